Source: an optimization exercise on an open RTL-to-GDS flow (aim: small area, a short achievable clock period and few clock cycles per item). Production flows keep margins and buffers that such runs may drop.
Function was checked by simulation only, so behaviour that the tests miss may differ from the original.
Order is by start time. A run may have started before the one above it ended, and the first run may already hold edits.
Some runs may be left out. An edit can pass the tests and still lose a function that they never use.

==> design.v <==
module ltae_fpack (
    input  wire        sign,
    input  wire [10:0] exp,       
    input  wire [26:0] mant,
    input  wire        sticky,
    output wire [31:0] res
);
    wire        exp_neg  = exp[10] | (exp == 11'd0);
    wire [10:0] rsh      = 11'd1 - exp;            
    reg  [26:0] shifted;
    reg         sticky_d;
    reg  [7:0]  ef;
    integer     i;
    always @* begin
        shifted  = mant;
        sticky_d = sticky;
        ef       = exp[7:0];
        if (exp_neg) begin
            ef = 8'd0;
            if (rsh > 11'd27) begin
                shifted  = 27'd0;
                sticky_d = sticky | (|mant);
            end else begin
                for (i = 0; i < 27; i = i + 1)
                    if (i < rsh) sticky_d = sticky_d | mant[i];
                shifted = mant >> rsh[4:0];
            end
        end
    end
    wire        guard  = shifted[2];
    wire        rest   = shifted[1] | shifted[0] | sticky_d;
    wire        lsb    = shifted[3];
    wire        rnd_up = guard & (rest | lsb);
    wire [30:0] base   = {ef, shifted[25:3]};
    wire [30:0] rounded = base + {30'd0, rnd_up};
    wire        ovf    = ~exp_neg & (exp >= 11'd255);
    assign res = ovf ? {sign, 8'hFF, 23'd0} : {sign, rounded};
endmodule
module ltae_fmul (
    input  wire [31:0] a,
    input  wire [31:0] b,
    output reg  [31:0] y
);
    wire        sa = a[31], sb = b[31];
    wire [7:0]  ea = a[30:23], eb = b[30:23];
    wire [22:0] fa = a[22:0],  fb = b[22:0];
    wire a_nan  = (ea == 8'hFF) & (fa != 0);
    wire b_nan  = (eb == 8'hFF) & (fb != 0);
    wire a_inf  = (ea == 8'hFF) & (fa == 0);
    wire b_inf  = (eb == 8'hFF) & (fb == 0);
    wire a_zero = (ea == 8'd0) & (fa == 0);
    wire b_zero = (eb == 8'd0) & (fb == 0);
    wire sign   = sa ^ sb;
    wire [23:0] ma_raw = {ea != 8'd0, fa};
    wire [23:0] mb_raw = {eb != 8'd0, fb};
    reg  [4:0]  lza, lzb;
    integer     i;
    always @* begin
        lza = 5'd0;
        for (i = 0; i < 24; i = i + 1)
            if (ma_raw[i]) lza = 5'd23 - i[4:0];
        lzb = 5'd0;
        for (i = 0; i < 24; i = i + 1)
            if (mb_raw[i]) lzb = 5'd23 - i[4:0];
    end
    wire [23:0] ma = ma_raw << lza;
    wire [23:0] mb = mb_raw << lzb;
    wire [10:0] xa = {3'd0, (ea == 8'd0) ? 8'd1 : ea} - {6'd0, lza};
    wire [10:0] xb = {3'd0, (eb == 8'd0) ? 8'd1 : eb} - {6'd0, lzb};
    wire [47:0] prod = ma * mb;
    wire [10:0] pexp = xa + xb - 11'd127 + {10'd0, prod[47]};
    wire [26:0] pmant = prod[47] ? prod[47:21] : prod[46:20];
    wire        pstk  = prod[47] ? (|prod[20:0]) : (|prod[19:0]);
    wire [31:0] pk_res;
    ltae_fpack u_pack (.sign(sign), .exp(pexp), .mant(pmant), .sticky(pstk), .res(pk_res));
    always @* begin
        if (a_nan | b_nan | (a_inf & b_zero) | (b_inf & a_zero))
            y = 32'h7FC00000;
        else if (a_inf | b_inf)
            y = {sign, 8'hFF, 23'd0};
        else if (a_zero | b_zero)
            y = {sign, 31'd0};
        else
            y = pk_res;
    end
endmodule
module ltae_fadd (
    input  wire [31:0] a,
    input  wire [31:0] b,
    output reg  [31:0] y
);
    wire a_nan = (a[30:23] == 8'hFF) & (a[22:0] != 0);
    wire b_nan = (b[30:23] == 8'hFF) & (b[22:0] != 0);
    wire a_inf = (a[30:23] == 8'hFF) & (a[22:0] == 0);
    wire b_inf = (b[30:23] == 8'hFF) & (b[22:0] == 0);
    wire        swap = b[30:0] > a[30:0];
    wire [31:0] x = swap ? b : a;
    wire [31:0] z = swap ? a : b;
    wire [7:0]  ex = (x[30:23] == 8'd0) ? 8'd1 : x[30:23];
    wire [7:0]  ez = (z[30:23] == 8'd0) ? 8'd1 : z[30:23];
    wire [26:0] mx = {x[30:23] != 8'd0, x[22:0], 3'b000};
    wire [26:0] mz0 = {z[30:23] != 8'd0, z[22:0], 3'b000};
    wire [7:0]  d  = ex - ez;
    wire        sub = x[31] ^ z[31];
    reg  [26:0] mz;
    reg         stk;
    integer     i;
    always @* begin
        if (d > 8'd26) begin
            mz  = 27'd0;
            stk = |mz0;
        end else begin
            stk = 1'b0;
            for (i = 0; i < 27; i = i + 1)
                if (i < d) stk = stk | mz0[i];
            mz = mz0 >> d[4:0];
        end
        mz[0] = mz[0] | stk;
    end
    wire [27:0] sum = sub ? ({1'b0, mx} - {1'b0, mz}) : ({1'b0, mx} + {1'b0, mz});
    reg  [4:0]  lz;
    always @* begin
        lz = 5'd0;
        for (i = 0; i < 27; i = i + 1)
            if (sum[i]) lz = 5'd26 - i[4:0];
    end
    wire [26:0] nmant = sum[27] ? {sum[27:2], sum[1] | sum[0]} : (sum[26:0] << lz);
    wire [10:0] nexp  = sum[27] ? ({3'd0, ex} + 11'd1) : ({3'd0, ex} - {6'd0, lz});
    wire [31:0] pk_res;
    ltae_fpack u_pack (.sign(x[31]), .exp(nexp), .mant(nmant), .sticky(1'b0), .res(pk_res));
    always @* begin
        if (a_nan | b_nan | (a_inf & b_inf & (a[31] != b[31])))
            y = 32'h7FC00000;
        else if (a_inf)
            y = a;
        else if (b_inf)
            y = b;
        else if (sum == 28'd0)
            y = {a[31] & b[31], 31'd0};
        else
            y = pk_res;
    end
endmodule
module ltae_fdiv (
    input  wire        clk,
    input  wire        rst,
    input  wire        start,
    input  wire [31:0] a,
    input  wire [31:0] b,
    output reg         done,
    output reg  [31:0] y
);
    localparam NBITS = 26;            
    reg         busy;
    reg  [4:0]  count;
    reg  [25:0] rem;                  
    reg  [23:0] dsr;                  
    reg  [25:0] quo;
    reg  [10:0] qexp;
    reg         qsign;
    reg         qzero;
    wire [23:0] ma_raw = {a[30:23] != 8'd0, a[22:0]};
    reg  [4:0]  lza;
    integer     i;
    always @* begin
        lza = 5'd0;
        for (i = 0; i < 24; i = i + 1)
            if (ma_raw[i]) lza = 5'd23 - i[4:0];
    end
    wire [23:0] ma = ma_raw << lza;
    wire [10:0] xa = {3'd0, (a[30:23] == 8'd0) ? 8'd1 : a[30:23]} - {6'd0, lza};
    wire [23:0] mb = {1'b1, b[22:0]};
    wire        a_lt_b = ma < mb;
    wire [25:0] diff = rem - {2'b00, dsr};
    wire        q_bit = ~diff[25];
    wire [31:0] pk_res;
    ltae_fpack u_pack (.sign(qsign), .exp(qexp), .mant({quo, 1'b0}),
                       .sticky(rem != 26'd0), .res(pk_res));
    always @(posedge clk) begin
        if (rst) begin
            busy <= 1'b0;
            done <= 1'b0;
        end else begin
            done <= 1'b0;
            if (start) begin
                busy  <= 1'b1;
                count <= 5'd0;
                dsr   <= mb;
                rem   <= a_lt_b ? {1'b0, ma, 1'b0} : {2'b00, ma};
                qexp  <= xa - {3'd0, b[30:23]} + 11'd127 - {10'd0, a_lt_b};
                qsign <= a[31] ^ b[31];
                qzero <= (a[30:0] == 31'd0);
                quo   <= 26'd0;
            end else if (busy) begin
                quo <= {quo[24:0], q_bit};
                rem <= q_bit ? {diff[24:0], 1'b0} : {rem[24:0], 1'b0};
                count <= count + 5'd1;
                if (count == NBITS - 1) begin
                    busy <= 1'b0;
                    done <= 1'b1;
                end
            end
        end
    end
    always @* begin
        if (qzero)
            y = {qsign, 31'd0};
        else
            y = pk_res;
    end
endmodule
module ltae_rom_sin (
    input  wire [7:0] idx,
    output reg  [31:0] val
);
    always @* begin
        case (idx)
        8'd0: val = 32'h00000000;
        8'd1: val = 32'h3CC90AB0;
        8'd2: val = 32'h3D48FB30;
        8'd3: val = 32'h3D96A905;
        8'd4: val = 32'h3DC8BD36;
        8'd5: val = 32'h3DFAB273;
        8'd6: val = 32'h3E164083;
        8'd7: val = 32'h3E2F10A2;
        8'd8: val = 32'h3E47C5C2;
        8'd9: val = 32'h3E605C13;
        8'd10: val = 32'h3E78CFCC;
        8'd11: val = 32'h3E888E93;
        8'd12: val = 32'h3E94A031;
        8'd13: val = 32'h3EA09AE5;
        8'd14: val = 32'h3EAC7CD4;
        8'd15: val = 32'h3EB8442A;
        8'd16: val = 32'h3EC3EF15;
        8'd17: val = 32'h3ECF7BCA;
        8'd18: val = 32'h3EDAE880;
        8'd19: val = 32'h3EE63375;
        8'd20: val = 32'h3EF15AEA;
        8'd21: val = 32'h3EFC5D27;
        8'd22: val = 32'h3F039C3D;
        8'd23: val = 32'h3F08F59B;
        8'd24: val = 32'h3F0E39DA;
        8'd25: val = 32'h3F13682A;
        8'd26: val = 32'h3F187FC0;
        8'd27: val = 32'h3F1D7FD1;
        8'd28: val = 32'h3F226799;
        8'd29: val = 32'h3F273656;
        8'd30: val = 32'h3F2BEB4A;
        8'd31: val = 32'h3F3085BB;
        8'd32: val = 32'h3F3504F3;
        8'd33: val = 32'h3F396842;
        8'd34: val = 32'h3F3DAEF9;
        8'd35: val = 32'h3F41D870;
        8'd36: val = 32'h3F45E403;
        8'd37: val = 32'h3F49D112;
        8'd38: val = 32'h3F4D9F02;
        8'd39: val = 32'h3F514D3D;
        8'd40: val = 32'h3F54DB31;
        8'd41: val = 32'h3F584853;
        8'd42: val = 32'h3F5B941A;
        8'd43: val = 32'h3F5EBE05;
        8'd44: val = 32'h3F61C598;
        8'd45: val = 32'h3F64AA59;
        8'd46: val = 32'h3F676BD8;
        8'd47: val = 32'h3F6A09A7;
        8'd48: val = 32'h3F6C835E;
        8'd49: val = 32'h3F6ED89E;
        8'd50: val = 32'h3F710908;
        8'd51: val = 32'h3F731447;
        8'd52: val = 32'h3F74FA0B;
        8'd53: val = 32'h3F76BA07;
        8'd54: val = 32'h3F7853F8;
        8'd55: val = 32'h3F79C79D;
        8'd56: val = 32'h3F7B14BE;
        8'd57: val = 32'h3F7C3B28;
        8'd58: val = 32'h3F7D3AAC;
        8'd59: val = 32'h3F7E1324;
        8'd60: val = 32'h3F7EC46D;
        8'd61: val = 32'h3F7F4E6D;
        8'd62: val = 32'h3F7FB10F;
        8'd63: val = 32'h3F7FEC43;
        8'd64: val = 32'h3F800000;
        8'd65: val = 32'h3F7FEC43;
        8'd66: val = 32'h3F7FB10F;
        8'd67: val = 32'h3F7F4E6D;
        8'd68: val = 32'h3F7EC46D;
        8'd69: val = 32'h3F7E1324;
        8'd70: val = 32'h3F7D3AAC;
        8'd71: val = 32'h3F7C3B28;
        8'd72: val = 32'h3F7B14BE;
        8'd73: val = 32'h3F79C79D;
        8'd74: val = 32'h3F7853F8;
        8'd75: val = 32'h3F76BA07;
        8'd76: val = 32'h3F74FA0B;
        8'd77: val = 32'h3F731447;
        8'd78: val = 32'h3F710908;
        8'd79: val = 32'h3F6ED89E;
        8'd80: val = 32'h3F6C835E;
        8'd81: val = 32'h3F6A09A7;
        8'd82: val = 32'h3F676BD8;
        8'd83: val = 32'h3F64AA59;
        8'd84: val = 32'h3F61C598;
        8'd85: val = 32'h3F5EBE05;
        8'd86: val = 32'h3F5B941A;
        8'd87: val = 32'h3F584853;
        8'd88: val = 32'h3F54DB31;
        8'd89: val = 32'h3F514D3D;
        8'd90: val = 32'h3F4D9F02;
        8'd91: val = 32'h3F49D112;
        8'd92: val = 32'h3F45E403;
        8'd93: val = 32'h3F41D870;
        8'd94: val = 32'h3F3DAEF9;
        8'd95: val = 32'h3F396842;
        8'd96: val = 32'h3F3504F3;
        8'd97: val = 32'h3F3085BB;
        8'd98: val = 32'h3F2BEB4A;
        8'd99: val = 32'h3F273656;
        8'd100: val = 32'h3F226799;
        8'd101: val = 32'h3F1D7FD1;
        8'd102: val = 32'h3F187FC0;
        8'd103: val = 32'h3F13682A;
        8'd104: val = 32'h3F0E39DA;
        8'd105: val = 32'h3F08F59B;
        8'd106: val = 32'h3F039C3D;
        8'd107: val = 32'h3EFC5D27;
        8'd108: val = 32'h3EF15AEA;
        8'd109: val = 32'h3EE63375;
        8'd110: val = 32'h3EDAE880;
        8'd111: val = 32'h3ECF7BCA;
        8'd112: val = 32'h3EC3EF15;
        8'd113: val = 32'h3EB8442A;
        8'd114: val = 32'h3EAC7CD4;
        8'd115: val = 32'h3EA09AE5;
        8'd116: val = 32'h3E94A031;
        8'd117: val = 32'h3E888E93;
        8'd118: val = 32'h3E78CFCC;
        8'd119: val = 32'h3E605C13;
        8'd120: val = 32'h3E47C5C2;
        8'd121: val = 32'h3E2F10A2;
        8'd122: val = 32'h3E164083;
        8'd123: val = 32'h3DFAB273;
        8'd124: val = 32'h3DC8BD36;
        8'd125: val = 32'h3D96A905;
        8'd126: val = 32'h3D48FB30;
        8'd127: val = 32'h3CC90AB0;
        8'd128: val = 32'h00000000;
        8'd129: val = 32'hBCC90AB0;
        8'd130: val = 32'hBD48FB30;
        8'd131: val = 32'hBD96A905;
        8'd132: val = 32'hBDC8BD36;
        8'd133: val = 32'hBDFAB273;
        8'd134: val = 32'hBE164083;
        8'd135: val = 32'hBE2F10A2;
        8'd136: val = 32'hBE47C5C2;
        8'd137: val = 32'hBE605C13;
        8'd138: val = 32'hBE78CFCC;
        8'd139: val = 32'hBE888E93;
        8'd140: val = 32'hBE94A031;
        8'd141: val = 32'hBEA09AE5;
        8'd142: val = 32'hBEAC7CD4;
        8'd143: val = 32'hBEB8442A;
        8'd144: val = 32'hBEC3EF15;
        8'd145: val = 32'hBECF7BCA;
        8'd146: val = 32'hBEDAE880;
        8'd147: val = 32'hBEE63375;
        8'd148: val = 32'hBEF15AEA;
        8'd149: val = 32'hBEFC5D27;
        8'd150: val = 32'hBF039C3D;
        8'd151: val = 32'hBF08F59B;
        8'd152: val = 32'hBF0E39DA;
        8'd153: val = 32'hBF13682A;
        8'd154: val = 32'hBF187FC0;
        8'd155: val = 32'hBF1D7FD1;
        8'd156: val = 32'hBF226799;
        8'd157: val = 32'hBF273656;
        8'd158: val = 32'hBF2BEB4A;
        8'd159: val = 32'hBF3085BB;
        8'd160: val = 32'hBF3504F3;
        8'd161: val = 32'hBF396842;
        8'd162: val = 32'hBF3DAEF9;
        8'd163: val = 32'hBF41D870;
        8'd164: val = 32'hBF45E403;
        8'd165: val = 32'hBF49D112;
        8'd166: val = 32'hBF4D9F02;
        8'd167: val = 32'hBF514D3D;
        8'd168: val = 32'hBF54DB31;
        8'd169: val = 32'hBF584853;
        8'd170: val = 32'hBF5B941A;
        8'd171: val = 32'hBF5EBE05;
        8'd172: val = 32'hBF61C598;
        8'd173: val = 32'hBF64AA59;
        8'd174: val = 32'hBF676BD8;
        8'd175: val = 32'hBF6A09A7;
        8'd176: val = 32'hBF6C835E;
        8'd177: val = 32'hBF6ED89E;
        8'd178: val = 32'hBF710908;
        8'd179: val = 32'hBF731447;
        8'd180: val = 32'hBF74FA0B;
        8'd181: val = 32'hBF76BA07;
        8'd182: val = 32'hBF7853F8;
        8'd183: val = 32'hBF79C79D;
        8'd184: val = 32'hBF7B14BE;
        8'd185: val = 32'hBF7C3B28;
        8'd186: val = 32'hBF7D3AAC;
        8'd187: val = 32'hBF7E1324;
        8'd188: val = 32'hBF7EC46D;
        8'd189: val = 32'hBF7F4E6D;
        8'd190: val = 32'hBF7FB10F;
        8'd191: val = 32'hBF7FEC43;
        8'd192: val = 32'hBF800000;
        8'd193: val = 32'hBF7FEC43;
        8'd194: val = 32'hBF7FB10F;
        8'd195: val = 32'hBF7F4E6D;
        8'd196: val = 32'hBF7EC46D;
        8'd197: val = 32'hBF7E1324;
        8'd198: val = 32'hBF7D3AAC;
        8'd199: val = 32'hBF7C3B28;
        8'd200: val = 32'hBF7B14BE;
        8'd201: val = 32'hBF79C79D;
        8'd202: val = 32'hBF7853F8;
        8'd203: val = 32'hBF76BA07;
        8'd204: val = 32'hBF74FA0B;
        8'd205: val = 32'hBF731447;
        8'd206: val = 32'hBF710908;
        8'd207: val = 32'hBF6ED89E;
        8'd208: val = 32'hBF6C835E;
        8'd209: val = 32'hBF6A09A7;
        8'd210: val = 32'hBF676BD8;
        8'd211: val = 32'hBF64AA59;
        8'd212: val = 32'hBF61C598;
        8'd213: val = 32'hBF5EBE05;
        8'd214: val = 32'hBF5B941A;
        8'd215: val = 32'hBF584853;
        8'd216: val = 32'hBF54DB31;
        8'd217: val = 32'hBF514D3D;
        8'd218: val = 32'hBF4D9F02;
        8'd219: val = 32'hBF49D112;
        8'd220: val = 32'hBF45E403;
        8'd221: val = 32'hBF41D870;
        8'd222: val = 32'hBF3DAEF9;
        8'd223: val = 32'hBF396842;
        8'd224: val = 32'hBF3504F3;
        8'd225: val = 32'hBF3085BB;
        8'd226: val = 32'hBF2BEB4A;
        8'd227: val = 32'hBF273656;
        8'd228: val = 32'hBF226799;
        8'd229: val = 32'hBF1D7FD1;
        8'd230: val = 32'hBF187FC0;
        8'd231: val = 32'hBF13682A;
        8'd232: val = 32'hBF0E39DA;
        8'd233: val = 32'hBF08F59B;
        8'd234: val = 32'hBF039C3D;
        8'd235: val = 32'hBEFC5D27;
        8'd236: val = 32'hBEF15AEA;
        8'd237: val = 32'hBEE63375;
        8'd238: val = 32'hBEDAE880;
        8'd239: val = 32'hBECF7BCA;
        8'd240: val = 32'hBEC3EF15;
        8'd241: val = 32'hBEB8442A;
        8'd242: val = 32'hBEAC7CD4;
        8'd243: val = 32'hBEA09AE5;
        8'd244: val = 32'hBE94A031;
        8'd245: val = 32'hBE888E93;
        8'd246: val = 32'hBE78CFCC;
        8'd247: val = 32'hBE605C13;
        8'd248: val = 32'hBE47C5C2;
        8'd249: val = 32'hBE2F10A2;
        8'd250: val = 32'hBE164083;
        8'd251: val = 32'hBDFAB273;
        8'd252: val = 32'hBDC8BD36;
        8'd253: val = 32'hBD96A905;
        8'd254: val = 32'hBD48FB30;
        8'd255: val = 32'hBCC90AB0;
        default: val = 32'h00000000;
        endcase
    end
endmodule
module ltae_rom_cos (
    input  wire [7:0] idx,
    output reg  [31:0] val
);
    always @* begin
        case (idx)
        8'd0: val = 32'h3F800000;
        8'd1: val = 32'h3F7FEC43;
        8'd2: val = 32'h3F7FB10F;
        8'd3: val = 32'h3F7F4E6D;
        8'd4: val = 32'h3F7EC46D;
        8'd5: val = 32'h3F7E1324;
        8'd6: val = 32'h3F7D3AAC;
        8'd7: val = 32'h3F7C3B28;
        8'd8: val = 32'h3F7B14BE;
        8'd9: val = 32'h3F79C79D;
        8'd10: val = 32'h3F7853F8;
        8'd11: val = 32'h3F76BA07;
        8'd12: val = 32'h3F74FA0B;
        8'd13: val = 32'h3F731447;
        8'd14: val = 32'h3F710908;
        8'd15: val = 32'h3F6ED89E;
        8'd16: val = 32'h3F6C835E;
        8'd17: val = 32'h3F6A09A7;
        8'd18: val = 32'h3F676BD8;
        8'd19: val = 32'h3F64AA59;
        8'd20: val = 32'h3F61C598;
        8'd21: val = 32'h3F5EBE05;
        8'd22: val = 32'h3F5B941A;
        8'd23: val = 32'h3F584853;
        8'd24: val = 32'h3F54DB31;
        8'd25: val = 32'h3F514D3D;
        8'd26: val = 32'h3F4D9F02;
        8'd27: val = 32'h3F49D112;
        8'd28: val = 32'h3F45E403;
        8'd29: val = 32'h3F41D870;
        8'd30: val = 32'h3F3DAEF9;
        8'd31: val = 32'h3F396842;
        8'd32: val = 32'h3F3504F3;
        8'd33: val = 32'h3F3085BB;
        8'd34: val = 32'h3F2BEB4A;
        8'd35: val = 32'h3F273656;
        8'd36: val = 32'h3F226799;
        8'd37: val = 32'h3F1D7FD1;
        8'd38: val = 32'h3F187FC0;
        8'd39: val = 32'h3F13682A;
        8'd40: val = 32'h3F0E39DA;
        8'd41: val = 32'h3F08F59B;
        8'd42: val = 32'h3F039C3D;
        8'd43: val = 32'h3EFC5D27;
        8'd44: val = 32'h3EF15AEA;
        8'd45: val = 32'h3EE63375;
        8'd46: val = 32'h3EDAE880;
        8'd47: val = 32'h3ECF7BCA;
        8'd48: val = 32'h3EC3EF15;
        8'd49: val = 32'h3EB8442A;
        8'd50: val = 32'h3EAC7CD4;
        8'd51: val = 32'h3EA09AE5;
        8'd52: val = 32'h3E94A031;
        8'd53: val = 32'h3E888E93;
        8'd54: val = 32'h3E78CFCC;
        8'd55: val = 32'h3E605C13;
        8'd56: val = 32'h3E47C5C2;
        8'd57: val = 32'h3E2F10A2;
        8'd58: val = 32'h3E164083;
        8'd59: val = 32'h3DFAB273;
        8'd60: val = 32'h3DC8BD36;
        8'd61: val = 32'h3D96A905;
        8'd62: val = 32'h3D48FB30;
        8'd63: val = 32'h3CC90AB0;
        8'd64: val = 32'h00000000;
        8'd65: val = 32'hBCC90AB0;
        8'd66: val = 32'hBD48FB30;
        8'd67: val = 32'hBD96A905;
        8'd68: val = 32'hBDC8BD36;
        8'd69: val = 32'hBDFAB273;
        8'd70: val = 32'hBE164083;
        8'd71: val = 32'hBE2F10A2;
        8'd72: val = 32'hBE47C5C2;
        8'd73: val = 32'hBE605C13;
        8'd74: val = 32'hBE78CFCC;
        8'd75: val = 32'hBE888E93;
        8'd76: val = 32'hBE94A031;
        8'd77: val = 32'hBEA09AE5;
        8'd78: val = 32'hBEAC7CD4;
        8'd79: val = 32'hBEB8442A;
        8'd80: val = 32'hBEC3EF15;
        8'd81: val = 32'hBECF7BCA;
        8'd82: val = 32'hBEDAE880;
        8'd83: val = 32'hBEE63375;
        8'd84: val = 32'hBEF15AEA;
        8'd85: val = 32'hBEFC5D27;
        8'd86: val = 32'hBF039C3D;
        8'd87: val = 32'hBF08F59B;
        8'd88: val = 32'hBF0E39DA;
        8'd89: val = 32'hBF13682A;
        8'd90: val = 32'hBF187FC0;
        8'd91: val = 32'hBF1D7FD1;
        8'd92: val = 32'hBF226799;
        8'd93: val = 32'hBF273656;
        8'd94: val = 32'hBF2BEB4A;
        8'd95: val = 32'hBF3085BB;
        8'd96: val = 32'hBF3504F3;
        8'd97: val = 32'hBF396842;
        8'd98: val = 32'hBF3DAEF9;
        8'd99: val = 32'hBF41D870;
        8'd100: val = 32'hBF45E403;
        8'd101: val = 32'hBF49D112;
        8'd102: val = 32'hBF4D9F02;
        8'd103: val = 32'hBF514D3D;
        8'd104: val = 32'hBF54DB31;
        8'd105: val = 32'hBF584853;
        8'd106: val = 32'hBF5B941A;
        8'd107: val = 32'hBF5EBE05;
        8'd108: val = 32'hBF61C598;
        8'd109: val = 32'hBF64AA59;
        8'd110: val = 32'hBF676BD8;
        8'd111: val = 32'hBF6A09A7;
        8'd112: val = 32'hBF6C835E;
        8'd113: val = 32'hBF6ED89E;
        8'd114: val = 32'hBF710908;
        8'd115: val = 32'hBF731447;
        8'd116: val = 32'hBF74FA0B;
        8'd117: val = 32'hBF76BA07;
        8'd118: val = 32'hBF7853F8;
        8'd119: val = 32'hBF79C79D;
        8'd120: val = 32'hBF7B14BE;
        8'd121: val = 32'hBF7C3B28;
        8'd122: val = 32'hBF7D3AAC;
        8'd123: val = 32'hBF7E1324;
        8'd124: val = 32'hBF7EC46D;
        8'd125: val = 32'hBF7F4E6D;
        8'd126: val = 32'hBF7FB10F;
        8'd127: val = 32'hBF7FEC43;
        8'd128: val = 32'hBF800000;
        8'd129: val = 32'hBF7FEC43;
        8'd130: val = 32'hBF7FB10F;
        8'd131: val = 32'hBF7F4E6D;
        8'd132: val = 32'hBF7EC46D;
        8'd133: val = 32'hBF7E1324;
        8'd134: val = 32'hBF7D3AAC;
        8'd135: val = 32'hBF7C3B28;
        8'd136: val = 32'hBF7B14BE;
        8'd137: val = 32'hBF79C79D;
        8'd138: val = 32'hBF7853F8;
        8'd139: val = 32'hBF76BA07;
        8'd140: val = 32'hBF74FA0B;
        8'd141: val = 32'hBF731447;
        8'd142: val = 32'hBF710908;
        8'd143: val = 32'hBF6ED89E;
        8'd144: val = 32'hBF6C835E;
        8'd145: val = 32'hBF6A09A7;
        8'd146: val = 32'hBF676BD8;
        8'd147: val = 32'hBF64AA59;
        8'd148: val = 32'hBF61C598;
        8'd149: val = 32'hBF5EBE05;
        8'd150: val = 32'hBF5B941A;
        8'd151: val = 32'hBF584853;
        8'd152: val = 32'hBF54DB31;
        8'd153: val = 32'hBF514D3D;
        8'd154: val = 32'hBF4D9F02;
        8'd155: val = 32'hBF49D112;
        8'd156: val = 32'hBF45E403;
        8'd157: val = 32'hBF41D870;
        8'd158: val = 32'hBF3DAEF9;
        8'd159: val = 32'hBF396842;
        8'd160: val = 32'hBF3504F3;
        8'd161: val = 32'hBF3085BB;
        8'd162: val = 32'hBF2BEB4A;
        8'd163: val = 32'hBF273656;
        8'd164: val = 32'hBF226799;
        8'd165: val = 32'hBF1D7FD1;
        8'd166: val = 32'hBF187FC0;
        8'd167: val = 32'hBF13682A;
        8'd168: val = 32'hBF0E39DA;
        8'd169: val = 32'hBF08F59B;
        8'd170: val = 32'hBF039C3D;
        8'd171: val = 32'hBEFC5D27;
        8'd172: val = 32'hBEF15AEA;
        8'd173: val = 32'hBEE63375;
        8'd174: val = 32'hBEDAE880;
        8'd175: val = 32'hBECF7BCA;
        8'd176: val = 32'hBEC3EF15;
        8'd177: val = 32'hBEB8442A;
        8'd178: val = 32'hBEAC7CD4;
        8'd179: val = 32'hBEA09AE5;
        8'd180: val = 32'hBE94A031;
        8'd181: val = 32'hBE888E93;
        8'd182: val = 32'hBE78CFCC;
        8'd183: val = 32'hBE605C13;
        8'd184: val = 32'hBE47C5C2;
        8'd185: val = 32'hBE2F10A2;
        8'd186: val = 32'hBE164083;
        8'd187: val = 32'hBDFAB273;
        8'd188: val = 32'hBDC8BD36;
        8'd189: val = 32'hBD96A905;
        8'd190: val = 32'hBD48FB30;
        8'd191: val = 32'hBCC90AB0;
        8'd192: val = 32'h00000000;
        8'd193: val = 32'h3CC90AB0;
        8'd194: val = 32'h3D48FB30;
        8'd195: val = 32'h3D96A905;
        8'd196: val = 32'h3DC8BD36;
        8'd197: val = 32'h3DFAB273;
        8'd198: val = 32'h3E164083;
        8'd199: val = 32'h3E2F10A2;
        8'd200: val = 32'h3E47C5C2;
        8'd201: val = 32'h3E605C13;
        8'd202: val = 32'h3E78CFCC;
        8'd203: val = 32'h3E888E93;
        8'd204: val = 32'h3E94A031;
        8'd205: val = 32'h3EA09AE5;
        8'd206: val = 32'h3EAC7CD4;
        8'd207: val = 32'h3EB8442A;
        8'd208: val = 32'h3EC3EF15;
        8'd209: val = 32'h3ECF7BCA;
        8'd210: val = 32'h3EDAE880;
        8'd211: val = 32'h3EE63375;
        8'd212: val = 32'h3EF15AEA;
        8'd213: val = 32'h3EFC5D27;
        8'd214: val = 32'h3F039C3D;
        8'd215: val = 32'h3F08F59B;
        8'd216: val = 32'h3F0E39DA;
        8'd217: val = 32'h3F13682A;
        8'd218: val = 32'h3F187FC0;
        8'd219: val = 32'h3F1D7FD1;
        8'd220: val = 32'h3F226799;
        8'd221: val = 32'h3F273656;
        8'd222: val = 32'h3F2BEB4A;
        8'd223: val = 32'h3F3085BB;
        8'd224: val = 32'h3F3504F3;
        8'd225: val = 32'h3F396842;
        8'd226: val = 32'h3F3DAEF9;
        8'd227: val = 32'h3F41D870;
        8'd228: val = 32'h3F45E403;
        8'd229: val = 32'h3F49D112;
        8'd230: val = 32'h3F4D9F02;
        8'd231: val = 32'h3F514D3D;
        8'd232: val = 32'h3F54DB31;
        8'd233: val = 32'h3F584853;
        8'd234: val = 32'h3F5B941A;
        8'd235: val = 32'h3F5EBE05;
        8'd236: val = 32'h3F61C598;
        8'd237: val = 32'h3F64AA59;
        8'd238: val = 32'h3F676BD8;
        8'd239: val = 32'h3F6A09A7;
        8'd240: val = 32'h3F6C835E;
        8'd241: val = 32'h3F6ED89E;
        8'd242: val = 32'h3F710908;
        8'd243: val = 32'h3F731447;
        8'd244: val = 32'h3F74FA0B;
        8'd245: val = 32'h3F76BA07;
        8'd246: val = 32'h3F7853F8;
        8'd247: val = 32'h3F79C79D;
        8'd248: val = 32'h3F7B14BE;
        8'd249: val = 32'h3F7C3B28;
        8'd250: val = 32'h3F7D3AAC;
        8'd251: val = 32'h3F7E1324;
        8'd252: val = 32'h3F7EC46D;
        8'd253: val = 32'h3F7F4E6D;
        8'd254: val = 32'h3F7FB10F;
        8'd255: val = 32'h3F7FEC43;
        default: val = 32'h00000000;
        endcase
    end
endmodule
module ltae_rom_sqrt (
    input  wire [6:0] idx,
    output reg  [31:0] val
);
    always @* begin
        case (idx)
        7'd0: val = 32'h00000000;
        7'd1: val = 32'h3F800000;
        7'd2: val = 32'h3FB504F3;
        7'd3: val = 32'h3FDDB3D7;
        7'd4: val = 32'h40000000;
        7'd5: val = 32'h400F1BBD;
        7'd6: val = 32'h401CC471;
        7'd7: val = 32'h402953FD;
        7'd8: val = 32'h403504F3;
        7'd9: val = 32'h40400000;
        7'd10: val = 32'h404A62C2;
        7'd11: val = 32'h40544395;
        7'd12: val = 32'h405DB3D7;
        7'd13: val = 32'h4066C15A;
        7'd14: val = 32'h406F7751;
        7'd15: val = 32'h4077DEF6;
        7'd16: val = 32'h40800000;
        7'd17: val = 32'h4083F07B;
        7'd18: val = 32'h4087C3B6;
        7'd19: val = 32'h408B7C1A;
        7'd20: val = 32'h408F1BBD;
        7'd21: val = 32'h4092A476;
        7'd22: val = 32'h409617E3;
        7'd23: val = 32'h40997774;
        7'd24: val = 32'h409CC471;
        7'd25: val = 32'h40A00000;
        7'd26: val = 32'h40A32B2B;
        7'd27: val = 32'h40A646E1;
        7'd28: val = 32'h40A953FD;
        7'd29: val = 32'h40AC5345;
        7'd30: val = 32'h40AF456F;
        7'd31: val = 32'h40B22B20;
        7'd32: val = 32'h40B504F3;
        7'd33: val = 32'h40B7D375;
        7'd34: val = 32'h40BA9728;
        7'd35: val = 32'h40BD5087;
        7'd36: val = 32'h40C00000;
        7'd37: val = 32'h40C2A5FE;
        7'd38: val = 32'h40C542E1;
        7'd39: val = 32'h40C7D706;
        7'd40: val = 32'h40CA62C2;
        7'd41: val = 32'h40CCE665;
        7'd42: val = 32'h40CF623A;
        7'd43: val = 32'h40D1D689;
        7'd44: val = 32'h40D44395;
        7'd45: val = 32'h40D6A99B;
        7'd46: val = 32'h40D908D9;
        7'd47: val = 32'h40DB6186;
        7'd48: val = 32'h40DDB3D7;
        7'd49: val = 32'h40E00000;
        7'd50: val = 32'h40E24630;
        7'd51: val = 32'h40E48695;
        7'd52: val = 32'h40E6C15A;
        7'd53: val = 32'h40E8F6A9;
        7'd54: val = 32'h40EB26A9;
        7'd55: val = 32'h40ED517F;
        7'd56: val = 32'h40EF7751;
        7'd57: val = 32'h40F1983E;
        7'd58: val = 32'h40F3B46A;
        7'd59: val = 32'h40F5CBF2;
        7'd60: val = 32'h40F7DEF6;
        7'd61: val = 32'h40F9ED91;
        7'd62: val = 32'h40FBF7DF;
        7'd63: val = 32'h40FDFDFC;
        7'd64: val = 32'h41000000;
        7'd65: val = 32'h4100FF02;
        7'd66: val = 32'h4101FC10;
        7'd67: val = 32'h4102F734;
        7'd68: val = 32'h4103F07B;
        7'd69: val = 32'h4104E7EE;
        7'd70: val = 32'h4105DD98;
        7'd71: val = 32'h4106D182;
        7'd72: val = 32'h4107C3B6;
        7'd73: val = 32'h4108B43D;
        7'd74: val = 32'h4109A320;
        7'd75: val = 32'h410A9067;
        7'd76: val = 32'h410B7C1A;
        7'd77: val = 32'h410C6641;
        7'd78: val = 32'h410D4EE4;
        7'd79: val = 32'h410E360B;
        7'd80: val = 32'h410F1BBD;
        7'd81: val = 32'h41100000;
        7'd82: val = 32'h4110E2DC;
        7'd83: val = 32'h4111C456;
        7'd84: val = 32'h4112A476;
        7'd85: val = 32'h41138341;
        7'd86: val = 32'h411460BE;
        7'd87: val = 32'h41153CF2;
        7'd88: val = 32'h411617E3;
        7'd89: val = 32'h4116F196;
        7'd90: val = 32'h4117CA11;
        7'd91: val = 32'h4118A15A;
        7'd92: val = 32'h41197774;
        7'd93: val = 32'h411A4C65;
        7'd94: val = 32'h411B2032;
        7'd95: val = 32'h411BF2DF;
        7'd96: val = 32'h411CC471;
        7'd97: val = 32'h411D94EC;
        7'd98: val = 32'h411E6455;
        7'd99: val = 32'h411F32AF;
        default: val = 32'h00000000;
        endcase
    end
endmodule
module ltae_lut (
    input  wire        clk,
    input  wire        rst,
    input  wire        start,
    input  wire [1:0]  op,        
    input  wire [31:0] arg0,
    input  wire [31:0] arg1,
    output wire        busy,
    output reg         done,
    output reg  [31:0] result,
    output reg         dom_err
);
    localparam OP_SIN = 2'd0, OP_COS = 2'd1, OP_SQRT = 2'd2, OP_HYPOT = 2'd3;
    localparam S_IDLE  = 4'd0,
               S_TDIV  = 4'd1,    
               S_TMUL  = 4'd2,    
               S_TMOD  = 4'd3,    
               S_TIDX  = 4'd4,    
               S_HSQA  = 4'd5,    
               S_HSQB  = 4'd6,    
               S_HADD  = 4'd7,    
               S_RCHK  = 4'd8,    
               S_RLOOP = 4'd9,    
               S_RDIV  = 4'd10,   
               S_RFIN  = 4'd11,   
               S_HANG  = 4'd12;   
    localparam [31:0] F_TWO_PI = 32'h40C90FDB,
                      F_256    = 32'h43800000,
                      F_100    = 32'h42C80000,
                      F_10     = 32'h41200000,
                      F_1      = 32'h3F800000;
    reg [3:0]  state;
    reg [1:0]  cmd;
    reg [31:0] ra, rb;      
    reg [31:0] t;           
    reg [31:0] p;           
    assign busy = (state != S_IDLE);
    reg  [31:0] mul_a, mul_b, add_a, add_b;
    wire [31:0] mul_y, add_y;
    ltae_fmul u_mul (.a(mul_a), .b(mul_b), .y(mul_y));
    ltae_fadd u_add (.a(add_a), .b(add_b), .y(add_y));
    reg         div_start;
    reg  [31:0] div_a, div_b;
    wire        div_done;
    wire [31:0] div_y;
    ltae_fdiv u_div (.clk(clk), .rst(rst), .start(div_start), .a(div_a), .b(div_b),
                     .done(div_done), .y(div_y));
    wire [7:0]  te = t[30:23];
    wire [23:0] tm = {te != 8'd0, t[22:0]};
    wire [45:0] tfix = {22'd0, tm} << (te - 8'd135);    
    wire [22:0] ffix = tfix[22:0];                      
    reg  [4:0]  fpos;
    integer     i;
    always @* begin
        fpos = 5'd0;
        for (i = 0; i < 23; i = i + 1)
            if (ffix[i]) fpos = i[4:0];
    end
    wire [22:0] fnorm = ffix << (5'd23 - fpos);
    reg  [31:0] m1;
    always @* begin
        if (te < 8'd135)
            m1 = t;
        else if (te >= 8'd158 || ffix == 23'd0)
            m1 = {t[31], 31'd0};
        else
            m1 = {t[31], {3'd0, fpos} + 8'd112, fnorm};
    end
    wire [23:0] t_int  = tm >> (8'd150 - te);
    wire [7:0]  trig_idx = (te < 8'd127) ? 8'd0 : t_int[7:0];
    wire [6:0]  root_idx = (te < 8'd127) ? 7'd0 : t_int[6:0];
    wire [31:0] sin_v, cos_v, sqrt_v;
    ltae_rom_sin  u_sin  (.idx(trig_idx), .val(sin_v));
    ltae_rom_cos  u_cos  (.idx(trig_idx), .val(cos_v));
    ltae_rom_sqrt u_sqrt (.idx(root_idx), .val(sqrt_v));
    wire t_nonfinite = (t[30:23] == 8'hFF);
    wire t_nan       = t_nonfinite & (t[22:0] != 23'd0);
    wire t_neg       = t[31] & (t[30:0] != 31'd0);
    wire t_ge_100    = (t[30:0] >= F_100[30:0]);         
    always @* begin
        mul_a = t;  mul_b = F_256;
        add_a = t;  add_b = F_256;
        div_start = 1'b0;
        div_a = arg0;  div_b = F_TWO_PI;
        case (state)
            S_IDLE:  begin div_start = start & (op[1] == 1'b0) & (arg0[30:23] != 8'hFF); end
            S_TMUL:  begin mul_a = t;  mul_b = F_256; end
            S_TMOD:  begin add_a = m1; add_b = F_256; end
            S_HSQA:  begin mul_a = ra; mul_b = ra; end
            S_HSQB:  begin mul_a = rb; mul_b = rb; end
            S_HADD:  begin add_a = t;  add_b = p; end
            S_RLOOP: begin div_start = t_ge_100; div_a = t; div_b = F_100;
                           mul_a = p; mul_b = F_10; end
            S_RFIN:  begin mul_a = sqrt_v; mul_b = p; end
            default: ;
        endcase
    end
    always @(posedge clk) begin
        if (rst) begin
            state   <= S_IDLE;
            done    <= 1'b0;
            dom_err <= 1'b0;
            result  <= 32'd0;
        end else begin
            done <= 1'b0;
            case (state)
                S_IDLE: if (start) begin
                    cmd <= op;
                    ra  <= arg0;
                    rb  <= arg1;
                    t   <= arg0;
                    case (op)
                        OP_SIN, OP_COS:
                            if (arg0[30:23] == 8'hFF) begin    
                                done    <= 1'b1;
                                dom_err <= 1'b1;
                                result  <= 32'd0;
                            end else
                                state <= S_TDIV;
                        OP_SQRT:  state <= S_RCHK;
                        default:  state <= S_HSQA;
                    endcase
                end
                S_TDIV: if (div_done) begin
                    t     <= div_y;
                    state <= S_TMUL;
                end
                S_TMUL: begin
                    t     <= mul_y;
                    state <= S_TMOD;
                end
                S_TMOD: begin
                    if (t_nonfinite) begin                 
                        done    <= 1'b1;
                        dom_err <= 1'b1;
                        result  <= 32'd0;
                        state   <= S_IDLE;
                    end else begin
                        t     <= add_y;
                        state <= S_TIDX;
                    end
                end
                S_TIDX: begin
                    done    <= 1'b1;
                    dom_err <= 1'b0;
                    result  <= (cmd == OP_SIN) ? sin_v : cos_v;
                    state   <= S_IDLE;
                end
                S_HSQA: begin
                    t     <= mul_y;
                    state <= S_HSQB;
                end
                S_HSQB: begin
                    p     <= mul_y;                        
                    state <= S_HADD;
                end
                S_HADD: begin
                    t     <= add_y;
                    state <= S_RCHK;
                end
                S_RCHK: begin
                    p <= F_1;
                    if (t_nan | t_neg) begin
                        done    <= 1'b1;
                        dom_err <= 1'b1;
                        result  <= 32'd0;
                        state   <= S_IDLE;
                    end else if (t_nonfinite)
                        state <= S_HANG;
                    else
                        state <= S_RLOOP;
                end
                S_RLOOP: begin
                    if (t_ge_100) begin
                        p     <= mul_y;
                        state <= S_RDIV;
                    end else
                        state <= S_RFIN;
                end
                S_RDIV: if (div_done) begin
                    t     <= div_y;
                    state <= S_RLOOP;
                end
                S_RFIN: begin
                    done    <= 1'b1;
                    dom_err <= 1'b0;
                    result  <= mul_y;
                    state   <= S_IDLE;
                end
                S_HANG: ;
                default: state <= S_IDLE;
            endcase
        end
    end
endmodule
==> constraint.sdc <==
create_clock -name core_clock -period 24.0 [get_ports {clk}]
set_input_delay 4.8000 -clock core_clock [delete_from_list [all_inputs] [get_ports {clk}]]
set_output_delay 4.8000 -clock core_clock [all_outputs]
set_load 0.01 [all_outputs]
==> config.mk <==
export PLATFORM = sky130hd
export DESIGN_NAME = ltae_lut
export DESIGN_NICKNAME = ltae_lut
export VERILOG_FILES = /design/flow/design.v
export SDC_FILE = /design/flow/constraint.sdc
export NUM_CORES = 4
export LEC_CHECK = 0
export CAP_MARGIN = 40
export CORE_MARGIN = 2
export CORE_UTILIZATION = 35
export SLEW_MARGIN = 40
export SYNTH_MEMORY_MAX_BITS = 65536
==> run.sh <==
#!/bin/bash
# synth_recipe.tcl (not shown) runs the flow's synth.tcl, then flattens the netlist and writes it again
# the make line also repeats each setting of config.mk as NAME=value (left out here)
make -C /OpenROAD-flow-scripts/flow DESIGN_CONFIG=/design/flow/config.mk WORK_HOME=/design/flow/orfs CLKGATE_MAP_FILE= SYNTH_SCRIPT=/design/flow/synth_recipe.tcl finish
==> reports/qor.csv, run 1 <==
stage,metric,value,unit
layout,final_core_util,39.6,%
timing,finalHoldViolations,0,
yosys,synth_fp_nets,10342,
timing,max_freq,0.0436,GHz
critical_path,start_kind,register,
placed_design,place.gp.congestion,1.06,
yosys,seq_area_frac_synth,9.85,%
route,drt_iter0_drc,10951,
yosys,synthAdderAreaFrac,21.0,%
yosys,synth_ff_type,edfxtp_1,
route,via_per_inst,6.45,
route,wl_per_cell,30.8,µm
yosys,synth_cell_type_count,146,
clock_network,cts_tree,done,
clock_network,htree_levels,1,
clock_network,cts_buffers,30,
timing,min_period,22.93,ns
placed_design,portBuffers,102,
yosys,synth_simple_gate_area_share,24.3,%
grt,grt_util_all_layers,36.5,%
clock_network,cts.sinks,239,
route,via_count,79139,
yosys,synth_seq_cells,239,
critical_path,max_stage_delay,0.73,ns
critical_path,path_class,reg2reg,
clock_network,clock_path_buffers,3,
route,ant_nets,0,
floorplan,core_area,0.195,mm²
status,status,"complete, no violations",
yosys,synth.area.mux_share,6.62,%
grt,antenna_found_initial,47,
critical_path,critPathMaxFanout,16,
layout,nFillCells,20625,
floorplan,dieArea,0.200,mm²
timing,skew,0.0217,ns
critical_path,crit_top_cell,buf_4,
clock_network,clkTransAtPathRegs,0.06,ns
grt,first_global_vias,75610,
grt,grt_max_degree,85,
grt,grt_overflow_total,0,
critical_path,worstSetupEndpointType,register,
yosys,syn_avg_cell_area,7.31,µm²
run,drv_cap,0,
route,finalWirelength,378000,µm
route,drc_errors,0,
floorplan,start_util,35.2,%
floorplan,die_h,447,µm
yosys,synth-compound-area-share,27.4,%
critical_path,crit_buf_inv,17,
floorplan,io_pins,104,
floorplan,row_count,162,
timing,slew_headroom,33.2,%
route,firstDrtPassIters,12,
timing,setup_tns,0,ns
critical_path,critPathTopFamily,compound AO/OA/AOI/OAI gates,
timing,period_share,95.6,%
critical_path,cp.arrival,23.25,ns
layout,layout-drive-gt1-share,11.9,%
yosys,netlist_instances,9412,
yosys,async_flop_share,0,%
timing,final-max-slew-violation-count,0,
floorplan,die_w,447,µm
min_path,hp-class,reg2reg,
grt,grt_pass1_wl,542000,µm
timing,worstMarginPinSlew,0.990,ns
yosys,synth_comb_area_leader,compound AO/OA/AOI/OAI gates,
critical_path,required,24.32,ns
clock_network,root_buffer,clkbuf_16,
yosys,synth-xor-area-share,2.78,%
yosys,netlist_area,0.0688,mm²
layout,area_growth_syn_to_layout,12.4,%
yosys,synth_warnings,8,
timing,rsz0062_at_grt,no,
timing,setup_violations,0,
clock_network,insertion_delay,0.60,ns
placed_design,dp_hpwl,300000,µm
yosys,synth_edf_count,199,
layout,num-nets-final,10515,
critical_path,critPathSlowestCell,a211oi_1,
## stage by stage
stage / hold slack (ns) / worst slack, ns / std cells / area (µm²)
final: 0.496 / 1.07 / 12266 / 77300
after global routing: 0.533 / 0.00709 / 12261 / 77300
after CTS: 0.497 / 0.564 / 12210 / 76900
after detailed placement: 0.485 / 0.707 / 12154 / 75900
after global placement: 0.469 / 0.783 / 12144 / 75700
after floorplan: 0.491 / 0.522 / 9412 / 68800
## area by class of cell
| cell class | count | area [µm²] | area share, % |
|---|---|---|---|
| antenna | 33 | 82.6 | 0.107 |
| timing repair buffer | 773 | 6210 | 8.03 |
| clock inverter | 20 | 191 | 0.248 |
| clock buffer | 36 | 802 | 1.04 |
| inverter | 737 | 2770 | 3.58 |
| tap | 2624 | 3280 | 4.25 |
| multi-input combinational | 7804 | 57200 | 74.0 |
| sequential | 239 | 6780 | 8.76 |
## cell families after synthesis
group	after synthesis
mux	390
fa+ha+maj	862
buf+inv	1369
other cells	1
flops	239
simple gates	3608
compound gates	2727
xor+xnor	216
## synthesized netlist by cell type, types with 35 or more instances
library cell  count  share of area [%]
nor3_1          240                1.7
mux2_2           77                1.3
nand2_1        1337                7.3
dfxtp_1          40                1.2
inv_1           714                3.9
a211oi_1        134                1.5
a21o_1          106                1.2
a221oi_1         97                1.2
nand3_1         253                1.8
o221ai_1         57               0.73
a222oi_1         58               0.84
o22ai_1          69               0.63
or2_2            38               0.35
a21oi_1         629                4.6
buf_4            47               0.51
o211ai_1        124                1.4
edfxtp_1        199                8.7
a21boi_0         42               0.46
xnor2_1         138                1.8
clkbuf_1        447                2.4
nor2b_1          57               0.52
o21ai_1          37               0.27
nor4_1           75               0.68
mux2i_1         266                3.9
and2_1          155                1.4
mux4_2           41                1.3
o21ai_0         491                3.6
o31ai_1          52               0.57
nand2b_1        131                1.2
buf_1            71               0.39
or3_1            61               0.55
nand4_1         104               0.95
a31oi_1         132                1.2
and3_1           89               0.81
ha_1            371                6.7
o21a_1           46               0.50
fa_1            490                 14
a311oi_1         35               0.45
xor2_1           75               0.95
a2111oi_0        42               0.53
nor2_1          915                5.0
buf_2            51               0.37
a22oi_1          66               0.72
o311ai_0         40               0.51
## final timing paths
kind / depth (start not counted) / to / slack (ns) / from
setup / recovery: 93 / t[24] / 1.07 / t[25]
hold / removal: 2 / dom_err / 0.50 / dom_err
setup reg to reg: 93 / t[24] / 1.07 / t[25]
hold reg to reg: 2 / dom_err / 0.50 / dom_err
## worst register-to-register path, delay by kind of cell, from the launching register on
kind,cells,cell delay (ns)
AO/OA/AOI/OAI,40,10.03
adder cells (fa/ha/maj),12,4.08
AND/OR/NAND/NOR,20,3.94
buffers and inverters,17,2.73
multiplexers,2,0.66
flip-flops,1,0.62
XOR/XNOR,2,0.60
## state kept, by name (all words and copies together), names as in the netlist, 2 cells and up
signal	count
u_div.count	5
result	32
rb	31
u_div.rem	26
cmd	2
state	4
p	32
ra	31
u_div.quo	26
u_div.qexp	11
t	32
## per-layer routing
| metal | vias to the layer above | GRT usage (%) | wire, µm |
|---|---|---|---|
| li1 | 34465 | - | - |
| met2 | 4848 | 54.5 | 161000 |
| met4 | 12 | 22.7 | 27900 |
| met3 | 1044 | 7.92 | 38300 |
| met5 | - | 0 | 220 |
| met1 | 38770 | 47.7 | 150000 |
## cell usage in the layout, fill, tap and decap left out, types with 70 or more instances in the layout
master / count
and3_1: 89
o211ai_1: 124
a21oi_1: 618
xnor2_1: 129
edfxtp_1: 199
fa_1: 490
nand4_1: 104
buf_4: 635
mux2i_1: 262
a221oi_1: 93
a31oi_1: 127
nor3_1: 226
nand3_1: 251
nor2_1: 896
nand2b_1: 131
a21o_1: 105
nand2_1: 1331
o21ai_0: 480
nor4_1: 70
inv_1: 714
ha_1: 370
a211oi_1: 131
clkdlybuf4s50_1: 101
mux2_2: 77
and2_1: 153
## what timing repair did
action,4_1_cts,5_1_grt
gates resized for setup,0,27
endpoints found under the setup margin,0,79
setup buffers,0,13
endpoints found under the hold margin,0,0
hold buffers,0,0
Testbench counts, summed over its fixed seeds: cycles 211,909, items 4,000.
Power of run 1 is left out: the tool's default activity adds up to more than one toggle a clock period on the data nets, which glitch-free logic cannot reach.
==> run 2: changes to the inputs <==
==> design.v (replaced) <==
module ltae_fpack (
    input  wire        sa,
    input  wire [7:0]  ea,
    input  wire [25:0] q,
    output wire [7:0]  idx,
    output wire        dom
);
    wire        hi  = q[25];
    wire [23:0] m   = (hi ? q[25:2] : q[24:1]) + {23'd0, hi ? q[1] : q[0]};
    wire [8:0]  es  = {1'b0, ea} - (hi ? 9'd2 : 9'd3);     
    wire        tiny = (ea < 8'd97);                       
    assign dom = ~tiny & (es >= 9'd247);
    wire [8:0]  sh  = es - 9'd94;
    wire [55:0] wide = {32'd0, m} << sh;                    
    wire [32:0] G   = wide[55:23];
    wire        st  = |wide[22:0];
    wire [7:0]  fl  = G[32:25];
    wire [24:0] h   = G[24:0];
    wire [7:0]  ipos = fl + {7'd0, &h[24:9]};
    wire [7:0]  nf  = ~fl;
    reg  [3:0]  tp;                                        
    integer     k;
    always @* begin
        tp = 4'd0;
        for (k = 0; k < 8; k = k + 1)
            if (nf[k]) tp = k[3:0] + 4'd1;
    end
    wire [8:0]  lo  = h[8:0];
    wire [8:0]  t   = 9'd1 << tp;
    wire        c   = (h[24:9] == 16'd0) & ((lo < t) | ((lo == t) & ~st));
    wire [7:0]  ineg = nf + {7'd0, c};
    assign idx = tiny ? 8'd0 : (sa ? ineg : ipos);
endmodule
module ltae_fmul (
    input  wire [23:0] x,
    input  wire [23:0] y,
    output wire [47:0] p
);
    assign p = x * y;
endmodule
module ltae_fmul_rnd (
    input  wire [47:0] p,
    input  wire [9:0]  e,         
    output wire [31:0] y
);
    wire        hi   = p[47];
    wire [23:0] m    = hi ? p[47:24] : p[46:23];
    wire        g    = hi ? p[23] : p[22];
    wire        st   = hi ? (|p[22:0]) : (|p[21:0]);
    wire        up   = g & (st | m[0]);
    wire [24:0] mr   = {1'b0, m} + {24'd0, up};
    wire [9:0]  er   = e + {9'd0, hi} + {9'd0, mr[24]};
    wire        ovf  = ~er[9] & (er[8] | (er[7:0] == 8'hFF));
    assign y = ovf ? 32'h7F800000 : {1'b0, er[7:0], mr[22:0]};
endmodule
module ltae_fadd (
    input  wire [31:0] a,
    input  wire [31:0] b,
    output wire [31:0] y
);
    wire        swap = b[30:0] > a[30:0];
    wire [30:0] x    = swap ? b[30:0] : a[30:0];    
    wire [30:0] z    = swap ? a[30:0] : b[30:0];    
    wire        x_inf = (x[30:23] == 8'hFF);
    wire        z_zero = (z[30:23] == 8'd0);
    wire [7:0]  d    = x[30:23] - z[30:23];
    wire [26:0] mx   = {1'b1, x[22:0], 3'b000};
    wire [26:0] mz0  = {1'b1, z[22:0], 3'b000};
    wire [26:0] mzs  = (d > 8'd26) ? 27'd0 : (mz0 >> d[4:0]);
    wire        stk  = (d > 8'd26) ? 1'b1 : |(mz0 & ~({27{1'b1}} << d[4:0]));
    wire [27:0] sum  = {1'b0, mx} + {1'b0, mzs[26:1], mzs[0] | stk};
    wire        c    = sum[27];
    wire [23:0] m    = c ? sum[27:4] : sum[26:3];
    wire        g    = c ? sum[3] : sum[2];
    wire        st   = c ? (|sum[2:0]) : (|sum[1:0]);
    wire        up   = g & (st | m[0]);
    wire [24:0] mr   = {1'b0, m} + {24'd0, up};
    wire [8:0]  e    = {1'b0, x[30:23]} + {8'd0, c} + {8'd0, mr[24]};
    wire        ovf  = (e >= 9'd255);
    assign y = (x_inf | ovf) ? 32'h7F800000 :
               z_zero        ? {1'b0, x} :
                               {1'b0, e[7:0], mr[22:0]};
endmodule
module ltae_div100 (
    input  wire [7:0]  eu,        
    input  wire [25:0] qt,
    output wire [31:0] y
);
    wire [5:0]  rem  = qt[5:0] * 6'd39;           
    wire        j    = (rem >= 6'd25);
    wire        rnz  = (rem != 6'd0) & (rem != 6'd25);
    wire [25:0] q    = qt + {25'd0, j};
    wire        hi   = q[25];
    wire [23:0] m    = hi ? q[25:2] : q[24:1];
    wire        g    = hi ? q[1] : q[0];
    wire        st   = hi ? (q[0] | rnz) : rnz;
    wire        up   = g & (st | m[0]);
    wire [23:0] mr   = m + {23'd0, up};          
    wire [7:0]  e    = eu - (hi ? 8'd6 : 8'd7);
    assign y = {1'b0, e, mr[22:0]};
endmodule
module ltae_div2pi_fix (
    input  wire [23:0] ma,
    input  wire [25:0] qt,
    output wire [25:0] q
);
    localparam [26:0] MC = 27'd13176795;           
    wire [26:0] qm  = {1'b0, qt} * MC;             
    wire [26:0] rem = {ma[1:0], 25'd0} - qm;       
    wire [2:0]  j   = {2'd0, rem >= MC} + {2'd0, rem >= 2*MC}
                    + {2'd0, rem >= 3*MC} + {2'd0, rem >= 4*MC};
    assign q = qt + {23'd0, j};
endmodule
module ltae_rom_sin (
    input  wire [6:0]  idx,
    output reg  [30:0] val
);
    always @* begin
        case (idx)
        7'd0: val = 31'h00000000;
        7'd1: val = 31'h3CC90AB0;
        7'd2: val = 31'h3D48FB30;
        7'd3: val = 31'h3D96A905;
        7'd4: val = 31'h3DC8BD36;
        7'd5: val = 31'h3DFAB273;
        7'd6: val = 31'h3E164083;
        7'd7: val = 31'h3E2F10A2;
        7'd8: val = 31'h3E47C5C2;
        7'd9: val = 31'h3E605C13;
        7'd10: val = 31'h3E78CFCC;
        7'd11: val = 31'h3E888E93;
        7'd12: val = 31'h3E94A031;
        7'd13: val = 31'h3EA09AE5;
        7'd14: val = 31'h3EAC7CD4;
        7'd15: val = 31'h3EB8442A;
        7'd16: val = 31'h3EC3EF15;
        7'd17: val = 31'h3ECF7BCA;
        7'd18: val = 31'h3EDAE880;
        7'd19: val = 31'h3EE63375;
        7'd20: val = 31'h3EF15AEA;
        7'd21: val = 31'h3EFC5D27;
        7'd22: val = 31'h3F039C3D;
        7'd23: val = 31'h3F08F59B;
        7'd24: val = 31'h3F0E39DA;
        7'd25: val = 31'h3F13682A;
        7'd26: val = 31'h3F187FC0;
        7'd27: val = 31'h3F1D7FD1;
        7'd28: val = 31'h3F226799;
        7'd29: val = 31'h3F273656;
        7'd30: val = 31'h3F2BEB4A;
        7'd31: val = 31'h3F3085BB;
        7'd32: val = 31'h3F3504F3;
        7'd33: val = 31'h3F396842;
        7'd34: val = 31'h3F3DAEF9;
        7'd35: val = 31'h3F41D870;
        7'd36: val = 31'h3F45E403;
        7'd37: val = 31'h3F49D112;
        7'd38: val = 31'h3F4D9F02;
        7'd39: val = 31'h3F514D3D;
        7'd40: val = 31'h3F54DB31;
        7'd41: val = 31'h3F584853;
        7'd42: val = 31'h3F5B941A;
        7'd43: val = 31'h3F5EBE05;
        7'd44: val = 31'h3F61C598;
        7'd45: val = 31'h3F64AA59;
        7'd46: val = 31'h3F676BD8;
        7'd47: val = 31'h3F6A09A7;
        7'd48: val = 31'h3F6C835E;
        7'd49: val = 31'h3F6ED89E;
        7'd50: val = 31'h3F710908;
        7'd51: val = 31'h3F731447;
        7'd52: val = 31'h3F74FA0B;
        7'd53: val = 31'h3F76BA07;
        7'd54: val = 31'h3F7853F8;
        7'd55: val = 31'h3F79C79D;
        7'd56: val = 31'h3F7B14BE;
        7'd57: val = 31'h3F7C3B28;
        7'd58: val = 31'h3F7D3AAC;
        7'd59: val = 31'h3F7E1324;
        7'd60: val = 31'h3F7EC46D;
        7'd61: val = 31'h3F7F4E6D;
        7'd62: val = 31'h3F7FB10F;
        7'd63: val = 31'h3F7FEC43;
        7'd64: val = 31'h3F800000;
        default: val = 31'h00000000;
        endcase
    end
endmodule
module ltae_rom_pow10 (
    input  wire [4:0]  k,
    output reg  [31:0] val
);
    always @* begin
        case (k)
        5'd0: val = 32'h3F800000;
        5'd1: val = 32'h41200000;
        5'd2: val = 32'h42C80000;
        5'd3: val = 32'h447A0000;
        5'd4: val = 32'h461C4000;
        5'd5: val = 32'h47C35000;
        5'd6: val = 32'h49742400;
        5'd7: val = 32'h4B189680;
        5'd8: val = 32'h4CBEBC20;
        5'd9: val = 32'h4E6E6B28;
        5'd10: val = 32'h501502F9;
        5'd11: val = 32'h51BA43B7;
        5'd12: val = 32'h5368D4A5;
        5'd13: val = 32'h551184E7;
        5'd14: val = 32'h56B5E621;
        5'd15: val = 32'h58635FA9;
        5'd16: val = 32'h5A0E1BCA;
        5'd17: val = 32'h5BB1A2BC;
        5'd18: val = 32'h5D5E0B6B;
        5'd19: val = 32'h5F0AC723;
        default: val = 32'h00000000;
        endcase
    end
endmodule
module ltae_rom_sqrt (
    input  wire [6:0]  idx,
    output reg  [31:0] val
);
    always @* begin
        case (idx)
        7'd0: val = 32'h00000000;
        7'd1: val = 32'h3F800000;
        7'd2: val = 32'h3FB504F3;
        7'd3: val = 32'h3FDDB3D7;
        7'd4: val = 32'h40000000;
        7'd5: val = 32'h400F1BBD;
        7'd6: val = 32'h401CC471;
        7'd7: val = 32'h402953FD;
        7'd8: val = 32'h403504F3;
        7'd9: val = 32'h40400000;
        7'd10: val = 32'h404A62C2;
        7'd11: val = 32'h40544395;
        7'd12: val = 32'h405DB3D7;
        7'd13: val = 32'h4066C15A;
        7'd14: val = 32'h406F7751;
        7'd15: val = 32'h4077DEF6;
        7'd16: val = 32'h40800000;
        7'd17: val = 32'h4083F07B;
        7'd18: val = 32'h4087C3B6;
        7'd19: val = 32'h408B7C1A;
        7'd20: val = 32'h408F1BBD;
        7'd21: val = 32'h4092A476;
        7'd22: val = 32'h409617E3;
        7'd23: val = 32'h40997774;
        7'd24: val = 32'h409CC471;
        7'd25: val = 32'h40A00000;
        7'd26: val = 32'h40A32B2B;
        7'd27: val = 32'h40A646E1;
        7'd28: val = 32'h40A953FD;
        7'd29: val = 32'h40AC5345;
        7'd30: val = 32'h40AF456F;
        7'd31: val = 32'h40B22B20;
        7'd32: val = 32'h40B504F3;
        7'd33: val = 32'h40B7D375;
        7'd34: val = 32'h40BA9728;
        7'd35: val = 32'h40BD5087;
        7'd36: val = 32'h40C00000;
        7'd37: val = 32'h40C2A5FE;
        7'd38: val = 32'h40C542E1;
        7'd39: val = 32'h40C7D706;
        7'd40: val = 32'h40CA62C2;
        7'd41: val = 32'h40CCE665;
        7'd42: val = 32'h40CF623A;
        7'd43: val = 32'h40D1D689;
        7'd44: val = 32'h40D44395;
        7'd45: val = 32'h40D6A99B;
        7'd46: val = 32'h40D908D9;
        7'd47: val = 32'h40DB6186;
        7'd48: val = 32'h40DDB3D7;
        7'd49: val = 32'h40E00000;
        7'd50: val = 32'h40E24630;
        7'd51: val = 32'h40E48695;
        7'd52: val = 32'h40E6C15A;
        7'd53: val = 32'h40E8F6A9;
        7'd54: val = 32'h40EB26A9;
        7'd55: val = 32'h40ED517F;
        7'd56: val = 32'h40EF7751;
        7'd57: val = 32'h40F1983E;
        7'd58: val = 32'h40F3B46A;
        7'd59: val = 32'h40F5CBF2;
        7'd60: val = 32'h40F7DEF6;
        7'd61: val = 32'h40F9ED91;
        7'd62: val = 32'h40FBF7DF;
        7'd63: val = 32'h40FDFDFC;
        7'd64: val = 32'h41000000;
        7'd65: val = 32'h4100FF02;
        7'd66: val = 32'h4101FC10;
        7'd67: val = 32'h4102F734;
        7'd68: val = 32'h4103F07B;
        7'd69: val = 32'h4104E7EE;
        7'd70: val = 32'h4105DD98;
        7'd71: val = 32'h4106D182;
        7'd72: val = 32'h4107C3B6;
        7'd73: val = 32'h4108B43D;
        7'd74: val = 32'h4109A320;
        7'd75: val = 32'h410A9067;
        7'd76: val = 32'h410B7C1A;
        7'd77: val = 32'h410C6641;
        7'd78: val = 32'h410D4EE4;
        7'd79: val = 32'h410E360B;
        7'd80: val = 32'h410F1BBD;
        7'd81: val = 32'h41100000;
        7'd82: val = 32'h4110E2DC;
        7'd83: val = 32'h4111C456;
        7'd84: val = 32'h4112A476;
        7'd85: val = 32'h41138341;
        7'd86: val = 32'h411460BE;
        7'd87: val = 32'h41153CF2;
        7'd88: val = 32'h411617E3;
        7'd89: val = 32'h4116F196;
        7'd90: val = 32'h4117CA11;
        7'd91: val = 32'h4118A15A;
        7'd92: val = 32'h41197774;
        7'd93: val = 32'h411A4C65;
        7'd94: val = 32'h411B2032;
        7'd95: val = 32'h411BF2DF;
        7'd96: val = 32'h411CC471;
        7'd97: val = 32'h411D94EC;
        7'd98: val = 32'h411E6455;
        7'd99: val = 32'h411F32AF;
        default: val = 32'h00000000;
        endcase
    end
endmodule
module ltae_lut (
    input  wire        clk,
    input  wire        rst,
    input  wire        start,
    input  wire [1:0]  op,        
    input  wire [31:0] arg0,
    input  wire [31:0] arg1,
    output wire        busy,
    output reg         done,
    output wire [31:0] result,
    output reg         dom_err
);
    localparam OP_SIN = 2'd0, OP_COS = 2'd1, OP_SQRT = 2'd2, OP_HYPOT = 2'd3;
    localparam [3:0] S_IDLE = 4'd0,
                     S_T1   = 4'd1,    
                     S_T2   = 4'd2,    
                     S_H1   = 4'd3,    
                     S_H2   = 4'd4,    
                     S_H3   = 4'd5,    
                     S_L    = 4'd6,    
                     S_F    = 4'd7,    
                     S_HANG = 4'd8;    
    localparam [1:0] O_SIN = 2'd0, O_SQRT = 2'd1, O_RES = 2'd2;
    localparam [23:0] R_2PI = 24'hA2F983,      
                      R_25  = 24'hA3D70A;      
    localparam [30:0] F_100 = 31'h42C80000;
    reg [3:0]  state;
    reg        cosf;
    reg [31:0] ra, rb;     
    reg [4:0]  k;          
    reg [7:0]  idx;        
    reg [1:0]  osel;
    assign busy = (state != S_IDLE);
    function [6:0] trunc100;
        input [30:0] v;
        begin
            if (v[30:23] < 8'd127)
                trunc100 = 7'd0;
            else
                trunc100 = {1'b1, v[22:17]} >> (8'd133 - v[30:23]);
        end
    endfunction
    wire [31:0] sqrt_v, pk_v;
    wire [30:0] sin_mag;
    ltae_rom_sqrt  u_sqrt (.idx(idx[6:0]), .val(sqrt_v));
    ltae_rom_pow10 u_pow  (.k(k), .val(pk_v));
    wire [6:0] sin_j = idx[6] ? (7'd64 - {1'b0, idx[5:0]}) : {1'b0, idx[5:0]};
    ltae_rom_sin   u_sin  (.idx(sin_j), .val(sin_mag));
    wire [31:0] sin_v = {idx[7] & (sin_mag != 31'd0), sin_mag};
    assign result = (osel == O_SIN)  ? sin_v :
                    (osel == O_SQRT) ? sqrt_v : rb;
    wire [23:0] ma = {1'b1, ra[22:0]};
    reg  [23:0] mx, my;
    always @* begin
        mx = ma;
        my = ma;
        case (state)
            S_T1: my = R_2PI;
            S_L:  my = R_25;
            S_F:  begin mx = {1'b1, sqrt_v[22:0]}; my = {1'b1, pk_v[22:0]}; end
            default: ;
        endcase
    end
    wire [47:0] prod;
    ltae_fmul u_mul (.x(mx), .y(my), .p(prod));
    wire [9:0]  pe = (state == S_F) ? ({2'd0, sqrt_v[30:23]} + {2'd0, pk_v[30:23]} - 10'd127)
                                    : ({1'b0, ra[30:23], 1'b0} - 10'd127);
    wire [31:0] prnd;
    ltae_fmul_rnd u_rnd (.p(prod), .e(pe), .y(prnd));
    wire [31:0] sq = (ra[30:23] < 8'd114) ? 32'd0 : prnd;    
    wire [31:0] u_next;
    ltae_div100 u_d100 (.eu(ra[30:23]), .qt(prod[47:22]), .y(u_next));
    wire [25:0] q2pi;
    wire [7:0]  tidx;
    wire        tdom;
    ltae_div2pi_fix u_fix (.ma(ma), .qt(rb[25:0]), .q(q2pi));
    ltae_fpack      u_idx (.sa(ra[31]), .ea(ra[30:23]), .q(q2pi), .idx(tidx), .dom(tdom));
    wire [31:0] v_sum;
    ltae_fadd u_add (.a(ra), .b(rb), .y(v_sum));
    wire a_nan = (arg0[30:23] == 8'hFF) & (arg0[22:0] != 23'd0);
    wire a_inf = (arg0[30:23] == 8'hFF) & (arg0[22:0] == 23'd0);
    wire b_nan = (arg1[30:23] == 8'hFF) & (arg1[22:0] != 23'd0);
    wire b_inf = (arg1[30:23] == 8'hFF) & (arg1[22:0] == 23'd0);
    wire a_neg = arg0[31] & (arg0[30:0] != 31'd0);
    always @(posedge clk) begin
        if (rst) begin
            state   <= S_IDLE;
            done    <= 1'b0;
            dom_err <= 1'b0;
        end else begin
            done    <= 1'b0;
            dom_err <= 1'b0;
            case (state)
                S_IDLE: if (start) begin
                    cosf <= op[0];
                    ra   <= arg0;
                    rb   <= arg1;
                    k    <= 5'd0;
                    idx  <= {1'b0, trunc100(arg0[30:0])};
                    osel <= O_SQRT;
                    case (op)
                        OP_SIN, OP_COS:
                            if (arg0[30:23] == 8'hFF) begin
                                done    <= 1'b1;
                                dom_err <= 1'b1;
                            end else
                                state <= S_T1;
                        OP_SQRT:
                            if (a_nan | a_neg) begin
                                done    <= 1'b1;
                                dom_err <= 1'b1;
                            end else if (a_inf)
                                state <= S_HANG;
                            else if (arg0[30:0] >= F_100)
                                state <= S_L;
                            else
                                done  <= 1'b1;
                        default:
                            if (a_nan | b_nan) begin
                                done    <= 1'b1;
                                dom_err <= 1'b1;
                            end else if (a_inf | b_inf)
                                state <= S_HANG;
                            else
                                state <= S_H1;
                    endcase
                end
                S_T1: begin
                    rb[25:0] <= prod[47:22];
                    state    <= S_T2;
                end
                S_T2: begin
                    idx     <= {tidx[7:6] + {1'b0, cosf}, tidx[5:0]};
                    osel    <= O_SIN;
                    done    <= 1'b1;
                    dom_err <= tdom;
                    state   <= S_IDLE;
                end
                S_H1: begin
                    rb    <= sq;
                    ra    <= rb;
                    state <= S_H2;
                end
                S_H2: begin
                    ra    <= sq;
                    state <= S_H3;
                end
                S_H3: begin
                    ra  <= v_sum;
                    idx <= {1'b0, trunc100(v_sum[30:0])};
                    if (v_sum[30:23] == 8'hFF)
                        state <= S_HANG;
                    else if (v_sum[30:0] >= F_100)
                        state <= S_L;
                    else begin
                        done  <= 1'b1;
                        state <= S_IDLE;
                    end
                end
                S_L: begin
                    ra  <= u_next;
                    k   <= k + 5'd1;
                    idx <= {1'b0, trunc100(u_next[30:0])};
                    if (u_next[30:0] < F_100)
                        state <= S_F;
                end
                S_F: begin
                    rb    <= prnd;
                    osel  <= O_RES;
                    done  <= 1'b1;
                    state <= S_IDLE;
                end
                S_HANG: ;
                default: state <= S_IDLE;
            endcase
        end
    end
endmodule
==> reports/qor.csv, run 2 <==
stage,metric,value,unit,change
route,via_per_inst,6.25,,was 6.45
yosys,synth_cell_type_count,125,,was 146
critical_path,reg2reg_from,state[2],,was t[25]
critical_path,crit_top_cell,fa_1,,was buf_4
grt,grt_max_degree,61,,was 85
layout,num-nets-final,8883,,"was 10,515"
clock_network,cts_resized,0,,unchanged
critical_path,r2r-end,sqrt_v[0],,was t[24]
timing,max_freq,0.0443,GHz,was 0.0436 GHz
yosys,synth_edf_count,80,,was 199
yosys,synth.largest_area_cell,fa_1,,unchanged
yosys,netlist_area,0.0581,mm²,was 0.0688 mm²
clock_network,post_cts_buffers,0,,unchanged
clock_network,root_buffer,clkbuf_16,,unchanged
critical_path,critPathLaunch,state[2],,was t[25]
timing,period_share,94.0,%,was 95.6%
layout,final_cell_mix,"inv_1, nand2_1, nor2_1",,"was nand2_1, nor2_1, inv_1"
route,ant_nets,0,,unchanged
timing,worstMarginPinSlew,0.963,ns,was 0.990 ns
yosys,syn_avg_cell_area,7.47,µm²,was 7.31 µm²
min_path,hp-class,reg2reg,,unchanged
critical_path,cp.arrival,22.99,ns,was 23.25 ns
grt,grt_overflow_total,0,,unchanged
route,drt_iter0_drc,7976,,"was 10,951"
yosys,synth_most_common_cell,inv_1,,was nand2_1
grt,grt_util_all_layers,33.0,%,was 36.5%
yosys,synth_top_area_share,22.0,%,was 14.3%
floorplan,die_h,412,µm,was 447 µm
layout,nFillCells,17294,,"was 20,625"
route,firstDrtPassIters,28,,was 12
critical_path,required,24.43,ns,was 24.32 ns
floorplan,core_area,0.165,mm²,was 0.195 mm²
clock_network,cts_buffers,17,,was 30
clock_network,clkTransAtPathRegs,0.09,ns,was 0.06 ns
yosys,synth_warnings,5,,was 8
critical_path,critPathSlowestCell,nor2b_1,,was a211oi_1
route,wl_per_cell,28.9,µm,was 30.8 µm
floorplan,row_count,149,,was 162
grt,grt_pass1_wl,414000,µm,"was 542,000 µm"
timing,setup_tns,0,ns,unchanged
yosys,seq_area_frac_synth,6.34,%,was 9.85%
placed_design,dp_hpwl,228000,µm,"was 300,000 µm"
layout,layout-drive-gt1-share,6.51,%,was 11.9%
floorplan,die_w,412,µm,was 447 µm
clock_network,cts.sinks,144,,was 239
yosys,yosys-top-cells-area,"fa_1, ha_1, inv_1",,"was fa_1, edfxtp_1, nand2_1"
yosys,synth_fp_nets,8982,,"was 10,342"
min_path,holdPathStages,1,,was 2
critical_path,crit_end,sqrt_v[0],,was t[24]
placed_design,place.gp.congestion,1.10,,was 1.06
timing,slew_headroom,35.8,%,was 33.2%
layout,area_growth_syn_to_layout,8.62,%,was 12.4%
yosys,synth_seq_cells,144,,was 239
clock_network,htree_levels,4,,was 1
status,status,"complete, no violations",,unchanged
timing,finalHoldViolations,0,,unchanged
critical_path,reg2reg_depth,67,,was 93
grt,first_global_vias,59677,,"was 75,610"
clock_network,ctsHoldBuffers,0,,unchanged
critical_path,start_kind,register,,unchanged
timing,setup_violations,0,,unchanged
route,via_count,61874,,"was 79,139"
clock_network,cts_tree,done,,unchanged
route,drc_errors,0,,unchanged
grt,antenna_found_initial,18,,was 47
critical_path,path_class,reg2reg,,unchanged
clock_network,clock_path_buffers,2,,was 3
yosys,netlist_instances,7780,,"was 9,412"
yosys,synth_ff_type,edfxtp_1,,unchanged
critical_path,max_stage_delay,0.75,ns,was 0.73 ns
timing,rsz0062_at_grt,no,,unchanged
timing,min_period,22.55,ns,was 22.93 ns
placed_design,portBuffers,103,,was 102
critical_path,critPathMaxFanout,45,,was 16
route,finalWirelength,286000,µm,"was 378,000 µm"
critical_path,worstSetupEndpointType,register,,unchanged
floorplan,start_util,35.2,%,about the same
floorplan,dieArea,0.169,mm²,was 0.200 mm²
run,drv_cap,0,,unchanged
layout,final_common_cell,inv_1,,was nand2_1
floorplan,io_pins,104,,unchanged
timing,final-max-slew-violation-count,0,,unchanged
clock_network,insertion_delay,0.54,ns,was 0.60 ns
yosys,async_flop_share,0,%,unchanged
timing,skew,0.0310,ns,was 0.0217 ns
yosys,yosys-top-cells-count,"inv_1, nand2_1, nor2_1",,"was nand2_1, nor2_1, inv_1"
critical_path,reg2reg_slack,1.45,ns,was 1.07 ns
==> run 2: area by class of cell <==
cell class	instances	area, µm²	area share [%]
multi-input combinational	6196	49500	78.4
antenna	16	40.0	0.0634
sequential	144	3680	5.83
clock buffer	19	464	0.735
inverter	989	3710	5.88
clock inverter	13	140	0.222
timing repair buffer	333	2860	4.53
tap	2189	2740	4.34
==> run 2: routing by layer <==
layer | vias up | routed length [µm] | global-route usage [%]
met3 | 886 | 28500 | 6.84
li1 | 26835 | - | -
met1 | 30398 | 110000 | 41.7
met5 | - | 71 | 0
met2 | 3745 | 123000 | 50.2
met4 | 10 | 24300 | 23.0
==> run 2: cell families (layout without fill, tap and decap cells) <==
logic type / after synthesis / in the layout / share of synthesized area (%)
compound gates: 1953 / 1953 / 22.3
buf+inv: 1440 / 1354 / 9.45
flops: 144 / 144 / 6.34
fa+ha+maj: 1136 / 1136 / 32.7
simple gates: 2638 / 2638 / 21.1
xor+xnor: 304 / 304 / 4.69
other cells: 0 / 16 / 0
mux: 165 / 165 / 3.48
==> run 2: through the flow <==
step           std cells  cell area, µm²  setup slack (ns)  util (%)  hold WS [ns]
2_1_floorplan       7780           58100              4.18         -         0.545
3_3_place_gp        9840           62100             0.541      37.6         0.661
3_5_place_dp        9851           62400              1.87      37.8         0.666
4_1_cts             9883           63000              1.85      38.2         0.677
5_1_grt             9885           63100             0.520      38.2         0.721
6_report            9899           63100              1.45      38.3         0.684
==> run 2: critical path: cells and delay by family, from the launching register on <==
family	cells	cell delay, ns
AO/OA/AOI/OAI	15	3.56
XOR/XNOR	6	1.90
adder cells (fa/ha/maj)	15	6.69
buffers and inverters	16	3.95
flip-flops	1	0.68
multiplexers	1	0.57
AND/OR/NAND/NOR	14	5.06
==> run 2: worst min path at each step <==
| stage | slack, ns | to | from |
|---|---|---|---|
| after floorplan | 0.54 | ra[31] | rb[31] |
| after global placement | 0.66 | k[0] | k[0] |
| after detailed placement | 0.67 | k[0] | k[0] |
| after CTS | 0.68 | k[0] | k[0] |
| after global routing | 0.72 | k[0] | k[0] |
| final | 0.68 | k[0] | k[0] |
Testbench counts for the RTL of run 2, summed over its fixed seeds: cycles 16,662, items 4,000.
Power of run 2 is left out for the same reason.
==> run 3: changes to the inputs <==
==> design.v (replaced) <==
module ltae_fpack (
    input  wire        sa,
    input  wire [7:0]  ea,
    input  wire [25:0] qt,
    input  wire        j,
    output wire [7:0]  idx,
    output wire        dom
);
    wire        hi   = qt[25] | (j & (&qt[24:0]));
    wire        inc1 = qt[0] | j;
    wire        inc2 = qt[1] | (qt[0] & j);
    wire [23:0] p1, p2;
    ltae_inc #(24) u_i1 (.a(qt[24:1]), .y(p1));
    ltae_inc #(24) u_i2 (.a(qt[25:2]), .y(p2));
    wire [24:0] mw   = hi ? {(inc2 ? p2 : qt[25:2]), 1'b0}
                          : {1'b0, (inc1 ? p1 : qt[24:1])};
    wire        tiny = (ea < 8'd97);                       
    assign dom = (ea >= 8'd250) | ((ea == 8'd249) & hi);   
    wire [7:0]  sh   = ea - 8'd97;
    wire [55:0] wide = {31'd0, mw} << sh;
    wire [32:0] G    = wide[55:23];
    wire        st   = |wide[22:0];
    wire [7:0]  fl   = G[32:25];
    wire [24:0] h    = G[24:0];
    wire [7:0]  fl1, nf1;
    ltae_inc #(8) u_i3 (.a(fl), .y(fl1));
    wire [7:0]  ipos = (&h[24:9]) ? fl1 : fl;
    wire [7:0]  nf   = ~fl;
    wire [8:0]  lo   = h[8:0];
    reg         c_lo;
    always @* begin
        casez (nf)
            8'b1???????: c_lo = (lo[8] == 1'b0)  | ((lo == 9'h100) & ~st);
            8'b01??????: c_lo = (lo[8:7] == 2'd0) | ((lo == 9'h080) & ~st);
            8'b001?????: c_lo = (lo[8:6] == 3'd0) | ((lo == 9'h040) & ~st);
            8'b0001????: c_lo = (lo[8:5] == 4'd0) | ((lo == 9'h020) & ~st);
            8'b00001???: c_lo = (lo[8:4] == 5'd0) | ((lo == 9'h010) & ~st);
            8'b000001??: c_lo = (lo[8:3] == 6'd0) | ((lo == 9'h008) & ~st);
            8'b0000001?: c_lo = (lo[8:2] == 7'd0) | ((lo == 9'h004) & ~st);
            8'b00000001: c_lo = (lo[8:1] == 8'd0) | ((lo == 9'h002) & ~st);
            default:     c_lo = (lo == 9'd0)      | ((lo == 9'h001) & ~st);
        endcase
    end
    wire        c    = (h[24:9] == 16'd0) & c_lo;
    ltae_inc #(8) u_i4 (.a(nf), .y(nf1));
    wire [7:0]  ineg = c ? nf1 : nf;
    assign idx = tiny ? 8'd0 : (sa ? ineg : ipos);
endmodule
module ltae_fmul (
    input  wire [23:0] x,
    input  wire [23:0] y,
    output wire [47:0] p
);
    assign p = x * y;
endmodule
module ltae_fmul_rnd (
    input  wire [47:0] p,
    input  wire [9:0]  e,         
    output wire [31:0] y
);
    wire        hi   = p[47];
    wire [23:0] m    = hi ? p[47:24] : p[46:23];
    wire        g    = hi ? p[23] : p[22];
    wire        st   = hi ? (|p[22:0]) : (|p[21:0]);
    wire        up   = g & (st | m[0]);
    wire [23:0] m1, m0;
    ltae_inc #(24) u_i1 (.a(p[47:24]), .y(m1));
    ltae_inc #(24) u_i0 (.a(p[46:23]), .y(m0));
    wire [23:0] mr   = up ? (hi ? m1 : m0) : m;
    wire [9:0]  er   = e + {9'd0, hi} + {9'd0, up & (&m)};
    wire        ovf  = ~er[9] & (er[8] | (er[7:0] == 8'hFF));
    assign y = ovf ? 32'h7F800000 : {1'b0, er[7:0], mr[22:0]};
endmodule
module ltae_fadd (
    input  wire [31:0] a,
    input  wire [31:0] b,
    output wire [31:0] y
);
    wire [7:0]  ea   = a[30:23], eb = b[30:23];
    wire        ge   = (ea >= eb);
    wire [7:0]  dab  = ea - eb;
    wire [7:0]  dba  = eb - ea;
    wire        x_inf = (ea == 8'hFF) | (eb == 8'hFF);
    wire [26:0] ma   = {ea != 8'd0, a[22:0], 3'b000};
    wire [26:0] mb   = {eb != 8'd0, b[22:0], 3'b000};
    wire [27:0] sab, sba;
    ltae_fadd_al u_ab (.mx(ma), .mz(mb), .d(dab), .sum(sab));
    ltae_fadd_al u_ba (.mx(mb), .mz(ma), .d(dba), .sum(sba));
    wire [27:0] sum  = ge ? sab : sba;
    wire [7:0]  ex   = ge ? ea : eb;
    wire        c    = sum[27];
    wire [23:0] m    = c ? sum[27:4] : sum[26:3];
    wire        g    = c ? sum[3] : sum[2];
    wire        st   = c ? (|sum[2:0]) : (|sum[1:0]);
    wire        up   = g & (st | m[0]);
    wire [23:0] m1;
    ltae_inc #(24) u_i (.a(m), .y(m1));
    wire [23:0] mr   = up ? m1 : m;
    wire [8:0]  e    = {1'b0, ex} + {8'd0, c} + {8'd0, up & (&m)};
    wire        ovf  = (e >= 9'd255);
    assign y = (x_inf | ovf) ? 32'h7F800000 : {1'b0, e[7:0], mr[22:0]};
endmodule
module ltae_fadd_al (
    input  wire [26:0] mx,
    input  wire [26:0] mz,
    input  wire [7:0]  d,
    output wire [27:0] sum
);
    reg  [4:0]  tz;                        
    integer     i;
    always @* begin
        tz = 5'd24;
        for (i = 26; i >= 3; i = i - 1)
            if (mz[i]) tz = i[4:0] - 5'd3;
    end
    wire        far  = (d > 8'd26);
    wire [26:0] mzs  = far ? 27'd0 : (mz >> d[4:0]);
    wire        stk  = (tz != 5'd24) & (far | ({3'd0, d[4:0]} > {3'd0, tz} + 8'd3));
    assign sum = {1'b0, mx} + {1'b0, mzs[26:1], mzs[0] | stk};
endmodule
module ltae_inc #(parameter W = 24) (
    input  wire [W-1:0] a,
    output wire [W-1:0] y
);
    genvar i;
    assign y[0] = ~a[0];
    generate
        for (i = 1; i < W; i = i + 1) begin : b
            assign y[i] = a[i] ^ (&a[i-1:0]);
        end
    endgenerate
endmodule
module ltae_div100 (
    input  wire [7:0]  eu,        
    input  wire [25:0] qt,
    output wire [31:0] y
);
    localparam [63:0] JT = 64'hDAD6B6B5AD6D6B5A;    
    wire [5:0]  q6   = qt[5:0];
    wire        j    = JT[q6];
    wire        rnz  = (q6 != 6'd0) & (q6 != 6'd63);   
    wire        b0 = qt[0], b1 = qt[1], b2 = qt[2];
    wire        inc1 = j ? (b0 | rnz | b1) : (b0 & (rnz | b1));
    wire        inc2 = j ? ((b1 & b0) | (b1 & ~b0) | (~b1 & b0 & (rnz | b2)))
                         : (b1 & (b0 | rnz | b2));
    wire        hi   = qt[25] | (j & (&qt[24:0]));
    wire [23:0] p1, p2;
    ltae_inc #(24) u_i1 (.a(qt[24:1]), .y(p1));
    ltae_inc #(24) u_i2 (.a(qt[25:2]), .y(p2));
    wire [23:0] mr   = hi ? (inc2 ? p2 : qt[25:2])
                          : (inc1 ? p1 : qt[24:1]);   
    wire [7:0]  e    = eu - (hi ? 8'd6 : 8'd7);
    assign y = {1'b0, e, mr[22:0]};
endmodule
module ltae_div2pi_fix (
    input  wire [25:0] qt,
    output wire        j
);
    localparam [24:0] MC = 25'd13176795;           
    localparam [24:0] KC = 25'd4 + 25'h0FFFFFF + 25'h007FFFF + 25'h000FFFF + 25'h0000FFF;
    wire [24:0] t  = qt[24:0];
    wire [24:0] nt = ~t;
    function [49:0] csa;
        input [24:0] a, b, c;
        begin
            csa = {((a & b) | (a & c) | (b & c)) << 1, a ^ b ^ c};
        end
    endfunction
    wire [24:0] r0 = t, r1 = t << 2, r2 = t << 5, r3 = t << 22;
    wire [24:0] r4 = nt << 24, r5 = nt << 19, r6 = nt << 16, r7 = nt << 12, r8 = KC;
    wire [24:0] a0, a1, a2, a3, a4, a5, b0, b1, b2, b3, c0, c1, d0, d1;
    assign {a1, a0} = csa(r0, r1, r2);
    assign {a3, a2} = csa(r3, r4, r5);
    assign {a5, a4} = csa(r6, r7, r8);
    assign {b1, b0} = csa(a0, a1, a2);
    assign {b3, b2} = csa(a3, a4, a5);
    assign {c1, c0} = csa(b0, b1, b2);
    assign {d1, d0} = csa(c0, c1, b3);
    wire [24:0] rem = d0 + d1;                     
    assign j = (rem >= MC);
endmodule
module ltae_rom_sin (
    input  wire [6:0]  idx,
    output wire [30:0] val
);
    localparam [4095:0] TAB = 4096'h0000000000000000000000000000000000000000000000000000000000000000000000000000000000000000000000000000000000000000000000000000000000000000000000000000000000000000000000000000000000000000000000000000000000000000000000000000000000000000000000000000000000000000000000000000000000000000000000000000000000000000000000000000000000000000000000000000000000000000000000000000000000000000000000000000000000000000000000000000000000000000000000000000000000000000000000000000000000000000000000000000000000000000000000003F8000003F7FEC433F7FB10F3F7F4E6D3F7EC46D3F7E13243F7D3AAC3F7C3B283F7B14BE3F79C79D3F7853F83F76BA073F74FA0B3F7314473F7109083F6ED89E3F6C835E3F6A09A73F676BD83F64AA593F61C5983F5EBE053F5B941A3F5848533F54DB313F514D3D3F4D9F023F49D1123F45E4033F41D8703F3DAEF93F3968423F3504F33F3085BB3F2BEB4A3F2736563F2267993F1D7FD13F187FC03F13682A3F0E39DA3F08F59B3F039C3D3EFC5D273EF15AEA3EE633753EDAE8803ECF7BCA3EC3EF153EB8442A3EAC7CD43EA09AE53E94A0313E888E933E78CFCC3E605C133E47C5C23E2F10A23E1640833DFAB2733DC8BD363D96A9053D48FB303CC90AB000000000;
    assign val = TAB[{idx, 5'd0} +: 31];
endmodule
module ltae_rom_pow10 (
    input  wire [4:0]  k,
    output wire [31:0] val
);
    localparam [1023:0] TAB = 1024'h0000000000000000000000000000000000000000000000000000000000000000000000000000000000000000000000005F0AC7235D5E0B6B5BB1A2BC5A0E1BCA58635FA956B5E621551184E75368D4A551BA43B7501502F94E6E6B284CBEBC204B1896804974240047C35000461C4000447A000042C80000412000003F800000;
    assign val = TAB[{k, 5'd0} +: 32];
endmodule
module ltae_rom_sqrt (
    input  wire [6:0]  idx,
    output wire [31:0] val
);
    localparam [4095:0] TAB = 4096'h00000000000000000000000000000000000000000000000000000000000000000000000000000000000000000000000000000000000000000000000000000000000000000000000000000000000000000000000000000000000000000000000000000000000000000000000000000000411F32AF411E6455411D94EC411CC471411BF2DF411B2032411A4C65411977744118A15A4117CA114116F196411617E341153CF2411460BE411383414112A4764111C4564110E2DC41100000410F1BBD410E360B410D4EE4410C6641410B7C1A410A90674109A3204108B43D4107C3B64106D1824105DD984104E7EE4103F07B4102F7344101FC104100FF024100000040FDFDFC40FBF7DF40F9ED9140F7DEF640F5CBF240F3B46A40F1983E40EF775140ED517F40EB26A940E8F6A940E6C15A40E4869540E2463040E0000040DDB3D740DB618640D908D940D6A99B40D4439540D1D68940CF623A40CCE66540CA62C240C7D70640C542E140C2A5FE40C0000040BD508740BA972840B7D37540B504F340B22B2040AF456F40AC534540A953FD40A646E140A32B2B40A00000409CC47140997774409617E34092A476408F1BBD408B7C1A4087C3B64083F07B408000004077DEF6406F77514066C15A405DB3D740544395404A62C240400000403504F3402953FD401CC471400F1BBD400000003FDDB3D73FB504F33F80000000000000;
    assign val = TAB[{idx, 5'd0} +: 32];
endmodule
module ltae_lut (
    input  wire        clk,
    input  wire        rst,
    input  wire        start,
    input  wire [1:0]  op,        
    input  wire [31:0] arg0,
    input  wire [31:0] arg1,
    output wire        busy,
    output reg         done,
    output wire [31:0] result,
    output reg         dom_err
);
    localparam OP_SIN = 2'd0, OP_COS = 2'd1, OP_SQRT = 2'd2, OP_HYPOT = 2'd3;
    localparam I_IDLE = 0,
               I_T1   = 1,    
               I_T2   = 2,    
               I_H1   = 3,    
               I_H2   = 4,    
               I_H3   = 5,    
               I_L    = 6,    
               I_F1   = 7,    
               I_F    = 8,    
               I_HANG = 9;    
    localparam NS = 10;
    localparam [1:0] O_SIN = 2'd0, O_SQRT = 2'd1, O_RES = 2'd2;
    localparam [23:0] R_2PI = 24'hA2F983,      
                      R_25  = 24'hA3D70A;      
    localparam [30:0] F_100   = 31'h42C80000,
                      F_10000 = 31'h461C4000;  
    reg [NS-1:0] st;
    reg        cosf;
    reg        sa;         
    reg [7:0]  ea;         
    reg [23:0] mxr, myr;   
    reg [31:0] rb;         
    reg [4:0]  k;          
    reg [7:0]  idx;        
    reg [1:0]  osel;
    assign busy = ~st[I_IDLE];
    function [6:0] trunc100;
        input [30:0] v;
        begin
            if (v[30:23] < 8'd127)
                trunc100 = 7'd0;
            else
                trunc100 = {1'b1, v[22:17]} >> (8'd133 - v[30:23]);
        end
    endfunction
    wire [31:0] sqrt_v, pk_v, pk1_v;
    wire [30:0] sin_mag;
    ltae_rom_sqrt  u_sqrt (.idx(idx[6:0]), .val(sqrt_v));
    ltae_rom_pow10 u_pow  (.k(k), .val(pk_v));
    ltae_rom_pow10 u_pow1 (.k(k + 5'd1), .val(pk1_v));
    wire [6:0] sin_j = idx[6] ? (7'd64 - {1'b0, idx[5:0]}) : {1'b0, idx[5:0]};
    ltae_rom_sin   u_sin  (.idx(sin_j), .val(sin_mag));
    wire [31:0] sin_v = {idx[7] & (sin_mag != 31'd0), sin_mag};
    wire [23:0] fin_m = rb[23:0] + {23'd0, rb[24]};
    wire [7:0]  fin_e = ea + {7'd0, fin_m[23] ^ rb[23]};
    wire [31:0] fin_v = {1'b0, fin_e, fin_m[22:0]};
    assign result = (osel == O_SIN)  ? sin_v :
                    (osel == O_SQRT) ? sqrt_v : fin_v;
    wire [47:0] prod;
    ltae_fmul u_mul (.x(mxr), .y(myr), .p(prod));
    wire [31:0] sq_r;
    ltae_fmul_rnd u_rnd (.p(prod), .e({1'b0, ea, 1'b0} - 10'd127), .y(sq_r));
    wire [31:0] sq = (ea < 8'd114) ? 32'd0 : sq_r;
    wire        f_hi = prod[47];
    wire [23:0] f_m  = f_hi ? prod[47:24] : prod[46:23];
    wire        f_g  = f_hi ? prod[23] : prod[22];
    wire        f_st = f_hi ? (|prod[22:0]) : (|prod[21:0]);
    wire        f_up = f_g & (f_st | f_m[0]);
    wire [7:0]  f_e  = sqrt_v[30:23] + pk_v[30:23] - 8'd127 + {7'd0, f_hi};
    wire [31:0] u_next;
    ltae_div100 u_d100 (.eu(ea), .qt(prod[47:22]), .y(u_next));
    wire        ge_next = ({ea, mxr[22:0]} >= F_10000);
    wire        j2pi;
    wire [7:0]  tidx;
    wire        tdom;
    ltae_div2pi_fix u_fix (.qt(rb[25:0]), .j(j2pi));
    ltae_fpack      u_idx (.sa(sa), .ea(ea), .qt(rb[25:0]), .j(j2pi), .idx(tidx), .dom(tdom));
    wire [31:0] v_sum;
    ltae_fadd u_add (.a(rb), .b({1'b0, ea, mxr[22:0]}), .y(v_sum));
    wire a_nan = (arg0[30:23] == 8'hFF) & (arg0[22:0] != 23'd0);
    wire a_inf = (arg0[30:23] == 8'hFF) & (arg0[22:0] == 23'd0);
    wire b_nan = (arg1[30:23] == 8'hFF) & (arg1[22:0] != 23'd0);
    wire b_inf = (arg1[30:23] == 8'hFF) & (arg1[22:0] == 23'd0);
    wire a_neg = arg0[31] & (arg0[30:0] != 31'd0);
    always @(posedge clk) begin
        if (rst) begin
            st      <= {{(NS-1){1'b0}}, 1'b1};
            done    <= 1'b0;
            dom_err <= 1'b0;
        end else begin
            done    <= 1'b0;
            dom_err <= 1'b0;
            if (st[I_IDLE] & start) begin
                cosf <= op[0];
                sa   <= arg0[31];
                ea   <= arg0[30:23];
                mxr  <= {1'b1, arg0[22:0]};
                myr  <= (op == OP_HYPOT) ? {1'b1, arg0[22:0]} :
                        (op == OP_SQRT)  ? R_25 : R_2PI;
                rb   <= arg1;
                k    <= 5'd0;
                idx  <= {1'b0, trunc100(arg0[30:0])};
                osel <= O_SQRT;
                st[I_IDLE] <= 1'b0;
                case (op)
                    OP_SIN, OP_COS:
                        if (arg0[30:23] == 8'hFF) begin
                            done    <= 1'b1;
                            dom_err <= 1'b1;
                            st[I_IDLE] <= 1'b1;
                        end else
                            st[I_T1] <= 1'b1;
                    OP_SQRT:
                        if (a_nan | a_neg) begin
                            done    <= 1'b1;
                            dom_err <= 1'b1;
                            st[I_IDLE] <= 1'b1;
                        end else if (a_inf)
                            st[I_HANG] <= 1'b1;
                        else if (arg0[30:0] >= F_100)
                            st[I_L] <= 1'b1;
                        else begin
                            done <= 1'b1;
                            st[I_IDLE] <= 1'b1;
                        end
                    default:
                        if (a_nan | b_nan) begin
                            done    <= 1'b1;
                            dom_err <= 1'b1;
                            st[I_IDLE] <= 1'b1;
                        end else if (a_inf | b_inf)
                            st[I_HANG] <= 1'b1;
                        else
                            st[I_H1] <= 1'b1;
                endcase
            end
            if (st[I_T1]) begin
                rb[25:0] <= prod[47:22];
                st[I_T1] <= 1'b0;
                st[I_T2] <= 1'b1;
            end
            if (st[I_T2]) begin
                idx     <= {tidx[7:6] + {1'b0, cosf}, tidx[5:0]};
                osel    <= O_SIN;
                done    <= 1'b1;
                dom_err <= tdom;
                st[I_T2]   <= 1'b0;
                st[I_IDLE] <= 1'b1;
            end
            if (st[I_H1]) begin
                rb  <= sq;                          
                mxr <= {1'b1, rb[22:0]};            
                myr <= {1'b1, rb[22:0]};
                ea  <= rb[30:23];
                st[I_H1] <= 1'b0;
                st[I_H2] <= 1'b1;
            end
            if (st[I_H2]) begin
                ea         <= sq[30:23];            
                mxr[22:0]  <= sq[22:0];
                st[I_H2] <= 1'b0;
                st[I_H3] <= 1'b1;
            end
            if (st[I_H3]) begin
                mxr <= {1'b1, v_sum[22:0]};
                ea  <= v_sum[30:23];
                myr <= R_25;
                idx <= {1'b0, trunc100(v_sum[30:0])};
                st[I_H3] <= 1'b0;
                if (v_sum[30:23] == 8'hFF)
                    st[I_HANG] <= 1'b1;
                else if (v_sum[30:0] >= F_100)
                    st[I_L] <= 1'b1;
                else begin
                    done <= 1'b1;
                    st[I_IDLE] <= 1'b1;
                end
            end
            if (st[I_L]) begin
                mxr <= {1'b1, u_next[22:0]};
                ea  <= u_next[30:23];
                k   <= k + 5'd1;
                idx <= {1'b0, trunc100(u_next[30:0])};
                if (!ge_next) begin
                    myr <= {1'b1, pk1_v[22:0]};
                    st[I_L]  <= 1'b0;
                    st[I_F1] <= 1'b1;
                end
            end
            if (st[I_F1]) begin
                mxr <= {1'b1, sqrt_v[22:0]};
                st[I_F1] <= 1'b0;
                st[I_F]  <= 1'b1;
            end
            if (st[I_F]) begin
                rb[24:0] <= {f_up, f_m};
                ea       <= f_e;
                osel     <= O_RES;
                done     <= 1'b1;
                st[I_F]    <= 1'b0;
                st[I_IDLE] <= 1'b1;
            end
        end
    end
endmodule
--- a/config.mk
+++ b/config.mk
@@ -9,3 +9,3 @@
 export CORE_MARGIN = 2
-export CORE_UTILIZATION = 35
+export CORE_UTILIZATION = 45
 export SLEW_MARGIN = 40
==> reports/qor.csv, run 3 <==
stage,metric,value,unit,change
status,status,"complete, no violations",,unchanged
placed_design,dp_hpwl,172000,µm,"was 228,000 µm"
clock_network,root_buffer,clkbuf_16,,unchanged
yosys,synth_warnings,4,,was 5
clock_network,clock_path_buffers,2,,unchanged
floorplan,start_util,45.1,%,was 35.2%
min_path,hp-class,reg2reg,,unchanged
timing,min_period,15.09,ns,was 22.55 ns
yosys,syn_avg_cell_area,7.28,µm²,was 7.47 µm²
grt,first_global_vias,55054,,"was 59,677"
placed_design,place.gp.congestion,1.06,,was 1.10
route,firstDrtPassIters,9,,was 28
route,drt_iter0_drc,8133,,"was 7,976"
floorplan,die_h,350,µm,was 412 µm
timing,period_share,62.9,%,was 94.0%
critical_path,critPathMaxFanout,29,,was 45
timing,max_freq,0.0663,GHz,was 0.0443 GHz
critical_path,max_stage_delay,0.81,ns,was 0.75 ns
timing,rsz0062_at_grt,no,,unchanged
floorplan,io_pins,104,,unchanged
grt,antenna_found_initial,8,,was 18
yosys,yosys-top-cells-area,"fa_1, ha_1, nand2_1",,"was fa_1, ha_1, inv_1"
timing,setup_tns,0,ns,unchanged
layout,area_growth_syn_to_layout,6.26,%,was 8.62%
layout,nFillCells,12235,,"was 17,294"
layout,largest_register_ffs,25,,
yosys,synth_edf_count,103,,was 80
yosys,synth.largest_area_cell,fa_1,,unchanged
yosys,yosys-top-cells-count,"nand2_1, inv_1, nor2_1",,"was inv_1, nand2_1, nor2_1"
clock_network,cts_resized,0,,unchanged
layout,layout-drive-gt1-share,5.39,%,was 6.51%
timing,skew,0.0144,ns,was 0.0310 ns
timing,fin_hold_ws,0.514,ns,was 0.684 ns
yosys,seq_area_frac_synth,6.14,%,was 6.34%
grt,grt_util_all_layers,37.2,%,was 33.0%
clock_network,ctsHoldBuffers,0,,unchanged
yosys,netlist_area,0.0539,mm²,was 0.0581 mm²
timing,slew_headroom,37.6,%,was 35.8%
layout,final_common_cell,nand2_1,,was inv_1
clock_network,insertion_delay,0.47,ns,was 0.54 ns
route,via_count,57833,,"was 61,874"
placed_design,post-place-ws,9.34,ns,was 1.87 ns
yosys,synth_ff_type,edfxtp_1,,unchanged
floorplan,dieArea,0.123,mm²,was 0.169 mm²
timing,worstMarginPinSlew,0.929,ns,was 0.963 ns
timing,finalHoldViolations,0,,unchanged
clock_network,clkTransAtPathRegs,0.06,ns,was 0.09 ns
floorplan,die_w,350,µm,was 412 µm
critical_path,required,24.32,ns,was 24.43 ns
run,drv_cap,0,,unchanged
floorplan,row_count,127,,was 149
yosys,synth_most_common_cell,nand2_1,,was inv_1
route,via_per_inst,6.56,,was 6.25
clock_network,cts_tree,done,,unchanged
timing,setup_violations,0,,unchanged
critical_path,critPathSlowestCell,ha_2,,was nor2b_1
critical_path,path_class,reg2reg,,unchanged
clock_network,cts.sinks,114,,was 144
clock_network,post_cts_buffers,0,,unchanged
yosys,synth_seq_cells,114,,was 144
timing,final-max-slew-violation-count,0,,unchanged
layout,final_cell_mix,"nand2_1, inv_1, nor2_1",,"was inv_1, nand2_1, nor2_1"
yosys,async_flop_share,0,%,unchanged
yosys,netlist_instances,7413,,"was 7,780"
route,wl_per_cell,26.4,µm,was 28.9 µm
yosys,synth_cell_type_count,108,,was 125
yosys,synth_top_area_share,19.8,%,was 22.0%
grt,grt_max_degree,130,,was 61
placed_design,portBuffers,102,,was 103
route,finalWirelength,233000,µm,"was 286,000 µm"
layout,num-nets-final,8226,,"was 8,883"
grt,grt_overflow_total,0,,unchanged
critical_path,start_kind,register,,unchanged
floorplan,core_area,0.119,mm²,was 0.165 mm²
route,drc_errors,0,,unchanged
yosys,synth_fp_nets,8456,,"was 8,982"
critical_path,worstSetupEndpointType,register,,unchanged
route,ant_nets,0,,unchanged
timing,timing.final.ws_setup,8.91,ns,was 1.45 ns
clock_network,htree_levels,4,,unchanged
grt,grt_pass1_wl,348000,µm,"was 414,000 µm"
layout,final_core_util,48.0,%,was 38.3%
clock_network,cts_buffers,17,,unchanged
critical_path,cp.arrival,15.41,ns,was 22.99 ns
## run 3: layout make-up
cell class	instances	area [µm²]	share of cell area [%]
clock inverters	14	190	0.332
flip-flops and latches	114	3320	5.80
inverters	727	2730	4.76
multi-input cells	6027	46100	80.4
repair buffers	296	2520	4.40
clock buffers	17	425	0.742
diodes	4	10.0	0.0175
well taps	1612	2020	3.52
## run 3: per-layer routing
| metal | up-vias | part of all wire [%] | GRT usage [%] |
|---|---|---|---|
| li1 | 25432 | - | - |
| met1 | 27958 | 40 | 50.7 |
| met2 | 3723 | 42 | 55.2 |
| met3 | 708 | 12 | 8.96 |
| met4 | 12 | 5.8 | 17.9 |
| met5 | - | 0.074 | 0.628 |
## run 3: worst max-delay path: cells and delay by family, from the launching register on
family                     cells  cell delay (ns)
muxes                          1             0.45
buffers and inverters          7             1.98
adders and majority gates      7             2.63
xor gates and xnor gates       1             0.15
AOI/OAI and AO/OA             20             6.32
and+or+nand+nor               13             3.02
DFF                            1             0.32
## run 3: logic make-up after synthesis
group                    count (synthesis)  synth area share (%)
AND/OR/NAND/NOR                       2648                  22.5
AO/OA/AOI/OAI                         1938                  23.6
buffers and inverters                 1272                  8.95
adder cells (fa/ha/maj)                977                  30.1
XOR/XNOR                               262                  4.27
multiplexers                           202                  4.47
flip-flops                             114                  6.14
## run 3: final timing paths
kind         start    end  slack (ns)  depth (start not counted)
max          ea[0]   done        8.91                         49
min          st[0]  st[0]        0.51                          2
max reg2reg  ea[0]   done        8.91                         49
min reg2reg  st[0]  st[0]        0.51                          2
## run 3: per-stage QoR
stage / cells / cell area [µm²]
finish: 8811 / 57300
CTS: 8802 / 57200
floorplan: 7413 / 53900
global placement: 8767 / 56500
detailed placement: 8771 / 56600
global route: 8807 / 57300
Testbench counts for the RTL of run 3, summed over its fixed seeds: cycles 17,410, items 4,000.
Power of run 3 is left out for the same reason.
==> run 4: changes to the inputs <==
--- a/design.v
+++ b/design.v
@@ -85,6 +85,4 @@
     wire [26:0] mb   = {eb != 8'd0, b[22:0], 3'b000};
-    wire [27:0] sab, sba;
-    ltae_fadd_al u_ab (.mx(ma), .mz(mb), .d(dab), .sum(sab));
-    ltae_fadd_al u_ba (.mx(mb), .mz(ma), .d(dba), .sum(sba));
-    wire [27:0] sum  = ge ? sab : sba;
+    wire [27:0] sum;
+    ltae_fadd_al u_al (.mx(ge ? ma : mb), .mz(ge ? mb : ma), .d(ge ? dab : dba), .sum(sum));
     wire [7:0]  ex   = ge ? ea : eb;
@@ -181,2 +179,42 @@
 endmodule
+module ltae_fastchk (
+    input  wire [47:0] p,
+    input  wire [2:0]  zs,
+    output wire [6:0]  n,
+    output wire        ok
+);
+    wire [19:0] w  = p[47:28] >> zs;              
+    wire [7:0]  ni = w[19:12];
+    wire [11:0] fr = w[11:0];
+    assign n  = ni[6:0];
+    assign ok = (ni != 8'd0) & (ni <= 8'd99) & (fr != 12'd0) & (fr != 12'hFFF);
+endmodule
+module ltae_mul2pi (
+    input  wire [23:0] ma,
+    output wire [25:0] qt
+);
+    function [95:0] csa;
+        input [47:0] a, b, c;
+        begin
+            csa = {((a & b) | (a & c) | (b & c)) << 1, a ^ b ^ c};
+        end
+    endfunction
+    wire [47:0] m  = {24'd0, ma};
+    wire [47:0] nm = {24'd0, ~ma};
+    localparam [47:0] K = 48'd0 - (48'hFFFFFF << 0) - (48'hFFFFFF << 7)
+                               - (48'hFFFFFF << 11) - (48'hFFFFFF << 16);
+    wire [47:0] r0 = m << 23, r1 = m << 21, r2 = m << 18, r3 = m << 9, r4 = m << 2;
+    wire [47:0] r5 = nm, r6 = nm << 7, r7 = nm << 11, r8 = nm << 16, r9 = K;
+    wire [47:0] a0, a1, a2, a3, a4, a5, b0, b1, b2, b3, c0, c1, d0, d1, e0, e1;
+    assign {a1, a0} = csa(r0, r1, r2);
+    assign {a3, a2} = csa(r3, r4, r5);
+    assign {a5, a4} = csa(r6, r7, r8);
+    assign {b1, b0} = csa(a0, a1, a2);
+    assign {b3, b2} = csa(a3, a4, a5);
+    assign {c1, c0} = csa(b0, b1, r9);
+    assign {d1, d0} = csa(c0, c1, b2);
+    assign {e1, e0} = csa(d0, d1, b3);
+    wire [47:0] p = e0 + e1;
+    assign qt = p[47:22];
+endmodule
 module ltae_rom_sin (
@@ -195,2 +233,32 @@
 endmodule
+module ltae_fastk (
+    input  wire [30:0] u,
+    output reg  [4:0]  k,
+    output reg  [23:0] ck,
+    output wire [2:0]  zs
+);
+    reg [7:0] zc;
+    always @* begin
+        k = 5'd1; ck = 24'd0; zc = 8'd0;
+        if (u >= 31'h7E967699) begin k = 5'd19; ck = 24'hD9C7DD; zc = 8'd4; end
+        else if (u >= 31'h7B4097CE) begin k = 5'd18; ck = 24'hAA2425; zc = 8'd253; end
+        else if (u >= 31'h77F684DF) begin k = 5'd17; ck = 24'h84EC3D; zc = 8'd246; end
+        else if (u >= 31'h749DC5AE) begin k = 5'd16; ck = 24'hCFB11F; zc = 8'd240; end
+        else if (u >= 31'h7149F2CA) begin k = 5'd15; ck = 24'hA24260; zc = 8'd233; end
+        else if (u >= 31'h6E013F39) begin k = 5'd14; ck = 24'hFD87B6; zc = 8'd227; end
+        else if (u >= 31'h6AA56FA6) begin k = 5'd13; ck = 24'hC61206; zc = 8'd220; end
+        else if (u >= 31'h6753C21C) begin k = 5'd12; ck = 24'h9ABE15; zc = 8'd213; end
+        else if (u >= 31'h64078678) begin k = 5'd11; ck = 24'hF1C901; zc = 8'd207; end
+        else if (u >= 31'h60AD78EC) begin k = 5'd10; ck = 24'hBCE508; zc = 8'd200; end
+        else if (u >= 31'h5D5E0B6B) begin k = 5'd9; ck = 24'h9392EF; zc = 8'd193; end
+        else if (u >= 31'h5A0E1BCA) begin k = 5'd8; ck = 24'hE69595; zc = 8'd187; end
+        else if (u >= 31'h56B5E621) begin k = 5'd7; ck = 24'hB424DC; zc = 8'd180; end
+        else if (u >= 31'h5368D4A5) begin k = 5'd6; ck = 24'h8CBCCC; zc = 8'd173; end
+        else if (u >= 31'h501502F9) begin k = 5'd5; ck = 24'hDBE6FF; zc = 8'd167; end
+        else if (u >= 31'h4CBEBC20) begin k = 5'd4; ck = 24'hABCC77; zc = 8'd160; end
+        else if (u >= 31'h49742400) begin k = 5'd3; ck = 24'h8637BD; zc = 8'd153; end
+        else if (u >= 31'h461C4000) begin k = 5'd2; ck = 24'hD1B717; zc = 8'd147; end
+    end
+    assign zs = zc[2:0] - u[25:23];
+endmodule
 module ltae_rom_sqrt (
@@ -224,4 +292,6 @@
                I_F    = 8,    
-               I_HANG = 9;    
-    localparam NS = 10;
+               I_HANG = 9,    
+               I_K    = 10,   
+               I_P    = 11;   
+    localparam NS = 12;
     localparam [1:0] O_SIN = 2'd0, O_SQRT = 2'd1, O_RES = 2'd2;
@@ -240,2 +310,3 @@
     reg [1:0]  osel;
+    reg [2:0]  zs;         
     assign busy = ~st[I_IDLE];
@@ -250,3 +321,3 @@
     endfunction
-    wire [31:0] sqrt_v, pk_v, pk1_v;
+    wire [31:0] sqrt_v, pk_v;
     wire [30:0] sin_mag;
@@ -254,3 +325,2 @@
     ltae_rom_pow10 u_pow  (.k(k), .val(pk_v));
-    ltae_rom_pow10 u_pow1 (.k(k + 5'd1), .val(pk1_v));
     wire [6:0] sin_j = idx[6] ? (7'd64 - {1'b0, idx[5:0]}) : {1'b0, idx[5:0]};
@@ -273,3 +343,4 @@
     wire        f_up = f_g & (f_st | f_m[0]);
-    wire [7:0]  f_e  = sqrt_v[30:23] + pk_v[30:23] - 8'd127 + {7'd0, f_hi};
+    wire [7:0]  f_e0 = sqrt_v[30:23] + pk_v[30:23] - 8'd127;
+    wire [7:0]  f_e  = ea + {7'd0, f_hi};
     wire [31:0] u_next;
@@ -277,2 +348,12 @@
     wire        ge_next = ({ea, mxr[22:0]} >= F_10000);
+    wire [30:0] fk_u = st[I_IDLE] ? arg0[30:0] : {ea, mxr[22:0]};
+    wire [4:0]  fk_k;
+    wire [23:0] fk_c;
+    wire [2:0]  fk_z;
+    ltae_fastk u_fk (.u(fk_u), .k(fk_k), .ck(fk_c), .zs(fk_z));
+    wire [6:0]  fp_n;
+    wire        fp_ok;
+    ltae_fastchk u_fc (.p(prod), .zs(zs), .n(fp_n), .ok(fp_ok));
+    wire [25:0] q2pi_in;
+    ltae_mul2pi u_m2p (.ma({1'b1, arg0[22:0]}), .qt(q2pi_in));
     wire        j2pi;
@@ -302,5 +383,4 @@
                 mxr  <= {1'b1, arg0[22:0]};
-                myr  <= (op == OP_HYPOT) ? {1'b1, arg0[22:0]} :
-                        (op == OP_SQRT)  ? R_25 : R_2PI;
-                rb   <= arg1;
+                myr  <= (op == OP_HYPOT) ? {1'b1, arg0[22:0]} : R_25;
+                rb   <= op[1] ? arg1 : {6'd0, q2pi_in};
                 k    <= 5'd0;
@@ -316,3 +396,3 @@
                         end else
-                            st[I_T1] <= 1'b1;
+                            st[I_T2] <= 1'b1;
                     OP_SQRT:
@@ -324,3 +404,8 @@
                             st[I_HANG] <= 1'b1;
-                        else if (arg0[30:0] >= F_100)
+                        else if (arg0[30:0] >= F_10000) begin
+                            myr <= fk_c;
+                            k   <= fk_k;
+                            zs  <= fk_z;
+                            st[I_P] <= 1'b1;
+                        end else if (arg0[30:0] >= F_100)
                             st[I_L] <= 1'b1;
@@ -341,7 +426,2 @@
             end
-            if (st[I_T1]) begin
-                rb[25:0] <= prod[47:22];
-                st[I_T1] <= 1'b0;
-                st[I_T2] <= 1'b1;
-            end
             if (st[I_T2]) begin
@@ -376,2 +456,4 @@
                     st[I_HANG] <= 1'b1;
+                else if (v_sum[30:0] >= F_10000)
+                    st[I_K] <= 1'b1;
                 else if (v_sum[30:0] >= F_100)
@@ -389,3 +471,2 @@
                 if (!ge_next) begin
-                    myr <= {1'b1, pk1_v[22:0]};
                     st[I_L]  <= 1'b0;
@@ -394,4 +475,24 @@
             end
+            if (st[I_K]) begin
+                myr <= fk_c;
+                k   <= fk_k;
+                zs  <= fk_z;
+                st[I_K] <= 1'b0;
+                st[I_P] <= 1'b1;
+            end
+            if (st[I_P]) begin
+                st[I_P] <= 1'b0;
+                if (fp_ok) begin
+                    idx <= {1'b0, fp_n};
+                    st[I_F1] <= 1'b1;
+                end else begin                      
+                    myr <= R_25;
+                    k   <= 5'd0;
+                    st[I_L] <= 1'b1;
+                end
+            end
             if (st[I_F1]) begin
                 mxr <= {1'b1, sqrt_v[22:0]};
+                myr <= {1'b1, pk_v[22:0]};
+                ea  <= f_e0;
                 st[I_F1] <= 1'b0;
--- a/config.mk
+++ b/config.mk
@@ -7,2 +7,3 @@
 export LEC_CHECK = 0
+export ABC_AREA = 1
 export CAP_MARGIN = 40
==> reports/qor.csv, run 4 <==
stage,metric,value,unit,change
status,status,"complete, no violations",,unchanged
layout,finalNonFillerCells,11107,,"was 8,811"
critical_path,required,24.30,ns,was 24.32 ns
clock_network,post_cts_buffers,0,,unchanged
yosys,netlist_instances,9457,,"was 7,413"
min_path,hp-class,reg2reg,,unchanged
clock_network,clkTransAtPathRegs,0.07,ns,was 0.06 ns
grt,met1_usage,53.7,%,was 50.7%
grt,grt_util_all_layers,39.4,%,was 37.2%
timing,setup_violations,0,,unchanged
placed_design,portBuffers,102,,unchanged
floorplan,row_count,134,,was 127
timing,worstMarginPinSlew,0.978,ns,was 0.929 ns
grt,antenna_found_initial,16,,was 8
critical_path,critPathSlowestCell,edfxtp_1,,was ha_2
timing,max_freq,0.0714,GHz,was 0.0663 GHz
clock_network,clock_path_buffers,2,,unchanged
critical_path,crit_buf_inv,13,,was 7
placed_design,place.gp.congestion,1.08,,was 1.06
timing,skew,0.0154,ns,was 0.0144 ns
layout,area.sequential,0.00343,mm²,was 0.00332 mm²
yosys,yosys-top-cells-area,"fa_1, nand2_1, ha_1",,"was fa_1, ha_1, nand2_1"
grt,grt_max_degree,95,,was 130
floorplan,die_w,371,µm,was 350 µm
clock_network,ctsHoldBuffers,0,,unchanged
route,via_per_inst,6.00,,was 6.56
floorplan,start_util,45.4,%,was 45.1%
clock_network,cts_tree,done,,unchanged
yosys,synth_fp_nets,10749,,"was 8,456"
min_path,min-delay-start,st[11],,was st[0]
placed_design,placedCellCount,11069,,"was 8,771"
timing,setup_tns,0,ns,unchanged
route,drc_errors,0,,unchanged
yosys,netlist_area,0.0607,mm²,was 0.0539 mm²
timing,min_period,14.01,ns,was 15.09 ns
yosys,yosys-top-cells-count,"nand2_1, inv_1, nor2_1",,unchanged
clock_network,htree_levels,4,,unchanged
layout,final_cell_mix,"nand2_1, inv_1, nor2_1",,unchanged
yosys,seq_area_frac_synth,5.64,%,was 6.14%
route,via_count,66608,,"was 57,833"
floorplan,die_h,371,µm,was 350 µm
layout,largest_register_ffs,25,,unchanged
yosys,async_flop_share,0,%,unchanged
route,drt_iter0_drc,8149,,"was 8,133"
clock_network,cts.sinks,118,,was 114
yosys,synth_cell_type_count,82,,was 108
critical_path,max_stage_delay,0.85,ns,was 0.81 ns
route,finalWirelength,276000,µm,"was 233,000 µm"
timing,rsz0062_at_grt,no,,unchanged
critical_path,cp.arrival,14.31,ns,was 15.41 ns
floorplan,core_area,0.134,mm²,was 0.119 mm²
timing,period_share,58.4,%,was 62.9%
route,ant_nets,0,,unchanged
layout,stdcell_area,0.0643,mm²,was 0.0573 mm²
grt,met3_usage,9.43,%,was 8.96%
timing,slew_headroom,34.1,%,was 37.6%
yosys,synth.largest_area_cell,fa_1,,unchanged
critical_path,path_class,reg2reg,,unchanged
layout,num-nets-final,10613,,"was 8,226"
critical_path,critPathTopFamily,simple AND/OR/NAND/NOR gates,,was compound AO/OA/AOI/OAI gates
layout,final_common_cell,nand2_1,,unchanged
grt,grt_pass1_wl,407000,µm,"was 348,000 µm"
route,firstDrtPassIters,19,,was 9
yosys,synth_top_area_share,21.6,%,was 19.8%
run,drv_cap,0,,unchanged
critical_path,reg2reg_from,ea[4],,was ea[0]
critical_path,critPathLaunch,ea[4],,was ea[0]
grt,grt_overflow_total,0,,unchanged
critical_path,worstSetupEndpointType,register,,unchanged
yosys,syn_avg_cell_area,6.42,µm²,was 7.28 µm²
clock_network,cts_buffers,17,,unchanged
floorplan,dieArea,0.138,mm²,was 0.123 mm²
yosys,synth_ff_type,edfxtp_1,,unchanged
critical_path,start_kind,register,,unchanged
timing,final-max-slew-violation-count,0,,unchanged
yosys,synth_warnings,6,,was 4
layout,multi_input_area,0.0490,mm²,was 0.0461 mm²
clock_network,cts_resized,0,,unchanged
layout,nFillCells,14106,,"was 12,235"
yosys,synth_seq_cells,118,,was 114
critical_path,critPathMaxFanout,94,,was 29
grt,grt_util_met2,58.5,%,was 55.2%
timing,finalHoldViolations,0,,unchanged
layout,layout-drive-gt1-share,4.00,%,was 5.39%
grt,first_global_vias,62677,,"was 55,054"
floorplan,io_pins,104,,unchanged
critical_path,crit_top_cell,nand2_1,,
clock_network,insertion_delay,0.48,ns,was 0.47 ns
grt,grt.busiest_layer,met2,,unchanged
yosys,synth_edf_count,106,,was 103
route,wl_per_cell,24.9,µm,was 26.4 µm
layout,area_growth_syn_to_layout,5.94,%,was 6.26%
yosys,synth_most_common_cell,nand2_1,,unchanged
timing,fin_hold_ws,0.486,ns,was 0.514 ns
placed_design,place_area,0.0636,mm²,was 0.0566 mm²
placed_design,dp_hpwl,218000,µm,"was 172,000 µm"
clock_network,root_buffer,clkbuf_16,,unchanged
[run 4: cell types whose count changed after synthesis, moves of 122 or more]
| cell | delta |
|---|---|
| nand3_1 | +446 |
| and2_1 | -204 |
| mux2i_1 | -139 |
| clkbuf_1 | -147 |
| o21ai_0 | +288 |
| xnor2_1 | -151 |
| nand2_1 | +1221 |
| inv_1 | +1017 |
| ha_1 | +127 |
| fa_1 | +122 |
[run 4: cell type report]
cell class / instances / area share [%]
Antenna cell: 5 / 0.0195
Clock buffer: 18 / 0.668
Clock inverter: 14 / 0.239
Inverter: 1767 / 10.3
Multi-Input combinational cell: 7130 / 76.2
Sequential cell: 118 / 5.33
Tap cell: 1768 / 3.44
Timing Repair Buffer: 287 / 3.77
[run 4: kinds of logic (layout without fill, tap and decap cells)]
| logic type | after synthesis | count (layout) | share of synthesized area, % |
|---|---|---|---|
| XOR/XNOR | 182 | 182 | 2.74 |
| AND/OR/NAND/NOR | 3973 | 3973 | 27.4 |
| adder cells (fa/ha/maj) | 1223 | 1223 | 33.3 |
| multiplexers | 3 | 3 | 0.0495 |
| AO/OA/AOI/OAI | 1749 | 1749 | 16.9 |
| other | 0 | 5 | 0 |
| flip-flops | 118 | 118 | 5.64 |
| buffers and inverters | 2209 | 2086 | 13.9 |
[run 4: final timing paths]
| kind | cells after the start | slack [ns] | endpoint |
|---|---|---|---|
| worst max-delay path | 69 | 9.99 | idx[2] |
| worst min-delay path | 1 | 0.49 | st[11] |
| worst max register to register | 69 | 9.99 | idx[2] |
| worst min register to register | 1 | 0.49 | st[11] |
[run 4: routing by layer]
metal	wire length (µm)	share of wire (%)	up-vias
li1	-	-	30222
met1	113000	41	32046
met2	116000	42	3748
met3	32100	12	584
met4	15100	5.4	8
met5	42	0.015	-
[run 4: worst register-to-register path, delay by kind of cell, from the launching register on]
family / cells / cell delay, ns
flops: 1 / 0.85
xor+xnor: 2 / 0.36
fa+ha+maj: 4 / 1.42
compound gates: 10 / 1.89
buf+inv: 13 / 2.98
simple gates: 40 / 6.34
[run 4: through the flow]
step / worst slack (ns) / utilization, %
5_1_grt: 8.84 / 48.1
6_report: 9.99 / 48.1
4_1_cts: 10.26 / 48.1
3_3_place_gp: 10.39 / 47.5
3_5_place_dp: 10.32 / 47.6
2_1_floorplan: 13.49 / -
Testbench counts for the RTL of run 4, summed over its fixed seeds: cycles 11,381, items 4,000.
Power of run 4 is left out for the same reason.
==> run 5: changes to the inputs <==
==> flow/run.sh (new file) <==
#!/bin/bash
# Own flow: the standard layout (standard synthesis, floorplan, placement,
# CTS, routing) at the design's clock period and constraints, with timing
# repair asked to leave extra setup slack, so the layout is optimized for a
# shorter achieved period. Everything else is the standard flow unchanged.
set -euo pipefail
bash standard.sh synth > log_synth.txt 2>&1
bash standard.sh SETUP_SLACK_MARGIN=13 finish > log_layout.txt 2>&1
==> standard.sh (new file) <==
#!/bin/bash
# synth_recipe.tcl (not shown) runs the flow's synth.tcl, then flattens the netlist and writes it again
# the make line also repeats each setting of config.mk as NAME=value (left out here)
make -C /OpenROAD-flow-scripts/flow DESIGN_CONFIG=/design/flow/config.mk WORK_HOME=/design/flow/orfs CLKGATE_MAP_FILE= SYNTH_SCRIPT=/design/flow/synth_recipe.tcl "${@:-finish}"
removed: run.sh
==> reports/qor.csv, run 5 <==
stage,metric,value,unit,change
layout,nFillCells,13667,,"was 14,106"
yosys,yosys-top-cells-count,"nand2_1, inv_1, nor2_1",,unchanged
floorplan,io_pins,104,,unchanged
critical_path,worstSetupEndpointType,register,,unchanged
clock_network,ctsHoldBuffers,0,,unchanged
grt,grt_overflow_total,0,,unchanged
floorplan,core_area,0.134,mm²,unchanged
floorplan,dieArea,0.138,mm²,unchanged
grt,met3_usage,9.88,%,was 9.43%
grt,grt_max_degree,67,,was 95
yosys,synth_edf_count,106,,unchanged
yosys,synth_ff_type,edfxtp_1,,unchanged
layout,area.sequential,0.00343,mm²,unchanged
clock_network,root_buffer,clkbuf_16,,unchanged
yosys,async_flop_share,0,%,unchanged
placed_design,dp_hpwl,218000,µm,unchanged
route,drt_iter0_drc,8642,,"was 8,149"
layout,multi_input_area,0.0506,mm²,was 0.0490 mm²
yosys,yosys-top-cells-area,"fa_1, nand2_1, ha_1",,unchanged
status,status,"complete, no violations",,unchanged
yosys,synth_warnings,6,,unchanged
timing,period_share,45.6,%,was 58.4%
layout,area_growth_syn_to_layout,13.4,%,was 5.94%
timing,slew_headroom,28.7,%,was 34.1%
route,finalWirelength,290000,µm,"was 276,000 µm"
clock_network,clock_path_buffers,2,,unchanged
yosys,synth_seq_cells,118,,unchanged
route,via_per_inst,6.05,,was 6.00
timing,worstMarginPinSlew,1.06,ns,was 0.978 ns
route,wl_per_cell,25.6,µm,was 24.9 µm
clock_network,htree_levels,4,,unchanged
yosys,synth_top_area_share,21.6,%,unchanged
grt,antenna_found_initial,15,,was 16
layout,layout-drive-gt1-share,8.95,%,was 4.00%
layout,num-nets-final,10814,,"was 10,613"
timing,setup_violations,0,,unchanged
critical_path,cp.arrival,11.12,ns,was 14.31 ns
grt,grt_util_all_layers,40.5,%,was 39.4%
yosys,synth.largest_area_cell,fa_1,,unchanged
yosys,synth_fp_nets,10749,,unchanged
clock_network,cts_tree,done,,unchanged
timing,max_freq,0.0914,GHz,was 0.0714 GHz
route,ant_nets,0,,unchanged
timing,setup_tns,0,ns,unchanged
yosys,seq_area_frac_synth,5.64,%,unchanged
critical_path,required,24.19,ns,was 24.30 ns
timing,finalHoldViolations,0,,unchanged
timing,final-max-slew-violation-count,0,,unchanged
placed_design,portBuffers,102,,unchanged
min_path,holdPathStages,1,,unchanged
yosys,netlist_area,0.0607,mm²,unchanged
floorplan,start_util,45.4,%,unchanged
yosys,netlist_instances,9457,,unchanged
critical_path,start_kind,register,,unchanged
critical_path,max_stage_delay,0.59,ns,was 0.85 ns
floorplan,row_count,134,,unchanged
critical_path,critPathMaxFanout,13,,was 94
floorplan,die_h,371,µm,unchanged
critical_path,reg2reg_depth,51,,was 69
grt,grt_util_met2,59.6,%,was 58.5%
floorplan,die_w,371,µm,unchanged
timing,skew,0.0172,ns,was 0.0154 ns
yosys,syn_avg_cell_area,6.42,µm²,unchanged
route,via_count,68479,,"was 66,608"
grt,first_global_vias,63616,,"was 62,677"
clock_network,cts.sinks,118,,unchanged
grt,grt.busiest_layer,met2,,unchanged
timing,rsz0062_at_grt,yes,,was no
layout,final_common_cell,nand2_1,,unchanged
grt,grt_pass1_wl,417000,µm,"was 407,000 µm"
clock_network,clkTransAtPathRegs,0.07,ns,about the same
clock_network,cts_buffers,17,,unchanged
yosys,synth_most_common_cell,nand2_1,,unchanged
layout,final_cell_mix,"nand2_1, inv_1, nor2_1",,unchanged
critical_path,critPathSlowestCell,fa_1,,was edfxtp_1
min_path,hp-class,reg2reg,,unchanged
route,drc_errors,0,,unchanged
grt,met1_usage,55.2,%,was 53.7%
layout,largest_register_ffs,25,,unchanged
critical_path,path_class,reg2reg,,unchanged
yosys,synth_cell_type_count,82,,unchanged
timing,min_period,10.94,ns,was 14.01 ns
route,firstDrtPassIters,6,,was 19
placed_design,place.gp.congestion,1.08,,unchanged
clock_network,insertion_delay,0.47,ns,was 0.48 ns
run,drv_cap,0,,unchanged
==> run 5: changes by cell type in the layout (fill, tap and decap cells not counted), sizes merged, moves of 10 or more <==
cell and delta:
buf +170, inv -10, clkinvlp +14, clkbuf +13
bufbuf +12
==> run 5: worst max-delay path, delay by kind of cell, from the launching register on <==
kind / cells / cell delay (ns)
buf+inv: 13 / 1.66
compound gates: 13 / 2.13
simple gates: 15 / 2.13
flops: 1 / 0.45
fa+ha+maj: 10 / 4.22
==> run 5: routing by layer <==
metal | share of wire (%) | vias up
met5 | 0.024 | -
met4 | 6.2 | 10
met3 | 12 | 723
met2 | 42 | 4030
met1 | 40 | 33043
li1 | - | 30673
==> run 5: kinds of logic (layout without fill, tap and decap cells) <==
| logic type | count (synthesis) | in the layout | synth area share (%) |
|---|---|---|---|
| compound gates | 1749 | 1749 | 16.9 |
| xor+xnor | 182 | 182 | 2.74 |
| fa+ha+maj | 1223 | 1223 | 33.3 |
| buf+inv | 2209 | 2284 | 13.9 |
| flops | 118 | 118 | 5.64 |
| mux | 3 | 3 | 0.0495 |
| other cells | 0 | 8 | 0 |
| simple gates | 3973 | 3976 | 27.4 |
==> run 5: final cells by class <==
cell class,count,area share (%)
multi-input combinational,7133,73.5
inverter,1767,9.79
timing repair buffer,482,7.59
sequential,118,4.98
tap,1768,3.22
clock buffer,18,0.624
clock inverter,14,0.224
timing repair inverter,3,0.0309
antenna,8,0.0291
==> run 5: worst paths after layout <==
path / slack [ns] / startpoint / end
setup reg to reg: 13.06 / mxr[7] / u_fix.r0[5]
hold / removal: 0.48 / st[11] / st[11]
setup / recovery: 13.06 / mxr[7] / u_fix.r0[5]
hold reg to reg: 0.48 / st[11] / st[11]
==> run 5: repair_timing <==
action | 4_1_cts | 5_1_grt
pin swaps | 46 | 158
gates resized for setup | 264 | 360
setup buffers | 71 | 95
endpoints found under the setup margin | 98 | 69
endpoints found under the hold margin | 0 | 0
gates cloned | 23 | 13
==> run 5: stage by stage <==
| stage | util [%] | worst slack [ns] | std cells | area (µm²) | hold slack [ns] |
|---|---|---|---|---|---|
| after floorplan | - | 13.49 | 9457 | 60700 | 0.447 |
| after global placement | 47.5 | 10.39 | 11062 | 63500 | 0.463 |
| after detailed placement | 47.6 | 10.32 | 11069 | 63600 | 0.476 |
| after CTS | 49.7 | 13.00 | 11195 | 66400 | 0.486 |
| after global routing | 51.5 | 12.77 | 11305 | 68800 | 0.529 |
| final | 51.5 | 13.06 | 11311 | 68800 | 0.484 |
Power of run 5 is left out for the same reason.
==> run 6: changes to the inputs <==
--- a/design.v
+++ b/design.v
@@ -53,3 +53,62 @@
 );
-    assign p = x * y;
+    localparam NR = 13;                        
+    wire [26:0] yy = {2'b00, y, 1'b0};
+    wire [47:0] row [0:NR+1];
+    reg  [47:0] negs;
+    reg  [47:0] K;
+    integer i;
+    genvar g;
+    generate
+        for (g = 0; g < NR; g = g + 1) begin : pp
+            wire [2:0]  b    = yy[2*g+2:2*g];
+            wire        neg  = b[2];
+            wire        one  = b[1] ^ b[0];
+            wire        two  = (b == 3'b011) | (b == 3'b100);
+            wire [24:0] raw  = ({25{one}} & {1'b0, x}) | ({25{two}} & {x, 1'b0});
+            wire [25:0] r    = {~neg, raw ^ {25{neg}}};
+            wire [73:0] sh   = {48'd0, r} << (2 * g);
+            assign row[g] = sh[47:0];
+        end
+    endgenerate
+    always @* begin
+        negs = 48'd0;
+        K = 48'd0;
+        for (i = 0; i < NR; i = i + 1) begin
+            negs[2*i] = yy[2*i+2];
+            K = K - (48'd1 << (25 + 2*i));
+        end
+    end
+    assign row[NR]   = negs;
+    assign row[NR+1] = K;
+    function [95:0] csa;
+        input [47:0] a, b, c;
+        begin
+            csa = {((a & b) | (a & c) | (b & c)) << 1, a ^ b ^ c};
+        end
+    endfunction
+    wire [47:0] l1 [0:9];
+    wire [47:0] l2 [0:6];
+    wire [47:0] l3 [0:4];
+    wire [47:0] l4 [0:3];
+    wire [47:0] l5 [0:2];
+    wire [47:0] l6 [0:1];
+    assign {l1[1], l1[0]} = csa(row[0],  row[1],  row[2]);
+    assign {l1[3], l1[2]} = csa(row[3],  row[4],  row[5]);
+    assign {l1[5], l1[4]} = csa(row[6],  row[7],  row[8]);
+    assign {l1[7], l1[6]} = csa(row[9],  row[10], row[11]);
+    assign {l1[9], l1[8]} = csa(row[12], row[13], row[14]);
+    assign {l2[1], l2[0]} = csa(l1[0], l1[1], l1[2]);
+    assign {l2[3], l2[2]} = csa(l1[3], l1[4], l1[5]);
+    assign {l2[5], l2[4]} = csa(l1[6], l1[7], l1[8]);
+    assign l2[6] = l1[9];
+    assign {l3[1], l3[0]} = csa(l2[0], l2[1], l2[2]);
+    assign {l3[3], l3[2]} = csa(l2[3], l2[4], l2[5]);
+    assign l3[4] = l2[6];
+    assign {l4[1], l4[0]} = csa(l3[0], l3[1], l3[2]);
+    assign l4[2] = l3[3];
+    assign l4[3] = l3[4];
+    assign {l5[1], l5[0]} = csa(l4[0], l4[1], l4[2]);
+    assign l5[2] = l4[3];
+    assign {l6[1], l6[0]} = csa(l5[0], l5[1], l5[2]);
+    assign p = l6[0] + l6[1];
 endmodule
@@ -191,30 +250,2 @@
 endmodule
-module ltae_mul2pi (
-    input  wire [23:0] ma,
-    output wire [25:0] qt
-);
-    function [95:0] csa;
-        input [47:0] a, b, c;
-        begin
-            csa = {((a & b) | (a & c) | (b & c)) << 1, a ^ b ^ c};
-        end
-    endfunction
-    wire [47:0] m  = {24'd0, ma};
-    wire [47:0] nm = {24'd0, ~ma};
-    localparam [47:0] K = 48'd0 - (48'hFFFFFF << 0) - (48'hFFFFFF << 7)
-                               - (48'hFFFFFF << 11) - (48'hFFFFFF << 16);
-    wire [47:0] r0 = m << 23, r1 = m << 21, r2 = m << 18, r3 = m << 9, r4 = m << 2;
-    wire [47:0] r5 = nm, r6 = nm << 7, r7 = nm << 11, r8 = nm << 16, r9 = K;
-    wire [47:0] a0, a1, a2, a3, a4, a5, b0, b1, b2, b3, c0, c1, d0, d1, e0, e1;
-    assign {a1, a0} = csa(r0, r1, r2);
-    assign {a3, a2} = csa(r3, r4, r5);
-    assign {a5, a4} = csa(r6, r7, r8);
-    assign {b1, b0} = csa(a0, a1, a2);
-    assign {b3, b2} = csa(a3, a4, a5);
-    assign {c1, c0} = csa(b0, b1, r9);
-    assign {d1, d0} = csa(c0, c1, b2);
-    assign {e1, e0} = csa(d0, d1, b3);
-    wire [47:0] p = e0 + e1;
-    assign qt = p[47:22];
-endmodule
 module ltae_rom_sin (
@@ -356,4 +387,2 @@
     ltae_fastchk u_fc (.p(prod), .zs(zs), .n(fp_n), .ok(fp_ok));
-    wire [25:0] q2pi_in;
-    ltae_mul2pi u_m2p (.ma({1'b1, arg0[22:0]}), .qt(q2pi_in));
     wire        j2pi;
@@ -383,4 +412,5 @@
                 mxr  <= {1'b1, arg0[22:0]};
-                myr  <= (op == OP_HYPOT) ? {1'b1, arg0[22:0]} : R_25;
-                rb   <= op[1] ? arg1 : {6'd0, q2pi_in};
+                myr  <= (op == OP_HYPOT) ? {1'b1, arg0[22:0]} :
+                        (op == OP_SQRT)  ? R_25 : R_2PI;
+                rb   <= arg1;
                 k    <= 5'd0;
@@ -396,3 +426,3 @@
                         end else
-                            st[I_T2] <= 1'b1;
+                            st[I_T1] <= 1'b1;
                     OP_SQRT:
@@ -426,2 +456,7 @@
             end
+            if (st[I_T1]) begin
+                rb[25:0] <= prod[47:22];
+                st[I_T1] <= 1'b0;
+                st[I_T2] <= 1'b1;
+            end
             if (st[I_T2]) begin
==> flow/run.sh (replaced) <==
#!/bin/bash
# Own flow: the standard layout at the design's clock period and
# constraints, with two changes in how it is made:
#  - synthesis is the standard one except that full/half adders are not
#    extracted into adder cells (ADDER_MAP_FILE empty), so ABC maps the
#    arithmetic as ordinary gates; registers are unchanged;
#  - timing repair is asked to leave extra setup slack, so the layout is
#    optimized for a shorter achieved period.
set -euo pipefail
bash standard.sh ADDER_MAP_FILE= synth > log_synth.txt 2>&1
bash standard.sh SETUP_SLACK_MARGIN=15 finish > log_layout.txt 2>&1
==> reports/qor.csv, run 6 <==
stage,metric,value,unit,change
status,status,"complete, no violations",,unchanged
min_path,hp-class,reg2reg,,unchanged
timing,rsz0062_at_grt,yes,,unchanged
yosys,yosys-top-cells-count,"nand2_1, nand3_1, inv_1",,"was nand2_1, inv_1, nor2_1"
critical_path,max_stage_delay,0.64,ns,was 0.59 ns
clock_network,htree_levels,4,,unchanged
floorplan,die_h,368,µm,was 371 µm
yosys,yosys-top-cells-area,"nand2_1, nand3_1, inv_1",,"was fa_1, nand2_1, ha_1"
layout,final_common_cell,nand2_1,,unchanged
layout,stdcell_area,0.0667,mm²,was 0.0688 mm²
grt,grt_pass1_wl,489000,µm,"was 417,000 µm"
clock_network,clkTransAtPathRegs,0.08,ns,was 0.07 ns
critical_path,cp.arrival,4.39,ns,was 11.12 ns
yosys,async_flop_share,0,%,unchanged
critical_path,critPathSlowestCell,a32oi_2,,was fa_1
timing,worstMarginPinSlew,1.03,ns,was 1.06 ns
layout,layout-drive-gt1-share,9.65,%,was 8.95%
grt,antenna_found_initial,32,,was 15
grt,grt_max_degree,64,,was 67
clock_network,ctsHoldBuffers,0,,unchanged
yosys,synth.largest_area_cell,nand2_1,,was fa_1
yosys,netlist_area,0.0595,mm²,was 0.0607 mm²
floorplan,io_pins,104,,unchanged
yosys,synth_edf_count,106,,unchanged
critical_path,path_class,reg2out,,was reg2reg
route,drc_errors,0,,unchanged
timing,period_share,38.3,%,was 45.6%
timing,setup_tns,0,ns,unchanged
yosys,synth_seq_cells,119,,was 118
layout,area_growth_syn_to_layout,12.0,%,was 13.4%
timing,final-max-slew-violation-count,0,,unchanged
clock_network,root_buffer,clkbuf_16,,unchanged
timing,slew_headroom,31.3,%,was 28.7%
critical_path,critPathMaxFanout,22,,was 13
layout,nFillCells,14482,,"was 13,667"
grt,grt_util_all_layers,47.5,%,was 40.5%
route,drt_iter0_drc,13177,,"was 8,642"
route,wl_per_cell,24.3,µm,was 25.6 µm
clock_network,cts.sinks,119,,was 118
critical_path,worstSetupEndpointType,primary output,,was register
timing,skew,0.0171,ns,was 0.0172 ns
layout,final_cell_mix,"nand2_1, nand3_1, inv_1",,"was nand2_1, inv_1, nor2_1"
run,drv_cap,0,,unchanged
floorplan,die_w,368,µm,was 371 µm
clock_network,clock_path_buffers,2,,unchanged
yosys,synth_cell_type_count,93,,was 82
route,via_count,87849,,"was 68,479"
yosys,syn_avg_cell_area,4.86,µm²,was 6.42 µm²
yosys,netlist_instances,12259,,"was 9,457"
clock_network,cts_buffers,17,,unchanged
yosys,synth_fp_nets,12328,,"was 10,749"
yosys,synth_warnings,6,,unchanged
grt,grt_overflow_total,0,,unchanged
route,finalWirelength,341000,µm,"was 290,000 µm"
floorplan,start_util,45.3,%,was 45.4%
yosys,synth_top_area_share,31.1,%,was 21.6%
layout,largest_register_ffs,25,,unchanged
route,ant_nets,0,,unchanged
clock_network,insertion_delay,0.49,ns,was 0.47 ns
timing,max_freq,0.109,GHz,was 0.0914 GHz
layout,num-nets-final,12321,,"was 10,814"
yosys,seq_area_frac_synth,5.78,%,was 5.64%
timing,finalHoldViolations,0,,unchanged
grt,first_global_vias,77974,,"was 63,616"
timing,min_period,9.19,ns,was 10.94 ns
yosys,synth_most_common_cell,nand2_1,,unchanged
clock_network,cts_tree,done,,unchanged
route,via_per_inst,6.26,,was 6.05
critical_path,start_kind,register,,unchanged
floorplan,row_count,133,,was 134
floorplan,dieArea,0.135,mm²,was 0.138 mm²
floorplan,core_area,0.131,mm²,was 0.134 mm²
yosys,synth_ff_type,edfxtp_1,,unchanged
critical_path,required,19.20,ns,was 24.19 ns
timing,setup_violations,0,,unchanged
placed_design,place.gp.congestion,1.11,,was 1.08
placed_design,place_area,0.0616,mm²,was 0.0636 mm²
critical_path,crit_chain,buf_4 -> inv_1 -> buf_4 -> nor2_4 -> inv_1 -> nor2_2 -> nand2_1 -> a32oi_2 -> nand2_1 -> nand3_4 -> clkdlybuf4s50_1,,
placed_design,portBuffers,102,,unchanged
route,firstDrtPassIters,16,,was 6
placed_design,dp_hpwl,261000,µm,"was 218,000 µm"
==> run 6: changes by cell type in the layout (fill, tap and decap cells not counted), moves of 53 or more <==
cell / previous run / this run
nand3b_1: 5 / 64
xor2_1: 111 / 311
nand4_1: 146 / 201
fa_1: 634 / 0
nand2_1: 2257 / 4853
nand3_2: 8 / 61
inv_1: 1681 / 1220
nand2_2: 37 / 137
nand3_1: 600 / 1612
o22ai_1: 42 / 109
nor2_2: 29 / 95
ha_1: 540 / 0
nor2_1: 670 / 819
==> run 6: worst max-delay path: cells and delay by family (launching register included) <==
family | cells | cell delay (ns)
AND/OR/NAND/NOR | 5 | 1.32
buffers and inverters | 5 | 1.59
flip-flops | 1 | 0.32
AO/OA/AOI/OAI | 1 | 0.64
==> run 6: path summary, 6_finish.rpt <==
path / slack (ns) / from / end / depth (start not counted)
min: 0.49 / st[11] / st[11] / 1
min reg2reg: 0.49 / st[11] / st[11] / 1
max: 14.81 / idx[5] / result[4] / 11
max reg2reg: 15.24 / ea[7] / idx[0] / 51
==> run 6: routing by layer <==
| layer | global-route usage (%) | up-vias | routed length [µm] |
|---|---|---|---|
| met1 | 55.3 | 39461 | 119000 |
| met5 | 0 | - | 252 |
| met3 | 15.0 | 1845 | 47500 |
| met2 | 70.0 | 6327 | 136000 |
| li1 | - | 40176 | - |
| met4 | 41.5 | 40 | 38400 |
==> run 6: layout make-up <==
class	count	area [µm²]	share of cell area, %
Antenna cell	8	20.0	0.0300
Sequential cell	119	3450	5.17
Clock inverter	15	158	0.236
Tap cell	1755	2200	3.29
Timing Repair inverter	3	20.0	0.0300
Multi-Input combinational cell	10277	50700	76.0
Timing Repair Buffer	455	4200	6.29
Clock buffer	17	425	0.638
Inverter	1379	5550	8.33
==> run 6: repair_timing <==
action,CTS,global route
setup endpoints to repair,142,142
resized for setup,296,450
pin swaps,29,61
setup buffers,49,132
gates cloned,15,14
==> run 6: logic make-up (layout without fill, tap and decap cells) <==
kind of cell           Yosys count  in the layout  share of synthesized area (%)
AND/OR/NAND/NOR               8150           8165                           58.2
other                            0              8                              0
multiplexers                     5              5                         0.0883
XOR/XNOR                       355            356                           5.32
buffers and inverters         1881           1869                           13.3
flip-flops                     119            119                           5.78
AO/OA/AOI/OAI                 1749           1751                           17.3
==> run 6: through the flow <==
stage,hold WS (ns),setup slack (ns),utilization (%),instances
floorplan,0.421,16.12,-,12259
global placement,0.443,12.88,46.7,13775
detailed placement,0.456,12.90,46.8,13777
CTS,0.466,14.77,48.5,13873
global route,0.503,14.77,50.7,14020
finish,0.487,14.81,50.7,14028
Testbench counts for the RTL of run 6, summed over its fixed seeds: cycles 13,411, items 4,000.
Power of run 6 is left out for the same reason.
==> run 7: changes to the inputs <==
--- a/design.v
+++ b/design.v
@@ -356,5 +356,4 @@
     ltae_rom_pow10 u_pow  (.k(k), .val(pk_v));
-    wire [6:0] sin_j = idx[6] ? (7'd64 - {1'b0, idx[5:0]}) : {1'b0, idx[5:0]};
-    ltae_rom_sin   u_sin  (.idx(sin_j), .val(sin_mag));
-    wire [31:0] sin_v = {idx[7] & (sin_mag != 31'd0), sin_mag};
+    ltae_rom_sin   u_sin  (.idx(idx[6:0]), .val(sin_mag));
+    wire [31:0] sin_v = {idx[7], sin_mag};
     wire [23:0] fin_m = rb[23:0] + {23'd0, rb[24]};
@@ -392,2 +391,5 @@
     ltae_fpack      u_idx (.sa(sa), .ea(ea), .qt(rb[25:0]), .j(j2pi), .idx(tidx), .dom(tdom));
+    wire [7:0]  ti   = {tidx[7:6] + {1'b0, cosf}, tidx[5:0]};
+    wire [6:0]  sin_j = ti[6] ? (7'd64 - {1'b0, ti[5:0]}) : {1'b0, ti[5:0]};
+    wire        sin_neg = ti[7] & (sin_j != 7'd0);
     wire [31:0] v_sum;
@@ -462,3 +464,3 @@
             if (st[I_T2]) begin
-                idx     <= {tidx[7:6] + {1'b0, cosf}, tidx[5:0]};
+                idx     <= {sin_neg, sin_j};
                 osel    <= O_SIN;
==> reports/qor.csv, run 7 <==
stage,metric,value,unit,change
status,status,"complete, no violations",,unchanged
yosys,synthAdderAreaFrac,0,%,unchanged
critical_path,max_stage_delay,0.60,ns,was 0.64 ns
floorplan,dieArea,0.135,mm²,about the same
critical_path,crit_end,result[10],,was result[4]
clock_network,cts_buffers,17,,unchanged
critical_path,reg2reg_from,myr[7],,was ea[7]
yosys,synth-compound-area-share,17.2,%,was 17.3%
critical_path,worstSetupEndpointType,primary output,,unchanged
clock_network,cts_tree,done,,unchanged
clock_network,cts.sinks,119,,unchanged
placed_design,portBuffers,102,,unchanged
route,via_count,87827,,"was 87,849"
layout,nFillCells,14646,,"was 14,482"
grt,first_global_vias,77279,,"was 77,974"
clock_network,insertion_delay,0.49,ns,about the same
placed_design,place_area,0.0614,mm²,was 0.0616 mm²
layout,final_cell_mix,"nand2_1, nand3_1, inv_1",,unchanged
critical_path,cp.arrival,4.49,ns,was 4.39 ns
critical_path,path_depth,14,,was 11
critical_path,start_kind,register,,unchanged
timing,slew_headroom,33.5,%,was 31.3%
min_path,hp-class,reg2reg,,unchanged
clock_network,clock_path_buffers,2,,unchanged
yosys,synth_warnings,6,,unchanged
critical_path,critPathSlowestCell,clkdlybuf4s50_1,,was a32oi_2
layout,num-nets-final,12371,,"was 12,321"
layout,stdcell_area,0.0662,mm²,was 0.0667 mm²
layout,largest_register_ffs,25,,unchanged
yosys,synth.largest_area_cell,nand2_1,,unchanged
route,finalWirelength,343000,µm,"was 341,000 µm"
critical_path,critPathMaxFanout,33,,was 22
grt,antenna_found_initial,21,,was 32
floorplan,io_pins,104,,unchanged
grt,grt_pass1_wl,484000,µm,"was 489,000 µm"
critical_path,reg2reg_slack,15.13,ns,was 15.24 ns
clock_network,htree_levels,4,,unchanged
route,wl_per_cell,24.4,µm,was 24.3 µm
yosys,netlist_area,0.0593,mm²,was 0.0595 mm²
critical_path,reg2reg_depth,60,,was 51
timing,finalHoldViolations,0,,unchanged
timing,setup_tns,0,ns,unchanged
route,drc_errors,0,,unchanged
route,ant_nets,0,,unchanged
critical_path,required,19.20,ns,about the same
yosys,synth_seq_cells,119,,unchanged
clock_network,clkTransAtPathRegs,0.06,ns,was 0.08 ns
critical_path,critPathLaunch,idx[3],,was idx[5]
yosys,synth_fp_nets,12380,,"was 12,328"
timing,period_share,38.7,%,was 38.3%
floorplan,start_util,45.2,%,was 45.3%
route,drt_iter0_drc,13260,,"was 13,177"
timing,timing.final.ws_setup,14.71,ns,was 14.81 ns
timing,setup_violations,0,,unchanged
yosys,netlist_instances,12311,,"was 12,259"
layout,final_common_cell,nand2_1,,unchanged
critical_path,critPathTopFamily,buffers and inverters,,unchanged
yosys,synth_comb_area_leader,simple AND/OR/NAND/NOR gates,,unchanged
yosys,yosys-top-cells-count,"nand2_1, nand3_1, inv_1",,unchanged
timing,skew,0.0147,ns,was 0.0171 ns
route,via_per_inst,6.24,,was 6.26
yosys,syn_avg_cell_area,4.81,µm²,was 4.86 µm²
critical_path,crit_buf_inv,7,,was 5
grt,grt_max_degree,114,,was 64
timing,worstMarginPinSlew,0.991,ns,was 1.03 ns
timing,final-max-slew-violation-count,0,,unchanged
floorplan,die_w,367,µm,was 368 µm
yosys,synth_cell_type_count,89,,was 93
yosys,synth-xor-area-share,5.00,%,was 5.32%
grt,grt_util_all_layers,47.3,%,was 47.5%
yosys,synth_most_common_cell,nand2_1,,unchanged
layout,layout-drive-gt1-share,8.57,%,was 9.65%
yosys,yosys-top-cells-area,"nand2_1, nand3_1, inv_1",,unchanged
timing,min_period,9.29,ns,was 9.19 ns
clock_network,root_buffer,clkbuf_16,,unchanged
timing,fin_hold_ws,0.512,ns,was 0.487 ns
clock_network,ctsHoldBuffers,0,,unchanged
yosys,seq_area_frac_synth,5.81,%,was 5.78%
yosys,synth.area.mux_share,0.0338,%,was 0.0883%
yosys,synth_simple_gate_area_share,58.8,%,was 58.2%
yosys,synth_edf_count,106,,unchanged
critical_path,crit_chain,buf_12 -> buf_16 -> nand2_2 -> inv_1 -> nor2_1 -> buf_4 -> clkinvlp_4 -> a21oi_1 -> o21ai_0 -> o211ai_1 -> o21ai_0 -> buf_4 -> o211ai_1 -> clkdlybuf4s50_1,,was buf_4 -> inv_1 -> buf_4 -> nor2_4 -> inv_1 -> nor2_2 -> nand2_1 -> a32oi_2 -> nand2_1 -> nand3_4 -> clkdlybuf4s50_1
yosys,synth_top_area_share,32.0,%,was 31.1%
critical_path,r2r-end,mxr[5],,was idx[0]
timing,rsz0062_at_grt,yes,,unchanged
placed_design,dp_hpwl,258000,µm,"was 261,000 µm"
critical_path,path_class,reg2out,,unchanged
floorplan,core_area,0.131,mm²,about the same
layout,area_growth_syn_to_layout,11.7,%,was 12.0%
timing,max_freq,0.108,GHz,was 0.109 GHz
floorplan,row_count,133,,unchanged
run,drv_cap,0,,unchanged
route,firstDrtPassIters,13,,was 16
placed_design,post-place-ws,13.00,ns,was 12.90 ns
yosys,async_flop_share,0,%,unchanged
grt,grt_overflow_total,0,,unchanged
yosys,synth_ff_type,edfxtp_1,,unchanged
placed_design,place.gp.congestion,1.14,,was 1.11
floorplan,die_h,367,µm,was 368 µm
[run 7: changes by cell type after synthesis, sizes merged, moves of 19 or more]
cell	previous run	this run
a21oi	414	459
buf	256	213
clkbuf	235	279
nand2	5047	5150
nand3	1683	1709
nand3b	67	86
nand4	204	178
o211ai	122	75
xor2	325	302
[run 7: layout make-up]
| cell class | count | area (µm²) | area share, % |
|---|---|---|---|
| clock inverter | 14 | 175 | 0.265 |
| antenna | 13 | 32.5 | 0.0491 |
| timing repair inverter | 1 | 8.76 | 0.0132 |
| sequential | 119 | 3450 | 5.21 |
| clock buffer | 18 | 439 | 0.663 |
| multi-input combinational | 10334 | 49900 | 75.4 |
| timing repair buffer | 457 | 4620 | 6.97 |
| inverter | 1372 | 5370 | 8.10 |
| tap | 1755 | 2200 | 3.32 |
[run 7: per-layer routing]
layer	share of wire (%)	track usage, %	routed length, µm	vias up
met4	10	37.2	34800	28
met5	0.060	0	206	-
met1	35	55.7	121000	39206
li1	-	-	-	40217
met3	14	14.2	47600	1873
met2	41	71.3	139000	6503
[run 7: cell families after synthesis]
group / count (synthesis)
AOI/OAI and AO/OA: 1742
muxes: 2
and+or+nand+nor: 8249
DFF: 119
buffers and inverters: 1866
xor gates and xnor gates: 333
[run 7: how the worst min path moves through the flow]
| stage | startpoint | end | slack [ns] | cells after the start |
|---|---|---|---|---|
| 3_5_place_dp | st[11] | st[11] | 0.45 | 1 |
| 3_3_place_gp | st[11] | st[11] | 0.44 | 1 |
| 5_1_grt | st[11] | st[11] | 0.52 | 1 |
| 2_1_floorplan | st[8] | osel[1] | 0.41 | 0 |
| 6_report | st[11] | st[11] | 0.51 | 1 |
| 4_1_cts | st[11] | st[11] | 0.47 | 1 |
[run 7: through the flow]
step                      utilization (%)  instances
final                                50.5      14083
after global routing                 50.5      14071
after CTS                            48.2      13925
after detailed placement             46.8      13849
after global placement               46.7      13845
after floorplan                         -      12311
[run 7: repair_timing]
action | CTS | global route
endpoints found under the setup margin | 131 | 131
gates cloned | 4 | 18
pin swaps | 11 | 35
gates resized for setup | 216 | 388
setup buffers | 40 | 127
Testbench counts for the RTL of run 7, summed over its fixed seeds: cycles 13,411, items 4,000.
Power of run 7 is left out for the same reason.

static timing again, ports no longer ideal:
No port has a modelled driver above. Below, the same layouts with a new extraction and two added sets of constraints.
Step 1, drivers: a clkbuf_16 drives clk and a buf_2 each remaining input, both assumed.
Step 2 times the ports against the registers' clock, not the clock port: input delays grow and output delays shrink by t, the midpoint of the rising clock arrivals with the driver on.
a / b / c = ideal ports / drivers / drivers and shift; a / b = the first two.
| run | t, ns | setup slack, ns | worst setup path at the end |
|---|---|---|---|
| run 1 | 0.639 | 1.066 / 1.066 / 1.066 | register to register |
| run 2 | 0.589 | 1.448 / 1.448 / 1.448 | register to register |
| run 3 | 0.520 | 8.908 / 8.908 / 8.908 | register to register |
| run 4 | 0.541 | 9.995 / 9.995 / 9.995 | register to register |
| run 5 | 0.532 | 13.063 / 13.063 / 12.733 | input to register |
| run 6 | 0.546 | 14.813 / 14.747 / 14.509 | input to register |
| run 7 | 0.565 | 14.711 / 14.630 / 14.582 | input to register |
After both steps setup and hold are still met in every run listed. The setup slack of run 5, which loses most, moves by 0.000 ns with the drivers and by -0.330 ns with both steps.
